This is an optimization exercise on Yosys and OpenROAD, whose aim is small area, not a production implementation.
At most, simulation tests tie the RTL to the original design; equivalence was not proved.
The runs stand in the order in which they began. Some may have run side by side, so a run need not build on the results above it, and the first need not be the original design.
The series may have gaps, and a smaller design here may also do less where the tests do not look.
No functional check of the RTL was part of runs 9 and 11.
No driver is modelled on the clock port, so clocking that relies on it looks cheaper here than on a real chip.
Power is estimated from default activity; no workload was simulated.

==> design/flow/design.v <==
module epdl_framer #(
    parameter integer D_RESET = 2000,    
    parameter integer D_POLL  = 250,     
    parameter integer MAX_POLLS = 400
) (
    input  wire        clk,
    input  wire        rst_n,
    input  wire        start,
    input  wire [1:0]  kind,
    input  wire        do_begin,
    input  wire        do_shift,
    input  wire        do_end,
    input  wire [6:0]  len,
    input  wire [15:0] half,
    input  wire        idle_req,    
    input  wire        busy_sync,
    output reg  [6:0]  byte_idx,
    input  wire        byte_dc,
    input  wire [7:0]  byte_data,
    output reg         cs_n,
    output reg         dc,
    output reg         sck,
    output reg         mosi,
    output reg         done,
    output reg         smp_valid,   
    output reg         smp_value,
    output reg         smp_begin,   
    output reg         timeout      
);
    localparam [1:0] K_TXN = 2'd0, K_WAIT = 2'd1, K_POLL = 2'd2, K_DELAY = 2'd3;
    localparam [3:0] E_IDLE = 4'd0,
                     E_CSW  = 4'd1,    
                     E_LOAD = 4'd2,    
                     E_LO   = 4'd3,    
                     E_HI   = 4'd4,    
                     E_HOLD = 4'd5,    
                     E_END  = 4'd6,    
                     E_CSH  = 4'd7,    
                     E_POLL = 4'd8,    
                     E_DLY  = 4'd9;    
    reg [3:0]  st;
    reg [1:0]  k;
    reg        f_shift, f_end;
    reg [6:0]  n_bytes;
    reg [15:0] cnt;
    reg [2:0]  bitn;
    reg [7:0]  sh;
    reg [8:0]  polls;
    always @(posedge clk or negedge rst_n) begin
        if (!rst_n) begin
            st        <= E_IDLE;
            k         <= K_TXN;
            f_shift   <= 1'b0;
            f_end     <= 1'b0;
            n_bytes   <= 7'd0;
            cnt       <= 16'd0;
            bitn      <= 3'd0;
            sh        <= 8'd0;
            polls     <= 9'd0;
            byte_idx  <= 7'd0;
            cs_n      <= 1'b1;
            dc        <= 1'b1;
            sck       <= 1'b0;
            mosi      <= 1'b0;
            done      <= 1'b0;
            smp_valid <= 1'b0;
            smp_value <= 1'b0;
            smp_begin <= 1'b0;
            timeout   <= 1'b0;
        end else begin
            done      <= 1'b0;
            smp_valid <= 1'b0;
            smp_begin <= 1'b0;
            timeout   <= 1'b0;
            if (idle_req) begin
                cs_n <= 1'b1;
                dc   <= 1'b1;
                sck  <= 1'b0;
            end
            case (st)
                E_IDLE: begin
                    if (start) begin
                        k        <= kind;
                        f_shift  <= do_shift;
                        f_end    <= do_end;
                        n_bytes  <= len;
                        byte_idx <= 7'd0;
                        polls    <= 9'd0;
                        case (kind)
                            K_TXN: begin
                                if (do_begin) begin
                                    smp_valid <= 1'b1;
                                    smp_value <= busy_sync;
                                    smp_begin <= 1'b1;
                                    cs_n      <= 1'b0;
                                    cnt       <= half - 16'd1;
                                    st        <= E_CSW;
                                end else if (do_shift) begin
                                    st <= E_LOAD;
                                end else begin
                                    st <= E_END;
                                end
                            end
                            K_WAIT:  st <= E_POLL;
                            K_POLL: begin
                                smp_valid <= 1'b1;
                                smp_value <= busy_sync;
                                done      <= 1'b1;
                            end
                            default: begin
                                cnt <= D_RESET - 1;
                                st  <= E_DLY;
                            end
                        endcase
                    end
                end
                E_CSW: begin
                    if (cnt == 16'd0) begin
                        if (f_shift)
                            st <= E_LOAD;
                        else if (f_end)
                            st <= E_END;
                        else begin
                            done <= 1'b1;
                            st   <= E_IDLE;
                        end
                    end else
                        cnt <= cnt - 16'd1;
                end
                E_LOAD: begin
                    dc   <= byte_dc;
                    mosi <= byte_data[7];
                    sh   <= {byte_data[6:0], 1'b0};
                    bitn <= 3'd7;
                    cnt  <= half - 16'd1;
                    st   <= E_LO;
                end
                E_LO: begin
                    if (cnt == 16'd0) begin
                        sck <= 1'b1;
                        cnt <= half - 16'd1;
                        st  <= E_HI;
                    end else
                        cnt <= cnt - 16'd1;
                end
                E_HI: begin
                    if (cnt == 16'd0) begin
                        sck <= 1'b0;
                        cnt <= half - 16'd1;
                        if (bitn == 3'd0)
                            st <= E_HOLD;
                        else begin
                            bitn <= bitn - 3'd1;
                            mosi <= sh[7];
                            sh   <= {sh[6:0], 1'b0};
                            st   <= E_LO;
                        end
                    end else
                        cnt <= cnt - 16'd1;
                end
                E_HOLD: begin
                    if (cnt == 16'd0) begin
                        if (byte_idx + 7'd1 < n_bytes) begin
                            byte_idx <= byte_idx + 7'd1;
                            st       <= E_LOAD;
                        end else begin
                            dc <= 1'b1;
                            if (f_end)
                                st <= E_END;
                            else begin
                                done <= 1'b1;
                                st   <= E_IDLE;
                            end
                        end
                    end else
                        cnt <= cnt - 16'd1;
                end
                E_END: begin
                    cs_n <= 1'b1;
                    cnt  <= half - 16'd1;
                    st   <= E_CSH;
                end
                E_CSH: begin
                    if (cnt == 16'd0) begin
                        done <= 1'b1;
                        st   <= E_IDLE;
                    end else
                        cnt <= cnt - 16'd1;
                end
                E_POLL: begin
                    smp_valid <= 1'b1;
                    smp_value <= busy_sync;
                    if (!busy_sync) begin
                        done <= 1'b1;
                        st   <= E_IDLE;
                    end else begin
                        polls <= polls + 9'd1;
                        cnt   <= D_POLL - 1;
                        st    <= E_DLY;
                    end
                end
                E_DLY: begin
                    if (cnt == 16'd0) begin
                        if (k == K_WAIT) begin
                            if (polls == MAX_POLLS) begin
                                timeout <= 1'b1;
                                done    <= 1'b1;
                                st      <= E_IDLE;
                            end else
                                st <= E_POLL;
                        end else begin
                            done <= 1'b1;
                            st   <= E_IDLE;
                        end
                    end else
                        cnt <= cnt - 16'd1;
                end
                default: st <= E_IDLE;
            endcase
        end
    end
endmodule
module epdl_core (
    input  wire        clk,
    input  wire        rst_n,
    input  wire        op_valid,
    output wire        op_ready,
    input  wire [63:0] op_word,
    output reg         rsp_valid,
    output reg  [31:0] rsp_word,
    output reg         rsp_refused,
    output wire        cs_n,
    output wire        dc,
    output reg         epd_rst_n,
    output wire        sck,
    output wire        mosi,
    input  wire        busy
);
    localparam integer W  = 32;
    localparam integer H  = 16;
    localparam integer XB = (W + 7) / 8;
    localparam integer N  = XB * H;
    localparam integer XE = XB - 1;
    localparam integer YE = H - 1;
    localparam integer CLK_HZ         = 50000;
    localparam integer SPI_HZ_DEFAULT = 25000;
    localparam [0:0]   SYNC_MODE      = 1'b1;
    localparam [7:0]   THRESHOLD      = 8'd7;
    localparam [0:0]   POAME          = 1'b0;    
    localparam [0:0]   POAU           = 1'b0;    
    localparam [0:0]   PSW            = 1'b1;    
    localparam [7:0]   POWER_OFF_CTRL = 8'h03;
    localparam [7:0]   LUT_LEN        = 8'd30;
    localparam integer D_RESET = (40 * CLK_HZ + 999) / 1000;
    localparam integer D_POLL  = (5 * CLK_HZ + 999) / 1000;
    localparam [15:0]  CLK_NUM = CLK_HZ;
    localparam [15:0]  HALF_DEFAULT = (CLK_HZ + 2 * SPI_HZ_DEFAULT - 1) / (2 * SPI_HZ_DEFAULT);
    localparam [31:0] CONFIG_REG = {LUT_LEN, POWER_OFF_CTRL, THRESHOLD, 4'b0000,
                                    PSW, POAU, POAME, SYNC_MODE};
    localparam [7:0] OP_BUS_RESET = 8'h01, OP_BUS_INIT = 8'h02, OP_TXN_START = 8'h03,
                     OP_TXN_END = 8'h04, OP_WCMD = 8'h05, OP_WDATA = 8'h06,
                     OP_WCMD_T = 8'h07, OP_WDATA_T = 8'h08, OP_INIT = 8'h10,
                     OP_ENTER_FULL = 8'h11, OP_ENTER_PARTIAL = 8'h12,
                     OP_DRAW_PIXEL = 8'h13, OP_FILL = 8'h14, OP_UPDATE = 8'h15,
                     OP_UPDATE_PF = 8'h16, OP_IS_BUSY = 8'h17, OP_WAIT_BUSY = 8'h18,
                     OP_SET_ROTATION = 8'h19, OP_GET_PIXEL = 8'h1A, OP_READ_REG = 8'h1B,
                     OP_CLEAR_STATUS = 8'h1C;
    localparam integer F_NO_TXN = 0, F_REENTRANT = 1, F_UNMATCHED_END = 2, F_ROTATION = 3,
                       F_POWER_STATE = 4, F_WAIT_TIMEOUT = 5, F_UPDATE_DROPPED = 6,
                       F_ILLEGAL_OP = 7, F_NOT_INIT = 8, F_HAZ_BUSY = 9,
                       F_TXN_ABANDONED = 10, F_RESTORE = 11;
    localparam [3:0] SQ_CFG = 4'd0, SQ_AREA = 4'd1, SQ_PTR = 4'd2, SQ_LUTF = 4'd3,
                     SQ_LUTP = 4'd4, SQ_PON = 4'd5, SQ_POFF = 4'd6, SQ_UPDF = 4'd7,
                     SQ_UPDP = 4'd8, SQ_PIX = 4'd9, SQ_RAWC = 4'd10, SQ_RAWD = 4'd11;
    localparam [1:0] K_TXN = 2'd0, K_WAIT = 2'd1, K_POLL = 2'd2, K_DELAY = 2'd3;
    localparam [3:0] M_FIN = 4'd0, M_TXN = 4'd1, M_WAIT = 4'd2, M_WAITPSW = 4'd3,
                     M_WAITSYNC = 4'd4, M_DLY = 4'd5, M_CFGIDLE = 4'd6, M_RSTLO = 4'd7,
                     M_RSTHI = 4'd8, M_CLRPS = 4'd9, M_JMP = 4'd10, M_RESTORE = 4'd11,
                     M_CALL = 4'd12, M_RET = 4'd13, M_EM = 4'd14, M_MISC = 4'd15;
    localparam [3:0] X_POLLDROP = 4'd0, X_NOTINIT = 4'd1, X_PFCHK = 4'd2, X_PFEND = 4'd3,
                     X_POLL = 4'd4;
    localparam [3:0] C_ALWAYS = 4'd0, C_NOT_INITOP = 4'd1, C_PWRON = 4'd2, C_FULL = 4'd3,
                     C_NOT_POAME = 4'd4, C_NOT_POAU = 4'd5;
    localparam [5:0] PC_BUS_INIT = 6'd0, PC_BUS_RESET = 6'd1, PC_ENTER_FULL = 6'd10,
                     PC_ENTER_PARTIAL = 6'd12, PC_UPDATE = 6'd14, PC_UPDATE_PF = 6'd16,
                     PC_EM1 = 6'd24, PC_EM0 = 6'd29, PC_DU = 6'd37, PC_WAIT_BUSY = 6'd60,
                     PC_IS_BUSY = 6'd62;
    function [13:0] ucode(input [5:0] a);
        case (a)
            6'd0:  ucode = {M_CFGIDLE,  4'd0,        6'd0};    
            6'd1:  ucode = {M_RSTLO,    4'd0,        6'd0};    
            6'd2:  ucode = {M_DLY,      4'd0,        6'd0};
            6'd3:  ucode = {M_RSTHI,    4'd0,        6'd0};
            6'd4:  ucode = {M_DLY,      4'd0,        6'd0};
            6'd5:  ucode = {M_CLRPS,    4'd0,        6'd0};
            6'd6:  ucode = {M_JMP,      C_NOT_INITOP, 6'd9};
            6'd7:  ucode = {M_TXN,      SQ_CFG,      6'd0};
            6'd8:  ucode = {M_RESTORE,  4'd0,        6'd0};
            6'd9:  ucode = {M_FIN,      4'd0,        6'd0};
            6'd10: ucode = {M_CALL,     4'd0,        PC_EM1};  
            6'd11: ucode = {M_FIN,      4'd0,        6'd0};
            6'd12: ucode = {M_CALL,     4'd0,        PC_EM0};  
            6'd13: ucode = {M_FIN,      4'd0,        6'd0};
            6'd14: ucode = {M_CALL,     4'd0,        PC_DU};   
            6'd15: ucode = {M_FIN,      4'd0,        6'd0};
            6'd16: ucode = {M_MISC,     X_PFCHK,     PC_UPDATE};  
            6'd17: ucode = {M_CALL,     4'd0,        PC_DU};
            6'd18: ucode = {M_CALL,     4'd0,        PC_EM1};
            6'd19: ucode = {M_WAIT,     4'd0,        6'd0};
            6'd20: ucode = {M_CALL,     4'd0,        PC_DU};
            6'd21: ucode = {M_CALL,     4'd0,        PC_EM0};
            6'd22: ucode = {M_MISC,     X_PFEND,     6'd0};
            6'd23: ucode = {M_FIN,      4'd0,        6'd0};
            6'd24: ucode = {M_EM,       4'd1,        6'd0};    
            6'd25: ucode = {M_TXN,      SQ_AREA,     6'd0};
            6'd26: ucode = {M_TXN,      SQ_PTR,      6'd0};
            6'd27: ucode = {M_TXN,      SQ_LUTF,     6'd0};
            6'd28: ucode = {M_JMP,      C_ALWAYS,    6'd31};
            6'd29: ucode = {M_EM,       4'd0,        6'd0};    
            6'd30: ucode = {M_TXN,      SQ_LUTP,     6'd0};
            6'd31: ucode = {M_TXN,      SQ_PON,      6'd0};
            6'd32: ucode = {M_WAITPSW,  4'd0,        6'd0};
            6'd33: ucode = {M_JMP,      C_NOT_POAME, 6'd36};
            6'd34: ucode = {M_TXN,      SQ_POFF,     6'd0};
            6'd35: ucode = {M_WAITPSW,  4'd0,        6'd0};
            6'd36: ucode = {M_RET,      4'd0,        6'd0};
            6'd37: ucode = {M_MISC,     X_POLLDROP,  6'd0};    
            6'd38: ucode = {M_MISC,     X_NOTINIT,   6'd0};
            6'd39: ucode = {M_JMP,      C_PWRON,     6'd42};
            6'd40: ucode = {M_TXN,      SQ_PON,      6'd0};
            6'd41: ucode = {M_WAITPSW,  4'd0,        6'd0};
            6'd42: ucode = {M_JMP,      C_FULL,      6'd45};
            6'd43: ucode = {M_TXN,      SQ_AREA,     6'd0};
            6'd44: ucode = {M_TXN,      SQ_PTR,      6'd0};
            6'd45: ucode = {M_WAIT,     4'd0,        6'd0};
            6'd46: ucode = {M_TXN,      SQ_PIX,      6'd0};
            6'd47: ucode = {M_JMP,      C_FULL,      6'd54};
            6'd48: ucode = {M_TXN,      SQ_UPDP,     6'd0};
            6'd49: ucode = {M_TXN,      SQ_AREA,     6'd0};
            6'd50: ucode = {M_TXN,      SQ_PTR,      6'd0};
            6'd51: ucode = {M_WAIT,     4'd0,        6'd0};
            6'd52: ucode = {M_TXN,      SQ_PIX,      6'd0};
            6'd53: ucode = {M_JMP,      C_ALWAYS,    6'd55};
            6'd54: ucode = {M_TXN,      SQ_UPDF,     6'd0};
            6'd55: ucode = {M_WAITSYNC, 4'd0,        6'd0};
            6'd56: ucode = {M_JMP,      C_NOT_POAU,  6'd59};
            6'd57: ucode = {M_TXN,      SQ_POFF,     6'd0};
            6'd58: ucode = {M_WAITPSW,  4'd0,        6'd0};
            6'd59: ucode = {M_RET,      4'd0,        6'd0};
            6'd60: ucode = {M_WAIT,     4'd0,        6'd0};    
            6'd61: ucode = {M_FIN,      4'd0,        6'd0};
            6'd62: ucode = {M_MISC,     X_POLL,      6'd0};    
            default: ucode = {M_FIN,    4'd0,        6'd0};
        endcase
    endfunction
    function [7:0] lut_full(input [4:0] i);
        case (i)
            5'd0: lut_full = 8'h02;  5'd1: lut_full = 8'h02;  5'd2: lut_full = 8'h01;
            5'd3: lut_full = 8'h11;  5'd4: lut_full = 8'h12;  5'd5: lut_full = 8'h12;
            5'd6: lut_full = 8'h22;  5'd7: lut_full = 8'h22;  5'd8: lut_full = 8'h66;
            5'd9: lut_full = 8'h69;  5'd10: lut_full = 8'h69; 5'd11: lut_full = 8'h59;
            5'd12: lut_full = 8'h58; 5'd13: lut_full = 8'h99; 5'd14: lut_full = 8'h99;
            5'd15: lut_full = 8'h88; 5'd20: lut_full = 8'hF8; 5'd21: lut_full = 8'hB4;
            5'd22: lut_full = 8'h13; 5'd23: lut_full = 8'h51; 5'd24: lut_full = 8'h35;
            5'd25: lut_full = 8'h51; 5'd26: lut_full = 8'h51; 5'd27: lut_full = 8'h19;
            5'd28: lut_full = 8'h01;
            default: lut_full = 8'h00;
        endcase
    endfunction
    function [7:0] lut_part(input [4:0] i);
        case (i)
            5'd0: lut_part = 8'h10;  5'd1: lut_part = 8'h18;  5'd2: lut_part = 8'h18;
            5'd3: lut_part = 8'h08;  5'd4: lut_part = 8'h18;  5'd5: lut_part = 8'h18;
            5'd6: lut_part = 8'h08;  5'd20: lut_part = 8'h13; 5'd21: lut_part = 8'h14;
            5'd22: lut_part = 8'h44; 5'd23: lut_part = 8'h12;
            default: lut_part = 8'h00;
        endcase
    endfunction
    function [8:0] cfg_byte(input [3:0] i);
        case (i)
            4'd0:  cfg_byte = {1'b0, 8'h01};
            4'd1:  cfg_byte = {1'b1, YE[7:0]};
            4'd2:  cfg_byte = {1'b1, YE[15:8]};
            4'd3:  cfg_byte = {1'b1, 8'h00};
            4'd4:  cfg_byte = {1'b0, 8'h0C};
            4'd5:  cfg_byte = {1'b1, 8'hD7};
            4'd6:  cfg_byte = {1'b1, 8'hD6};
            4'd7:  cfg_byte = {1'b1, 8'h9D};
            4'd8:  cfg_byte = {1'b0, 8'h2C};
            4'd9:  cfg_byte = {1'b1, 8'hA8};
            4'd10: cfg_byte = {1'b0, 8'h3A};
            4'd11: cfg_byte = {1'b1, 8'h1A};
            4'd12: cfg_byte = {1'b0, 8'h3B};
            4'd13: cfg_byte = {1'b1, 8'h08};
            4'd14: cfg_byte = {1'b0, 8'h11};
            default: cfg_byte = {1'b1, 8'h03};
        endcase
    endfunction
    function [6:0] seq_len(input [3:0] sq);
        case (sq)
            SQ_CFG:  seq_len = 7'd16;
            SQ_AREA: seq_len = 7'd8;
            SQ_PTR:  seq_len = 7'd5;
            SQ_LUTF, SQ_LUTP: seq_len = 7'd31;
            SQ_PON, SQ_POFF:  seq_len = 7'd3;
            SQ_UPDF, SQ_UPDP: seq_len = 7'd4;
            SQ_PIX:  seq_len = N + 1;
            default: seq_len = 7'd1;
        endcase
    endfunction
    localparam [2:0] S_IDLE = 3'd0, S_DEC = 3'd1, S_DIV = 3'd2, S_RUN = 3'd3,
                     S_WAITF = 3'd4;
    reg [2:0]  state;
    reg [63:0] op_r;
    reg [5:0]  pc;
    reg [5:0]  ret_pc;
    reg        raw_op;          
    reg        drop_chk;        
    reg [31:0] spi_hz;
    reg [15:0] half;
    reg [7:0]  count;
    reg        initialized;
    reg        full_mode;
    reg        power_on;
    reg [1:0]  rotation;
    reg [11:0] status;
    reg        busy_last;
    reg        busy_s1, busy_s2;
    reg        em_ran;          
    reg        du_all;          
    reg        forced;          
    reg        op_timeout;
    reg [4:0]  div_i;
    reg [33:0] div_rem;
    reg [15:0] div_q;
    reg [8*N-1:0] pbuf;         
    reg        f_start;
    reg [1:0]  f_kind;
    reg        f_begin, f_shift, f_end;
    reg [3:0]  f_seq;
    reg        f_idle;
    wire [6:0] f_idx;
    wire       f_done, f_smp_valid, f_smp_value, f_smp_begin, f_timeout;
    reg        b_dc;
    reg [7:0]  b_data;
    wire txn_open = ~cs_n;
    wire [7:0] opc = op_r[63:56];
    reg legal;
    always @(*) begin
        case (opc)
            OP_BUS_RESET, OP_TXN_START, OP_TXN_END, OP_ENTER_FULL, OP_ENTER_PARTIAL,
            OP_UPDATE, OP_UPDATE_PF, OP_IS_BUSY, OP_WAIT_BUSY:
                legal = (op_r[55:0] == 56'd0);
            OP_WCMD, OP_WDATA, OP_WCMD_T, OP_WDATA_T, OP_READ_REG, OP_SET_ROTATION:
                legal = (op_r[55:8] == 48'd0);
            OP_BUS_INIT:
                legal = (op_r[55:32] == 24'd0);
            OP_INIT:
                legal = (op_r[55:33] == 23'd0) &&
                        (op_r[32] ? (op_r[7:3] == 5'd0 && op_r[31:16] == 16'd0)
                                  : (op_r[31:0] == 32'd0));
            OP_DRAW_PIXEL:
                legal = (op_r[55:48] == 8'd0);
            OP_GET_PIXEL:
                legal = (op_r[55:48] == 8'd0) && (op_r[15:0] == 16'd0);
            OP_FILL:
                legal = (op_r[55:16] == 40'd0);
            OP_CLEAR_STATUS:
                legal = (op_r[55:12] == 44'd0);
            default:
                legal = 1'b0;
        endcase
    end
    wire signed [15:0] px_x = op_r[47:32];
    wire signed [15:0] px_y = op_r[31:16];
    wire [15:0] lw = rotation[0] ? H : W;
    wire [15:0] lh = rotation[0] ? W : H;
    wire in_range = !px_x[15] && !px_y[15] && (px_x < lw) && (px_y < lh);
    reg [15:0] phys_x, phys_y;
    always @(*) begin
        case (rotation)
            2'd0: begin phys_x = px_x;              phys_y = px_y;              end
            2'd1: begin phys_x = W - 1 - px_y;      phys_y = px_x;              end
            2'd2: begin phys_x = W - 1 - px_x;      phys_y = H - 1 - px_y;      end
            default: begin phys_x = px_y;           phys_y = H - 1 - px_x;      end
        endcase
    end
    wire [15:0] byte_index = phys_y * XB + (phys_x >> 3);
    wire [15:0] bit_addr   = byte_index * 8 + (7 - phys_x[2:0]);
    wire        pix_bit    = pbuf[bit_addr];
    reg [31:0] reg_val;
    always @(*) begin
        case (op_r[7:0])
            8'd0: reg_val = {14'd0, busy_last, txn_open, 4'd0, status};
            8'd1: reg_val = {16'd0, count, 5'd0, power_on, full_mode, initialized};
            8'd2: reg_val = CONFIG_REG;
            8'd3: reg_val = {H[15:0], W[15:0]};
            8'd4: reg_val = {30'd0, rotation};
            8'd5: reg_val = spi_hz;
            8'd6: reg_val = N;
            default: reg_val = 32'd0;
        endcase
    end
    always @(*) begin
        b_dc   = 1'b1;
        b_data = 8'h00;
        case (f_seq)
            SQ_CFG: {b_dc, b_data} = cfg_byte(f_idx[3:0]);
            SQ_AREA: begin
                case (f_idx)
                    7'd0: begin b_dc = 1'b0; b_data = 8'h44; end
                    7'd2: b_data = XE;
                    7'd3: begin b_dc = 1'b0; b_data = 8'h45; end
                    7'd6: b_data = YE[7:0];
                    7'd7: b_data = YE[15:8];
                    default: b_data = 8'h00;
                endcase
            end
            SQ_PTR: begin
                case (f_idx)
                    7'd0: begin b_dc = 1'b0; b_data = 8'h4E; end
                    7'd2: begin b_dc = 1'b0; b_data = 8'h4F; end
                    default: b_data = 8'h00;
                endcase
            end
            SQ_LUTF: begin
                if (f_idx == 7'd0) begin b_dc = 1'b0; b_data = 8'h32; end
                else b_data = lut_full(f_idx[4:0] - 5'd1);
            end
            SQ_LUTP: begin
                if (f_idx == 7'd0) begin b_dc = 1'b0; b_data = 8'h32; end
                else b_data = lut_part(f_idx[4:0] - 5'd1);
            end
            SQ_PON, SQ_POFF: begin
                case (f_idx)
                    7'd0: begin b_dc = 1'b0; b_data = 8'h22; end
                    7'd1: b_data = (f_seq == SQ_PON) ? 8'hC0 : POWER_OFF_CTRL;
                    default: begin b_dc = 1'b0; b_data = 8'h20; end
                endcase
            end
            SQ_UPDF, SQ_UPDP: begin
                case (f_idx)
                    7'd0: begin b_dc = 1'b0; b_data = 8'h22; end
                    7'd1: b_data = (f_seq == SQ_UPDF) ? 8'hC4 : 8'h04;
                    7'd2: begin b_dc = 1'b0; b_data = 8'h20; end
                    default: begin b_dc = 1'b0; b_data = 8'hFF; end
                endcase
            end
            SQ_PIX: begin
                if (f_idx == 7'd0) begin b_dc = 1'b0; b_data = 8'h24; end
                else b_data = pbuf[8*(f_idx-1) +: 8];
            end
            SQ_RAWC: begin b_dc = 1'b0; b_data = op_r[7:0]; end
            default: begin b_dc = 1'b1; b_data = op_r[7:0]; end
        endcase
    end
    wire [13:0] uinst = ucode(pc);
    wire [3:0]  u_op  = uinst[13:10];
    wire [3:0]  u_arg = uinst[9:6];
    wire [5:0]  u_tgt = uinst[5:0];
    reg cond;
    always @(*) begin
        case (u_arg)
            C_ALWAYS:     cond = 1'b1;
            C_NOT_INITOP: cond = (opc != OP_INIT);
            C_PWRON:      cond = power_on;
            C_FULL:       cond = full_mode;
            C_NOT_POAME:  cond = !POAME;
            C_NOT_POAU:   cond = !POAU;
            default:      cond = 1'b0;
        endcase
    end
    wire [8:0] pf_next = {1'b0, count} + 9'd1;
    assign op_ready = (state == S_IDLE);
    always @(posedge clk or negedge rst_n) begin
        if (!rst_n) begin
            state       <= S_IDLE;
            op_r        <= 64'd0;
            pc          <= 6'd0;
            ret_pc      <= 6'd0;
            raw_op      <= 1'b0;
            drop_chk    <= 1'b0;
            spi_hz      <= SPI_HZ_DEFAULT;
            half        <= HALF_DEFAULT;
            count       <= 8'd0;
            initialized <= 1'b0;
            full_mode   <= 1'b1;
            power_on    <= 1'b0;
            rotation    <= 2'd0;
            status      <= 12'd0;
            busy_last   <= 1'b1;
            busy_s1     <= 1'b1;
            busy_s2     <= 1'b1;
            em_ran      <= 1'b0;
            du_all      <= 1'b1;
            forced      <= 1'b0;
            op_timeout  <= 1'b0;
            div_i       <= 5'd0;
            div_rem     <= 34'd0;
            div_q       <= 16'd0;
            epd_rst_n   <= 1'b1;
            rsp_valid   <= 1'b0;
            rsp_word    <= 32'd0;
            rsp_refused <= 1'b0;
            f_start     <= 1'b0;
            f_kind      <= K_TXN;
            f_begin     <= 1'b0;
            f_shift     <= 1'b0;
            f_end       <= 1'b0;
            f_seq       <= SQ_CFG;
            f_idle      <= 1'b0;
        end else begin
            busy_s1   <= busy;
            busy_s2   <= busy_s1;
            rsp_valid <= 1'b0;
            f_start   <= 1'b0;
            f_idle    <= 1'b0;
            if (f_smp_valid) begin
                busy_last <= f_smp_value;
                if (f_smp_begin && f_smp_value)
                    status[F_HAZ_BUSY] <= 1'b1;
            end
            if (f_timeout) begin
                status[F_WAIT_TIMEOUT] <= 1'b1;
                op_timeout <= 1'b1;
            end
            case (state)
                S_IDLE: begin
                    if (op_valid) begin
                        op_r  <= op_word;
                        state <= S_DEC;
                    end
                end
                S_DEC: begin
                    em_ran     <= 1'b0;
                    du_all     <= 1'b1;
                    forced     <= 1'b0;
                    op_timeout <= 1'b0;
                    raw_op     <= 1'b0;
                    rsp_word    <= 32'd0;
                    rsp_refused <= 1'b0;
                    if (!legal) begin
                        status[F_ILLEGAL_OP] <= 1'b1;
                        rsp_refused <= 1'b1;
                        rsp_valid   <= 1'b1;
                        state       <= S_IDLE;
                    end else begin
                        case (opc)
                            OP_BUS_RESET: begin
                                pc    <= PC_BUS_RESET;
                                state <= S_RUN;
                            end
                            OP_BUS_INIT: begin
                                if (op_r[31:0] == 32'd0) begin
                                    status[F_ILLEGAL_OP] <= 1'b1;
                                    rsp_refused <= 1'b1;
                                    rsp_valid   <= 1'b1;
                                    state       <= S_IDLE;
                                end else begin
                                    div_i   <= 5'd16;
                                    div_rem <= 34'd0;
                                    div_q   <= 16'd0;
                                    state   <= S_DIV;
                                end
                            end
                            OP_TXN_START, OP_WCMD_T, OP_WDATA_T: begin
                                if (txn_open) begin
                                    status[F_REENTRANT] <= 1'b1;
                                    rsp_refused <= 1'b1;
                                    rsp_valid   <= 1'b1;
                                    state       <= S_IDLE;
                                end else begin
                                    f_start <= 1'b1;
                                    f_kind  <= K_TXN;
                                    f_begin <= 1'b1;
                                    f_shift <= (opc != OP_TXN_START);
                                    f_end   <= (opc != OP_TXN_START);
                                    f_seq   <= (opc == OP_WDATA_T) ? SQ_RAWD : SQ_RAWC;
                                    raw_op  <= 1'b1;
                                    state   <= S_WAITF;
                                end
                            end
                            OP_TXN_END: begin
                                if (!txn_open) begin
                                    status[F_UNMATCHED_END] <= 1'b1;
                                    rsp_refused <= 1'b1;
                                    rsp_valid   <= 1'b1;
                                    state       <= S_IDLE;
                                end else begin
                                    f_start <= 1'b1;
                                    f_kind  <= K_TXN;
                                    f_begin <= 1'b0;
                                    f_shift <= 1'b0;
                                    f_end   <= 1'b1;
                                    raw_op  <= 1'b1;
                                    state   <= S_WAITF;
                                end
                            end
                            OP_WCMD, OP_WDATA: begin
                                if (!txn_open) begin
                                    status[F_NO_TXN] <= 1'b1;
                                    rsp_refused <= 1'b1;
                                    rsp_valid   <= 1'b1;
                                    state       <= S_IDLE;
                                end else begin
                                    f_start <= 1'b1;
                                    f_kind  <= K_TXN;
                                    f_begin <= 1'b0;
                                    f_shift <= 1'b1;
                                    f_end   <= 1'b0;
                                    f_seq   <= (opc == OP_WDATA) ? SQ_RAWD : SQ_RAWC;
                                    raw_op  <= 1'b1;
                                    state   <= S_WAITF;
                                end
                            end
                            OP_INIT: begin
                                pc    <= PC_BUS_INIT;
                                state <= S_RUN;
                            end
                            OP_ENTER_FULL, OP_ENTER_PARTIAL, OP_UPDATE, OP_UPDATE_PF: begin
                                if (txn_open) begin
                                    status[F_REENTRANT] <= 1'b1;
                                    rsp_refused <= 1'b1;
                                    rsp_valid   <= 1'b1;
                                    state       <= S_IDLE;
                                end else begin
                                    case (opc)
                                        OP_ENTER_FULL:    pc <= PC_ENTER_FULL;
                                        OP_ENTER_PARTIAL: pc <= PC_ENTER_PARTIAL;
                                        OP_UPDATE:        pc <= PC_UPDATE;
                                        default:          pc <= PC_UPDATE_PF;
                                    endcase
                                    state <= S_RUN;
                                end
                            end
                            OP_DRAW_PIXEL, OP_FILL: begin
                                rsp_valid <= 1'b1;
                                state     <= S_IDLE;
                            end
                            OP_IS_BUSY: begin
                                pc    <= PC_IS_BUSY;
                                state <= S_RUN;
                            end
                            OP_WAIT_BUSY: begin
                                pc    <= PC_WAIT_BUSY;
                                state <= S_RUN;
                            end
                            OP_SET_ROTATION: begin
                                if (op_r[7:0] >= 8'd4)
                                    status[F_ROTATION] <= 1'b1;
                                else
                                    rotation <= op_r[1:0];
                                rsp_valid <= 1'b1;
                                state     <= S_IDLE;
                            end
                            OP_GET_PIXEL: begin
                                rsp_word  <= in_range ? {31'd0, pix_bit} : 32'h0000_0100;
                                rsp_valid <= 1'b1;
                                state     <= S_IDLE;
                            end
                            OP_READ_REG: begin
                                if (op_r[7:0] >= 8'd7) begin
                                    status[F_ILLEGAL_OP] <= 1'b1;
                                    rsp_refused <= 1'b1;
                                end else
                                    rsp_word <= reg_val;
                                rsp_valid <= 1'b1;
                                state     <= S_IDLE;
                            end
                            default: begin  
                                status    <= status & ~op_r[11:0];
                                rsp_valid <= 1'b1;
                                state     <= S_IDLE;
                            end
                        endcase
                    end
                end
                S_DIV: begin
                    if (div_i == 5'd0) begin
                        pc    <= PC_BUS_INIT;
                        state <= S_RUN;
                    end else begin
                        if ({div_rem[32:0], CLK_NUM[div_i - 1]} >= {1'b0, op_r[31:0], 1'b0}) begin
                            div_rem <= {div_rem[32:0], CLK_NUM[div_i - 1]} - {1'b0, op_r[31:0], 1'b0};
                            div_q   <= {div_q[14:0], 1'b1};
                        end else begin
                            div_rem <= {div_rem[32:0], CLK_NUM[div_i - 1]};
                            div_q   <= {div_q[14:0], 1'b0};
                        end
                        div_i <= div_i - 5'd1;
                    end
                end
                S_RUN: begin
                    pc       <= pc + 6'd1;
                    drop_chk <= 1'b0;
                    case (u_op)
                        M_FIN: begin
                            case (opc)
                                OP_ENTER_FULL, OP_ENTER_PARTIAL:
                                    rsp_word <= {30'd0, op_timeout, em_ran};
                                OP_UPDATE:
                                    rsp_word <= {30'd0, op_timeout, du_all};
                                OP_UPDATE_PF:
                                    rsp_word <= {29'd0, forced, op_timeout, du_all};
                                OP_WAIT_BUSY:
                                    rsp_word <= {30'd0, op_timeout, !op_timeout};
                                OP_IS_BUSY:
                                    rsp_word <= {31'd0, busy_last};
                                default:
                                    rsp_word <= 32'd0;
                            endcase
                            rsp_valid <= 1'b1;
                            state     <= S_IDLE;
                        end
                        M_TXN: begin
                            if (u_arg == SQ_PON) begin
                                if (power_on) status[F_POWER_STATE] <= 1'b1;
                                power_on <= 1'b1;
                            end
                            if (u_arg == SQ_POFF) begin
                                if (!power_on) status[F_POWER_STATE] <= 1'b1;
                                power_on <= 1'b0;
                            end
                            f_start <= 1'b1;
                            f_kind  <= K_TXN;
                            f_begin <= 1'b1;
                            f_shift <= 1'b1;
                            f_end   <= 1'b1;
                            f_seq   <= u_arg;
                            state   <= S_WAITF;
                        end
                        M_WAIT, M_WAITPSW, M_WAITSYNC: begin
                            if (u_op == M_WAIT || (u_op == M_WAITPSW && PSW) ||
                                (u_op == M_WAITSYNC && SYNC_MODE)) begin
                                f_start <= 1'b1;
                                f_kind  <= K_WAIT;
                                state   <= S_WAITF;
                            end
                        end
                        M_DLY: begin
                            f_start <= 1'b1;
                            f_kind  <= K_DELAY;
                            state   <= S_WAITF;
                        end
                        M_CFGIDLE: begin
                            if (opc == OP_BUS_INIT) begin
                                spi_hz <= op_r[31:0];
                                half   <= (div_q == 16'd0) ? 16'd1
                                                           : div_q + (div_rem != 34'd0);
                            end
                            if (txn_open)
                                status[F_TXN_ABANDONED] <= 1'b1;
                            f_idle    <= 1'b1;
                            epd_rst_n <= 1'b1;
                        end
                        M_RSTLO: epd_rst_n <= 1'b0;
                        M_RSTHI: epd_rst_n <= 1'b1;
                        M_CLRPS: begin
                            initialized <= 1'b0;
                            power_on    <= 1'b0;
                        end
                        M_JMP: begin
                            if (cond) pc <= u_tgt;
                        end
                        M_RESTORE: begin
                            if (op_r[32]) begin
                                full_mode   <= op_r[1];
                                power_on    <= op_r[2];
                                initialized <= 1'b0;
                                if (op_r[15:8] > THRESHOLD) begin
                                    status[F_RESTORE] <= 1'b1;
                                    count <= THRESHOLD;
                                end else
                                    count <= op_r[15:8];
                            end
                        end
                        M_CALL: begin
                            ret_pc <= pc + 6'd1;
                            pc     <= u_tgt;
                        end
                        M_RET: pc <= ret_pc;
                        M_EM: begin
                            if (full_mode == u_arg[0] && initialized)
                                pc <= ret_pc;
                            else begin
                                em_ran      <= 1'b1;
                                initialized <= 1'b1;
                                full_mode   <= u_arg[0];
                            end
                        end
                        default: begin  
                            case (u_arg)
                                X_POLLDROP: begin
                                    if (!SYNC_MODE) begin
                                        f_start  <= 1'b1;
                                        f_kind   <= K_POLL;
                                        drop_chk <= 1'b1;
                                        state    <= S_WAITF;
                                    end
                                end
                                X_NOTINIT: begin
                                    if (!initialized)
                                        status[F_NOT_INIT] <= 1'b1;
                                end
                                X_PFCHK: begin
                                    if (pf_next < {1'b0, THRESHOLD}) begin
                                        count <= pf_next[7:0];
                                        pc    <= u_tgt;
                                    end else
                                        forced <= 1'b1;
                                end
                                X_PFEND: count <= 8'd0;
                                default: begin  
                                    f_start <= 1'b1;
                                    f_kind  <= K_POLL;
                                    state   <= S_WAITF;
                                end
                            endcase
                        end
                    endcase
                end
                S_WAITF: begin
                    if (f_done) begin
                        if (raw_op) begin
                            rsp_valid <= 1'b1;
                            state     <= S_IDLE;
                        end else begin
                            state <= S_RUN;
                            if (drop_chk && f_smp_value) begin
                                status[F_UPDATE_DROPPED] <= 1'b1;
                                du_all <= 1'b0;
                                pc     <= ret_pc;
                            end
                        end
                    end
                end
                default: state <= S_IDLE;
            endcase
        end
    end
    always @(posedge clk) begin
        if (state == S_DEC && legal) begin
            if (opc == OP_FILL)
                pbuf <= {N{op_r[7:0]}};
            else if (opc == OP_DRAW_PIXEL && in_range)
                pbuf[bit_addr] <= (op_r[15:0] != 16'd0);
        end
    end
    epdl_framer #(
        .D_RESET(D_RESET),
        .D_POLL(D_POLL),
        .MAX_POLLS(400)
    ) u_framer (
        .clk(clk),
        .rst_n(rst_n),
        .start(f_start),
        .kind(f_kind),
        .do_begin(f_begin),
        .do_shift(f_shift),
        .do_end(f_end),
        .len(seq_len(f_seq)),
        .half(half),
        .idle_req(f_idle),
        .busy_sync(busy_s2),
        .byte_idx(f_idx),
        .byte_dc(b_dc),
        .byte_data(b_data),
        .cs_n(cs_n),
        .dc(dc),
        .sck(sck),
        .mosi(mosi),
        .done(f_done),
        .smp_valid(f_smp_valid),
        .smp_value(f_smp_value),
        .smp_begin(f_smp_begin),
        .timeout(f_timeout)
    );
endmodule
==> design/flow/run.sh <==
#!/bin/bash
# synth_recipe.tcl (not shown) runs the flow's synth.tcl, then flattens the netlist and writes it again
# the make line also repeats each setting of config.mk as NAME=value (left out here)
make -C /OpenROAD-flow-scripts/flow DESIGN_CONFIG=/design/flow/config.mk WORK_HOME=/design/flow/orfs CLKGATE_MAP_FILE= SYNTH_SCRIPT=/design/flow/synth_recipe.tcl finish
==> design/flow/config.mk <==
export PLATFORM = sky130hd
export DESIGN_NAME = epdl_core
export DESIGN_NICKNAME = epdl_core
export VERILOG_FILES = /design/flow/design.v
export SDC_FILE = /design/flow/constraint.sdc
export NUM_CORES = 4
export LEC_CHECK = 0
export CAP_MARGIN = 30
export CORE_MARGIN = 2
export CORE_UTILIZATION = 35
export SLEW_MARGIN = 40
==> design/flow/constraint.sdc <==
create_clock -name core_clock -period 10.0 [get_ports {clk}]
set_input_delay 2.0000 -clock core_clock [delete_from_list [all_inputs] [get_ports {clk}]]
set_output_delay 2.0000 -clock core_clock [all_outputs]
set_load 0.01 [all_outputs]
==> flow_summary.yaml, run 1 <==
layout:
  multi_input_area_um2: 34600
  seqCellArea_um2: 23500
  n_fill_cell: 17400
  fin_cells: 8798
  layout-drive-gt1-share_pct: 11.0
  nets: 6541
  area_delta_synth_final_pct: 10.6
logic_synthesis:
  async_flop_share_pct: 38.8
  synthMuxAreaShare_pct: 9.95
  synth_fa_ha_area_share_pct: 1.87
  synth_simple_gate_area_share_pct: 13.7
  synth-compound-area-share_pct: 28.3
  synth_comb_area_leader: "compound AO/OA/AOI/OAI gates"
  synth-xor-area-share_pct: 2.02
  synth.net_count: 6885
  synth_edf_count: 512
  synth_area_leaders: "edfxtp_1, dfrtp_1, o31ai_1"
  synth_cell_type_count: 106
  synth.cell_area_um2: 60900
  synth_top_area_cell: "edfxtp_1"
  synthCells: 6727
  synth_ff_type: "edfxtp_1"
  yosys_warnings: 2
  synth_top_area_share_pct: 25.2
  postSynthRegisterBits: 837
  avgSynthCellArea_um2: 9.05
  yosysSeqAreaShare_pct: 38.6
die:
  ioPinCount: 108
  die_area_um2: 177000
  core_um2: 173000
  die_h_um: 421
  num_rows: 153
  chipWidth_um: 421
  initial_utilization_pct: 35.1
global_routing:
  grt_pass1_wl_mm: 386
  grt_pass1_vias: 55300
  grtUsageTotal_pct: 28.4
  grt_overflow: 0
  grt_max_degree: 148
  antenna_found_initial: 7
placed_design:
  place_congestion: 1.03
  dpl.cell_count: 8609
  pre_cts_slack_ns: 3.15
  hpwl_mm: 174
  portBuffers: 107
setup_path:
  end_kind: "register"
  worstPathMaxFanout: 100
  r2r_start: "rotation[1]"
  cp-endpoint: "pbuf[294]"
  arrival_ns: 7.88
  critPathRequiredTime_ns: 10.60
  critPathLaunchType: "register"
  crit_type: "register to register"
  rr_worst_depth: 14
  rrSetupSlack_ns: 2.71
  r2r_end: "pbuf[294]"
  startpoint: "rotation[1]"
sta:
  finalCritPeriodShare_pct: 72.9
  fin_ws_ns: 2.71
  worstMarginPinSlew_ns: 0.996
  timing.final.crit_period_ns: 7.29
  rsz0062_at_grt: "no"
  final-hold-violation-count: 0
  fmax_mhz: 137
  final_max_slew_viol_count: 0
  slew-limit-headroom_pct: 33.6
  clock_skew_ns: 0.0541
  setup_viol: 0
clock_tree:
  cts_tree: "built"
  cts_setup_buffers: 0
  cts.sinks: 837
  clk_latency_ns: 0.78
  htreeDepth: 3
  cts_resized: 0
  cts_buffers: 95
  clockRootBuffer: "clkbuf_16"
  cts_max_path_buffers: 3
  clk_pin_slew_ns: 0.06
  postCtsHoldBufs: 0
detailed_routing:
  vias: 60300
  via_per_inst: 6.85
  ant_nets: 0
  drtIter0Drc: 9442
  wl_met2_mm: 112
  post_drt_wl_per_cell_um: 29.9
  drc: 0
  met1Wirelength_mm: 102
  top_layer: "met5"
  routed_wl_mm: 263
  wl_met3_mm: 33.0
  first_pass_iters: 7
worst_hold_path:
  holdPathStages: 0
  worstHoldPathType: "register to register"
status:
  status: "finished clean"
job:
  drv_cap: 0
==> stage by stage <==
| stage | TNS (ns) | cell area (um2) | hold slack [ns] | utilization (%) |
|---|---|---|---|---|
| 2_1_floorplan | -654.95 | 60900 | 0.345 | - |
| 3_3_place_gp | 0 | 63600 | 0.348 | 36.7 |
| 3_5_place_dp | 0 | 64000 | 0.351 | 36.9 |
| 4_1_cts | 0 | 67200 | 0.354 | 38.7 |
| 5_1_grt | 0 | 67300 | 0.352 | 38.8 |
| 6_report | 0 | 67300 | 0.355 | 38.8 |
==> worst min path at each step <==
stage	from	end	slack (ns)
after detailed placement	busy_s1	busy_s2	0.35
after global routing	busy_s1	busy_s2	0.35
after floorplan	busy_s1	busy_s2	0.35
after global placement	busy_s1	busy_s2	0.35
final	busy_s1	busy_s2	0.36
after CTS	busy_s1	busy_s2	0.35
==> logic make-up (layout without fill, tap and decap cells) <==
kind of cell / Yosys count / count (layout)
XOR/XNOR: 137 / 137
adder cells (fa/ha/maj): 90 / 90
AND/OR/NAND/NOR: 1764 / 1764
other: 0 / 9
AO/OA/AOI/OAI: 2664 / 2664
multiplexers: 425 / 425
flip-flops: 837 / 837
buffers and inverters: 810 / 547
==> cells in the mapped netlist, types with 56 or more instances <==
| library cell | n |
|---|---|
| inv_1 | 114 |
| edfxtp_1 | 512 |
| o21ai_1 | 179 |
| clkbuf_1 | 479 |
| nor2_1 | 378 |
| o21ai_0 | 626 |
| o31ai_1 | 544 |
| mux2i_1 | 185 |
| buf_2 | 135 |
| a21oi_1 | 182 |
| a211oi_1 | 74 |
| nand3_1 | 211 |
| nand2_1 | 627 |
| nand2b_1 | 104 |
| nor3_1 | 104 |
| mux4_2 | 133 |
| ha_1 | 88 |
| xnor2_1 | 79 |
| xor2_1 | 56 |
| a31oi_1 | 572 |
| mux2_2 | 105 |
| dfrtp_1 | 311 |
==> state kept, by name, indices dropped and copies added (netlist names), 6 cells and up <==
name,flops
pbuf,512
op_r,64
div_rem,34
rsp_word,32
spi_hz,32
div_q,16
half,16
u_framer.cnt,16
status,12
u_framer.polls,9
count,8
u_framer.byte_idx,7
u_framer.sh,7
pc,6
ret_pc,6
u_framer.n_bytes,6
==> worst max-delay path, cell delays in order, from the launching register on <==
cell and delay [ns]:
dfrtp_4 0.79, buf_4 0.41, or3_2 0.70, nand2_4 0.65
inv_6 0.62, ha_1 0.34, nand3_2 0.22, nor4_4 0.59
xnor2_1 0.21, nor2_4 0.18, buf_12 0.42, buf_16 0.40
buf_4 0.80, a31oi_1 0.17, o21ai_0 0.21
==> cells in the final DEF, fill, tap and decap left out, types with 104 or more instances in the layout <==
cell type,count
o21ai_0,625
nand2_1,609
a31oi_1,572
o31ai_1,544
edfxtp_1,512
nor2_1,353
dfrtp_1,306
nand3_1,207
mux2i_1,185
a21oi_1,180
o21ai_1,179
mux4_2,133
inv_1,113
clkdlybuf4s50_1,106
mux2_2,105
buf_4,105
nand2b_1,104
==> per-layer routing <==
metal  vias up  GRT usage, %
li1      25400             -
met1     29600          38.1
met2      4327          41.2
met3       897          8.04
met4         8          15.4
met5         -         0.376
==> final cells by class <==
| type | instances | share of cell area, % |
|---|---|---|
| well taps | 2325 | 4.32 |
| clock buffers | 122 | 3.83 |
| diodes | 9 | 0.0334 |
| repair buffers | 250 | 3.87 |
| flip-flops and latches | 837 | 35.0 |
| inverters | 119 | 0.671 |
| clock inverters | 56 | 0.881 |
| multi-input cells | 5080 | 51.4 |
Power of run 1 is not shown: the default activity estimate is doubtful for this run.
==> run 2, diff against run 1 <==
==> design/flow/design.v (replaced) <==
module epdl_framer (
    input  wire        clk,
    input  wire        rst_n,
    input  wire        start,
    input  wire [1:0]  kind,
    input  wire        do_begin,
    input  wire        do_shift,
    input  wire        do_end,
    input  wire        pix,         
    input  wire        last_byte,   
    input  wire        spi_big,     
    input  wire [14:0] spi_f,       
    input  wire        idle_req,    
    input  wire        busy_sync,
    output wire [6:0]  byte_idx,
    output wire [2:0]  bit_idx,     
    input  wire        byte_dc,
    output reg         cs_n,
    output reg         dc,
    output wire        sck,
    output wire        done,
    output wire        smp_valid,   
    output wire        smp_begin,   
    output wire        timeout      
);
    localparam [1:0] K_TXN = 2'd0, K_WAIT = 2'd1, K_POLL = 2'd2, K_DELAY = 2'd3;
    localparam [3:0] E_IDLE = 4'd0,
                     E_CSW  = 4'd1,    
                     E_LOAD = 4'd2,    
                     E_LO   = 4'd3,    
                     E_HI   = 4'd4,    
                     E_HOLD = 4'd5,    
                     E_END  = 4'd6,    
                     E_CSH  = 4'd7,    
                     E_POLL = 4'd8,    
                     E_DLY  = 4'd9,    
                     E_DONE = 4'd10;   
    localparam [15:0] ACC0 = 16'd15536;
    reg [3:0]  st;
    reg [15:0] acc;
    reg [9:0]  cnt;
    assign byte_idx = cnt[9:3];
    assign bit_idx  = cnt[2:0];
    assign done     = (st == E_DONE);
    wire timed = (st == E_CSW) || (st == E_LO) || (st == E_HI) || (st == E_HOLD) ||
                 (st == E_CSH) || (st == E_DLY);
    wire dly   = (st == E_DLY);
    wire [15:0] step = dly ? ((kind == K_WAIT) ? 16'd200 : 16'd25) : {spi_f, 1'b0};
    wire [16:0] sum  = {1'b0, acc} + {1'b0, step};
    wire tick = (!dly && spi_big) || sum[16];
    wire st_start = (st == E_IDLE) && start;
    assign smp_begin = st_start && (kind == K_TXN) && do_begin;
    assign smp_valid = smp_begin || (st_start && kind == K_POLL) || (st == E_POLL);
    assign timeout   = dly && tick && (kind == K_WAIT) && (cnt == 10'd400);
    assign sck       = (st == E_HI);
    always @(posedge clk) begin
        acc <= (timed && !tick) ? sum[15:0] : ACC0;
        if (st_start)
            cnt <= {{7{pix && kind == K_TXN}}, 3'd0};
        else if ((st == E_HI && tick) || (st == E_POLL && busy_sync))
            cnt <= cnt + 10'd1;
    end
    always @(posedge clk or negedge rst_n) begin
        if (!rst_n) begin
            st   <= E_IDLE;
            cs_n <= 1'b1;
            dc   <= 1'b1;
        end else begin
            if (idle_req) begin
                cs_n <= 1'b1;
                dc   <= 1'b1;
            end
            case (st)
                E_IDLE: begin
                    if (start) begin
                        case (kind)
                            K_TXN: begin
                                if (do_begin) begin
                                    cs_n <= 1'b0;
                                    st   <= E_CSW;
                                end else if (do_shift)
                                    st <= E_LOAD;
                                else
                                    st <= E_END;
                            end
                            K_WAIT:  st <= E_POLL;
                            K_POLL:  st <= E_DONE;
                            default: st <= E_DLY;
                        endcase
                    end
                end
                E_CSW: begin
                    if (tick) begin
                        if (do_shift)
                            st <= E_LOAD;
                        else if (do_end)
                            st <= E_END;
                        else
                            st <= E_DONE;
                    end
                end
                E_LOAD: begin
                    dc <= byte_dc;
                    st <= E_LO;
                end
                E_LO: if (tick) st <= E_HI;
                E_HI: begin
                    if (tick)
                        st <= (cnt[2:0] == 3'd7) ? E_HOLD : E_LO;
                end
                E_HOLD: begin
                    if (tick) begin
                        if (!last_byte)
                            st <= E_LOAD;
                        else begin
                            dc <= 1'b1;
                            st <= do_end ? E_END : E_DONE;
                        end
                    end
                end
                E_END: begin
                    cs_n <= 1'b1;
                    st   <= E_CSH;
                end
                E_CSH: if (tick) st <= E_DONE;
                E_POLL: st <= busy_sync ? E_DLY : E_DONE;
                E_DLY: begin
                    if (tick)
                        st <= (kind == K_WAIT && cnt != 10'd400) ? E_POLL : E_DONE;
                end
                default: st <= E_IDLE;
            endcase
        end
    end
endmodule
module epdl_core (
    input  wire        clk,
    input  wire        rst_n,
    input  wire        op_valid,
    output wire        op_ready,
    input  wire [63:0] op_word,
    output reg         rsp_valid,
    output reg  [31:0] rsp_word,
    output reg         rsp_refused,
    output wire        cs_n,
    output wire        dc,
    output reg         epd_rst_n,
    output wire        sck,
    output wire        mosi,
    input  wire        busy
);
    localparam [7:0] THRESHOLD = 8'd7;
    localparam [31:0] SPI_HZ_DEFAULT = 32'd25000;
    localparam [7:0] OP_BUS_RESET = 8'h01, OP_BUS_INIT = 8'h02, OP_TXN_START = 8'h03,
                     OP_TXN_END = 8'h04, OP_WCMD = 8'h05, OP_WDATA = 8'h06,
                     OP_WCMD_T = 8'h07, OP_WDATA_T = 8'h08, OP_INIT = 8'h10,
                     OP_ENTER_FULL = 8'h11, OP_ENTER_PARTIAL = 8'h12,
                     OP_DRAW_PIXEL = 8'h13, OP_FILL = 8'h14, OP_UPDATE = 8'h15,
                     OP_UPDATE_PF = 8'h16, OP_IS_BUSY = 8'h17, OP_WAIT_BUSY = 8'h18,
                     OP_SET_ROTATION = 8'h19, OP_GET_PIXEL = 8'h1A, OP_READ_REG = 8'h1B,
                     OP_CLEAR_STATUS = 8'h1C;
    localparam integer F_NO_TXN = 0, F_REENTRANT = 1, F_UNMATCHED_END = 2, F_ROTATION = 3,
                       F_POWER_STATE = 4, F_WAIT_TIMEOUT = 5, F_UPDATE_DROPPED = 6,
                       F_ILLEGAL_OP = 7, F_NOT_INIT = 8, F_HAZ_BUSY = 9,
                       F_TXN_ABANDONED = 10, F_RESTORE = 11;
    localparam [3:0] SQ_PTR = 4'd0, SQ_AREA = 4'd1, SQ_LUTF = 4'd2, SQ_LUTP = 4'd3,
                     SQ_PIX = 4'd4, SQ_PON = 4'd5, SQ_UPDF = 4'd6, SQ_UPDP = 4'd7,
                     SQ_CFG = 4'd8,
                     SQ_R_START = 4'd9,     
                     SQ_R_END   = 4'd10,    
                     SQ_R_C     = 4'd11,    
                     SQ_R_D     = 4'd12,    
                     SQ_R_CT    = 4'd13,    
                     SQ_R_DT    = 4'd14;    
    localparam [1:0] K_TXN = 2'd0, K_WAIT = 2'd1, K_POLL = 2'd2, K_DELAY = 2'd3;
    localparam [3:0] U_FIN = 4'd0, U_TXN = 4'd1, U_WAIT = 4'd2, U_DLY = 4'd3,
                     U_CFGIDLE = 4'd4, U_RSTLO = 4'd5, U_RSTHI = 4'd6, U_NOP = 4'd7,
                     U_JMP = 4'd8, U_CALL = 4'd9, U_RET = 4'd10, U_EM = 4'd11,
                     U_NOTINIT = 4'd12, U_PFCHK = 4'd13, U_PFEND = 4'd14, U_POLL = 4'd15;
    localparam [3:0] C_ALWAYS = 4'd0, C_NOT_INITOP = 4'd1, C_PWRON = 4'd2, C_FULL = 4'd3;
    localparam [5:0] PC_BUS_INIT = 6'd0, PC_BUS_RESET = 6'd1, PC_ENTER_FULL = 6'd10,
                     PC_ENTER_PARTIAL = 6'd12, PC_UPDATE = 6'd14, PC_UPDATE_PF = 6'd16,
                     PC_EM1 = 6'd24, PC_EM0 = 6'd29, PC_DU = 6'd37, PC_WAIT_BUSY = 6'd60,
                     PC_IS_BUSY = 6'd62, PC_DIV = 6'd46;
    function [13:0] ucode(input [5:0] a);
        case (a)
            6'd0:  ucode = {U_CFGIDLE, 4'd0,         6'd0};    
            6'd1:  ucode = {U_RSTLO,   4'd0,         6'd0};    
            6'd2:  ucode = {U_DLY,     4'd0,         6'd0};
            6'd3:  ucode = {U_RSTHI,   4'd0,         6'd0};
            6'd4:  ucode = {U_DLY,     4'd0,         6'd0};
            6'd5:  ucode = {U_NOP,     4'd0,         6'd0};
            6'd6:  ucode = {U_JMP,     C_NOT_INITOP, 6'd9};
            6'd7:  ucode = {U_TXN,     SQ_CFG,       6'd0};
            6'd8:  ucode = {U_NOP,     4'd0,         6'd0};
            6'd9:  ucode = {U_FIN,     4'd0,         6'd0};
            6'd10: ucode = {U_CALL,    4'd0,         PC_EM1};  
            6'd11: ucode = {U_FIN,     4'd0,         6'd0};
            6'd12: ucode = {U_CALL,    4'd0,         PC_EM0};  
            6'd13: ucode = {U_FIN,     4'd0,         6'd0};
            6'd14: ucode = {U_CALL,    4'd0,         PC_DU};   
            6'd15: ucode = {U_FIN,     4'd0,         6'd0};
            6'd16: ucode = {U_PFCHK,   4'd0,         PC_UPDATE};  
            6'd17: ucode = {U_CALL,    4'd0,         PC_DU};
            6'd18: ucode = {U_CALL,    4'd0,         PC_EM1};
            6'd19: ucode = {U_WAIT,    4'd0,         6'd0};
            6'd20: ucode = {U_CALL,    4'd0,         PC_DU};
            6'd21: ucode = {U_CALL,    4'd0,         PC_EM0};
            6'd22: ucode = {U_PFEND,   4'd0,         6'd0};
            6'd23: ucode = {U_FIN,     4'd0,         6'd0};
            6'd24: ucode = {U_EM,      4'd1,         6'd0};    
            6'd25: ucode = {U_TXN,     SQ_AREA,      6'd0};
            6'd26: ucode = {U_TXN,     SQ_PTR,       6'd0};
            6'd27: ucode = {U_TXN,     SQ_LUTF,      6'd0};
            6'd28: ucode = {U_JMP,     C_ALWAYS,     6'd31};
            6'd29: ucode = {U_EM,      4'd0,         6'd0};    
            6'd30: ucode = {U_TXN,     SQ_LUTP,      6'd0};
            6'd31: ucode = {U_TXN,     SQ_PON,       6'd0};
            6'd32: ucode = {U_WAIT,    4'd0,         6'd0};
            6'd33: ucode = {U_JMP,     C_ALWAYS,     6'd36};
            6'd36: ucode = {U_RET,     4'd0,         6'd0};
            6'd37: ucode = {U_NOP,     4'd0,         6'd0};    
            6'd38: ucode = {U_NOTINIT, 4'd0,         6'd0};
            6'd39: ucode = {U_JMP,     C_PWRON,      6'd42};
            6'd40: ucode = {U_TXN,     SQ_PON,       6'd0};
            6'd41: ucode = {U_WAIT,    4'd0,         6'd0};
            6'd42: ucode = {U_JMP,     C_FULL,       6'd45};
            6'd43: ucode = {U_TXN,     SQ_AREA,      6'd0};
            6'd44: ucode = {U_TXN,     SQ_PTR,       6'd0};
            6'd45: ucode = {U_WAIT,    4'd0,         6'd0};
            6'd46: ucode = {U_TXN,     SQ_PIX,       6'd0};
            6'd47: ucode = {U_JMP,     C_FULL,       6'd54};
            6'd48: ucode = {U_TXN,     SQ_UPDP,      6'd0};
            6'd49: ucode = {U_TXN,     SQ_AREA,      6'd0};
            6'd50: ucode = {U_TXN,     SQ_PTR,       6'd0};
            6'd51: ucode = {U_WAIT,    4'd0,         6'd0};
            6'd52: ucode = {U_TXN,     SQ_PIX,       6'd0};
            6'd53: ucode = {U_JMP,     C_ALWAYS,     6'd55};
            6'd54: ucode = {U_TXN,     SQ_UPDF,      6'd0};
            6'd55: ucode = {U_WAIT,    4'd0,         6'd0};
            6'd56: ucode = {U_JMP,     C_ALWAYS,     6'd59};
            6'd59: ucode = {U_RET,     4'd0,         6'd0};
            6'd60: ucode = {U_WAIT,    4'd0,         6'd0};    
            6'd61: ucode = {U_FIN,     4'd0,         6'd0};
            6'd62: ucode = {U_POLL,    4'd0,         6'd0};    
            default: ucode = {U_FIN,   4'd0,         6'd0};
        endcase
    endfunction
    function [7:0] lut_full(input [6:0] i);    
        case (i[4:0])
            5'd1:  lut_full = 8'h02; 5'd2:  lut_full = 8'h02; 5'd3:  lut_full = 8'h01;
            5'd4:  lut_full = 8'h11; 5'd5:  lut_full = 8'h12; 5'd6:  lut_full = 8'h12;
            5'd7:  lut_full = 8'h22; 5'd8:  lut_full = 8'h22; 5'd9:  lut_full = 8'h66;
            5'd10: lut_full = 8'h69; 5'd11: lut_full = 8'h69; 5'd12: lut_full = 8'h59;
            5'd13: lut_full = 8'h58; 5'd14: lut_full = 8'h99; 5'd15: lut_full = 8'h99;
            5'd16: lut_full = 8'h88; 5'd21: lut_full = 8'hF8; 5'd22: lut_full = 8'hB4;
            5'd23: lut_full = 8'h13; 5'd24: lut_full = 8'h51; 5'd25: lut_full = 8'h35;
            5'd26: lut_full = 8'h51; 5'd27: lut_full = 8'h51; 5'd28: lut_full = 8'h19;
            5'd29: lut_full = 8'h01;
            default: lut_full = 8'h00;
        endcase
    endfunction
    function [7:0] lut_part(input [6:0] i);    
        case (i[4:0])
            5'd1:  lut_part = 8'h10; 5'd2:  lut_part = 8'h18; 5'd3:  lut_part = 8'h18;
            5'd4:  lut_part = 8'h08; 5'd5:  lut_part = 8'h18; 5'd6:  lut_part = 8'h18;
            5'd7:  lut_part = 8'h08; 5'd21: lut_part = 8'h13; 5'd22: lut_part = 8'h14;
            5'd23: lut_part = 8'h44; 5'd24: lut_part = 8'h12;
            default: lut_part = 8'h00;
        endcase
    endfunction
    function [8:0] cfg_byte(input [3:0] i);    
        case (i)
            4'd0:  cfg_byte = {1'b0, 8'h01};
            4'd1:  cfg_byte = {1'b1, 8'h0F};
            4'd2:  cfg_byte = {1'b1, 8'h00};
            4'd3:  cfg_byte = {1'b1, 8'h00};
            4'd4:  cfg_byte = {1'b0, 8'h0C};
            4'd5:  cfg_byte = {1'b1, 8'hD7};
            4'd6:  cfg_byte = {1'b1, 8'hD6};
            4'd7:  cfg_byte = {1'b1, 8'h9D};
            4'd8:  cfg_byte = {1'b0, 8'h2C};
            4'd9:  cfg_byte = {1'b1, 8'hA8};
            4'd10: cfg_byte = {1'b0, 8'h3A};
            4'd11: cfg_byte = {1'b1, 8'h1A};
            4'd12: cfg_byte = {1'b0, 8'h3B};
            4'd13: cfg_byte = {1'b1, 8'h08};
            4'd14: cfg_byte = {1'b0, 8'h11};
            default: cfg_byte = {1'b1, 8'h03};
        endcase
    endfunction
    localparam [2:0] S_IDLE = 3'd0, S_DEC_R = 3'd1, S_DEC_F = 3'd2, S_DEC_X = 3'd3,
                     S_DIV = 3'd4, S_RUN = 3'd5, S_WAITF0 = 3'd6, S_WAITF = 3'd7;
    localparam [2:0] RK_ZERO = 3'd0, RK_EM = 3'd1, RK_UPD = 3'd2, RK_UPF = 3'd3,
                     RK_WAIT = 3'd4, RK_ISB = 3'd5, RK_PIX = 3'd6, RK_REG = 3'd7;
    reg [2:0]  state;
    reg [5:0]  pc;
    reg [5:0]  pc_nxt;
    reg [5:0]  ret_pc;
    reg [2:0]  rk;
    reg        fa, fb, fc;      
    reg [7:0]  raw_byte;
    reg [31:0] spi_hz;
    reg [2:0]  count;
    reg        initialized;
    reg        full_mode;
    reg        power_on;
    reg [1:0]  rotation;
    reg [11:0] status;
    reg        busy_last;
    reg        busy_s1, busy_s2;
    reg [1:0]  f_kind;
    reg [3:0]  f_seq;
    reg        f_idle;
    wire [6:0] f_idx;
    wire [2:0] f_bit;
    wire       f_done, f_smp_valid, f_smp_begin, f_timeout;
    wire txn_open = ~cs_n;
    wire accept   = (state == S_IDLE) && op_valid;
    assign op_ready = (state == S_IDLE);
    wire [63:0] w   = op_word;
    wire [7:0]  opc = w[63:56];
    reg legal;
    always @(*) begin
        case (opc)
            OP_BUS_RESET, OP_TXN_START, OP_TXN_END, OP_ENTER_FULL, OP_ENTER_PARTIAL,
            OP_UPDATE, OP_UPDATE_PF, OP_IS_BUSY, OP_WAIT_BUSY:
                legal = (w[55:0] == 56'd0);
            OP_WCMD, OP_WDATA, OP_WCMD_T, OP_WDATA_T, OP_READ_REG, OP_SET_ROTATION:
                legal = (w[55:8] == 48'd0);
            OP_BUS_INIT:
                legal = (w[55:32] == 24'd0);
            OP_INIT:
                legal = (w[55:33] == 23'd0) &&
                        (w[32] ? (w[7:3] == 5'd0 && w[31:16] == 16'd0)
                               : (w[31:0] == 32'd0));
            OP_DRAW_PIXEL:
                legal = (w[55:48] == 8'd0);
            OP_GET_PIXEL:
                legal = (w[55:48] == 8'd0) && (w[15:0] == 16'd0);
            OP_FILL:
                legal = (w[55:16] == 40'd0);
            OP_CLEAR_STATUS:
                legal = (w[55:12] == 44'd0);
            default:
                legal = 1'b0;
        endcase
    end
    wire [15:0] px_x = w[47:32];
    wire [15:0] px_y = w[31:16];
    wire in_range = (px_x[15:5] == 11'd0) && (px_y[15:5] == 11'd0) &&
                    (rotation[0] ? !px_x[4] : !px_y[4]);
    reg [4:0] phys_x;
    reg [3:0] phys_y;
    always @(*) begin
        case (rotation)
            2'd0: begin phys_x = px_x[4:0];  phys_y = px_y[3:0];  end
            2'd1: begin phys_x = ~px_y[4:0]; phys_y = px_x[3:0];  end
            2'd2: begin phys_x = ~px_x[4:0]; phys_y = ~px_y[3:0]; end
            default: begin phys_x = px_y[4:0]; phys_y = ~px_x[3:0]; end
        endcase
    end
    wire [8:0] buf_addr = op_ready ? {phys_y, phys_x} : {f_idx[5:0], f_bit};
    wire       buf_bit;
    wire do_fill = accept && legal && (opc == OP_FILL);
    wire do_draw = accept && legal && (opc == OP_DRAW_PIXEL) && in_range;
    epdl_pixbuf u_buf (
        .clk(clk),
        .fill(do_fill),
        .draw(do_draw),
        .addr(buf_addr),
        .fill_byte(w[7:0]),
        .color(w[15:0] != 16'd0),
        .rd(buf_bit)
    );
    reg       b_dc;
    reg [7:0] b_data;
    reg       b_last;
    reg       b_pix;    
    always @(*) begin
        b_dc   = 1'b1;
        b_data = 8'h00;
        b_pix  = 1'b0;
        case (f_seq)
            SQ_CFG: {b_dc, b_data} = cfg_byte(f_idx[3:0]);
            SQ_AREA: begin
                case (f_idx[2:0])
                    3'd0: begin b_dc = 1'b0; b_data = 8'h44; end
                    3'd2: b_data = 8'h03;
                    3'd3: begin b_dc = 1'b0; b_data = 8'h45; end
                    3'd6: b_data = 8'h0F;
                    default: b_data = 8'h00;
                endcase
            end
            SQ_PTR: begin
                case (f_idx[2:0])
                    3'd0: begin b_dc = 1'b0; b_data = 8'h4E; end
                    3'd2: begin b_dc = 1'b0; b_data = 8'h4F; end
                    default: b_data = 8'h00;
                endcase
            end
            SQ_LUTF: begin
                if (f_idx == 7'd0) begin b_dc = 1'b0; b_data = 8'h32; end
                else b_data = lut_full(f_idx);
            end
            SQ_LUTP: begin
                if (f_idx == 7'd0) begin b_dc = 1'b0; b_data = 8'h32; end
                else b_data = lut_part(f_idx);
            end
            SQ_PON: begin
                case (f_idx[1:0])
                    2'd0: begin b_dc = 1'b0; b_data = 8'h22; end
                    2'd1: b_data = 8'hC0;
                    default: begin b_dc = 1'b0; b_data = 8'h20; end
                endcase
            end
            SQ_UPDF, SQ_UPDP: begin
                case (f_idx[1:0])
                    2'd0: begin b_dc = 1'b0; b_data = 8'h22; end
                    2'd1: b_data = (f_seq == SQ_UPDF) ? 8'hC4 : 8'h04;
                    2'd2: begin b_dc = 1'b0; b_data = 8'h20; end
                    default: begin b_dc = 1'b0; b_data = 8'hFF; end
                endcase
            end
            SQ_PIX: begin
                if (f_idx[6]) begin b_dc = 1'b0; b_data = 8'h24; end
                else b_pix = 1'b1;
            end
            SQ_R_C, SQ_R_CT: begin b_dc = 1'b0; b_data = raw_byte; end
            default: begin b_dc = 1'b1; b_data = raw_byte; end
        endcase
        case (f_seq)
            SQ_CFG:           b_last = (f_idx == 7'd16);
            SQ_AREA:          b_last = (f_idx == 7'd8);
            SQ_PTR:           b_last = (f_idx == 7'd5);
            SQ_LUTF, SQ_LUTP: b_last = (f_idx == 7'd31);
            SQ_PON:           b_last = (f_idx == 7'd3);
            SQ_UPDF, SQ_UPDP: b_last = (f_idx == 7'd4);
            SQ_PIX:           b_last = (f_idx == 7'd64);
            default:          b_last = (f_idx == 7'd1);
        endcase
    end
    assign mosi = b_pix ? buf_bit : b_data[~f_bit];
    wire f_raw   = (f_seq >= SQ_R_START);
    wire f_begin = !f_raw || f_seq == SQ_R_START || f_seq == SQ_R_CT || f_seq == SQ_R_DT;
    wire f_shift = !f_raw || f_seq == SQ_R_C || f_seq == SQ_R_D ||
                   f_seq == SQ_R_CT || f_seq == SQ_R_DT;
    wire f_end   = !f_raw || f_seq == SQ_R_END || f_seq == SQ_R_CT || f_seq == SQ_R_DT;
    reg [31:0] reg_val;
    always @(*) begin
        case ({fc, fb, fa})
            3'd0: reg_val = {14'd0, busy_last, txn_open, 4'd0, status};
            3'd1: reg_val = {16'd0, 5'd0, count, 5'd0, power_on, full_mode, initialized};
            3'd2: reg_val = 32'h1E03_0709;
            3'd3: reg_val = 32'h0010_0020;
            3'd4: reg_val = {30'd0, rotation};
            3'd5: reg_val = spi_hz;
            default: reg_val = 32'd64;
        endcase
    end
    always @(*) begin
        rsp_word = 32'd0;
        case (rk)
            RK_EM:   rsp_word[1:0] = {fb, fa};
            RK_UPD:  rsp_word[1:0] = {fb, 1'b1};
            RK_UPF:  rsp_word[2:0] = {fa, fb, 1'b1};
            RK_WAIT: rsp_word[1:0] = {fb, ~fb};
            RK_ISB:  rsp_word[0]   = busy_last;
            RK_PIX:  begin rsp_word[0] = fa; rsp_word[8] = fb; end
            RK_REG:  rsp_word = reg_val;
            default: rsp_word = 32'd0;
        endcase
    end
    wire [13:0] uinst = ucode(pc);
    wire [3:0]  u_op  = uinst[13:10];
    wire [3:0]  u_arg = uinst[9:6];
    wire [5:0]  u_tgt = uinst[5:0];
    reg cond;
    always @(*) begin
        case (u_arg)
            C_NOT_INITOP: cond = !fa;
            C_PWRON:      cond = power_on;
            C_FULL:       cond = full_mode;
            default:      cond = 1'b1;
        endcase
    end
    wire bus_init_go = (w[31:0] != 32'd0);
    always @(posedge clk or negedge rst_n) begin
        if (!rst_n) begin
            state       <= S_IDLE;
            spi_hz      <= SPI_HZ_DEFAULT;
            count       <= 3'd0;
            initialized <= 1'b0;
            full_mode   <= 1'b1;
            power_on    <= 1'b0;
            rotation    <= 2'd0;
            status      <= 12'd0;
            busy_last   <= 1'b1;
            busy_s1     <= 1'b1;
            busy_s2     <= 1'b1;
            epd_rst_n   <= 1'b1;
            rsp_valid   <= 1'b0;
            f_idle      <= 1'b0;
        end else begin
            busy_s1   <= busy;
            busy_s2   <= busy_s1;
            rsp_valid <= 1'b0;
            f_idle    <= 1'b0;
            if (f_smp_valid) begin
                busy_last <= busy_s2;
                if (f_smp_begin && busy_s2)
                    status[F_HAZ_BUSY] <= 1'b1;
            end
            if (f_timeout)
                status[F_WAIT_TIMEOUT] <= 1'b1;
            case (state)
                S_IDLE: begin
                    if (op_valid) begin
                        state <= S_DEC_R;
                        if (!legal)
                            status[F_ILLEGAL_OP] <= 1'b1;
                        else begin
                            case (opc)
                                OP_BUS_RESET: begin
                                    initialized <= 1'b0;
                                    power_on    <= 1'b0;
                                    state       <= S_DEC_X;
                                end
                                OP_BUS_INIT: begin
                                    if (!bus_init_go)
                                        status[F_ILLEGAL_OP] <= 1'b1;
                                    else begin
                                        spi_hz      <= w[31:0];
                                        initialized <= 1'b0;
                                        power_on    <= 1'b0;
                                        if (txn_open)
                                            status[F_TXN_ABANDONED] <= 1'b1;
                                        state <= S_DIV;
                                    end
                                end
                                OP_INIT: begin
                                    initialized <= 1'b0;
                                    power_on    <= w[32] & w[2];
                                    if (w[32]) begin
                                        full_mode <= w[1];
                                        if (w[15:8] > THRESHOLD) begin
                                            status[F_RESTORE] <= 1'b1;
                                            count <= THRESHOLD[2:0];
                                        end else
                                            count <= w[10:8];
                                    end
                                    if (txn_open)
                                        status[F_TXN_ABANDONED] <= 1'b1;
                                    state <= S_DEC_X;
                                end
                                OP_TXN_START, OP_WCMD_T, OP_WDATA_T: begin
                                    if (txn_open)
                                        status[F_REENTRANT] <= 1'b1;
                                    else
                                        state <= S_DEC_F;
                                end
                                OP_TXN_END: begin
                                    if (!txn_open)
                                        status[F_UNMATCHED_END] <= 1'b1;
                                    else
                                        state <= S_DEC_F;
                                end
                                OP_WCMD, OP_WDATA: begin
                                    if (!txn_open)
                                        status[F_NO_TXN] <= 1'b1;
                                    else
                                        state <= S_DEC_F;
                                end
                                OP_ENTER_FULL, OP_ENTER_PARTIAL, OP_UPDATE, OP_UPDATE_PF: begin
                                    if (txn_open)
                                        status[F_REENTRANT] <= 1'b1;
                                    else
                                        state <= S_DEC_X;
                                end
                                OP_IS_BUSY, OP_WAIT_BUSY:
                                    state <= S_DEC_X;
                                OP_SET_ROTATION: begin
                                    if (w[7:0] >= 8'd4)
                                        status[F_ROTATION] <= 1'b1;
                                    else
                                        rotation <= w[1:0];
                                end
                                OP_READ_REG: begin
                                    if (w[7:0] >= 8'd7)
                                        status[F_ILLEGAL_OP] <= 1'b1;
                                end
                                OP_CLEAR_STATUS:
                                    status <= status & ~w[11:0];
                                default: ;
                            endcase
                        end
                    end
                end
                S_DEC_R: begin
                    rsp_valid <= 1'b1;
                    state     <= S_IDLE;
                end
                S_DEC_F: begin
                    state <= S_WAITF0;
                end
                S_DEC_X: state <= S_RUN;
                S_DIV: begin
                    if (pc == 6'd63)
                        state <= S_RUN;
                end
                S_RUN: begin
                    case (u_op)
                        U_FIN: begin
                            rsp_valid <= 1'b1;
                            state     <= S_IDLE;
                        end
                        U_TXN: begin
                            if (u_arg == SQ_PON) begin
                                if (power_on) status[F_POWER_STATE] <= 1'b1;
                                power_on <= 1'b1;
                            end
                            state <= S_WAITF0;
                        end
                        U_WAIT, U_DLY, U_POLL: begin
                            state <= S_WAITF0;
                        end
                        U_CFGIDLE: f_idle <= 1'b1;
                        U_RSTLO:   epd_rst_n <= 1'b0;
                        U_RSTHI:   epd_rst_n <= 1'b1;
                        U_EM: begin
                            if (!(full_mode == u_arg[0] && initialized)) begin
                                initialized <= 1'b1;
                                full_mode   <= u_arg[0];
                            end
                        end
                        U_NOTINIT: begin
                            if (!initialized)
                                status[F_NOT_INIT] <= 1'b1;
                        end
                        U_PFCHK: begin
                            if (count < 3'd6)
                                count <= count + 3'd1;
                        end
                        U_PFEND: count <= 3'd0;
                        default: ;
                    endcase
                end
                S_WAITF0: state <= S_WAITF;
                S_WAITF: begin
                    if (f_done) begin
                        if (f_raw && f_kind == K_TXN) begin
                            rsp_valid <= 1'b1;
                            state     <= S_IDLE;
                        end else
                            state <= S_RUN;
                    end
                end
                default: state <= S_IDLE;
            endcase
        end
    end
    always @(posedge clk) begin
        if (accept) begin
            rsp_refused <= 1'b0;
            rk <= RK_ZERO;
            fa <= 1'b0;
            fb <= 1'b0;
            fc <= 1'b0;
            f_kind <= K_TXN;
            raw_byte <= w[7:0];
            if (!legal)
                rsp_refused <= 1'b1;
            else begin
                case (opc)
                    OP_BUS_INIT: begin
                        if (!bus_init_go) rsp_refused <= 1'b1;
                    end
                    OP_INIT: begin
                        fa <= 1'b1;
                    end
                    OP_TXN_START, OP_WCMD_T, OP_WDATA_T: begin
                        if (txn_open) rsp_refused <= 1'b1;
                        f_seq <= (opc == OP_TXN_START) ? SQ_R_START :
                                 (opc == OP_WCMD_T) ? SQ_R_CT : SQ_R_DT;
                    end
                    OP_TXN_END: begin
                        if (!txn_open) rsp_refused <= 1'b1;
                        f_seq <= SQ_R_END;
                    end
                    OP_WCMD, OP_WDATA: begin
                        if (!txn_open) rsp_refused <= 1'b1;
                        f_seq <= (opc == OP_WCMD) ? SQ_R_C : SQ_R_D;
                    end
                    OP_ENTER_FULL, OP_ENTER_PARTIAL, OP_UPDATE, OP_UPDATE_PF: begin
                        if (txn_open) rsp_refused <= 1'b1;
                        else begin
                            case (opc)
                                OP_ENTER_FULL, OP_ENTER_PARTIAL: rk <= RK_EM;
                                OP_UPDATE:                       rk <= RK_UPD;
                                default:                         rk <= RK_UPF;
                            endcase
                        end
                    end
                    OP_IS_BUSY:   rk <= RK_ISB;
                    OP_WAIT_BUSY: rk <= RK_WAIT;
                    OP_GET_PIXEL: begin
                        rk <= RK_PIX;
                        fa <= in_range & buf_bit;
                        fb <= !in_range;
                    end
                    OP_READ_REG: begin
                        if (w[7:0] >= 8'd7) rsp_refused <= 1'b1;
                        else begin
                            rk <= RK_REG;
                            {fc, fb, fa} <= w[2:0];
                        end
                    end
                    default: ;
                endcase
            end
        end else begin
            if (f_timeout)
                fb <= 1'b1;
            if (state == S_RUN) begin
                    case (u_op)
                        U_TXN: begin
                            f_kind <= K_TXN;
                            f_seq  <= u_arg;
                        end
                        U_WAIT:  f_kind <= K_WAIT;
                        U_DLY:   f_kind <= K_DELAY;
                        U_POLL:  f_kind <= K_POLL;
                        U_CALL:  ret_pc <= pc + 6'd1;
                        U_EM: begin
                            if (!(full_mode == u_arg[0] && initialized))
                                fa <= 1'b1;
                        end
                        U_PFCHK: begin
                            if (count >= 3'd6)
                                fa <= 1'b1;
                        end
                        default: ;
                    endcase
            end
        end
    end
    always @(*) begin
        pc_nxt = pc;
        case (state)
            S_IDLE: begin
                case (opc)
                    OP_BUS_RESET:     pc_nxt = PC_BUS_RESET;
                    OP_BUS_INIT:      pc_nxt = PC_DIV;
                    OP_INIT:          pc_nxt = PC_BUS_INIT;
                    OP_ENTER_FULL:    pc_nxt = PC_ENTER_FULL;
                    OP_ENTER_PARTIAL: pc_nxt = PC_ENTER_PARTIAL;
                    OP_UPDATE:        pc_nxt = PC_UPDATE;
                    OP_UPDATE_PF:     pc_nxt = PC_UPDATE_PF;
                    OP_IS_BUSY:       pc_nxt = PC_IS_BUSY;
                    default:          pc_nxt = PC_WAIT_BUSY;
                endcase
            end
            S_DIV: pc_nxt = pc + 6'd1;
            S_RUN: begin
                pc_nxt = pc + 6'd1;
                case (u_op)
                    U_JMP:   if (cond) pc_nxt = u_tgt;
                    U_CALL:  pc_nxt = u_tgt;
                    U_RET:   pc_nxt = ret_pc;
                    U_EM:    if (full_mode == u_arg[0] && initialized) pc_nxt = ret_pc;
                    U_PFCHK: if (count < 3'd6) pc_nxt = u_tgt;
                    default: ;
                endcase
            end
            default: ;
        endcase
    end
    always @(posedge clk or negedge rst_n) begin
        if (!rst_n)
            pc <= 6'd0;
        else
            pc <= pc_nxt;
    end
    epdl_framer u_framer (
        .clk(clk),
        .rst_n(rst_n),
        .start(state == S_WAITF0),
        .kind(f_kind),
        .do_begin(f_begin),
        .do_shift(f_shift),
        .do_end(f_end),
        .pix(f_seq == SQ_PIX),
        .last_byte(b_last),
        .spi_big(spi_hz >= 32'd25000),
        .spi_f(spi_hz[14:0]),
        .idle_req(f_idle),
        .busy_sync(busy_s2),
        .byte_idx(f_idx),
        .bit_idx(f_bit),
        .byte_dc(b_dc),
        .cs_n(cs_n),
        .dc(dc),
        .sck(sck),
        .done(f_done),
        .smp_valid(f_smp_valid),
        .smp_begin(f_smp_begin),
        .timeout(f_timeout)
    );
endmodule
module epdl_pixbuf (
    input  wire       clk,
    input  wire       fill,
    input  wire       draw,
    input  wire [8:0] addr,
    input  wire [7:0] fill_byte,
    input  wire       color,
    output wire       rd
);
    reg [511:0] pbuf;
    wire [3:0] ry = addr[8:5];
    wire [4:0] cx = addr[4:0];
    wire [15:0] rowhot = 16'd1 << ry;
    wire [31:0] colhot = 32'd1 << cx;
    wire [31:0] colv;
    wire [31:0] d;
    genvar i, c;
    generate
        for (c = 0; c < 32; c = c + 1) begin : g_col
            wire [15:0] bits;
            for (i = 0; i < 16; i = i + 1) begin : g_r
                assign bits[i] = pbuf[i*32 + c];
            end
            assign colv[c] = |(bits & rowhot);
            assign d[c] = fill ? fill_byte[7 - (c % 8)] : (colhot[c] ? color : colv[c]);
        end
        for (i = 0; i < 512; i = i + 1) begin : g_bit
            always @(posedge clk)
                if (fill | (draw & rowhot[i / 32]))
                    pbuf[i] <= d[i % 32];
        end
    endgenerate
    assign rd = |(colv & colhot);
endmodule
==> flow_summary.yaml, run 2 <==
worst_hold_path:
  worstHoldPathType: "register to register"
clock_tree:
  clockRootBuffer: "clkbuf_16"
  cts.sinks: 661
  clk_latency_ns: 0.66
  postCtsHoldBufs: 0
  cts_buffers: 76
  htreeDepth: 3
  cts_max_path_buffers: 3
  cts_resized: 0
  cts_tree: "built"
  clk_pin_slew_ns: 0.05
  cts_setup_buffers: 0
sta:
  worstMarginPinSlew_ns: 0.891
  rsz0062_at_grt: "no"
  fmax_mhz: 105
  clock_skew_ns: 0.0346
  slew-limit-headroom_pct: 40.4
  setup_tns_ns: 0
  finalCritPeriodShare_pct: 95.5
  final-hold-violation-count: 0
  setup_viol: 0
  timing.final.crit_period_ns: 9.55
  final_max_slew_viol_count: 0
global_routing:
  grt_pass1_wl_mm: 180
  grt_overflow: 0
  grt_max_degree: 64
  grtUsageTotal_pct: 24.5
  antenna_found_initial: 2
  grt_pass1_vias: 26200
detailed_routing:
  vias: 27700
  via_per_inst: 6.16
  drc: 0
  top_layer: "met4"
  first_pass_iters: 7
  ant_nets: 0
  post_drt_wl_per_cell_um: 27.6
  met1Wirelength_mm: 49.4
  drtIter0Drc: 3919
  wl_met3_mm: 13.2
  routed_wl_mm: 124
  wl_met2_mm: 55.6
layout:
  reg_top3: "u_buf.pbuf: 512 flops, spi_hz: 32 flops, u_framer.acc: 16 flops"
  layout-drive-gt1-share_pct: 13.4
  final_cell_mix: "edfxtp_1, nand2_1, o21ai_0, nor2_1, nand3_1"
  nets: 3300
  fin_area_um2: 39700
  final_util_pct: 41.7
  n_fill_cell: 8948
  largest_register: "u_buf.pbuf"
  largest_reg_flops: 512
  layout_commonest_cell: "edfxtp_1"
  area_delta_synth_final_pct: 17.8
setup_path:
  arrival_ns: 7.55
  worst_path_max_delay_cell: "clkdlybuf4s50_1"
  worstPathMaxFanout: 44
  worst_path_most_repeated_cell: "or4_1"
  crit_family: "simple AND/OR/NAND/NOR gates"
  critPathRequiredTime_ns: 8.00
  crit_path_cell_trace: "clkdlybuf4s50_1 -> nor2b_1 -> a22oi_1 -> a31o_2 -> buf_12 -> a221o_1 -> a2111oi_2 -> a211oi_1 -> or4_1 -> or4_1 -> or4_1 -> mux2_2 -> clkdlybuf4s50_1"
  critPathLaunchType: "input port"
  end_kind: "output port"
  crit_buf_inv: 3
  cpPeakStageDelay_ns: 0.73
  crit_type: "input port to output port"
logic_synthesis:
  synthCells: 3038
  synth_edf_count: 544
  synth.net_count: 3161
  async_flop_share_pct: 11.0
  yosys_warnings: 3
  synth_cell_type_count: 96
  postSynthRegisterBits: 661
  synth.cell_area_um2: 33700
  synth_top_area_share_pct: 48.5
  yosys-top-cells-count: "edfxtp_1, nand2_1, o21ai_0"
  synth_area_leaders: "edfxtp_1, dfrtp_1, o21ai_0"
  synth_most_common_cell: "edfxtp_1"
  avgSynthCellArea_um2: 11.1
  synth_ff_type: "edfxtp_1"
  synth_top_area_cell: "edfxtp_1"
  yosysSeqAreaShare_pct: 56.6
power_and_ir_drop:
  power_uw: 10300
  cellLeakagePower_uw: 0.0137
  ir_drop_mv: 0.127
  p_per_area_nw_per_um2: 259
die:
  initial_utilization_pct: 35.4
  chipWidth_um: 314
  ioPinCount: 108
  core_um2: 95200
  die_h_um: 314
  die_area_um2: 98700
  num_rows: 113
placed_design:
  portBuffers: 107
  place_congestion: 1.01
  placedInstanceArea_um2: 37200
  hpwl_mm: 84.5
status:
  status: "finished clean"
job:
  drv_cap: 0
==> run 2: cell types whose count changed after synthesis, moves of 101 or more <==
cell | before | now
o21ai_1 | 179 | 4
nor2_1 | 378 | 187
dfrtp_1 | 311 | 60
mux2i_1 | 185 | 84
o31ai_1 | 544 | 23
nand2_1 | 627 | 280
a31oi_1 | 572 | 36
clkbuf_1 | 479 | 146
mux4_2 | 133 | 9
buf_2 | 135 | 21
o21ai_0 | 626 | 214
==> run 2: kinds of logic (layout without fill, tap and decap cells) <==
| group | after synthesis | in the layout | synth area share (%) |
|---|---|---|---|
| multiplexers | 159 | 159 | 5.33 |
| other | 0 | 1 | 0 |
| adder cells (fa/ha/maj) | 55 | 55 | 2.07 |
| XOR/XNOR | 43 | 43 | 1.12 |
| AO/OA/AOI/OAI | 881 | 881 | 17.7 |
| AND/OR/NAND/NOR | 986 | 986 | 14.3 |
| buffers and inverters | 253 | 450 | 2.97 |
| flip-flops | 661 | 661 | 56.6 |
==> run 2: power breakdown <==
group / leakage, uW / switching [uW] / total [uW] / internal, uW
registers: 0.00616 / 185 / 3780 / 3600
logic: 0.00639 / 2610 / 3790 / 1180
clock network: 0.00117 / 1180 / 2710 / 1540
total: 0.0137 / 3980 / 10300 / 6320
==> run 2: path summary, 6_finish.rpt <==
kind	slack, ns	start	cells past startpoint	endpoint
worst max-delay path	0.45	op_word[17]	13	mosi
worst min-delay path	0.35	busy_s1	0	busy_s2
worst max register to register	3.61	u_framer.st[0]	18	register
worst min register to register	0.35	busy_s1	0	busy_s2
max in group asynchronous	7.92	rst_n	2	spi_hz[19]
min in group asynchronous	1.21	rst_n	1	f_idle
==> run 2: area by class of cell <==
type	instances	area, um2	area share [%]
Multi-Input combinational cell	2124	14000	35.3
Clock buffer	98	2040	5.15
Sequential cell	661	19100	48.0
Inverter	60	226	0.571
Tap cell	1265	1580	3.99
Timing Repair Buffer	254	2380	6.00
Clock inverter	38	360	0.908
Antenna cell	1	2.50	0.00631
==> run 2: worst register-to-register path, cell delays in order, from the launching register on <==
cell	delay (ns)
dfrtp_1	0.65
nor2b_1	0.33
nand2_1	0.50
and2_1	0.41
fa_1	0.47
a21o_1	0.18
a21oi_1	0.25
o211ai_1	0.20
a311o_1	0.37
a2111oi_2	0.31
buf_4	0.31
a21o_1	0.41
nand2_1	0.33
o211a_1	0.42
inv_1	0.13
ha_1	0.35
inv_1	0.13
a221oi_1	0.33
a21oi_1	0.13
==> run 2: per-layer routing <==
metal  vias up  global-route usage [%]
li1      12000                       -
met1     13600                    32.7
met2      1734                    38.1
met3       343                    5.63
met4         0                    10.9
met5         -                       0
==> run 2: per-stage QoR <==
| step | hold WS (ns) | instances | setup slack, ns |
|---|---|---|---|
| 2_1_floorplan | 0.345 | 3038 | 2.32 |
| 3_3_place_gp | 0.350 | 4352 | 0.612 |
| 3_5_place_dp | 0.350 | 4362 | 0.577 |
| 4_1_cts | 0.355 | 4498 | 0.562 |
| 5_1_grt | 0.363 | 4500 | 0.396 |
| 6_report | 0.354 | 4501 | 0.452 |
==> run 3, diff against run 2 <==
==> design/flow/config.mk (replaced) <==
export PLATFORM = sky130hd
export DESIGN_NAME = epdl_core
export DESIGN_NICKNAME = epdl_core
export VERILOG_FILES = /design/flow/design.v
export SDC_FILE = /design/flow/constraint.sdc
export NUM_CORES = 4
export LEC_CHECK = 0
export CAP_MARGIN = 20
export CORE_MARGIN = 2
export CORE_UTILIZATION = 50
export CTS_BUF_LIST = sky130_fd_sc_hd__clkbuf_4 sky130_fd_sc_hd__clkbuf_8
export CTS_CLUSTER_SIZE = 30
export SLEW_MARGIN = 20
==> flow_summary.yaml, run 3 <==
logic_synthesis:
  postSynthRegisterBits: 661
  synth_cell_type_count: 96
  synth_simple_gate_area_share_pct: 14.3
  synth_comb_area_leader: "compound AO/OA/AOI/OAI gates"
  synth_edf_count: 544
  synth_fa_ha_area_share_pct: 2.07
  synth-compound-area-share_pct: 17.7
  synthMuxAreaShare_pct: 5.33
  yosys_warnings: 3
  synth_ff_type: "edfxtp_1"
  synth-xor-area-share_pct: 1.12
  synth.net_count: 3161
  synthCells: 3038
  yosys-top-cells-count: "edfxtp_1, nand2_1, o21ai_0"
  synth_most_common_cell: "edfxtp_1"
  avgSynthCellArea_um2: 11.1
  yosysSeqAreaShare_pct: 56.6
  async_flop_share_pct: 11.0
  synth.cell_area_um2: 33700
  synth_top_area_share_pct: 48.5
  synth_top_area_cell: "edfxtp_1"
  synth_area_leaders: "edfxtp_1, dfrtp_1, o21ai_0"
sta:
  setup_tns_ns: 0
  final_max_slew_viol_count: 0
  final-hold-violation-count: 0
  fmax_mhz: 104
  setup_viol: 0
  rsz0062_at_grt: "no"
  timing.final.crit_period_ns: 9.65
  clock_skew_ns: 0.0459
  finalCritPeriodShare_pct: 96.5
  slew-limit-headroom_pct: 19.2
  worstMarginPinSlew_ns: 1.21
power_and_ir_drop:
  cellLeakagePower_uw: 0.0136
  power_uw: 10100
  p_per_area_nw_per_um2: 260
  ir_drop_mv: 0.165
die:
  ioPinCount: 108
  die_area_um2: 69400
  core_um2: 66900
  chipWidth_um: 264
  die_h_um: 264
  initial_utilization_pct: 50.3
  num_rows: 95
layout:
  layout-drive-gt1-share_pct: 14.3
  fin_cells: 4172
  n_fill_cell: 5696
  largest_register: "u_buf.pbuf"
  area_delta_synth_final_pct: 15.2
  final_cell_mix: "edfxtp_1, nand2_1, o21ai_0, nor2_1, nand3_1"
  layout_commonest_cell: "edfxtp_1"
  nets: 3324
  reg_top3: "u_buf.pbuf: 512 flops, spi_hz: 32 flops, u_framer.acc: 16 flops"
  final_util_pct: 58.0
  largest_reg_flops: 512
detailed_routing:
  ant_nets: 0
  vias: 28000
  via_per_inst: 6.71
  drc: 0
  routed_wl_mm: 124
  post_drt_wl_per_cell_um: 29.8
  drtIter0Drc: 3681
  first_pass_iters: 6
clock_tree:
  cts_tree: "built"
  cts_setup_buffers: 0
  htreeDepth: 3
  clk_latency_ns: 0.75
  clk_pin_slew_ns: 0.06
  clockRootBuffer: "clkbuf_8"
  postCtsHoldBufs: 0
  cts_resized: 0
  cts_max_path_buffers: 3
  cts_buffers: 109
  cts.sinks: 661
global_routing:
  grt_overflow: 0
  grt_pass1_wl_mm: 181
  grt_max_degree: 72
  grtUsageTotal_pct: 35.1
  grt_pass1_vias: 27100
  antenna_found_initial: 3
setup_path:
  worst_path_max_delay_cell: "or4_1"
  arrival_ns: 7.65
  crit_path_cell_trace: "clkdlybuf4s50_1 -> nand2b_1 -> o22ai_1 -> o31ai_4 -> buf_4 -> a222oi_1 -> nor2_1 -> a2111oi_0 -> o31ai_1 -> mux2i_1 -> o211ai_1 -> or4_1 -> mux2_2 -> clkdlybuf4s50_1"
  crit_type: "input port to output port"
  cpPeakStageDelay_ns: 0.78
  critPathLaunchType: "input port"
  worst_path_most_repeated_cell: "clkdlybuf4s50_1"
  critPathRequiredTime_ns: 8.00
  worstPathMaxFanout: 17
  end_kind: "output port"
placed_design:
  place_congestion: 1.00
  dpl.cell_count: 3963
  portBuffers: 107
  hpwl_mm: 84.5
status:
  status: "finished clean"
job:
  drv_cap: 0
worst_hold_path:
  worstHoldPathType: "register to register"
## run 3: final timing paths
check	startpoint	to	slack [ns]	depth (start not counted)
worst max register to register	u_framer.st[0]	register	3.65	18
max in group asynchronous	rst_n	count[0]	7.78	2
worst max-delay path	op_word[33]	mosi	0.35	14
min in group asynchronous	rst_n	pc[2]	1.06	1
worst min-delay path	busy_s1	busy_s2	0.36	0
worst min register to register	busy_s1	busy_s2	0.36	0
## run 3: where the power goes
part | switching, uW | leakage, uW | internal [uW]
Combinational | 2680 | 0.00628 | 1180
Clock | 1160 | 0.00120 | 1340
Sequential | 143 | 0.00616 | 3600
## run 3: metrics by stage
stage	instance area [um2]	worst slack, ns	hold slack, ns
4_1_cts	38800	0.585	0.360
6_report	38800	0.352	0.358
3_3_place_gp	36500	0.624	0.350
2_1_floorplan	33700	2.32	0.345
5_1_grt	38800	0.311	0.362
3_5_place_dp	36500	0.608	0.348
## run 3: critical path: cells and delay by family
kind	cells	cell delay [ns]
AO/OA/AOI/OAI	6	2.21
buffers and inverters	3	1.44
AND/OR/NAND/NOR	3	1.18
multiplexers	2	0.79
## run 3: area by class of cell
type / count / area, um2 / share of cell area, %
Sequential cell: 661 / 19100 / 49.1
Multi-Input combinational cell: 2124 / 13900 / 35.9
Timing Repair Buffer: 245 / 2190 / 5.65
Clock buffer: 143 / 1790 / 4.62
Tap cell: 873 / 1090 / 2.81
Clock inverter: 64 / 504 / 1.30
Inverter: 60 / 226 / 0.584
Antenna cell: 2 / 5.00 / 0.0129
## run 3: cell families (layout without fill, tap and decap cells)
| family | after synthesis | count (layout) |
|---|---|---|
| fa+ha+maj | 55 | 55 |
| flops | 661 | 661 |
| compound gates | 881 | 881 |
| mux | 159 | 159 |
| buf+inv | 253 | 512 |
| xor+xnor | 43 | 43 |
| other cells | 0 | 2 |
| simple gates | 986 | 986 |
## run 3: metal layers
layer	global-route usage, %	up-vias	part of all wire, %
met1	44.3	13700	37
met2	56.6	1781	47
met3	6.70	418	9.6
met5	0	-	0.0097
li1	-	12100	-
met4	20.2	2	6.1
==> run 4, diff against run 3 <==
--- a/design/flow/design.v
+++ b/design/flow/design.v
@@ -177,75 +177,11 @@
                      U_CFGIDLE = 4'd4, U_RSTLO = 4'd5, U_RSTHI = 4'd6, U_NOP = 4'd7,
                      U_JMP = 4'd8, U_CALL = 4'd9, U_RET = 4'd10, U_EM = 4'd11,
                      U_NOTINIT = 4'd12, U_PFCHK = 4'd13, U_PFEND = 4'd14, U_POLL = 4'd15;
-    localparam [3:0] C_ALWAYS = 4'd0, C_NOT_INITOP = 4'd1, C_PWRON = 4'd2, C_FULL = 4'd3;
+    localparam [1:0] C_ALWAYS = 2'd0, C_NOT_INITOP = 2'd1, C_PWRON = 2'd2, C_FULL = 2'd3;
     localparam [5:0] PC_BUS_INIT = 6'd0, PC_BUS_RESET = 6'd1, PC_ENTER_FULL = 6'd10,
                      PC_ENTER_PARTIAL = 6'd12, PC_UPDATE = 6'd14, PC_UPDATE_PF = 6'd16,
                      PC_EM1 = 6'd24, PC_EM0 = 6'd29, PC_DU = 6'd37, PC_WAIT_BUSY = 6'd60,
                      PC_IS_BUSY = 6'd62, PC_DIV = 6'd46;
-    function [13:0] ucode(input [5:0] a);
-        case (a)
-            6'd0:  ucode = {U_CFGIDLE, 4'd0,         6'd0};    
-            6'd1:  ucode = {U_RSTLO,   4'd0,         6'd0};    
-            6'd2:  ucode = {U_DLY,     4'd0,         6'd0};
-            6'd3:  ucode = {U_RSTHI,   4'd0,         6'd0};
-            6'd4:  ucode = {U_DLY,     4'd0,         6'd0};
-            6'd5:  ucode = {U_NOP,     4'd0,         6'd0};
-            6'd6:  ucode = {U_JMP,     C_NOT_INITOP, 6'd9};
-            6'd7:  ucode = {U_TXN,     SQ_CFG,       6'd0};
-            6'd8:  ucode = {U_NOP,     4'd0,         6'd0};
-            6'd9:  ucode = {U_FIN,     4'd0,         6'd0};
-            6'd10: ucode = {U_CALL,    4'd0,         PC_EM1};  
-            6'd11: ucode = {U_FIN,     4'd0,         6'd0};
-            6'd12: ucode = {U_CALL,    4'd0,         PC_EM0};  
-            6'd13: ucode = {U_FIN,     4'd0,         6'd0};
-            6'd14: ucode = {U_CALL,    4'd0,         PC_DU};   
-            6'd15: ucode = {U_FIN,     4'd0,         6'd0};
-            6'd16: ucode = {U_PFCHK,   4'd0,         PC_UPDATE};  
-            6'd17: ucode = {U_CALL,    4'd0,         PC_DU};
-            6'd18: ucode = {U_CALL,    4'd0,         PC_EM1};
-            6'd19: ucode = {U_WAIT,    4'd0,         6'd0};
-            6'd20: ucode = {U_CALL,    4'd0,         PC_DU};
-            6'd21: ucode = {U_CALL,    4'd0,         PC_EM0};
-            6'd22: ucode = {U_PFEND,   4'd0,         6'd0};
-            6'd23: ucode = {U_FIN,     4'd0,         6'd0};
-            6'd24: ucode = {U_EM,      4'd1,         6'd0};    
-            6'd25: ucode = {U_TXN,     SQ_AREA,      6'd0};
-            6'd26: ucode = {U_TXN,     SQ_PTR,       6'd0};
-            6'd27: ucode = {U_TXN,     SQ_LUTF,      6'd0};
-            6'd28: ucode = {U_JMP,     C_ALWAYS,     6'd31};
-            6'd29: ucode = {U_EM,      4'd0,         6'd0};    
-            6'd30: ucode = {U_TXN,     SQ_LUTP,      6'd0};
-            6'd31: ucode = {U_TXN,     SQ_PON,       6'd0};
-            6'd32: ucode = {U_WAIT,    4'd0,         6'd0};
-            6'd33: ucode = {U_JMP,     C_ALWAYS,     6'd36};
-            6'd36: ucode = {U_RET,     4'd0,         6'd0};
-            6'd37: ucode = {U_NOP,     4'd0,         6'd0};    
-            6'd38: ucode = {U_NOTINIT, 4'd0,         6'd0};
-            6'd39: ucode = {U_JMP,     C_PWRON,      6'd42};
-            6'd40: ucode = {U_TXN,     SQ_PON,       6'd0};
-            6'd41: ucode = {U_WAIT,    4'd0,         6'd0};
-            6'd42: ucode = {U_JMP,     C_FULL,       6'd45};
-            6'd43: ucode = {U_TXN,     SQ_AREA,      6'd0};
-            6'd44: ucode = {U_TXN,     SQ_PTR,       6'd0};
-            6'd45: ucode = {U_WAIT,    4'd0,         6'd0};
-            6'd46: ucode = {U_TXN,     SQ_PIX,       6'd0};
-            6'd47: ucode = {U_JMP,     C_FULL,       6'd54};
-            6'd48: ucode = {U_TXN,     SQ_UPDP,      6'd0};
-            6'd49: ucode = {U_TXN,     SQ_AREA,      6'd0};
-            6'd50: ucode = {U_TXN,     SQ_PTR,       6'd0};
-            6'd51: ucode = {U_WAIT,    4'd0,         6'd0};
-            6'd52: ucode = {U_TXN,     SQ_PIX,       6'd0};
-            6'd53: ucode = {U_JMP,     C_ALWAYS,     6'd55};
-            6'd54: ucode = {U_TXN,     SQ_UPDF,      6'd0};
-            6'd55: ucode = {U_WAIT,    4'd0,         6'd0};
-            6'd56: ucode = {U_JMP,     C_ALWAYS,     6'd59};
-            6'd59: ucode = {U_RET,     4'd0,         6'd0};
-            6'd60: ucode = {U_WAIT,    4'd0,         6'd0};    
-            6'd61: ucode = {U_FIN,     4'd0,         6'd0};
-            6'd62: ucode = {U_POLL,    4'd0,         6'd0};    
-            default: ucode = {U_FIN,   4'd0,         6'd0};
-        endcase
-    endfunction
     function [7:0] lut_full(input [6:0] i);    
         case (i[4:0])
             5'd1:  lut_full = 8'h02; 5'd2:  lut_full = 8'h02; 5'd3:  lut_full = 8'h01;
@@ -297,9 +233,9 @@
     reg [5:0]  pc;
     reg [5:0]  pc_nxt;
     reg [5:0]  ret_pc;
+    wire [7:0] raw_byte = {ret_pc[4:0], fc, fb, fa};
     reg [2:0]  rk;
     reg        fa, fb, fc;      
-    reg [7:0]  raw_byte;
     reg [31:0] spi_hz;
     reg [2:0]  count;
     reg        initialized;
@@ -471,13 +407,15 @@
             default: rsp_word = 32'd0;
         endcase
     end
-    wire [13:0] uinst = ucode(pc);
-    wire [3:0]  u_op  = uinst[13:10];
-    wire [3:0]  u_arg = uinst[9:6];
-    wire [5:0]  u_tgt = uinst[5:0];
+    wire [7:0]  uinst;
+    epdl_ucode u_ucode (.pc(pc), .uinst(uinst));
+    wire [3:0]  u_op  = uinst[7:4];
+    wire [3:0]  u_arg = uinst[3:0];
+    wire [5:0]  u_jmp = pc + ((u_arg[1:0] == 2'd1) ? 6'd7 : (u_arg[1:0] == 2'd2) ? 6'd2 : 6'd3);
+    wire [5:0]  u_sub = (u_arg[1:0] == 2'd0) ? PC_EM1 : (u_arg[1:0] == 2'd1) ? PC_EM0 : PC_DU;
     reg cond;
     always @(*) begin
-        case (u_arg)
+        case (u_arg[3:2])
             C_NOT_INITOP: cond = !fa;
             C_PWRON:      cond = power_on;
             C_FULL:       cond = full_mode;
@@ -667,7 +605,7 @@
             fb <= 1'b0;
             fc <= 1'b0;
             f_kind <= K_TXN;
-            raw_byte <= w[7:0];
+            ret_pc[4:0] <= w[7:3];
             if (!legal)
                 rsp_refused <= 1'b1;
             else begin
@@ -680,6 +618,7 @@
                     end
                     OP_TXN_START, OP_WCMD_T, OP_WDATA_T: begin
                         if (txn_open) rsp_refused <= 1'b1;
+                        {fc, fb, fa} <= w[2:0];
                         f_seq <= (opc == OP_TXN_START) ? SQ_R_START :
                                  (opc == OP_WCMD_T) ? SQ_R_CT : SQ_R_DT;
                     end
@@ -689,6 +628,7 @@
                     end
                     OP_WCMD, OP_WDATA: begin
                         if (!txn_open) rsp_refused <= 1'b1;
+                        {fc, fb, fa} <= w[2:0];
                         f_seq <= (opc == OP_WCMD) ? SQ_R_C : SQ_R_D;
                     end
                     OP_ENTER_FULL, OP_ENTER_PARTIAL, OP_UPDATE, OP_UPDATE_PF: begin
@@ -764,11 +704,11 @@
             S_RUN: begin
                 pc_nxt = pc + 6'd1;
                 case (u_op)
-                    U_JMP:   if (cond) pc_nxt = u_tgt;
-                    U_CALL:  pc_nxt = u_tgt;
+                    U_JMP:   if (cond) pc_nxt = u_jmp;
+                    U_CALL:  pc_nxt = u_sub;
                     U_RET:   pc_nxt = ret_pc;
                     U_EM:    if (full_mode == u_arg[0] && initialized) pc_nxt = ret_pc;
-                    U_PFCHK: if (count < 3'd6) pc_nxt = u_tgt;
+                    U_PFCHK: if (count < 3'd6) pc_nxt = PC_UPDATE;
                     default: ;
                 endcase
             end
@@ -830,7 +770,7 @@
             for (i = 0; i < 16; i = i + 1) begin : g_r
                 assign bits[i] = pbuf[i*32 + c];
             end
-            assign colv[c] = |(bits & rowhot);
+            epdl_aor16 u_rd (.a(bits), .s(rowhot), .y(colv[c]));
             assign d[c] = fill ? fill_byte[7 - (c % 8)] : (colhot[c] ? color : colv[c]);
         end
         for (i = 0; i < 512; i = i + 1) begin : g_bit
@@ -841,3 +781,82 @@
     endgenerate
     assign rd = |(colv & colhot);
 endmodule
+module epdl_aor16 (input wire [15:0] a, input wire [15:0] s, output wire y);
+    assign y = |(a & s);
+endmodule
+module epdl_ucode (input wire [5:0] pc, output reg [7:0] uinst);
+    localparam [3:0] SQ_PTR = 4'd0, SQ_AREA = 4'd1, SQ_LUTF = 4'd2, SQ_LUTP = 4'd3,
+                     SQ_PIX = 4'd4, SQ_PON = 4'd5, SQ_UPDF = 4'd6, SQ_UPDP = 4'd7,
+                     SQ_CFG = 4'd8;
+    localparam [3:0] U_FIN = 4'd0, U_TXN = 4'd1, U_WAIT = 4'd2, U_DLY = 4'd3,
+                     U_CFGIDLE = 4'd4, U_RSTLO = 4'd5, U_RSTHI = 4'd6, U_NOP = 4'd7,
+                     U_JMP = 4'd8, U_CALL = 4'd9, U_RET = 4'd10, U_EM = 4'd11,
+                     U_NOTINIT = 4'd12, U_PFCHK = 4'd13, U_PFEND = 4'd14, U_POLL = 4'd15;
+    localparam [1:0] C_ALWAYS = 2'd0, C_NOT_INITOP = 2'd1, C_PWRON = 2'd2, C_FULL = 2'd3;
+    localparam [1:0] J3 = 2'd0, J7 = 2'd1, J2 = 2'd2;
+    localparam [3:0] S_EM1 = 4'd0, S_EM0 = 4'd1, S_DU = 4'd2;
+    always @(*) begin
+        case (pc)
+            6'd0:  uinst = {U_CFGIDLE, 4'd0};    
+            6'd1:  uinst = {U_RSTLO,   4'd0};    
+            6'd2:  uinst = {U_DLY,     4'd0};
+            6'd3:  uinst = {U_RSTHI,   4'd0};
+            6'd4:  uinst = {U_DLY,     4'd0};
+            6'd5:  uinst = {U_NOP,     4'd0};
+            6'd6:  uinst = {U_JMP,     C_NOT_INITOP, J3};    
+            6'd7:  uinst = {U_TXN,     SQ_CFG};
+            6'd8:  uinst = {U_NOP,     4'd0};
+            6'd9:  uinst = {U_FIN,     4'd0};
+            6'd10: uinst = {U_CALL,    S_EM1};   
+            6'd11: uinst = {U_FIN,     4'd0};
+            6'd12: uinst = {U_CALL,    S_EM0};   
+            6'd13: uinst = {U_FIN,     4'd0};
+            6'd14: uinst = {U_CALL,    S_DU};    
+            6'd15: uinst = {U_FIN,     4'd0};
+            6'd16: uinst = {U_PFCHK,   4'd0};    
+            6'd17: uinst = {U_CALL,    S_DU};
+            6'd18: uinst = {U_CALL,    S_EM1};
+            6'd19: uinst = {U_WAIT,    4'd0};
+            6'd20: uinst = {U_CALL,    S_DU};
+            6'd21: uinst = {U_CALL,    S_EM0};
+            6'd22: uinst = {U_PFEND,   4'd0};
+            6'd23: uinst = {U_FIN,     4'd0};
+            6'd24: uinst = {U_EM,      4'd1};    
+            6'd25: uinst = {U_TXN,     SQ_AREA};
+            6'd26: uinst = {U_TXN,     SQ_PTR};
+            6'd27: uinst = {U_TXN,     SQ_LUTF};
+            6'd28: uinst = {U_JMP,     C_ALWAYS, J3};        
+            6'd29: uinst = {U_EM,      4'd0};    
+            6'd30: uinst = {U_TXN,     SQ_LUTP};
+            6'd31: uinst = {U_TXN,     SQ_PON};
+            6'd32: uinst = {U_WAIT,    4'd0};
+            6'd33: uinst = {U_JMP,     C_ALWAYS, J3};        
+            6'd36: uinst = {U_RET,     4'd0};
+            6'd37: uinst = {U_NOP,     4'd0};    
+            6'd38: uinst = {U_NOTINIT, 4'd0};
+            6'd39: uinst = {U_JMP,     C_PWRON, J3};         
+            6'd40: uinst = {U_TXN,     SQ_PON};
+            6'd41: uinst = {U_WAIT,    4'd0};
+            6'd42: uinst = {U_JMP,     C_FULL, J3};          
+            6'd43: uinst = {U_TXN,     SQ_AREA};
+            6'd44: uinst = {U_TXN,     SQ_PTR};
+            6'd45: uinst = {U_WAIT,    4'd0};
+            6'd46: uinst = {U_TXN,     SQ_PIX};
+            6'd47: uinst = {U_JMP,     C_FULL, J7};          
+            6'd48: uinst = {U_TXN,     SQ_UPDP};
+            6'd49: uinst = {U_TXN,     SQ_AREA};
+            6'd50: uinst = {U_TXN,     SQ_PTR};
+            6'd51: uinst = {U_WAIT,    4'd0};
+            6'd52: uinst = {U_TXN,     SQ_PIX};
+            6'd53: uinst = {U_JMP,     C_ALWAYS, J2};        
+            6'd54: uinst = {U_TXN,     SQ_UPDF};
+            6'd55: uinst = {U_WAIT,    4'd0};
+            6'd56: uinst = {U_JMP,     C_ALWAYS, J3};        
+            6'd59: uinst = {U_RET,     4'd0};
+            6'd60: uinst = {U_WAIT,    4'd0};    
+            6'd61: uinst = {U_FIN,     4'd0};
+            6'd62: uinst = {U_POLL,    4'd0};    
+            default: uinst = {U_FIN,   4'd0};
+        endcase
+    end
+endmodule
--- a/design/flow/config.mk
+++ b/design/flow/config.mk
@@ -8,6 +8,8 @@
 export CAP_MARGIN = 20
 export CORE_MARGIN = 2
 export CORE_UTILIZATION = 50
-export CTS_BUF_LIST = sky130_fd_sc_hd__clkbuf_4 sky130_fd_sc_hd__clkbuf_8
-export CTS_CLUSTER_SIZE = 30
+export CTS_BUF_LIST = sky130_fd_sc_hd__clkbuf_16
+export CTS_CLUSTER_DIAMETER = 80
+export CTS_CLUSTER_SIZE = 24
 export SLEW_MARGIN = 20
+export SYNTH_HIERARCHICAL = 1
==> flow_summary.yaml, run 4 <==
setup_path:
  end_kind: "output port"
  rr_worst_depth: 18
  worstPathMaxFanout: 15
  crit_family: "compound AO/OA/AOI/OAI gates"
  crit_type: "input port to output port"
  critPathLaunchType: "input port"
  arrival_ns: 7.36
  worst_path_max_delay_cell: "a2111oi_0"
  critPathRequiredTime_ns: 8.00
  crit_path_cell_trace: "clkdlybuf4s50_1 -> mux2i_1 -> xor2_1 -> o21ai_0 -> nand2_1 -> nor2_4 -> a22o_1 -> a221oi_2 -> nand4_1 -> mux2i_1 -> a2111oi_0 -> o31ai_1 -> nand4_1 -> a211o_1 -> inv_1 -> a2bb2oi_1 -> clkdlybuf4s50_1"
  r2r_end: "fa"
  rrSetupSlack_ns: 4.04
  crit_buf_inv: 3
  r2r_start: "state[0]"
  cpPeakStageDelay_ns: 0.67
clock_tree:
  clockRootBuffer: "clkbuf_16"
  cts_tree: "built"
  cts_setup_buffers: 0
  clk_latency_ns: 0.58
  cts_max_path_buffers: 3
  htreeDepth: 2
  postCtsHoldBufs: 0
  cts_resized: 0
  cts_buffers: 37
  clk_pin_slew_ns: 0.09
  cts.sinks: 630
die:
  num_rows: 91
  ioPinCount: 108
  die_area_um2: 64200
  die_h_um: 253
  initial_utilization_pct: 50.5
  chipWidth_um: 253
  core_um2: 61600
logic_synthesis:
  synth_area_leaders: "edfxtp_1, a221oi_2, dfrtp_1"
  async_flop_share_pct: 11.6
  synth_most_common_cell: "edfxtp_1"
  synth_edf_count: 536
  synthCells: 2420
  yosys-top-cells-count: "edfxtp_1, nand2_1, nor2_1"
  yosysSeqAreaShare_pct: 59.1
  synth.cell_area_um2: 31100
  avgSynthCellArea_um2: 12.8
  yosys_warnings: 10
  postSynthRegisterBits: 630
  synth_top_area_share_pct: 51.8
  synth_ff_type: "edfxtp_1"
  synth_top_area_cell: "edfxtp_1"
  synth_cell_type_count: 101
  synth.net_count: 2536
sta:
  slew-limit-headroom_pct: 25.7
  finalCritPeriodShare_pct: 93.6
  setup_viol: 0
  hold_ws_ns: 0.351
  fmax_mhz: 107
  final-hold-violation-count: 0
  worstMarginPinSlew_ns: 1.11
  clock_skew_ns: 0.0175
  rsz0062_at_grt: "no"
  timing.final.crit_period_ns: 9.36
  setup_tns_ns: 0
  final_max_slew_viol_count: 0
layout:
  area_delta_synth_final_pct: 12.4
  n_fill_cell: 5044
  layout_commonest_cell: "edfxtp_1"
  seqCellArea_um2: 18400
  largest_reg_flops: 512
  nets: 2657
  final_cell_mix: "edfxtp_1, nand2_1, a22o_1, nor2_1, a221oi_2"
  antennaDiodeCount: 0
  reg_top3: "u_buf.pbuf: 512 flops, spi_hz: 32 flops, u_framer.acc: 16 flops"
  layout-drive-gt1-share_pct: 16.4
  largest_register: "u_buf.pbuf"
  multi_input_area_um2: 12300
worst_hold_path:
  holdPathStages: 0
  hold_path_startpoint: "busy_s1"
  worstHoldPathType: "register to register"
  whs_endpoint: "busy_s2"
detailed_routing:
  vias: 22200
  first_pass_iters: 6
  via_per_inst: 6.53
  drtIter0Drc: 2165
  drc: 0
  ant_nets: 0
  routed_wl_mm: 93.6
  post_drt_wl_per_cell_um: 27.6
global_routing:
  grt_pass1_vias: 21800
  grtUsageTotal_pct: 29.0
  grt_pass1_wl_mm: 139
  antenna_found_initial: 0
  grt_max_degree: 68
  grt_overflow: 0
job:
  drv_cap: 0
placed_design:
  portBuffers: 107
  place_congestion: 0.932
  hpwl_mm: 63.1
power_and_ir_drop:
  switching_share_pct: 39.2
  ir_drop_mv: 0.145
  internal-power_uw: 5850
  combinationalPowerShare_pct: 41.4
  seqPwrFrac_pct: 41.2
  p_clk_share_pct: 17.5
  p_per_area_nw_per_um2: 275
  cellLeakagePower_uw: 0.0119
  p_switching_uw: 3770
status:
  status: "finished clean"
run 4: cell count changes in the layout (fill, tap and decap cells not counted), sizes merged, moves of 32 or more:
cell	change
buf	-49
a22oi	-58
a21oi	-32
nand2	-112
nand3	-116
clkbuf	-103
o22ai	-42
nor2	-45
clkinv	-50
a22o	+100
o21ai	-97
a221oi	+107
run 4: metal layers:
layer  routed length [um]  GRT usage [%]
met1                38800           38.3
met2                45800           49.3
met3                 5490           3.56
met4                 3530           10.4
met5                    0              0
run 4: logic make-up (layout without fill, tap and decap cells):
| family | count (synthesis) | in the layout | share of synthesized area [%] |
|---|---|---|---|
| mux | 105 | 105 | 4.13 |
| fa+ha+maj | 48 | 48 | 1.96 |
| buf+inv | 171 | 310 | 2.40 |
| xor+xnor | 39 | 39 | 1.10 |
| simple gates | 689 | 689 | 11.4 |
| flops | 630 | 630 | 59.1 |
| compound gates | 738 | 738 | 19.9 |
run 4: worst reg2reg max path: stages, from the launching register on:
cell,delay [ns]
dfrtp_1,0.60
or3_1,0.72
buf_4,0.31
o21ai_0,0.35
nand2b_1,0.58
buf_4,0.27
nor3_2,0.05
buf_4,0.24
a22o_1,0.29
a221oi_2,0.17
nand4_1,0.23
mux2_4,0.33
a22o_1,0.23
a22oi_1,0.23
nand4_1,0.13
a211o_1,0.37
a31o_2,0.24
a21oi_1,0.10
o21ai_0,0.19
run 4: worst max path at each step:
stage | start | end | slack, ns | cells past startpoint
2_1_floorplan | op_word[32] | mosi | 0.79 | 15
3_3_place_gp | op_word[32] | mosi | 0.80 | 17
3_5_place_dp | op_word[32] | mosi | 0.87 | 17
4_1_cts | op_word[32] | mosi | 0.83 | 17
5_1_grt | op_word[16] | mosi | 0.46 | 17
6_report | op_word[16] | mosi | 0.64 | 17
run 4: per-module statistics from Yosys (local to each module, per instance):
module	cell area, um2	cells inside	flops+latches	times used
epdl_aor16	101	9	0	32
epdl_core	7890	990	86	1
epdl_framer	2390	287	32	1
epdl_pixbuf	16800	751	512	1
epdl_ucode	761	104	0	1
run 4: layout make-up:
class	count	share of cell area (%)
Clock buffer	40	2.87
Sequential cell	630	52.6
Inverter	57	0.612
Timing Repair Buffer	196	5.08
Clock inverter	17	0.577
Tap cell	837	3.00
Multi-Input combinational cell	1619	35.3
run 4: power by group through the flow:
stage,Clock [uW],Combinational [uW],Sequential [uW]
6_report,1680,3980,3960
5_1_grt,1790,4280,3970
4_1_cts,1710,3900,3960
3_5_place_dp,0,3890,4020
3_3_place_gp,0,3800,4020
2_1_floorplan,0,2480,3920
run 4: per-stage QoR:
stage / area [um2] / power [uW] / cells / worst slack [ns] / utilization, %
floorplan: 31100 / 6410 / 2420 / 0.793 / -
global placement: 33700 / 7820 / 3336 / 0.800 / 54.6
detailed placement: 33700 / 7910 / 3339 / 0.870 / 54.7
CTS: 34900 / 9570 / 3396 / 0.832 / 56.6
global route: 34900 / 10000 / 3396 / 0.465 / 56.7
finish: 34900 / 9610 / 3396 / 0.644 / 56.7
==> run 5, diff against run 4 <==
--- a/design/flow/config.mk
+++ b/design/flow/config.mk
@@ -8,8 +8,8 @@
 export CAP_MARGIN = 20
 export CORE_MARGIN = 2
 export CORE_UTILIZATION = 50
-export CTS_BUF_LIST = sky130_fd_sc_hd__clkbuf_16
-export CTS_CLUSTER_DIAMETER = 80
-export CTS_CLUSTER_SIZE = 24
+export CTS_BUF_LIST = sky130_fd_sc_hd__clkbuf_8
+export CTS_CLUSTER_DIAMETER = 60
+export CTS_CLUSTER_SIZE = 16
 export SLEW_MARGIN = 20
 export SYNTH_HIERARCHICAL = 1
==> flow_summary.yaml, run 5 <==
clock_tree:
  postCtsHoldBufs: 0
  clk_pin_slew_ns: 0.10
  cts_buffers: 52
  cts_tree: "built"
  htreeDepth: 2
  cts.sinks: 630
  cts_setup_buffers: 0
  cts_resized: 0
  cts_max_path_buffers: 3
  clk_latency_ns: 0.71
  clockRootBuffer: "clkbuf_8"
sta:
  worstMarginPinSlew_ns: 1.16
  finalCritPeriodShare_pct: 93.6
  timing.final.crit_period_ns: 9.36
  setup_viol: 0
  slew-limit-headroom_pct: 22.9
  clock_skew_ns: 0.0425
  fmax_mhz: 107
  fin_ws_ns: 0.636
  setup_tns_ns: 0
  final_max_slew_viol_count: 0
  rsz0062_at_grt: "no"
  final-hold-violation-count: 0
setup_path:
  critPathLaunchType: "input port"
  arrival_ns: 7.36
  worstPathMaxFanout: 17
  crit_buf_inv: 3
  critPathRequiredTime_ns: 8.00
  rrSetupSlack_ns: 4.06
  crit_family: "compound AO/OA/AOI/OAI gates"
  cpPeakStageDelay_ns: 0.66
  worst_path_max_delay_cell: "nor2_4"
  end_kind: "output port"
  crit_type: "input port to output port"
  crit_path_cell_trace: "clkdlybuf4s50_1 -> mux2i_1 -> xor2_1 -> o21ai_0 -> nand2_1 -> nor2_4 -> a22o_1 -> a221oi_2 -> nand4_1 -> mux2i_1 -> a2111oi_0 -> o31ai_1 -> nand4_1 -> a211o_1 -> inv_1 -> a2bb2oi_1 -> clkdlybuf4s50_1"
detailed_routing:
  drc: 0
  routed_wl_mm: 94.0
  first_pass_iters: 5
  post_drt_wl_per_cell_um: 27.5
  ant_nets: 0
  via_per_inst: 6.48
  vias: 22200
  drtIter0Drc: 2115
layout:
  multi_input_area_um2: 12300
  seqCellArea_um2: 18400
  layout_commonest_cell: "edfxtp_1"
  fin_cells: 3417
  area_delta_synth_final_pct: 11.8
  largest_reg_flops: 512
  largest_register: "u_buf.pbuf"
  n_fill_cell: 5082
  layout-drive-gt1-share_pct: 17.0
  nets: 2673
  final_cell_mix: "edfxtp_1, nand2_1, a22o_1, nor2_1, a221oi_2"
  reg_top3: "u_buf.pbuf: 512 flops, spi_hz: 32 flops, u_framer.acc: 16 flops"
global_routing:
  antenna_found_initial: 1
  grt_max_degree: 68
  grt_overflow: 0
  grt_pass1_vias: 21900
  grt_pass1_wl_mm: 140
  grtUsageTotal_pct: 29.1
placed_design:
  pre_cts_slack_ns: 0.870
  portBuffers: 107
  dpl.cell_count: 3339
  place_congestion: 0.932
  hpwl_mm: 63.1
logic_synthesis:
  yosys-top-cells-count: "edfxtp_1, nand2_1, nor2_1"
  synth_most_common_cell: "edfxtp_1"
  synth_ff_type: "edfxtp_1"
  synth.net_count: 2536
  synth.cell_area_um2: 31100
  yosys_warnings: 10
  synth_cell_type_count: 101
  synth_top_area_share_pct: 51.8
  synthCells: 2420
  yosysSeqAreaShare_pct: 59.1
  synth_edf_count: 536
  synth_area_leaders: "edfxtp_1, a221oi_2, dfrtp_1"
  postSynthRegisterBits: 630
  avgSynthCellArea_um2: 12.8
  async_flop_share_pct: 11.6
  synth_top_area_cell: "edfxtp_1"
die:
  core_um2: 61600
  initial_utilization_pct: 50.5
  chipWidth_um: 253
  num_rows: 91
  die_h_um: 253
  ioPinCount: 108
  die_area_um2: 64200
worst_hold_path:
  worstHoldPathType: "register to register"
power_and_ir_drop:
  p_per_area_nw_per_um2: 271
  cellLeakagePower_uw: 0.0119
  ir_drop_mv: 0.171
job:
  drv_cap: 0
status:
  status: "finished clean"
[run 5: modules after synthesis, one instance, submodules excluded]
module | cell area (um2) | times used | cells
epdl_aor16 | 101 | 32 | 9
epdl_core | 7890 | 1 | 990
epdl_framer | 2390 | 1 | 287
epdl_pixbuf | 16800 | 1 | 751
epdl_ucode | 761 | 1 | 104
[run 5: worst register-to-register path: cells and delay by family, from the launching register on]
kind	cells	cell delay, ns
buffers and inverters	3	0.82
and+or+nand+nor	5	1.73
AOI/OAI and AO/OA	9	2.17
DFF	1	0.61
muxes	1	0.33
[run 5: cells by family (layout without fill, tap and decap cells)]
| family | Yosys count | count (layout) | share of synthesized area, % |
|---|---|---|---|
| AO/OA/AOI/OAI | 738 | 738 | 19.9 |
| AND/OR/NAND/NOR | 689 | 689 | 11.4 |
| flip-flops | 630 | 630 | 59.1 |
| buffers and inverters | 171 | 329 | 2.40 |
| multiplexers | 105 | 105 | 4.13 |
| adder cells (fa/ha/maj) | 48 | 48 | 1.96 |
| XOR/XNOR | 39 | 39 | 1.10 |
| other | 0 | 2 | 0 |
[run 5: layout make-up]
class | count | area share, %
inverter | 57 | 0.616
tap | 837 | 3.02
sequential | 630 | 52.9
clock buffer | 54 | 2.14
clock inverter | 21 | 0.724
antenna | 2 | 0.0144
multi-input combinational | 1619 | 35.5
timing repair buffer | 197 | 5.13
[run 5: power breakdown]
group | internal (uW) | switching [uW]
clock | 594 | 891
sequential | 3800 | 162
combinational | 1280 | 2700
total | 5670 | 3760
[run 5: layer usage]
metal / share of wire (%) / GRT usage, %
met4: 3.6 / 10.4
met3: 6.5 / 3.88
met5: 0 / 0
met1: 41 / 38.2
met2: 49 / 49.5
[run 5: worst paths after layout]
check | start | to | depth (start not counted)
setup reg to reg | state[0] | fa | 18
hold reg to reg | busy_s1 | busy_s2 | 0
setup / recovery | op_word[32] | mosi | 17
min in group asynchronous | rst_n | pc[2] | 1
hold / removal | busy_s1 | busy_s2 | 0
max in group asynchronous | rst_n | spi_hz[21] | 2
[run 5: through the flow]
step | total power, uW | util, % | hold slack (ns) | area, um2
2_1_floorplan | 6410 | - | 0.345 | 31100
3_3_place_gp | 7820 | 54.6 | 0.346 | 33700
3_5_place_dp | 7910 | 54.7 | 0.355 | 33700
4_1_cts | 9370 | 56.3 | 0.351 | 34700
5_1_grt | 9860 | 56.4 | 0.350 | 34700
6_report | 9420 | 56.4 | 0.345 | 34700
==> run 6, diff against run 5 <==
==> design/flow/flow/run.sh (new file) <==
#!/bin/bash
# The standard layout (standard.sh: standard synthesis unchanged,
# then ORFS floorplan .. finish), with three changes to how the layout is
# built:
#  - after the floorplan, every logic gate is replaced by the smallest cell
#    of the same function (flow/downsize.tcl); the later repair steps size
#    cells up again where slew, capacitance or timing need it;
#  - the port buffers are the smallest buffer cell;
#  - clock tree synthesis uses the clustering of config.mk and adds no
#    dummy loads.
# The standard flow's whole output is in standard.log here; ORFS's own
# per-step logs are under orfs/logs/.
set -euo pipefail
here=$(pwd)
export POST_FLOORPLAN_TCL="$here/flow/downsize.tcl"
export BUFFER_PORTS_ARGS="-buffer_cell sky130_fd_sc_hd__buf_1"
export CTS_ARGS="-sink_clustering_enable -repair_clock_nets -sink_clustering_size 16 -sink_clustering_max_diameter 60 -buf_list sky130_fd_sc_hd__clkbuf_8 -dont_use_dummy_load"
bash standard.sh > standard.log 2>&1
==> design/flow/flow/downsize.tcl (new file) <==
# Replace each logic gate by the smallest cell of the same function
# (same name up to the drive-strength suffix). Registers, buffers and
# special cells are left alone. Later repair steps resize where needed.
set ds_map {
  sky130_fd_sc_hd__a2111o_2 sky130_fd_sc_hd__a2111o_1
  sky130_fd_sc_hd__a2111o_4 sky130_fd_sc_hd__a2111o_1
  sky130_fd_sc_hd__a2111oi_1 sky130_fd_sc_hd__a2111oi_0
  sky130_fd_sc_hd__a2111oi_2 sky130_fd_sc_hd__a2111oi_0
  sky130_fd_sc_hd__a2111oi_4 sky130_fd_sc_hd__a2111oi_0
  sky130_fd_sc_hd__a211o_2 sky130_fd_sc_hd__a211o_1
  sky130_fd_sc_hd__a211o_4 sky130_fd_sc_hd__a211o_1
  sky130_fd_sc_hd__a211oi_2 sky130_fd_sc_hd__a211oi_1
  sky130_fd_sc_hd__a211oi_4 sky130_fd_sc_hd__a211oi_1
  sky130_fd_sc_hd__a21bo_4 sky130_fd_sc_hd__a21bo_1
  sky130_fd_sc_hd__a21boi_2 sky130_fd_sc_hd__a21boi_0
  sky130_fd_sc_hd__a21boi_4 sky130_fd_sc_hd__a21boi_0
  sky130_fd_sc_hd__a21o_2 sky130_fd_sc_hd__a21o_1
  sky130_fd_sc_hd__a21o_4 sky130_fd_sc_hd__a21o_1
  sky130_fd_sc_hd__a21oi_2 sky130_fd_sc_hd__a21oi_1
  sky130_fd_sc_hd__a21oi_4 sky130_fd_sc_hd__a21oi_1
  sky130_fd_sc_hd__a221o_2 sky130_fd_sc_hd__a221o_1
  sky130_fd_sc_hd__a221o_4 sky130_fd_sc_hd__a221o_1
  sky130_fd_sc_hd__a221oi_2 sky130_fd_sc_hd__a221oi_1
  sky130_fd_sc_hd__a221oi_4 sky130_fd_sc_hd__a221oi_1
  sky130_fd_sc_hd__a22o_2 sky130_fd_sc_hd__a22o_1
  sky130_fd_sc_hd__a22o_4 sky130_fd_sc_hd__a22o_1
  sky130_fd_sc_hd__a22oi_2 sky130_fd_sc_hd__a22oi_1
  sky130_fd_sc_hd__a22oi_4 sky130_fd_sc_hd__a22oi_1
  sky130_fd_sc_hd__a2bb2o_2 sky130_fd_sc_hd__a2bb2o_1
  sky130_fd_sc_hd__a2bb2o_4 sky130_fd_sc_hd__a2bb2o_1
  sky130_fd_sc_hd__a2bb2oi_2 sky130_fd_sc_hd__a2bb2oi_1
  sky130_fd_sc_hd__a2bb2oi_4 sky130_fd_sc_hd__a2bb2oi_1
  sky130_fd_sc_hd__a311o_2 sky130_fd_sc_hd__a311o_1
  sky130_fd_sc_hd__a311o_4 sky130_fd_sc_hd__a311o_1
  sky130_fd_sc_hd__a311oi_2 sky130_fd_sc_hd__a311oi_1
  sky130_fd_sc_hd__a311oi_4 sky130_fd_sc_hd__a311oi_1
  sky130_fd_sc_hd__a31o_4 sky130_fd_sc_hd__a31o_1
  sky130_fd_sc_hd__a31oi_2 sky130_fd_sc_hd__a31oi_1
  sky130_fd_sc_hd__a31oi_4 sky130_fd_sc_hd__a31oi_1
  sky130_fd_sc_hd__a32o_2 sky130_fd_sc_hd__a32o_1
  sky130_fd_sc_hd__a32o_4 sky130_fd_sc_hd__a32o_1
  sky130_fd_sc_hd__a32oi_2 sky130_fd_sc_hd__a32oi_1
  sky130_fd_sc_hd__a32oi_4 sky130_fd_sc_hd__a32oi_1
  sky130_fd_sc_hd__a41o_2 sky130_fd_sc_hd__a41o_1
  sky130_fd_sc_hd__a41o_4 sky130_fd_sc_hd__a41o_1
  sky130_fd_sc_hd__a41oi_2 sky130_fd_sc_hd__a41oi_1
  sky130_fd_sc_hd__a41oi_4 sky130_fd_sc_hd__a41oi_1
  sky130_fd_sc_hd__and2_2 sky130_fd_sc_hd__and2_0
  sky130_fd_sc_hd__and2_4 sky130_fd_sc_hd__and2_0
  sky130_fd_sc_hd__and2b_2 sky130_fd_sc_hd__and2b_1
  sky130_fd_sc_hd__and2b_4 sky130_fd_sc_hd__and2b_1
  sky130_fd_sc_hd__and3_2 sky130_fd_sc_hd__and3_1
  sky130_fd_sc_hd__and3_4 sky130_fd_sc_hd__and3_1
  sky130_fd_sc_hd__and3b_2 sky130_fd_sc_hd__and3b_1
  sky130_fd_sc_hd__and3b_4 sky130_fd_sc_hd__and3b_1
  sky130_fd_sc_hd__and4_2 sky130_fd_sc_hd__and4_1
  sky130_fd_sc_hd__and4_4 sky130_fd_sc_hd__and4_1
  sky130_fd_sc_hd__and4b_2 sky130_fd_sc_hd__and4b_1
  sky130_fd_sc_hd__and4b_4 sky130_fd_sc_hd__and4b_1
  sky130_fd_sc_hd__and4bb_4 sky130_fd_sc_hd__and4bb_1
  sky130_fd_sc_hd__fa_2 sky130_fd_sc_hd__fa_1
  sky130_fd_sc_hd__fa_4 sky130_fd_sc_hd__fa_1
  sky130_fd_sc_hd__ha_2 sky130_fd_sc_hd__ha_1
  sky130_fd_sc_hd__ha_4 sky130_fd_sc_hd__ha_1
  sky130_fd_sc_hd__inv_4 sky130_fd_sc_hd__inv_1
  sky130_fd_sc_hd__inv_6 sky130_fd_sc_hd__inv_1
  sky130_fd_sc_hd__inv_8 sky130_fd_sc_hd__inv_1
  sky130_fd_sc_hd__inv_12 sky130_fd_sc_hd__inv_1
  sky130_fd_sc_hd__inv_16 sky130_fd_sc_hd__inv_1
  sky130_fd_sc_hd__maj3_2 sky130_fd_sc_hd__maj3_1
  sky130_fd_sc_hd__maj3_4 sky130_fd_sc_hd__maj3_1
  sky130_fd_sc_hd__mux2_4 sky130_fd_sc_hd__mux2_1
  sky130_fd_sc_hd__mux2_8 sky130_fd_sc_hd__mux2_1
  sky130_fd_sc_hd__mux2i_2 sky130_fd_sc_hd__mux2i_1
  sky130_fd_sc_hd__mux2i_4 sky130_fd_sc_hd__mux2i_1
  sky130_fd_sc_hd__mux4_4 sky130_fd_sc_hd__mux4_2
  sky130_fd_sc_hd__mux4_1 sky130_fd_sc_hd__mux4_2
  sky130_fd_sc_hd__nand2_2 sky130_fd_sc_hd__nand2_1
  sky130_fd_sc_hd__nand2_4 sky130_fd_sc_hd__nand2_1
  sky130_fd_sc_hd__nand2_8 sky130_fd_sc_hd__nand2_1
  sky130_fd_sc_hd__nand2b_2 sky130_fd_sc_hd__nand2b_1
  sky130_fd_sc_hd__nand2b_4 sky130_fd_sc_hd__nand2b_1
  sky130_fd_sc_hd__nand3_2 sky130_fd_sc_hd__nand3_1
  sky130_fd_sc_hd__nand3_4 sky130_fd_sc_hd__nand3_1
  sky130_fd_sc_hd__nand3b_2 sky130_fd_sc_hd__nand3b_1
  sky130_fd_sc_hd__nand3b_4 sky130_fd_sc_hd__nand3b_1
  sky130_fd_sc_hd__nand4_2 sky130_fd_sc_hd__nand4_1
  sky130_fd_sc_hd__nand4_4 sky130_fd_sc_hd__nand4_1
  sky130_fd_sc_hd__nand4b_2 sky130_fd_sc_hd__nand4b_1
  sky130_fd_sc_hd__nand4b_4 sky130_fd_sc_hd__nand4b_1
  sky130_fd_sc_hd__nand4bb_2 sky130_fd_sc_hd__nand4bb_1
  sky130_fd_sc_hd__nand4bb_4 sky130_fd_sc_hd__nand4bb_1
  sky130_fd_sc_hd__nor2_2 sky130_fd_sc_hd__nor2_1
  sky130_fd_sc_hd__nor2_4 sky130_fd_sc_hd__nor2_1
  sky130_fd_sc_hd__nor2_8 sky130_fd_sc_hd__nor2_1
  sky130_fd_sc_hd__nor2b_2 sky130_fd_sc_hd__nor2b_1
  sky130_fd_sc_hd__nor2b_4 sky130_fd_sc_hd__nor2b_1
  sky130_fd_sc_hd__nor3_2 sky130_fd_sc_hd__nor3_1
  sky130_fd_sc_hd__nor3_4 sky130_fd_sc_hd__nor3_1
  sky130_fd_sc_hd__nor3b_2 sky130_fd_sc_hd__nor3b_1
  sky130_fd_sc_hd__nor3b_4 sky130_fd_sc_hd__nor3b_1
  sky130_fd_sc_hd__nor4_2 sky130_fd_sc_hd__nor4_1
  sky130_fd_sc_hd__nor4_4 sky130_fd_sc_hd__nor4_1
  sky130_fd_sc_hd__nor4b_2 sky130_fd_sc_hd__nor4b_1
  sky130_fd_sc_hd__nor4b_4 sky130_fd_sc_hd__nor4b_1
  sky130_fd_sc_hd__nor4bb_2 sky130_fd_sc_hd__nor4bb_1
  sky130_fd_sc_hd__nor4bb_4 sky130_fd_sc_hd__nor4bb_1
  sky130_fd_sc_hd__o2111a_2 sky130_fd_sc_hd__o2111a_1
  sky130_fd_sc_hd__o2111a_4 sky130_fd_sc_hd__o2111a_1
  sky130_fd_sc_hd__o2111ai_2 sky130_fd_sc_hd__o2111ai_1
  sky130_fd_sc_hd__o2111ai_4 sky130_fd_sc_hd__o2111ai_1
  sky130_fd_sc_hd__o211a_4 sky130_fd_sc_hd__o211a_1
  sky130_fd_sc_hd__o211ai_2 sky130_fd_sc_hd__o211ai_1
  sky130_fd_sc_hd__o211ai_4 sky130_fd_sc_hd__o211ai_1
  sky130_fd_sc_hd__o21a_2 sky130_fd_sc_hd__o21a_1
  sky130_fd_sc_hd__o21a_4 sky130_fd_sc_hd__o21a_1
  sky130_fd_sc_hd__o21ai_2 sky130_fd_sc_hd__o21ai_0
  sky130_fd_sc_hd__o21ai_4 sky130_fd_sc_hd__o21ai_0
  sky130_fd_sc_hd__o21ba_4 sky130_fd_sc_hd__o21ba_1
  sky130_fd_sc_hd__o21bai_2 sky130_fd_sc_hd__o21bai_1
  sky130_fd_sc_hd__o21bai_4 sky130_fd_sc_hd__o21bai_1
  sky130_fd_sc_hd__o221a_4 sky130_fd_sc_hd__o221a_1
  sky130_fd_sc_hd__o221ai_2 sky130_fd_sc_hd__o221ai_1
  sky130_fd_sc_hd__o221ai_4 sky130_fd_sc_hd__o221ai_1
  sky130_fd_sc_hd__o22a_2 sky130_fd_sc_hd__o22a_1
  sky130_fd_sc_hd__o22a_4 sky130_fd_sc_hd__o22a_1
  sky130_fd_sc_hd__o22ai_2 sky130_fd_sc_hd__o22ai_1
  sky130_fd_sc_hd__o22ai_4 sky130_fd_sc_hd__o22ai_1
  sky130_fd_sc_hd__o2bb2a_2 sky130_fd_sc_hd__o2bb2a_1
  sky130_fd_sc_hd__o2bb2a_4 sky130_fd_sc_hd__o2bb2a_1
  sky130_fd_sc_hd__o2bb2ai_2 sky130_fd_sc_hd__o2bb2ai_1
  sky130_fd_sc_hd__o2bb2ai_4 sky130_fd_sc_hd__o2bb2ai_1
  sky130_fd_sc_hd__o311a_2 sky130_fd_sc_hd__o311a_1
  sky130_fd_sc_hd__o311a_4 sky130_fd_sc_hd__o311a_1
  sky130_fd_sc_hd__o311ai_2 sky130_fd_sc_hd__o311ai_0
  sky130_fd_sc_hd__o311ai_4 sky130_fd_sc_hd__o311ai_0
  sky130_fd_sc_hd__o31a_2 sky130_fd_sc_hd__o31a_1
  sky130_fd_sc_hd__o31a_4 sky130_fd_sc_hd__o31a_1
  sky130_fd_sc_hd__o31ai_2 sky130_fd_sc_hd__o31ai_1
  sky130_fd_sc_hd__o31ai_4 sky130_fd_sc_hd__o31ai_1
  sky130_fd_sc_hd__o32a_2 sky130_fd_sc_hd__o32a_1
  sky130_fd_sc_hd__o32a_4 sky130_fd_sc_hd__o32a_1
  sky130_fd_sc_hd__o32ai_2 sky130_fd_sc_hd__o32ai_1
  sky130_fd_sc_hd__o32ai_4 sky130_fd_sc_hd__o32ai_1
  sky130_fd_sc_hd__o41a_2 sky130_fd_sc_hd__o41a_1
  sky130_fd_sc_hd__o41a_4 sky130_fd_sc_hd__o41a_1
  sky130_fd_sc_hd__o41ai_2 sky130_fd_sc_hd__o41ai_1
  sky130_fd_sc_hd__o41ai_4 sky130_fd_sc_hd__o41ai_1
  sky130_fd_sc_hd__or2_4 sky130_fd_sc_hd__or2_0
  sky130_fd_sc_hd__or2b_2 sky130_fd_sc_hd__or2b_1
  sky130_fd_sc_hd__or2b_4 sky130_fd_sc_hd__or2b_1
  sky130_fd_sc_hd__or3_2 sky130_fd_sc_hd__or3_1
  sky130_fd_sc_hd__or3_4 sky130_fd_sc_hd__or3_1
  sky130_fd_sc_hd__or3b_4 sky130_fd_sc_hd__or3b_1
  sky130_fd_sc_hd__or4_2 sky130_fd_sc_hd__or4_1
  sky130_fd_sc_hd__or4_4 sky130_fd_sc_hd__or4_1
  sky130_fd_sc_hd__or4b_4 sky130_fd_sc_hd__or4b_1
  sky130_fd_sc_hd__or4bb_2 sky130_fd_sc_hd__or4bb_1
  sky130_fd_sc_hd__or4bb_4 sky130_fd_sc_hd__or4bb_1
  sky130_fd_sc_hd__sedfxbp_2 sky130_fd_sc_hd__sedfxbp_1
  sky130_fd_sc_hd__sedfxtp_2 sky130_fd_sc_hd__sedfxtp_1
  sky130_fd_sc_hd__sedfxtp_4 sky130_fd_sc_hd__sedfxtp_1
  sky130_fd_sc_hd__xnor2_2 sky130_fd_sc_hd__xnor2_1
  sky130_fd_sc_hd__xnor2_4 sky130_fd_sc_hd__xnor2_1
  sky130_fd_sc_hd__xnor3_2 sky130_fd_sc_hd__xnor3_1
  sky130_fd_sc_hd__xnor3_4 sky130_fd_sc_hd__xnor3_1
  sky130_fd_sc_hd__xor2_2 sky130_fd_sc_hd__xor2_1
  sky130_fd_sc_hd__xor2_4 sky130_fd_sc_hd__xor2_1
  sky130_fd_sc_hd__xor3_2 sky130_fd_sc_hd__xor3_1
  sky130_fd_sc_hd__xor3_4 sky130_fd_sc_hd__xor3_1
}
set ds_n 0
foreach inst [get_cells *] {
  set master [get_property $inst ref_name]
  if {[dict exists $ds_map $master]} {
    replace_cell [get_property $inst full_name] [dict get $ds_map $master]
    incr ds_n
  }
}
puts "downsize: replaced $ds_n cells"
==> design/flow/standard.sh (new file) <==
#!/bin/bash
# synth_recipe.tcl (not shown) runs the flow's synth.tcl, then flattens the netlist and writes it again
# the make line also repeats each setting of config.mk as NAME=value (left out here)
make -C /OpenROAD-flow-scripts/flow DESIGN_CONFIG=/design/flow/config.mk WORK_HOME=/design/flow/orfs CLKGATE_MAP_FILE= SYNTH_SCRIPT=/design/flow/synth_recipe.tcl "${@:-finish}"
removed: design/flow/run.sh
==> flow_summary.yaml, run 6 <==
detailed_routing:
  first_pass_iters: 6
  via_per_inst: 6.55
  ant_nets: 0
  drtIter0Drc: 2251
  vias: 22100
  post_drt_wl_per_cell_um: 27.3
  routed_wl_mm: 91.9
  drc: 0
placed_design:
  dpl.cell_count: 3313
  place_congestion: 0.923
  hpwl_mm: 59.8
  portBuffers: 107
logic_synthesis:
  synthCells: 2420
  yosys_warnings: 10
  async_flop_share_pct: 11.6
  synth.net_count: 2536
  synth_area_leaders: "edfxtp_1, a221oi_2, dfrtp_1"
  postSynthRegisterBits: 630
  synth.cell_area_um2: 31100
  synth_top_area_share_pct: 51.8
  synth_most_common_cell: "edfxtp_1"
  yosys-top-cells-count: "edfxtp_1, nand2_1, nor2_1"
  synth_ff_type: "edfxtp_1"
  yosysSeqAreaShare_pct: 59.1
  synth_edf_count: 536
  synth_top_area_cell: "edfxtp_1"
  synth_cell_type_count: 101
  avgSynthCellArea_um2: 12.8
job:
  drv_cap: 0
sta:
  fmax_mhz: 117
  setup_tns_ns: 0
  setup_viol: 0
  slew-limit-headroom_pct: 22.2
  worstMarginPinSlew_ns: 1.16
  finalCritPeriodShare_pct: 85.8
  final_max_slew_viol_count: 0
  clock_skew_ns: 0.144
  final-hold-violation-count: 0
  rsz0062_at_grt: "no"
  timing.final.crit_period_ns: 8.58
clock_tree:
  cts_resized: 0
  clk_latency_ns: 0.73
  cts.sinks: 630
  postCtsHoldBufs: 0
  cts_tree: "built"
  clk_pin_slew_ns: 0.07
  clockRootBuffer: "clkbuf_8"
  cts_buffers: 52
  htreeDepth: 2
  cts_max_path_buffers: 3
  cts_setup_buffers: 0
layout:
  final_cell_mix: "edfxtp_1, nand2_1, a221oi_1, a22o_1, nor2_1"
  nets: 2651
  largest_register: "u_buf.pbuf"
  largest_reg_flops: 512
  reg_top3: "u_buf.pbuf: 512 flops, spi_hz: 32 flops, u_framer.acc: 16 flops"
  layout-drive-gt1-share_pct: 8.72
  n_fill_cell: 5281
  fin_cells: 3371
  layout_commonest_cell: "edfxtp_1"
  area_delta_synth_final_pct: 4.99
global_routing:
  grt_pass1_vias: 21500
  grt_overflow: 0
  grt_max_degree: 58
  grt_pass1_wl_mm: 137
  grtUsageTotal_pct: 28.5
  antenna_found_initial: 1
setup_path:
  crit_path_cell_trace: "buf_1 -> mux2i_1 -> xor2_1 -> o21ai_0 -> nand2b_1 -> nor2_4 -> a22o_1 -> a221oi_1 -> nand4_1 -> mux2i_1 -> a2111oi_0 -> o31ai_1 -> nand4_1 -> a211o_1 -> inv_1 -> a2bb2oi_1 -> buf_1"
  critPathRequiredTime_ns: 8.00
  worst_path_max_delay_cell: "nor2_4"
  worstPathMaxFanout: 32
  crit_type: "input port to output port"
  cpPeakStageDelay_ns: 1.01
  arrival_ns: 6.58
  end_kind: "output port"
  critPathLaunchType: "input port"
die:
  core_um2: 61600
  die_h_um: 253
  die_area_um2: 64200
  chipWidth_um: 253
  initial_utilization_pct: 50.5
  num_rows: 91
  ioPinCount: 108
power_and_ir_drop:
  p_per_area_nw_per_um2: 272
  ir_drop_mv: 0.152
  cellLeakagePower_uw: 0.0109
status:
  status: "finished clean"
worst_hold_path:
  worstHoldPathType: "register to register"
-- run 6: worst paths after layout --
path | from | to | slack [ns] | cells after the start
worst max-delay path | op_word[18] | mosi | 1.42 | 17
worst min-delay path | busy_s1 | busy_s2 | 0.36 | 0
worst max register to register | state[0] | fa | 4.34 | 16
worst min register to register | busy_s1 | busy_s2 | 0.36 | 0
max in group asynchronous | rst_n | spi_hz[15] | 7.58 | 2
min in group asynchronous | rst_n | power_on | 1.25 | 1
-- run 6: Yosys stat by module (local to each module, per instance) --
module / cell area (um2) / flops+latches / cells / times used
epdl_pixbuf: 16800 / 512 / 751 / 1
epdl_core: 7890 / 86 / 990 / 1
epdl_framer: 2390 / 32 / 287 / 1
epdl_ucode: 761 / 0 / 104 / 1
epdl_aor16: 101 / 0 / 9 / 32
-- run 6: where the power goes --
part	total, uW	leakage [uW]	switching [uW]	internal [uW]
clock	1270	0.000374	805	462
sequential	3990	0.00591	191	3800
combinational	3620	0.00465	2540	1080
-- run 6: cell families (layout without fill, tap and decap cells) --
family	Yosys count	after routing	share of synthesized area [%]
muxes	105	105	4.13
xor gates and xnor gates	39	39	1.10
buffers and inverters	171	284	2.40
other	0	1	0
and+or+nand+nor	689	689	11.4
AOI/OAI and AO/OA	738	738	19.9
DFF	630	630	59.1
adders and majority gates	48	48	1.96
-- run 6: stage by stage --
step           setup WS (ns)  power, uW  utilization, %  area, um2  hold WS [ns]
6_report                1.42       8880            53.0      32600         0.357
5_1_grt                 1.14       9310            53.0      32600         0.368
4_1_cts                 1.54       8800            52.7      32500         0.359
3_5_place_dp            1.56       7550            51.6      31800         0.349
3_3_place_gp            1.64       7470            51.5      31800         0.347
2_1_floorplan          0.793       6410               -      31100         0.345
-- run 6: final cells by class --
cell class / instances / area [um2] / area share, %
sequential: 630 / 18400 / 56.3
multi-input combinational: 1619 / 11300 / 34.7
tap: 837 / 1050 / 3.21
timing repair buffer: 175 / 966 / 2.96
clock buffer: 52 / 716 / 2.19
inverter: 57 / 214 / 0.656
antenna: 1 / 2.50 / 0.00767
-- run 6: critical path, delay by kind of cell --
kind,cells,cell delay (ns)
multiplexers,2,0.24
XOR/XNOR,1,0.16
AO/OA/AOI/OAI,7,1.72
AND/OR/NAND/NOR,4,1.87
buffers and inverters,3,0.54
-- run 6: per-layer routing --
| metal | part of all wire [%] | routed length (um) | GRT usage [%] | vias to the layer above |
|---|---|---|---|---|
| li1 | - | - | - | 9834 |
| met1 | 40 | 37100 | 37.7 | 11000 |
| met2 | 49 | 44900 | 48.0 | 1003 |
| met3 | 7.0 | 6390 | 3.68 | 197 |
| met4 | 3.8 | 3500 | 10.9 | 0 |
| met5 | 0 | 0 | 0 | - |
==> run 7, diff against run 6 <==
--- a/design/flow/flow/run.sh
+++ b/design/flow/flow/run.sh
@@ -7,12 +7,15 @@
 #    cells up again where slew, capacitance or timing need it;
 #  - the port buffers are the smallest buffer cell;
 #  - clock tree synthesis uses the clustering of config.mk and adds no
-#    dummy loads.
+#    dummy loads;
+#  - after clock tree synthesis, cells that no path needs at their size
+#    are sized down again (flow/recover.tcl).
 # The standard flow's whole output is in standard.log here; ORFS's own
 # per-step logs are under orfs/logs/.
 set -euo pipefail
 here=$(pwd)
 export POST_FLOORPLAN_TCL="$here/flow/downsize.tcl"
+export POST_CTS_TCL="$here/flow/recover.tcl"
 export BUFFER_PORTS_ARGS="-buffer_cell sky130_fd_sc_hd__buf_1"
 export CTS_ARGS="-sink_clustering_enable -repair_clock_nets -sink_clustering_size 16 -sink_clustering_max_diameter 60 -buf_list sky130_fd_sc_hd__clkbuf_8 -dont_use_dummy_load"
 bash standard.sh > standard.log 2>&1
==> design/flow/flow/recover.tcl (new file) <==
# After clock tree synthesis: give back drive strength that no path needs,
# then legalize the placement again.
repair_timing -recover_power 100 -setup_margin 0.2
detailed_placement
--- a/design/flow/config.mk
+++ b/design/flow/config.mk
@@ -5,11 +5,11 @@
 export SDC_FILE = /design/flow/constraint.sdc
 export NUM_CORES = 4
 export LEC_CHECK = 0
-export CAP_MARGIN = 20
+export CAP_MARGIN = 0
 export CORE_MARGIN = 2
 export CORE_UTILIZATION = 50
 export CTS_BUF_LIST = sky130_fd_sc_hd__clkbuf_8
 export CTS_CLUSTER_DIAMETER = 60
 export CTS_CLUSTER_SIZE = 16
-export SLEW_MARGIN = 20
+export SLEW_MARGIN = 0
 export SYNTH_HIERARCHICAL = 1
==> flow_summary.yaml, run 7 <==
status:
  status: "finished with violations"
  so_faults: "capacitance limit, slew limit"
layout:
  seqCellArea_um2: 18400
  reg_top3: "u_buf.pbuf: 512 flops, spi_hz: 32 flops, u_framer.acc: 16 flops"
  area_delta_synth_final_pct: 4.93
  layout-drive-gt1-share_pct: 7.70
  largest_reg_flops: 512
  multi_input_area_um2: 11200
  n_fill_cell: 5234
  layout_commonest_cell: "edfxtp_1"
  largest_register: "u_buf.pbuf"
  final_cell_mix: "edfxtp_1, nand2_1, a221oi_1, a22o_1"
  nets: 2663
logic_synthesis:
  yosysSeqAreaShare_pct: 59.1
  synth_top_area_share_pct: 51.8
  synthCells: 2420
  synth.net_count: 2536
  async_flop_share_pct: 11.6
  synth-compound-area-share_pct: 19.9
  postSynthRegisterBits: 630
  yosys-top-cells-count: "edfxtp_1, nand2_1, nor2_1"
  yosys_warnings: 10
  synthMuxAreaShare_pct: 4.13
  synth_most_common_cell: "edfxtp_1"
  avgSynthCellArea_um2: 12.8
  synth_area_leaders: "edfxtp_1, a221oi_2, dfrtp_1"
  synth-xor-area-share_pct: 1.10
  synth.cell_area_um2: 31100
  synth_fa_ha_area_share_pct: 1.96
  synth_edf_count: 536
  synth_cell_type_count: 101
  synth_comb_area_leader: "compound AO/OA/AOI/OAI gates"
  synth_ff_type: "edfxtp_1"
  synth_simple_gate_area_share_pct: 11.4
  synth_top_area_cell: "edfxtp_1"
clock_tree:
  clk_pin_slew_ns: 0.06
  clk_latency_ns: 0.72
  cts_tree: "built"
  cts.sinks: 630
power_and_ir_drop:
  p_switching_uw: 3510
  internal-power_uw: 5290
  power_uw: 8800
  p_per_area_nw_per_um2: 270
  p_clk_share_pct: 14.5
  seqPwrFrac_pct: 45.6
  ir_drop_mv: 0.163
  combinationalPowerShare_pct: 39.9
  switching_share_pct: 39.9
  cellLeakagePower_uw: 0.0109
sta:
  slew-limit-headroom_pct: -0.933
  setup_viol: 0
  finalCritPeriodShare_pct: 85.0
  hold_ws_ns: 0.357
  final_max_slew_viol_count: 17
  final-hold-violation-count: 0
  setup_tns_ns: 0
  clock_skew_ns: 0.132
  timing.final.crit_period_ns: 8.50
  fmax_mhz: 118
  worstMarginPinSlew_ns: 1.51
  fin_ws_ns: 1.50
  rsz0062_at_grt: "no"
die:
  ioPinCount: 108
  core_um2: 61600
  die_h_um: 253
  chipWidth_um: 253
  die_area_um2: 64200
  num_rows: 91
  initial_utilization_pct: 50.5
setup_path:
  crit_type: "input port to output port"
  critPathLaunchType: "input port"
  arrival_ns: 6.50
  worst_path_max_delay_cell: "nor2_4"
  worstPathMaxFanout: 32
  cpPeakStageDelay_ns: 1.05
  critPathRequiredTime_ns: 8.00
  crit_path_cell_trace: "buf_1 -> mux2i_1 -> xor2_1 -> o21ai_0 -> nand2_1 -> nor2_4 -> a22o_1 -> a221oi_1 -> nand4_1 -> mux2i_1 -> a2111oi_0 -> o31ai_1 -> nand4_1 -> a211o_1 -> inv_1 -> a2bb2oi_1 -> buf_1"
  end_kind: "output port"
placed_design:
  place_congestion: 0.923
  portBuffers: 107
  pre_cts_slack_ns: 1.59
  hpwl_mm: 59.7
detailed_routing:
  vias: 22100
  post_drt_wl_per_cell_um: 27.2
  drc: 0
  first_pass_iters: 6
  ant_nets: 0
  routed_wl_mm: 92.2
  via_per_inst: 6.54
  drtIter0Drc: 2142
global_routing:
  grt_pass1_wl_mm: 137
  grt_overflow: 0
  antenna_found_initial: 2
  grtUsageTotal_pct: 28.5
  grt_max_degree: 58
  grt_pass1_vias: 21400
worst_hold_path:
  worstHoldPathType: "register to register"
job:
  drv_cap: 1
run 7: cell counts after synthesis:
No cell type changed its count.
run 7: stage by stage:
step,std cells,utilization (%),cell area [um2]
2_1_floorplan,2420,-,31100
3_3_place_gp,3313,51.5,31800
3_5_place_dp,3313,51.5,31800
5_1_grt,3383,52.9,32600
6_report,3384,52.9,32600
run 7: cell families after synthesis:
kind of cell	count (synthesis)
xor gates and xnor gates	39
muxes	105
AOI/OAI and AO/OA	738
adders and majority gates	48
buffers and inverters	171
DFF	630
and+or+nand+nor	689
run 7: modules after synthesis (local to each module, per instance):
module       copies in the design  flops+latches
epdl_framer                     1             32
epdl_ucode                      1              0
epdl_core                       1             86
epdl_pixbuf                     1            512
epdl_aor16                     32              0
run 7: area by class of cell:
type                    instances  share of cell area (%)
diodes                          2                  0.0153
clock buffers                  53                    2.24
inverters                      57                   0.656
multi-input cells            1619                    34.3
flip-flops and latches        630                    56.3
well taps                     837                    3.21
repair buffers                186                    3.29
run 7: worst max-delay path, delay by kind of cell:
family	cells	cell delay [ns]
simple gates	4	1.84
xor+xnor	1	0.17
compound gates	7	1.68
mux	2	0.25
buf+inv	3	0.54
run 7: power groups by stage:
stage / combinational (uW) / clock [uW] / sequential [uW]
floorplan: 2480 / 0 / 3920
finish: 3510 / 1280 / 4010
global placement: 3410 / 0 / 4050
global route: 3800 / 1400 / 4030
detailed placement: 3490 / 0 / 4060
run 7: worst paths after layout:
| path | from | to | slack (ns) | cells past startpoint |
|---|---|---|---|---|
| worst max register to register | state[0] | u_buf.pbuf[90] | 4.16 | 12 |
| worst min-delay path | busy_s1 | busy_s2 | 0.36 | 0 |
| min in group asynchronous | rst_n | status[4] | 1.52 | 1 |
| worst min register to register | busy_s1 | busy_s2 | 0.36 | 0 |
| worst max-delay path | op_word[33] | mosi | 1.50 | 17 |
| max in group asynchronous | rst_n | spi_hz[12] | 6.81 | 2 |
run 7: layer usage:
metal | wire length (um) | up-vias | global-route usage [%]
met3 | 6770 | 175 | 4.43
met4 | 3030 | 0 | 9.43
met1 | 37100 | 11100 | 37.3
met2 | 45300 | 1002 | 48.6
li1 | - | 9855 | -
met5 | 0 | - | 0
==> run 8, diff against run 7 <==
--- a/design/flow/flow/run.sh
+++ b/design/flow/flow/run.sh
@@ -7,15 +7,12 @@
 #    cells up again where slew, capacitance or timing need it;
 #  - the port buffers are the smallest buffer cell;
 #  - clock tree synthesis uses the clustering of config.mk and adds no
-#    dummy loads;
-#  - after clock tree synthesis, cells that no path needs at their size
-#    are sized down again (flow/recover.tcl).
+#    dummy loads.
 # The standard flow's whole output is in standard.log here; ORFS's own
 # per-step logs are under orfs/logs/.
 set -euo pipefail
 here=$(pwd)
 export POST_FLOORPLAN_TCL="$here/flow/downsize.tcl"
-export POST_CTS_TCL="$here/flow/recover.tcl"
 export BUFFER_PORTS_ARGS="-buffer_cell sky130_fd_sc_hd__buf_1"
 export CTS_ARGS="-sink_clustering_enable -repair_clock_nets -sink_clustering_size 16 -sink_clustering_max_diameter 60 -buf_list sky130_fd_sc_hd__clkbuf_8 -dont_use_dummy_load"
 bash standard.sh > standard.log 2>&1
==> design/flow/config.mk (replaced) <==
export PLATFORM = sky130hd
export DESIGN_NAME = epdl_core
export DESIGN_NICKNAME = epdl_core
export VERILOG_FILES = /design/flow/design.v
export SDC_FILE = /design/flow/constraint.sdc
export NUM_CORES = 4
export LEC_CHECK = 0
export CAP_MARGIN = 20
export CORE_MARGIN = 2
export CORE_UTILIZATION = 65
export CTS_BUF_LIST = sky130_fd_sc_hd__clkbuf_8
export CTS_CLUSTER_DIAMETER = 60
export CTS_CLUSTER_SIZE = 16
export SLEW_MARGIN = 20
export SYNTH_HIERARCHICAL = 1
removed: design/flow/flow/recover.tcl
==> flow_summary.yaml, run 8 <==
clock_tree:
  htreeDepth: 2
  clk_pin_slew_ns: 0.06
  cts_resized: 0
  cts_setup_buffers: 0
  cts_tree: "built"
  clockRootBuffer: "clkbuf_8"
  cts.sinks: 630
  cts_max_path_buffers: 3
  postCtsHoldBufs: 0
  cts_buffers: 50
  clk_latency_ns: 0.68
sta:
  setup_viol: 0
  clock_skew_ns: 0.107
  fmax_mhz: 114
  finalCritPeriodShare_pct: 88.0
  fin_ws_ns: 1.20
  final-hold-violation-count: 0
  final_max_slew_viol_count: 0
  setup_tns_ns: 0
  slew-limit-headroom_pct: 17.4
  timing.final.crit_period_ns: 8.80
  worstMarginPinSlew_ns: 1.24
  rsz0062_at_grt: "no"
logic_synthesis:
  synth_simple_gate_area_share_pct: 11.4
  synth_top_area_share_pct: 51.8
  async_flop_share_pct: 11.6
  postSynthRegisterBits: 630
  synth_cell_type_count: 101
  synth_comb_area_leader: "compound AO/OA/AOI/OAI gates"
  avgSynthCellArea_um2: 12.8
  synthMuxAreaShare_pct: 4.13
  synth.cell_area_um2: 31100
  yosysSeqAreaShare_pct: 59.1
  synth_ff_type: "edfxtp_1"
  synth_top_area_cell: "edfxtp_1"
  yosys_warnings: 10
  synthCells: 2420
  synth-xor-area-share_pct: 1.10
  synth_fa_ha_area_share_pct: 1.96
  synth_edf_count: 536
  yosys-top-cells-count: "edfxtp_1, nand2_1, nor2_1"
  synth_most_common_cell: "edfxtp_1"
  synth_area_leaders: "edfxtp_1, a221oi_2, dfrtp_1"
  synth.net_count: 2536
  synth-compound-area-share_pct: 19.9
global_routing:
  grt_pass1_wl_mm: 131
  grt_overflow: 0
  antenna_found_initial: 0
  grt_pass1_vias: 21400
  grt_max_degree: 74
  grtUsageTotal_pct: 34.9
setup_path:
  crit_path_cell_trace: "buf_1 -> mux2i_1 -> xor2_1 -> o21ai_0 -> nand2b_1 -> nor2_4 -> a22o_1 -> a221oi_1 -> nand4_1 -> mux2i_1 -> a2111oi_0 -> o31ai_1 -> nand4_1 -> a211o_1 -> inv_1 -> a2bb2oi_1 -> buf_1"
  end_kind: "output port"
  arrival_ns: 6.80
  crit_type: "input port to output port"
  worstPathMaxFanout: 32
  cpPeakStageDelay_ns: 1.06
  worst_path_max_delay_cell: "nor2_4"
  critPathRequiredTime_ns: 8.00
  critPathLaunchType: "input port"
power_and_ir_drop:
  internal-power_uw: 5330
  combinationalPowerShare_pct: 41.2
  p_per_area_nw_per_um2: 274
  seqPwrFrac_pct: 45.0
  switching_share_pct: 39.7
  p_switching_uw: 3500
  ir_drop_mv: 0.213
  p_clk_share_pct: 13.7
  cellLeakagePower_uw: 0.0109
placed_design:
  hpwl_mm: 56.3
  portBuffers: 107
  pre_cts_slack_ns: 1.43
  place_congestion: 0.960
layout:
  area_delta_synth_final_pct: 3.85
  reg_top3: "u_buf.pbuf: 512 flops, spi_hz: 32 flops, u_framer.acc: 16 flops"
  layout_commonest_cell: "edfxtp_1"
  layout-drive-gt1-share_pct: 8.24
  nets: 2641
  largest_register: "u_buf.pbuf"
  antennaDiodeCount: 0
  final_cell_mix: "edfxtp_1, nand2_1, a221oi_1, a22o_1, nor2_1"
  largest_reg_flops: 512
detailed_routing:
  post_drt_wl_per_cell_um: 28.0
  routed_wl_mm: 87.8
  first_pass_iters: 7
  ant_nets: 0
  drc: 0
  vias: 22600
  drtIter0Drc: 2955
  via_per_inst: 7.21
die:
  ioPinCount: 108
  die_area_um2: 49600
  initial_utilization_pct: 65.5
  num_rows: 80
  die_h_um: 223
  core_um2: 47400
  chipWidth_um: 223
worst_hold_path:
  worstHoldPathType: "register to register"
job:
  drv_cap: 0
status:
  status: "finished clean"
==> run 8: worst max-delay path: cells and delay by family <==
kind            cells  cell delay (ns)
xor+xnor            1             0.17
simple gates        4             1.96
mux                 2             0.23
buf+inv             3             0.49
compound gates      7             1.87
==> run 8: path summary, 6_finish.rpt <==
check	start	endpoint	slack (ns)	cells after the start
worst max-delay path	op_word[17]	mosi	1.20	17
worst min-delay path	busy_s1	busy_s2	0.36	0
worst max register to register	state[0]	fa	4.07	16
worst min register to register	busy_s1	busy_s2	0.36	0
max in group asynchronous	rst_n	busy_s2	7.94	3
min in group asynchronous	rst_n	pc[3]	1.36	2
==> run 8: Yosys stat by module, one instance, submodules excluded <==
module | cells | times used
epdl_pixbuf | 751 | 1
epdl_core | 990 | 1
epdl_framer | 287 | 1
epdl_ucode | 104 | 1
epdl_aor16 | 9 | 32
==> run 8: kinds of logic (layout without fill, tap and decap cells) <==
kind of cell / after synthesis / after routing
AOI/OAI and AO/OA: 738 / 738
and+or+nand+nor: 689 / 689
muxes: 105 / 105
buffers and inverters: 171 / 274
adders and majority gates: 48 / 48
DFF: 630 / 630
xor gates and xnor gates: 39 / 39
==> run 8: layout make-up <==
class                           instances  area [um2]
Clock buffer                           50         688
Timing Repair Buffer                  167         936
Tap cell                              615         769
Fill cell                            3479       15200
Inverter                               57         214
Multi-Input combinational cell       1619       11300
Sequential cell                       630       18400
==> run 8: power groups by stage <==
stage	logic [uW]	registers, uW	clock network [uW]
after global placement	3410	4030	0
after global routing	3910	3990	1310
final	3640	3980	1210
after detailed placement	3510	4030	0
after CTS	3520	3970	1230
after floorplan	2480	3920	0
==> run 8: routing by layer <==
metal	track usage, %	vias to the layer above	share of wire, %	wire (um)
li1	-	9807	-	-
met1	47.7	11200	39	34000
met2	56.0	1367	47	41400
met3	5.69	222	9.4	8290
met4	15.0	0	4.6	4060
met5	0	-	0	0
==> run 8: through the flow <==
| stage | util, % | instances | instance area (um2) | hold WS (ns) | total power [uW] |
|---|---|---|---|---|---|
| after floorplan | - | 2420 | 31100 | 0.345 | 6410 |
| after global placement | 66.2 | 3084 | 31400 | 0.346 | 7440 |
| after detailed placement | 66.3 | 3084 | 31400 | 0.351 | 7540 |
| after CTS | 67.7 | 3134 | 32100 | 0.360 | 8720 |
| after global routing | 68.0 | 3138 | 32300 | 0.363 | 9210 |
| final | 68.0 | 3138 | 32300 | 0.359 | 8830 |
==> run 9, diff against run 8 <==
--- a/design/flow/design.v
+++ b/design/flow/design.v
@@ -232,7 +232,7 @@
     reg [2:0]  state;
     reg [5:0]  pc;
     reg [5:0]  pc_nxt;
-    reg [5:0]  ret_pc;
+    reg [4:0]  ret_pc;          
     wire [7:0] raw_byte = {ret_pc[4:0], fc, fb, fa};
     reg [2:0]  rk;
     reg        fa, fb, fc;      
@@ -595,6 +595,7 @@
                 end
                 default: state <= S_IDLE;
             endcase
+            status[F_UPDATE_DROPPED] <= 1'b0;
         end
     end
     always @(posedge clk) begin
@@ -605,7 +606,7 @@
             fb <= 1'b0;
             fc <= 1'b0;
             f_kind <= K_TXN;
-            ret_pc[4:0] <= w[7:3];
+            ret_pc <= w[7:3];
             if (!legal)
                 rsp_refused <= 1'b1;
             else begin
@@ -670,7 +671,7 @@
                         U_WAIT:  f_kind <= K_WAIT;
                         U_DLY:   f_kind <= K_DELAY;
                         U_POLL:  f_kind <= K_POLL;
-                        U_CALL:  ret_pc <= pc + 6'd1;
+                        U_CALL:  ret_pc <= pc[4:0] + 5'd1;
                         U_EM: begin
                             if (!(full_mode == u_arg[0] && initialized))
                                 fa <= 1'b1;
@@ -706,8 +707,8 @@
                 case (u_op)
                     U_JMP:   if (cond) pc_nxt = u_jmp;
                     U_CALL:  pc_nxt = u_sub;
-                    U_RET:   pc_nxt = ret_pc;
-                    U_EM:    if (full_mode == u_arg[0] && initialized) pc_nxt = ret_pc;
+                    U_RET:   pc_nxt = {1'b0, ret_pc};
+                    U_EM:    if (full_mode == u_arg[0] && initialized) pc_nxt = {1'b0, ret_pc};
                     U_PFCHK: if (count < 3'd6) pc_nxt = PC_UPDATE;
                     default: ;
                 endcase
--- a/design/flow/config.mk
+++ b/design/flow/config.mk
@@ -7,7 +7,7 @@
 export LEC_CHECK = 0
 export CAP_MARGIN = 20
 export CORE_MARGIN = 2
-export CORE_UTILIZATION = 65
+export CORE_UTILIZATION = 50
 export CTS_BUF_LIST = sky130_fd_sc_hd__clkbuf_8
 export CTS_CLUSTER_DIAMETER = 60
 export CTS_CLUSTER_SIZE = 16
==> flow_summary.yaml, run 9 <==
status:
  status: "finished clean"
sta:
  setup_viol: 0
  finalCritPeriodShare_pct: 89.1
  fmax_mhz: 112
  setup_tns_ns: 0
  hold_ws_ns: 0.361
  timing.final.crit_period_ns: 8.91
  final-hold-violation-count: 0
  slew-limit-headroom_pct: 21.9
  worstMarginPinSlew_ns: 1.17
  clock_skew_ns: 0.108
  final_max_slew_viol_count: 0
  fin_ws_ns: 1.09
  rsz0062_at_grt: "no"
placed_design:
  hpwl_mm: 61.3
  pre_cts_slack_ns: 1.23
  portBuffers: 107
  place_congestion: 0.920
logic_synthesis:
  synth.cell_area_um2: 31400
  yosys-top-cells-count: "edfxtp_1, nand2_1, a21oi_1"
  yosys_warnings: 10
  synth.net_count: 2571
  synth_top_area_share_pct: 51.2
  synthCells: 2455
  synth_cell_type_count: 115
  postSynthRegisterBits: 628
  yosysSeqAreaShare_pct: 58.3
  synth_top_area_cell: "edfxtp_1"
  avgSynthCellArea_um2: 12.8
  synth_edf_count: 535
  synth_most_common_cell: "edfxtp_1"
  async_flop_share_pct: 11.5
  synth_ff_type: "edfxtp_1"
  synth_area_leaders: "edfxtp_1, a221oi_2, dfrtp_1"
setup_path:
  r2r_start: "state[1]"
  end_kind: "output port"
  critPathRequiredTime_ns: 8.00
  arrival_ns: 6.91
  crit_type: "input port to output port"
  worstPathMaxFanout: 18
  startpoint: "op_word[17]"
  critPathLaunchType: "input port"
clock_tree:
  htreeDepth: 2
  postCtsHoldBufs: 0
  clockRootBuffer: "clkbuf_8"
  cts_max_path_buffers: 3
  cts_setup_buffers: 0
  clk_latency_ns: 0.72
  cts_tree: "built"
  cts.sinks: 628
  cts_buffers: 52
  clk_pin_slew_ns: 0.09
  cts_resized: 0
detailed_routing:
  vias: 22400
  via_per_inst: 6.59
  drc: 0
  ant_nets: 0
  drtIter0Drc: 2267
  post_drt_wl_per_cell_um: 27.5
  first_pass_iters: 6
  routed_wl_mm: 93.5
worst_hold_path:
  worstHoldPathType: "register to register"
  hold_path_startpoint: "busy_s1"
layout:
  reg_top3: "u_buf.pbuf: 512 flops, spi_hz: 32 flops, u_framer.acc: 16 flops"
  nets: 2681
  area_delta_synth_final_pct: 4.45
  final_util_pct: 53.0
  largest_register: "u_buf.pbuf"
  largest_reg_flops: 512
  seqCellArea_um2: 18300
  layout-drive-gt1-share_pct: 8.43
  final_cell_mix: "edfxtp_1, nand2_1, a221oi_1, nor2_1, a22o_1"
  n_fill_cell: 5343
  multi_input_area_um2: 11500
  layout_commonest_cell: "edfxtp_1"
job:
  drv_cap: 0
global_routing:
  grt_pass1_wl_mm: 138
  grt_max_degree: 54
  antenna_found_initial: 1
  grtUsageTotal_pct: 28.6
  grt_overflow: 0
  grt_pass1_vias: 21600
die:
  die_h_um: 255
  initial_utilization_pct: 50.8
  core_um2: 61800
  num_rows: 91
  die_area_um2: 64800
  chipWidth_um: 255
  ioPinCount: 108
power_and_ir_drop:
  cellLeakagePower_uw: 0.0110
  power_uw: 8240
  ir_drop_mv: 0.141
  p_per_area_nw_per_um2: 251
-- run 9: cell count changes after synthesis, moves of 5 or more --
cell / before / now
nand2_1: 169 / 158
a31oi_1: 31 / 25
a32o_1: 6 / 1
o211ai_1: 15 / 21
a21oi_1: 129 / 146
o21ai_0: 119 / 133
a21o_1: 7 / 14
or4_1: 6 / 11
o31a_1: 1 / 8
mux2_1: 2 / 7
-- run 9: cells by family after synthesis --
family	Yosys count	share of synthesized area (%)
AO/OA/AOI/OAI	778	20.6
XOR/XNOR	33	0.921
adder cells (fa/ha/maj)	48	1.94
buffers and inverters	172	2.59
flip-flops	628	58.3
multiplexers	105	4.02
AND/OR/NAND/NOR	691	11.6
-- run 9: modules after synthesis, one instance, submodules excluded --
module	cells inside	copies in the design	area, um2	flops+latches
epdl_framer	331	1	2740	32
epdl_core	981	1	7850	84
epdl_pixbuf	751	1	16800	512
epdl_aor16	9	32	101	0
epdl_ucode	104	1	761	0
-- run 9: layout make-up --
class                   instances  share of cell area [%]
well taps                     837                    3.20
multi-input cells            1655                    35.2
repair buffers                175                    2.99
diodes                          1                 0.00763
flip-flops and latches        628                    55.8
inverters                      53                   0.607
clock buffers                  52                    2.18
-- run 9: metal layers --
| layer | wire length [um] | global-route usage (%) | share of wire (%) | up-vias |
|---|---|---|---|---|
| met4 | 3660 | 10.8 | 3.9 | 0 |
| met3 | 6610 | 3.80 | 7.1 | 181 |
| met2 | 45000 | 47.7 | 48 | 1025 |
| met1 | 38300 | 38.2 | 41 | 11200 |
| li1 | - | - | - | 9966 |
| met5 | 0 | 0 | 0 | - |
-- run 9: where the power goes --
group | total, uW | internal, uW | switching [uW]
clock network | 1270 | 463 | 807
registers | 3800 | 3600 | 195
logic | 3180 | 978 | 2200
-- run 9: final timing paths --
| path | endpoint | slack [ns] | cells after the start |
|---|---|---|---|
| hold / removal | busy_s2 | 0.36 | 0 |
| setup reg to reg | fa | 4.09 | 16 |
| max in group asynchronous | pc[4] | 7.65 | 2 |
| setup / recovery | mosi | 1.09 | 18 |
| min in group asynchronous | u_framer.st[3] | 1.28 | 1 |
| hold reg to reg | busy_s2 | 0.36 | 0 |
-- run 9: per-stage QoR --
step           instance area, um2  instances
4_1_cts                     32600       3395
5_1_grt                     32800       3401
3_3_place_gp                31900       3343
2_1_floorplan               31400       2455
6_report                    32800       3401
3_5_place_dp                31900       3343
-- run 9: critical path, stage by stage --
cell and delay, ns:
buf_1 0.12, mux2i_1 0.26, xor2_1 0.19, o21ai_0 0.42, nand2b_1 0.74, nor2_4 0.30
buf_4 0.32, a22o_1 0.20, a221oi_1 0.25, nand4_1 0.17, mux2_1 0.33, a22o_1 0.26
a22oi_1 0.21, nand4_1 0.13, a211o_1 0.38, a32oi_1 0.23, o211ai_1 0.20, buf_1 0.18
==> run 10, diff against run 9 <==
--- a/design/flow/design.v
+++ b/design/flow/design.v
@@ -232,7 +232,7 @@
     reg [2:0]  state;
     reg [5:0]  pc;
     reg [5:0]  pc_nxt;
-    reg [4:0]  ret_pc;          
+    reg [5:0]  ret_pc;
     wire [7:0] raw_byte = {ret_pc[4:0], fc, fb, fa};
     reg [2:0]  rk;
     reg        fa, fb, fc;      
@@ -595,7 +595,6 @@
                 end
                 default: state <= S_IDLE;
             endcase
-            status[F_UPDATE_DROPPED] <= 1'b0;
         end
     end
     always @(posedge clk) begin
@@ -606,7 +605,7 @@
             fb <= 1'b0;
             fc <= 1'b0;
             f_kind <= K_TXN;
-            ret_pc <= w[7:3];
+            ret_pc[4:0] <= w[7:3];
             if (!legal)
                 rsp_refused <= 1'b1;
             else begin
@@ -671,7 +670,7 @@
                         U_WAIT:  f_kind <= K_WAIT;
                         U_DLY:   f_kind <= K_DELAY;
                         U_POLL:  f_kind <= K_POLL;
-                        U_CALL:  ret_pc <= pc[4:0] + 5'd1;
+                        U_CALL:  ret_pc <= pc + 6'd1;
                         U_EM: begin
                             if (!(full_mode == u_arg[0] && initialized))
                                 fa <= 1'b1;
@@ -707,8 +706,8 @@
                 case (u_op)
                     U_JMP:   if (cond) pc_nxt = u_jmp;
                     U_CALL:  pc_nxt = u_sub;
-                    U_RET:   pc_nxt = {1'b0, ret_pc};
-                    U_EM:    if (full_mode == u_arg[0] && initialized) pc_nxt = {1'b0, ret_pc};
+                    U_RET:   pc_nxt = ret_pc;
+                    U_EM:    if (full_mode == u_arg[0] && initialized) pc_nxt = ret_pc;
                     U_PFCHK: if (count < 3'd6) pc_nxt = PC_UPDATE;
                     default: ;
                 endcase
--- a/design/flow/flow/run.sh
+++ b/design/flow/flow/run.sh
@@ -14,5 +14,5 @@
 here=$(pwd)
 export POST_FLOORPLAN_TCL="$here/flow/downsize.tcl"
 export BUFFER_PORTS_ARGS="-buffer_cell sky130_fd_sc_hd__buf_1"
-export CTS_ARGS="-sink_clustering_enable -repair_clock_nets -sink_clustering_size 16 -sink_clustering_max_diameter 60 -buf_list sky130_fd_sc_hd__clkbuf_8 -dont_use_dummy_load"
+export CTS_ARGS="-sink_clustering_enable -repair_clock_nets -sink_clustering_size 19 -sink_clustering_max_diameter 68 -buf_list sky130_fd_sc_hd__clkbuf_8 -dont_use_dummy_load"
 bash standard.sh > standard.log 2>&1
--- a/design/flow/config.mk
+++ b/design/flow/config.mk
@@ -9,7 +9,7 @@
 export CORE_MARGIN = 2
 export CORE_UTILIZATION = 50
 export CTS_BUF_LIST = sky130_fd_sc_hd__clkbuf_8
-export CTS_CLUSTER_DIAMETER = 60
-export CTS_CLUSTER_SIZE = 16
+export CTS_CLUSTER_DIAMETER = 68
+export CTS_CLUSTER_SIZE = 19
 export SLEW_MARGIN = 20
 export SYNTH_HIERARCHICAL = 1
==> flow_summary.yaml, run 10 <==
power_and_ir_drop:
  p_clk_share_pct: 13.5
  combinationalPowerShare_pct: 41.1
  cellLeakagePower_uw: 0.0109
  seqPwrFrac_pct: 45.4
  p_switching_uw: 3510
  ir_drop_mv: 0.209
  internal-power_uw: 5290
  p_per_area_nw_per_um2: 270
  switching_share_pct: 39.9
worst_hold_path:
  whs_endpoint: "busy_s2"
  worstHoldPathType: "register to register"
  holdPathStages: 0
  hold_path_startpoint: "busy_s1"
logic_synthesis:
  synth_most_common_cell: "edfxtp_1"
  synth_top_area_cell: "edfxtp_1"
  yosysSeqAreaShare_pct: 59.1
  synth_cell_type_count: 101
  synth_top_area_share_pct: 51.8
  avgSynthCellArea_um2: 12.8
  synth_edf_count: 536
  async_flop_share_pct: 11.6
  synth.net_count: 2536
  synth.cell_area_um2: 31100
  yosys-top-cells-count: "edfxtp_1, nand2_1, nor2_1"
  synthCells: 2420
  synth_ff_type: "edfxtp_1"
  synth_area_leaders: "edfxtp_1, a221oi_2, dfrtp_1"
  postSynthRegisterBits: 630
  yosys_warnings: 10
die:
  num_rows: 91
  core_um2: 61600
  initial_utilization_pct: 50.5
  die_area_um2: 64200
  ioPinCount: 108
  chipWidth_um: 253
  die_h_um: 253
clock_tree:
  postCtsHoldBufs: 0
  clk_latency_ns: 0.70
  clockRootBuffer: "clkbuf_8"
  cts_resized: 0
  cts_tree: "built"
  htreeDepth: 2
  cts_buffers: 45
  cts.sinks: 630
  clk_pin_slew_ns: 0.09
  cts_setup_buffers: 0
  cts_max_path_buffers: 3
global_routing:
  grt_pass1_vias: 21400
  grt_overflow: 0
  grtUsageTotal_pct: 28.4
  grt_pass1_wl_mm: 136
  antenna_found_initial: 1
  grt_max_degree: 58
setup_path:
  arrival_ns: 6.53
  worstPathMaxFanout: 32
  critPathLaunchType: "input port"
  r2r_start: "state[0]"
  cpPeakStageDelay_ns: 1.08
  rrSetupSlack_ns: 4.33
  crit_type: "input port to output port"
  crit_buf_inv: 3
  critPathRequiredTime_ns: 8.00
  worst_path_max_delay_cell: "nor2_4"
  r2r_end: "fa"
  rr_worst_depth: 16
  crit_family: "simple AND/OR/NAND/NOR gates"
  end_kind: "output port"
  crit_path_cell_trace: "buf_1 -> mux2i_1 -> xor2_1 -> o21ai_0 -> nand2_1 -> nor2_4 -> a22o_1 -> a221oi_1 -> nand4_1 -> mux2i_1 -> a2111oi_0 -> o31ai_1 -> nand4_1 -> a211o_1 -> inv_1 -> a2bb2oi_1 -> buf_1"
layout:
  reg_top3: "u_buf.pbuf: 512 flops, spi_hz: 32 flops, u_framer.acc: 16 flops"
  area_delta_synth_final_pct: 4.68
  fin_cells: 3364
  largest_reg_flops: 512
  final_cell_mix: "edfxtp_1, nand2_1, a221oi_1, a22o_1, nor2_1"
  nets: 2644
  layout_commonest_cell: "edfxtp_1"
  largest_register: "u_buf.pbuf"
  multi_input_area_um2: 11300
  n_fill_cell: 5277
  seqCellArea_um2: 18400
  layout-drive-gt1-share_pct: 8.47
detailed_routing:
  drtIter0Drc: 2075
  drc: 0
  via_per_inst: 6.55
  vias: 22000
  first_pass_iters: 6
  post_drt_wl_per_cell_um: 27.3
  routed_wl_mm: 91.8
  ant_nets: 0
sta:
  fmax_mhz: 117
  slew-limit-headroom_pct: 20.7
  timing.final.crit_period_ns: 8.53
  final-hold-violation-count: 0
  worstMarginPinSlew_ns: 1.19
  final_max_slew_viol_count: 0
  clock_skew_ns: 0.130
  rsz0062_at_grt: "no"
  setup_tns_ns: 0
  hold_ws_ns: 0.361
  finalCritPeriodShare_pct: 85.3
  setup_viol: 0
placed_design:
  dpl.cell_count: 3313
  place_congestion: 0.923
  portBuffers: 107
  hpwl_mm: 59.8
job:
  drv_cap: 0
status:
  status: "finished clean"
[run 10: cell types whose count changed after synthesis, moves of 5 or more]
cell,delta
a31oi_1,+6
a21oi_1,-17
o211ai_1,-6
a21o_1,-7
or4_1,-5
o31a_1,-7
o21ai_0,-14
a32o_1,+5
nand2_1,+11
mux2_1,-5
[run 10: modules after synthesis (local to each module, per instance)]
module | flip-flops and latches | cells | times used
epdl_ucode | 0 | 104 | 1
epdl_pixbuf | 512 | 751 | 1
epdl_aor16 | 0 | 9 | 32
epdl_framer | 32 | 287 | 1
epdl_core | 86 | 990 | 1
[run 10: power groups by stage]
stage	sequential [uW]	combinational [uW]	clock (uW)
3_5_place_dp	4060	3490	0
4_1_cts	4000	3500	1220
6_report	3990	3610	1190
5_1_grt	4010	3920	1290
2_1_floorplan	3920	2480	0
3_3_place_gp	4050	3410	0
[run 10: layout make-up]
cell class / instances / area share, %
clock buffer: 45 / 1.90
multi-input combinational: 1619 / 34.8
inverter: 57 / 0.658
tap: 837 / 3.22
timing repair buffer: 175 / 2.97
antenna: 1 / 0.00769
sequential: 630 / 56.4
[run 10: per-stage QoR]
step	setup WS, ns	total power, uW	instance area [um2]	util, %
detailed placement	1.56	7550	31800	51.6
floorplan	0.793	6410	31100	-
global placement	1.64	7470	31800	51.5
finish	1.47	8790	32500	52.8
global route	1.15	9220	32500	52.8
CTS	1.54	8720	32400	52.6
[run 10: worst max-delay path by stage]
stage                 from  endpoint  depth (start not counted)
2_1_floorplan  op_word[32]      mosi                         15
3_3_place_gp   op_word[17]      mosi                         17
3_5_place_dp   op_word[18]      mosi                         17
4_1_cts        op_word[18]      mosi                         17
5_1_grt        op_word[34]      mosi                         17
6_report       op_word[34]      mosi                         17
[run 10: per-layer routing]
layer | track usage, % | routed length [um]
met5 | 0 | 0
met4 | 10.5 | 3360
met3 | 3.16 | 6410
met2 | 48.2 | 45000
met1 | 37.7 | 37000
[run 10: cell families (layout without fill, tap and decap cells)]
group           count (synthesis)  in the layout  synth area share, %
simple gates                  689            689                 11.4
flops                         630            630                 59.1
xor+xnor                       39             39                 1.10
compound gates                738            738                 19.9
fa+ha+maj                      48             48                 1.96
buf+inv                       171            277                 2.40
mux                           105            105                 4.13
other cells                     0              1                    0
==> run 11, diff against run 10 <==
--- a/design/flow/design.v
+++ b/design/flow/design.v
@@ -782,7 +782,17 @@
     assign rd = |(colv & colhot);
 endmodule
 module epdl_aor16 (input wire [15:0] a, input wire [15:0] s, output wire y);
-    assign y = |(a & s);
+    wire [5:0] g;
+    epdl_aoi222 u_g0 (.a(a[2:0]),   .s(s[2:0]),   .y(g[0]));
+    epdl_aoi222 u_g1 (.a(a[5:3]),   .s(s[5:3]),   .y(g[1]));
+    epdl_aoi222 u_g2 (.a(a[8:6]),   .s(s[8:6]),   .y(g[2]));
+    epdl_aoi222 u_g3 (.a(a[11:9]),  .s(s[11:9]),  .y(g[3]));
+    epdl_aoi222 u_g4 (.a(a[14:12]), .s(s[14:12]), .y(g[4]));
+    assign g[5] = ~(a[15] & s[15]);
+    assign y = ~(g[0] & g[1] & g[2]) | ~(g[3] & g[4] & g[5]);
+endmodule
+module epdl_aoi222 (input wire [2:0] a, input wire [2:0] s, output wire y);
+    assign y = ~((a[0] & s[0]) | (a[1] & s[1]) | (a[2] & s[2]));
 endmodule
 module epdl_ucode (input wire [5:0] pc, output reg [7:0] uinst);
     localparam [3:0] SQ_PTR = 4'd0, SQ_AREA = 4'd1, SQ_LUTF = 4'd2, SQ_LUTP = 4'd3,
--- a/design/flow/flow/run.sh
+++ b/design/flow/flow/run.sh
@@ -14,5 +14,5 @@
 here=$(pwd)
 export POST_FLOORPLAN_TCL="$here/flow/downsize.tcl"
 export BUFFER_PORTS_ARGS="-buffer_cell sky130_fd_sc_hd__buf_1"
-export CTS_ARGS="-sink_clustering_enable -repair_clock_nets -sink_clustering_size 19 -sink_clustering_max_diameter 68 -buf_list sky130_fd_sc_hd__clkbuf_8 -dont_use_dummy_load"
+export CTS_ARGS="-sink_clustering_enable -repair_clock_nets -sink_clustering_size 16 -sink_clustering_max_diameter 60 -buf_list sky130_fd_sc_hd__clkbuf_8 -dont_use_dummy_load"
 bash standard.sh > standard.log 2>&1
--- a/design/flow/config.mk
+++ b/design/flow/config.mk
@@ -9,7 +9,7 @@
 export CORE_MARGIN = 2
 export CORE_UTILIZATION = 50
 export CTS_BUF_LIST = sky130_fd_sc_hd__clkbuf_8
-export CTS_CLUSTER_DIAMETER = 68
-export CTS_CLUSTER_SIZE = 19
+export CTS_CLUSTER_DIAMETER = 60
+export CTS_CLUSTER_SIZE = 16
 export SLEW_MARGIN = 20
 export SYNTH_HIERARCHICAL = 1
==> flow_summary.yaml, run 11 <==
status:
  status: "finished clean"
logic_synthesis:
  synth_simple_gate_area_share_pct: 12.6
  async_flop_share_pct: 11.6
  synth_top_area_cell: "edfxtp_1"
  postSynthRegisterBits: 630
  synth_ff_type: "edfxtp_1"
  synth.cell_area_um2: 30000
  synth_comb_area_leader: "compound AO/OA/AOI/OAI gates"
  synth_cell_type_count: 102
  synthCells: 2387
  synth_fa_ha_area_share_pct: 2.03
  synth_most_common_cell: "edfxtp_1"
  yosys_warnings: 10
  yosys-top-cells-count: "edfxtp_1, nand2_1, a222oi_1"
  yosysSeqAreaShare_pct: 61.2
  synth-xor-area-share_pct: 1.14
  synth_area_leaders: "edfxtp_1, a222oi_1, dfrtp_1"
  synth.net_count: 2503
  synthMuxAreaShare_pct: 4.25
  synth_edf_count: 536
  avgSynthCellArea_um2: 12.6
  synth-compound-area-share_pct: 16.3
  synth_top_area_share_pct: 53.6
sta:
  setup_viol: 0
  timing.final.crit_period_ns: 9.01
  clock_skew_ns: 0.110
  fmax_mhz: 111
  final_max_slew_viol_count: 0
  final-hold-violation-count: 0
  rsz0062_at_grt: "no"
  worstMarginPinSlew_ns: 1.18
  finalCritPeriodShare_pct: 90.1
  slew-limit-headroom_pct: 21.5
  setup_tns_ns: 0
clock_tree:
  cts_max_path_buffers: 3
  cts.sinks: 630
  cts_tree: "built"
  clockRootBuffer: "clkbuf_8"
  cts_setup_buffers: 0
  cts_resized: 0
  clk_latency_ns: 0.71
  postCtsHoldBufs: 0
  clk_pin_slew_ns: 0.09
  cts_buffers: 51
  htreeDepth: 2
die:
  initial_utilization_pct: 50.7
  num_rows: 89
  core_um2: 59100
  chipWidth_um: 249
  die_h_um: 249
  die_area_um2: 62000
  ioPinCount: 108
setup_path:
  cpPeakStageDelay_ns: 1.03
  critPathRequiredTime_ns: 8.00
  rr_worst_depth: 17
  crit_family: "simple AND/OR/NAND/NOR gates"
  crit_buf_inv: 3
  worst_path_max_delay_cell: "nor2_4"
  cp-endpoint: "mosi"
  r2r_start: "state[0]"
  crit_type: "input port to output port"
  crit_cells: 16
  critPathLaunchType: "input port"
  rrSetupSlack_ns: 4.28
  startpoint: "op_word[18]"
  end_kind: "output port"
  worstPathMaxFanout: 32
  r2r_end: "fa"
  arrival_ns: 7.01
  crit_path_cell_trace: "buf_1 -> mux2i_1 -> xor2_1 -> o21ai_0 -> nand2_1 -> nor2_4 -> a222oi_1 -> nand4_1 -> mux2i_1 -> a2111oi_0 -> o31ai_1 -> nand4_1 -> a211o_1 -> inv_1 -> a2bb2oi_1 -> buf_1"
global_routing:
  top_usage_layer: "met2"
  grtUsageMet1_pct: 39.6
  use_met3_pct: 3.46
  grtUsageTotal_pct: 29.4
  grt_pass1_vias: 21600
  gr-usage-met2_pct: 48.5
  grt_pass1_wl_mm: 139
  grt_max_degree: 74
  grt_overflow: 0
  antenna_found_initial: 1
job:
  drv_cap: 0
layout:
  layout-drive-gt1-share_pct: 8.76
  n_fill_cell: 5053
  layout_commonest_cell: "edfxtp_1"
  nets: 2618
  area_delta_synth_final_pct: 7.44
  largest_register: "u_buf.pbuf"
  final_cell_mix: "edfxtp_1, nand2_1, a222oi_1, nor2_1, a21oi_1"
  reg_top3: "u_buf.pbuf: 512 flops, spi_hz: 32 flops, u_framer.acc: 16 flops"
  fin_area_um2: 32200
  largest_reg_flops: 512
worst_hold_path:
  worstHoldPathType: "register to register"
  holdPathStages: 0
detailed_routing:
  first_pass_iters: 14
  drc: 0
  via_per_inst: 6.81
  vias: 22300
  post_drt_wl_per_cell_um: 28.5
  drtIter0Drc: 2621
  routed_wl_mm: 93.2
  ant_nets: 0
placed_design:
  portBuffers: 107
  placedInstanceArea_um2: 31500
  hpwl_mm: 60.6
  place_congestion: 0.997
power_and_ir_drop:
  ir_drop_mv: 0.162
  cellLeakagePower_uw: 0.0108
  power_uw: 8710
  p_per_area_nw_per_um2: 270
-- run 11: layout make-up --
type | count | area (um2) | area share [%]
multi-input combinational | 1584 | 11000 | 34.2
clock buffer | 51 | 702 | 2.18
inverter | 59 | 221 | 0.687
sequential | 630 | 18400 | 56.9
antenna | 2 | 5.00 | 0.0155
tap | 773 | 967 | 3.00
timing repair buffer | 176 | 943 | 2.93
-- run 11: power breakdown --
group | total (uW) | internal, uW | switching, uW
logic | 3500 | 1020 | 2470
registers | 3970 | 3790 | 178
clock network | 1250 | 454 | 791
total | 8710 | 5270 | 3440
-- run 11: modules after synthesis (local to each module, per instance) --
module | flops+latches | area (um2)
epdl_aoi222 | 0 | 10.0
epdl_aor16 | 0 | 16.3
epdl_core | 86 | 7890
epdl_framer | 32 | 2440
epdl_pixbuf | 512 | 16800
epdl_ucode | 0 | 761
-- run 11: worst min-delay path by stage --
stage | startpoint | endpoint | slack (ns)
2_1_floorplan | busy_s1 | busy_s2 | 0.35
3_3_place_gp | busy_s1 | busy_s2 | 0.38
3_5_place_dp | busy_s1 | busy_s2 | 0.38
4_1_cts | busy_s1 | busy_s2 | 0.34
5_1_grt | busy_s1 | busy_s2 | 0.33
6_report | busy_s1 | busy_s2 | 0.33
-- run 11: cells by family after synthesis --
kind of cell	after synthesis
buffers and inverters	173
AO/OA/AOI/OAI	660
adder cells (fa/ha/maj)	48
AND/OR/NAND/NOR	733
XOR/XNOR	39
flip-flops	630
multiplexers	104
-- run 11: routing by layer --
metal  vias to the layer above  share of wire, %
met1                     11100                40
met5                         -                 0
li1                       9783                 -
met2                      1219                47
met4                         0               4.5
met3                       229               7.9
-- run 11: stage by stage --
stage	worst slack (ns)	cells	utilization [%]	hold slack, ns
final	0.988	3275	54.5	0.331
after global routing	0.930	3274	54.5	0.326
after CTS	1.27	3271	54.4	0.336
after detailed placement	1.30	3220	53.2	0.377
after global placement	1.36	3219	53.2	0.382
after floorplan	1.95	2387	-	0.345
==> run 12, diff against run 11 <==
--- a/design/flow/design.v
+++ b/design/flow/design.v
@@ -763,6 +763,14 @@
     wire [31:0] colhot = 32'd1 << cx;
     wire [31:0] colv;
     wire [31:0] d;
+    wire [31:0] colsel = colhot | {32{fill}};
+    wire [7:0]  val;
+    genvar k;
+    generate
+        for (k = 0; k < 8; k = k + 1) begin : g_val
+            assign val[k] = fill ? fill_byte[7 - k] : color;
+        end
+    endgenerate
     genvar i, c;
     generate
         for (c = 0; c < 32; c = c + 1) begin : g_col
@@ -771,7 +779,7 @@
                 assign bits[i] = pbuf[i*32 + c];
             end
             epdl_aor16 u_rd (.a(bits), .s(rowhot), .y(colv[c]));
-            assign d[c] = fill ? fill_byte[7 - (c % 8)] : (colhot[c] ? color : colv[c]);
+            assign d[c] = colsel[c] ? val[c % 8] : colv[c];
         end
         for (i = 0; i < 512; i = i + 1) begin : g_bit
             always @(posedge clk)
==> flow_summary.yaml, run 12 <==
sta:
  worstMarginPinSlew_ns: 1.14
  slew-limit-headroom_pct: 23.5
  setup_viol: 0
  clock_skew_ns: 0.126
  final-hold-violation-count: 0
  setup_tns_ns: 0
  fmax_mhz: 106
  finalCritPeriodShare_pct: 94.1
  rsz0062_at_grt: "no"
  timing.final.crit_period_ns: 9.41
  final_max_slew_viol_count: 0
clock_tree:
  cts_buffers: 54
  cts_setup_buffers: 0
  cts.sinks: 630
  htreeDepth: 2
  cts_resized: 0
  cts_max_path_buffers: 3
  clk_latency_ns: 0.73
  clockRootBuffer: "clkbuf_8"
  clk_pin_slew_ns: 0.08
  postCtsHoldBufs: 0
  cts_tree: "built"
global_routing:
  grt_pass1_vias: 21200
  antenna_found_initial: 0
  grtUsageTotal_pct: 29.1
  grt_overflow: 0
  grt_max_degree: 64
  grt_pass1_wl_mm: 137
die:
  num_rows: 89
  ioPinCount: 108
  core_um2: 59100
  die_h_um: 249
  die_area_um2: 61900
  chipWidth_um: 249
  initial_utilization_pct: 50.7
worst_hold_path:
  whs_endpoint: "busy_s2"
  hold_path_startpoint: "busy_s1"
  holdPathStages: 0
  worstHoldPathType: "register to register"
power_and_ir_drop:
  p_per_area_nw_per_um2: 270
  cellLeakagePower_uw: 0.0108
  ir_drop_mv: 0.145
logic_synthesis:
  synth_area_leaders: "edfxtp_1, a222oi_1, dfrtp_1"
  synth.net_count: 2493
  synth_ff_type: "edfxtp_1"
  synth_most_common_cell: "edfxtp_1"
  synthCells: 2377
  synth_top_area_share_pct: 53.7
  avgSynthCellArea_um2: 12.6
  synth_top_area_cell: "edfxtp_1"
  synth.cell_area_um2: 30000
  yosysSeqAreaShare_pct: 61.3
  synth_cell_type_count: 103
  synth_edf_count: 536
  yosys-top-cells-count: "edfxtp_1, nand2_1, a222oi_1"
  async_flop_share_pct: 11.6
  postSynthRegisterBits: 630
  yosys_warnings: 10
setup_path:
  worstPathMaxFanout: 22
  arrival_ns: 7.41
  worst_path_max_delay_cell: "nor4_1"
  crit_family: "simple AND/OR/NAND/NOR gates"
  rr_worst_depth: 17
  r2r_end: "fa"
  critPathLaunchType: "input port"
  crit_type: "input port to output port"
  worst_path_most_repeated_cell: "buf_1"
  rrSetupSlack_ns: 3.62
  critPathRequiredTime_ns: 8.00
  end_kind: "output port"
  crit_cells: 18
  crit_buf_inv: 4
  cpPeakStageDelay_ns: 0.75
  crit_path_cell_trace: "buf_1 -> mux2i_1 -> xor2_1 -> o21ai_0 -> nand2b_1 -> nor2_4 -> buf_4 -> a222oi_1 -> and3_1 -> nand4_1 -> mux2_2 -> a22oi_1 -> o22ai_1 -> nor4_1 -> o311ai_1 -> inv_1 -> a2bb2oi_1 -> buf_1"
  r2r_start: "state[0]"
placed_design:
  place_congestion: 0.973
  hpwl_mm: 60.8
  portBuffers: 107
detailed_routing:
  first_pass_iters: 14
  drc: 0
  post_drt_wl_per_cell_um: 28.2
  via_per_inst: 6.72
  drtIter0Drc: 3021
  routed_wl_mm: 91.9
  ant_nets: 0
  vias: 22000
layout:
  largest_register: "u_buf.pbuf"
  nets: 2611
  final_util_pct: 54.5
  reg_top3: "u_buf.pbuf: 512 flops, spi_hz: 32 flops, u_framer.acc: 16 flops"
  largest_reg_flops: 512
  layout_commonest_cell: "edfxtp_1"
  antennaDiodeCount: 0
  final_cell_mix: "edfxtp_1, nand2_1, a222oi_1, nor2_1, a21oi_1"
  area_delta_synth_final_pct: 7.56
  layout-drive-gt1-share_pct: 8.99
status:
  status: "finished clean"
job:
  drv_cap: 0
run 12: kinds of logic (layout without fill, tap and decap cells):
group / after synthesis / in the layout / share of synthesized area [%]
xor gates and xnor gates: 39 / 39 / 1.14
muxes: 106 / 106 / 4.32
adders and majority gates: 48 / 48 / 2.03
and+or+nand+nor: 726 / 726 / 12.6
AOI/OAI and AO/OA: 657 / 657 / 16.2
buffers and inverters: 171 / 287 / 2.48
DFF: 630 / 630 / 61.3
run 12: layer usage:
layer  vias up  global-route usage (%)  share of wire [%]  routed length [um]
met2      1082                    47.9                 48               43700
met3       185                    4.12                7.7                7050
met1     10900                    39.4                 41               37600
li1       9754                       -                  -                   -
met4         0                    10.7                3.9                3600
met5         -                       0                  0                   0
run 12: area by class of cell:
class | count | area [um2]
fill | 5011 | 26900
timing repair buffer | 173 | 933
tap | 773 | 967
clock buffer | 54 | 743
multi-input combinational | 1576 | 11000
inverter | 60 | 225
sequential | 630 | 18400
run 12: worst max-delay path by stage:
stage,from,to,slack (ns)
after floorplan,op_word[33],mosi,2.12
final,op_word[34],mosi,0.59
after global routing,op_word[18],mosi,0.55
after global placement,op_word[18],mosi,1.0
after CTS,op_word[18],mosi,0.95
after detailed placement,op_word[18],mosi,0.98
run 12: per-module statistics from Yosys (local to each module, per instance):
| module | area [um2] | times used |
|---|---|---|
| epdl_ucode | 761 | 1 |
| epdl_aor16 | 16.3 | 32 |
| epdl_pixbuf | 16700 | 1 |
| epdl_core | 7890 | 1 |
| epdl_aoi222 | 10.0 | 160 |
| epdl_framer | 2440 | 1 |
run 12: through the flow:
stage	setup slack [ns]	total power (uW)	area, um2	std cells	hold WS [ns]
after global placement	0.996	7290	31400	3210	0.349
after CTS	0.949	8620	32100	3265	0.364
after global routing	0.553	9120	32200	3266	0.371
after detailed placement	0.979	7350	31400	3211	0.347
after floorplan	2.12	6160	30000	2377	0.345
final	0.589	8690	32200	3266	0.363
run 12: power breakdown:
group          total [uW]  internal (uW)  switching (uW)
clock network        1280            478             801
registers            4000           3790             211
logic                3400           1020            2390
==> run 13, diff against run 12 <==
--- a/design/flow/flow/run.sh
+++ b/design/flow/flow/run.sh
@@ -14,5 +14,5 @@
 here=$(pwd)
 export POST_FLOORPLAN_TCL="$here/flow/downsize.tcl"
 export BUFFER_PORTS_ARGS="-buffer_cell sky130_fd_sc_hd__buf_1"
-export CTS_ARGS="-sink_clustering_enable -repair_clock_nets -sink_clustering_size 16 -sink_clustering_max_diameter 60 -buf_list sky130_fd_sc_hd__clkbuf_8 -dont_use_dummy_load"
+export CTS_ARGS="-sink_clustering_enable -repair_clock_nets -sink_clustering_size 19 -sink_clustering_max_diameter 68 -buf_list sky130_fd_sc_hd__clkbuf_8 -dont_use_dummy_load"
 bash standard.sh > standard.log 2>&1
--- a/design/flow/config.mk
+++ b/design/flow/config.mk
@@ -7,9 +7,9 @@
 export LEC_CHECK = 0
 export CAP_MARGIN = 20
 export CORE_MARGIN = 2
-export CORE_UTILIZATION = 50
+export CORE_UTILIZATION = 65
 export CTS_BUF_LIST = sky130_fd_sc_hd__clkbuf_8
-export CTS_CLUSTER_DIAMETER = 60
-export CTS_CLUSTER_SIZE = 16
+export CTS_CLUSTER_DIAMETER = 68
+export CTS_CLUSTER_SIZE = 19
 export SLEW_MARGIN = 20
 export SYNTH_HIERARCHICAL = 1
==> flow_summary.yaml, run 13 <==
status:
  status: "finished clean"
detailed_routing:
  vias: 22500
  post_drt_wl_per_cell_um: 28.5
  drc: 0
  drtIter0Drc: 4147
  ant_nets: 0
  routed_wl_mm: 87.9
  via_per_inst: 7.32
  first_pass_iters: 10
worst_hold_path:
  holdPathStages: 0
  worstHoldPathType: "register to register"
  hold_path_startpoint: "busy_s1"
  whs_endpoint: "busy_s2"
die:
  die_h_um: 219
  ioPinCount: 108
  core_um2: 45500
  chipWidth_um: 219
  initial_utilization_pct: 65.9
  die_area_um2: 47800
  num_rows: 78
global_routing:
  grt_pass1_vias: 21700
  antenna_found_initial: 3
  grtUsageTotal_pct: 36.6
  grt_max_degree: 74
  grt_pass1_wl_mm: 132
  grt_overflow: 0
setup_path:
  arrival_ns: 7.16
  r2r_start: "state[0]"
  critPathLaunchType: "input port"
  critPathRequiredTime_ns: 8.00
  r2r_end: "fa"
  rrSetupSlack_ns: 3.78
  rr_worst_depth: 17
  crit_type: "input port to output port"
  end_kind: "output port"
  worstPathMaxFanout: 22
sta:
  setup_tns_ns: 0
  hold_ws_ns: 0.363
  worstMarginPinSlew_ns: 1.16
  final_max_slew_viol_count: 0
  rsz0062_at_grt: "no"
  final-hold-violation-count: 0
  setup_viol: 0
  fmax_mhz: 109
  clock_skew_ns: 0.126
  slew-limit-headroom_pct: 22.2
  timing.final.crit_period_ns: 9.16
  finalCritPeriodShare_pct: 91.6
logic_synthesis:
  yosys-top-cells-count: "edfxtp_1, nand2_1, a222oi_1"
  synth_top_area_share_pct: 53.7
  synth_area_leaders: "edfxtp_1, a222oi_1, dfrtp_1"
  avgSynthCellArea_um2: 12.6
  yosys_warnings: 10
  synth_top_area_cell: "edfxtp_1"
  synth_cell_type_count: 103
  synth_ff_type: "edfxtp_1"
  synthCells: 2377
  postSynthRegisterBits: 630
  yosysSeqAreaShare_pct: 61.3
  async_flop_share_pct: 11.6
  synth_edf_count: 536
  synth.cell_area_um2: 30000
  synth.net_count: 2493
  synth_most_common_cell: "edfxtp_1"
layout:
  largest_reg_flops: 512
  final_cell_mix: "edfxtp_1, nand2_1, a222oi_1, nor2_1, a21oi_1"
  largest_register: "u_buf.pbuf"
  antennaDiodeCount: 0
  layout_commonest_cell: "edfxtp_1"
  fin_cells: 3080
  area_delta_synth_final_pct: 6.04
  nets: 2598
  reg_top3: "u_buf.pbuf: 512 flops, spi_hz: 32 flops, u_framer.acc: 16 flops"
  multi_input_area_um2: 11000
  n_fill_cell: 3274
  layout-drive-gt1-share_pct: 8.23
  seqCellArea_um2: 18400
clock_tree:
  cts.sinks: 630
  clk_pin_slew_ns: 0.07
  cts_resized: 0
  clockRootBuffer: "clkbuf_8"
  postCtsHoldBufs: 0
  clk_latency_ns: 0.69
  cts_setup_buffers: 0
  htreeDepth: 2
  cts_tree: "built"
  cts_max_path_buffers: 3
  cts_buffers: 44
power_and_ir_drop:
  cellLeakagePower_uw: 0.0107
  p_per_area_nw_per_um2: 269
  ir_drop_mv: 0.196
  power_uw: 8540
job:
  drv_cap: 0
placed_design:
  portBuffers: 107
  dpl.cell_count: 3033
  place_congestion: 0.984
  hpwl_mm: 56.4
[run 13: cell counts after synthesis]
No cell type changed its count.
[run 13: logic make-up (layout without fill, tap and decap cells)]
| kind of cell | after synthesis | in the layout | share of synthesized area [%] |
|---|---|---|---|
| AND/OR/NAND/NOR | 726 | 726 | 12.6 |
| AO/OA/AOI/OAI | 657 | 657 | 16.2 |
| flip-flops | 630 | 630 | 61.3 |
| buffers and inverters | 171 | 274 | 2.48 |
| multiplexers | 106 | 106 | 4.32 |
| adder cells (fa/ha/maj) | 48 | 48 | 2.03 |
| XOR/XNOR | 39 | 39 | 1.14 |
[run 13: per-module statistics from Yosys, one instance, submodules excluded]
module / flip-flops and latches / copies in the design
epdl_aoi222: 0 / 160
epdl_aor16: 0 / 32
epdl_core: 86 / 1
epdl_framer: 32 / 1
epdl_pixbuf: 512 / 1
epdl_ucode: 0 / 1
[run 13: final cells by class]
| class | count | area share (%) |
|---|---|---|
| repair buffers | 170 | 2.76 |
| flip-flops and latches | 630 | 57.8 |
| clock buffers | 44 | 1.91 |
| well taps | 600 | 2.36 |
| multi-input cells | 1576 | 34.5 |
| inverters | 60 | 0.709 |
[run 13: metrics by stage]
step	instance area (um2)	util, %	setup slack [ns]
finish	31800	69.9	0.842
global route	31800	69.9	0.835
CTS	31700	69.7	1.19
detailed placement	31100	68.4	1.19
global placement	31100	68.3	1.41
floorplan	30000	-	2.12
[run 13: worst max path at each step]
stage                           start   end  slack [ns]  depth (start not counted)
after floorplan           op_word[33]  mosi        2.12                         15
after global placement    op_word[17]  mosi        1.41                         17
after detailed placement  op_word[17]  mosi        1.19                         16
after CTS                 op_word[17]  mosi        1.19                         16
after global routing      op_word[18]  mosi        0.83                         18
final                     op_word[34]  mosi        0.84                         18
[run 13: critical path: stages]
cell and delay, ns:
buf_1 0.25, mux2i_1 0.17, xor2_1 0.19, o21ai_0 0.36
nand2b_1 0.68, nor2_4 0.32, buf_4 0.31, a222oi_1 0.27
and3_1 0.22, nand4_1 0.16, mux2_1 0.35, a2bb2oi_1 0.14
o22ai_1 0.12, nor4_1 0.71, o311ai_1 0.43, inv_1 0.20
a2bb2oi_1 0.10, buf_1 0.15
[run 13: power breakdown]
group | total [uW] | switching (uW) | internal [uW]
logic | 3410 | 2390 | 1020
registers | 3980 | 182 | 3790
clock network | 1150 | 757 | 395
total | 8540 | 3330 | 5210
[run 13: routing by layer]
metal	routed length, um	up-vias	global-route usage [%]
met5	22	-	0
met4	4640	4	18.6
met3	9140	308	6.49
met2	41000	1560	58.6
met1	33000	10900	48.6
li1	-	9738	-
==> run 14, diff against run 13 <==
--- a/design/flow/flow/run.sh
+++ b/design/flow/flow/run.sh
@@ -14,5 +14,5 @@
 here=$(pwd)
 export POST_FLOORPLAN_TCL="$here/flow/downsize.tcl"
 export BUFFER_PORTS_ARGS="-buffer_cell sky130_fd_sc_hd__buf_1"
-export CTS_ARGS="-sink_clustering_enable -repair_clock_nets -sink_clustering_size 19 -sink_clustering_max_diameter 68 -buf_list sky130_fd_sc_hd__clkbuf_8 -dont_use_dummy_load"
+export CTS_ARGS="-sink_clustering_enable -repair_clock_nets -sink_clustering_size 16 -sink_clustering_max_diameter 60 -buf_list sky130_fd_sc_hd__clkbuf_8 -dont_use_dummy_load"
 bash standard.sh > standard.log 2>&1
==> design/flow/config.mk (replaced) <==
export PLATFORM = sky130hd
export DESIGN_NAME = epdl_core
export DESIGN_NICKNAME = epdl_core
export VERILOG_FILES = /design/flow/design.v
export SDC_FILE = /design/flow/constraint.sdc
export NUM_CORES = 4
export LEC_CHECK = 0
export CAP_MARGIN = 10
export CORE_MARGIN = 2
export CORE_UTILIZATION = 50
export CTS_BUF_LIST = sky130_fd_sc_hd__clkbuf_8
export CTS_CLUSTER_DIAMETER = 60
export CTS_CLUSTER_SIZE = 16
export SLEW_MARGIN = 10
export SYNTH_HIERARCHICAL = 1
==> flow_summary.yaml, run 14 <==
status:
  status: "finished clean"
sta:
  hold_ws_ns: 0.401
  slew-limit-headroom_pct: 17.4
  finalCritPeriodShare_pct: 93.1
  final-hold-violation-count: 0
  setup_viol: 0
  clock_skew_ns: 0.0798
  setup_tns_ns: 0
  final_max_slew_viol_count: 0
  rsz0062_at_grt: "no"
  worstMarginPinSlew_ns: 1.23
  fmax_mhz: 107
  timing.final.crit_period_ns: 9.31
logic_synthesis:
  synth_area_leaders: "edfxtp_1, a222oi_1, dfrtp_1"
  postSynthRegisterBits: 630
  synth_ff_type: "edfxtp_1"
  async_flop_share_pct: 11.6
  yosysSeqAreaShare_pct: 61.3
  synth_top_area_share_pct: 53.7
  yosys-top-cells-count: "edfxtp_1, nand2_1, a222oi_1"
  synth.net_count: 2493
  synth_edf_count: 536
  synth_top_area_cell: "edfxtp_1"
  synth_most_common_cell: "edfxtp_1"
  synth_cell_type_count: 103
  yosys_warnings: 10
  avgSynthCellArea_um2: 12.6
  synthCells: 2377
  synth.cell_area_um2: 30000
setup_path:
  end_kind: "output port"
  worst_path_most_repeated_cell: "buf_1"
  crit_buf_inv: 4
  crit_type: "input port to output port"
  cpPeakStageDelay_ns: 0.71
  crit_family: "simple AND/OR/NAND/NOR gates"
  critPathLaunchType: "input port"
  critPathRequiredTime_ns: 8.00
  crit_path_cell_trace: "buf_1 -> mux2i_1 -> xor2_1 -> o21ai_0 -> nand2b_1 -> nor2_4 -> buf_4 -> a222oi_1 -> and3_1 -> nand4_1 -> mux2_2 -> a22oi_1 -> o22ai_1 -> nor4_1 -> o311ai_1 -> inv_1 -> a2bb2oi_1 -> buf_1"
  arrival_ns: 7.31
  worst_path_max_delay_cell: "nand2b_1"
  worstPathMaxFanout: 22
detailed_routing:
  vias: 22000
  drtIter0Drc: 2750
  routed_wl_mm: 91.7
  first_pass_iters: 10
  drc: 0
  via_per_inst: 6.72
  post_drt_wl_per_cell_um: 28.1
  ant_nets: 0
clock_tree:
  cts.sinks: 630
  cts_setup_buffers: 0
  postCtsHoldBufs: 0
  htreeDepth: 2
  clockRootBuffer: "clkbuf_8"
  cts_resized: 0
  clk_latency_ns: 0.70
  cts_max_path_buffers: 3
  cts_buffers: 53
  cts_tree: "built"
  clk_pin_slew_ns: 0.07
global_routing:
  grtUsageMet1_pct: 39.3
  use_met3_pct: 4.01
  grt_pass1_wl_mm: 137
  gr-usage-met2_pct: 47.5
  antenna_found_initial: 1
  grt_max_degree: 64
  grtUsageTotal_pct: 29.0
  grt_pass1_vias: 21100
  grt_overflow: 0
  top_usage_layer: "met2"
worst_hold_path:
  worstHoldPathType: "register to register"
layout:
  fin_cells: 3267
  nets: 2611
  largest_register: "u_buf.pbuf"
  reg_top3: "u_buf.pbuf: 512 flops, spi_hz: 32 flops, u_framer.acc: 16 flops"
  largest_reg_flops: 512
  final_cell_mix: "edfxtp_1, nand2_1, a222oi_1, a21oi_1, nor2_1"
  layout-drive-gt1-share_pct: 8.18
  area_delta_synth_final_pct: 7.22
  fin_area_um2: 32100
  layout_commonest_cell: "edfxtp_1"
die:
  die_h_um: 249
  ioPinCount: 108
  core_um2: 59100
  die_area_um2: 61900
  chipWidth_um: 249
  num_rows: 89
  initial_utilization_pct: 50.7
placed_design:
  hpwl_mm: 61.0
  place_congestion: 0.973
  placedInstanceArea_um2: 31400
  portBuffers: 107
  dpl.cell_count: 3210
power_and_ir_drop:
  cellLeakagePower_uw: 0.0108
  ir_drop_mv: 0.166
  p_per_area_nw_per_um2: 269
job:
  drv_cap: 0
run 14: final timing paths:
kind / start / end / slack (ns) / depth (start not counted)
hold / removal: busy_s1 / busy_s2 / 0.40 / 0
min in group asynchronous: rst_n / pc[4] / 1.23 / 1
max in group asynchronous: rst_n / status[8] / 7.61 / 2
setup reg to reg: state[0] / fa / 3.68 / 17
setup / recovery: op_word[34] / mosi / 0.69 / 18
hold reg to reg: busy_s1 / busy_s2 / 0.40 / 0
run 14: cell type report:
| class | instances | area [um2] |
|---|---|---|
| Fill cell | 5040 | 27000 |
| Sequential cell | 630 | 18400 |
| Multi-Input combinational cell | 1576 | 10900 |
| Tap cell | 773 | 967 |
| Timing Repair Buffer | 174 | 921 |
| Clock buffer | 53 | 729 |
| Inverter | 60 | 225 |
| Antenna cell | 1 | 2.50 |
run 14: per-stage QoR:
stage / setup slack, ns / util, % / total power, uW
after floorplan: 2.12 / - / 6160
after global placement: 0.996 / 53.0 / 7290
after detailed placement: 1.01 / 53.0 / 7340
after CTS: 0.988 / 54.3 / 8590
after global routing: 0.573 / 54.3 / 9070
final: 0.690 / 54.3 / 8640
run 14: Yosys stat by module, one instance, submodules excluded:
module | cells | cell area (um2) | times used | flip-flops and latches
epdl_pixbuf | 741 | 16700 | 1 | 512
epdl_core | 990 | 7890 | 1 | 86
epdl_framer | 286 | 2440 | 1 | 32
epdl_ucode | 104 | 761 | 1 | 0
epdl_aor16 | 3 | 16.3 | 32 | 0
epdl_aoi222 | 1 | 10.0 | 160 | 0
run 14: where the power goes:
part | switching (uW) | total, uW | internal, uW
clock | 793 | 1260 | 470
sequential | 211 | 4010 | 3800
combinational | 2360 | 3360 | 997
run 14: cell families after synthesis:
group	count (synthesis)	share of synthesized area, %
compound gates	657	16.2
xor+xnor	39	1.14
fa+ha+maj	48	2.03
buf+inv	171	2.48
flops	630	61.3
mux	106	4.32
simple gates	726	12.6
run 14: layer usage:
metal  wire length [um]  vias up
li1                   -     9742
met1              37500    10900
met2              43500     1084
met3               7060      188
met4               3610        0
met5                  0        -
==> run 15, diff against run 14 <==
--- a/design/flow/flow/run.sh
+++ b/design/flow/flow/run.sh
@@ -14,5 +14,5 @@
 here=$(pwd)
 export POST_FLOORPLAN_TCL="$here/flow/downsize.tcl"
 export BUFFER_PORTS_ARGS="-buffer_cell sky130_fd_sc_hd__buf_1"
-export CTS_ARGS="-sink_clustering_enable -repair_clock_nets -sink_clustering_size 16 -sink_clustering_max_diameter 60 -buf_list sky130_fd_sc_hd__clkbuf_8 -dont_use_dummy_load"
+export CTS_ARGS="-sink_clustering_enable -repair_clock_nets -sink_clustering_size 19 -sink_clustering_max_diameter 68 -buf_list sky130_fd_sc_hd__clkbuf_8 -dont_use_dummy_load"
 bash standard.sh > standard.log 2>&1
--- a/design/flow/config.mk
+++ b/design/flow/config.mk
@@ -7,9 +7,9 @@
 export LEC_CHECK = 0
 export CAP_MARGIN = 10
 export CORE_MARGIN = 2
-export CORE_UTILIZATION = 50
+export CORE_UTILIZATION = 65
 export CTS_BUF_LIST = sky130_fd_sc_hd__clkbuf_8
-export CTS_CLUSTER_DIAMETER = 60
-export CTS_CLUSTER_SIZE = 16
+export CTS_CLUSTER_DIAMETER = 68
+export CTS_CLUSTER_SIZE = 19
 export SLEW_MARGIN = 10
 export SYNTH_HIERARCHICAL = 1
==> flow_summary.yaml, run 15 <==
clock_tree:
  cts_buffers: 43
  htreeDepth: 2
  cts_max_path_buffers: 3
  cts_setup_buffers: 0
  cts_tree: "built"
  clk_latency_ns: 0.68
  clockRootBuffer: "clkbuf_8"
  clk_pin_slew_ns: 0.07
  cts_resized: 0
  postCtsHoldBufs: 0
  cts.sinks: 630
setup_path:
  critPathLaunchType: "input port"
  worst_path_max_delay_cell: "nand2b_1"
  worstPathMaxFanout: 32
  worst_path_most_repeated_cell: "buf_1"
  end_kind: "output port"
  crit_buf_inv: 3
  arrival_ns: 7.10
  crit_path_cell_trace: "buf_1 -> mux2i_1 -> xor2_1 -> o21ai_0 -> nand2b_1 -> nor2_4 -> a222oi_1 -> and3_1 -> nand4_1 -> mux2_2 -> a22oi_1 -> o22ai_1 -> nor4_1 -> o311ai_1 -> inv_1 -> a2bb2oi_1 -> buf_1"
  cpPeakStageDelay_ns: 0.72
  crit_family: "simple AND/OR/NAND/NOR gates"
  crit_type: "input port to output port"
  critPathRequiredTime_ns: 8.00
logic_synthesis:
  synth_top_area_share_pct: 53.7
  yosys_warnings: 10
  yosysSeqAreaShare_pct: 61.3
  async_flop_share_pct: 11.6
  synth.cell_area_um2: 30000
  synth_cell_type_count: 103
  avgSynthCellArea_um2: 12.6
  synth_most_common_cell: "edfxtp_1"
  synth_top_area_cell: "edfxtp_1"
  synthCells: 2377
  yosys-top-cells-count: "edfxtp_1, nand2_1, a222oi_1"
  synth_area_leaders: "edfxtp_1, a222oi_1, dfrtp_1"
  synth.net_count: 2493
  synth_edf_count: 536
  postSynthRegisterBits: 630
  synth_ff_type: "edfxtp_1"
worst_hold_path:
  worstHoldPathType: "register to register"
detailed_routing:
  vias: 22500
  ant_nets: 0
  first_pass_iters: 10
  drc: 0
  routed_wl_mm: 87.5
  via_per_inst: 7.33
  drtIter0Drc: 4253
  post_drt_wl_per_cell_um: 28.4
sta:
  clock_skew_ns: 0.0817
  final_max_slew_viol_count: 0
  worstMarginPinSlew_ns: 1.23
  fmax_mhz: 110
  finalCritPeriodShare_pct: 91.0
  slew-limit-headroom_pct: 18.2
  setup_tns_ns: 0
  rsz0062_at_grt: "no"
  final-hold-violation-count: 0
  setup_viol: 0
  timing.final.crit_period_ns: 9.10
layout:
  largest_reg_flops: 512
  largest_register: "u_buf.pbuf"
  layout-drive-gt1-share_pct: 7.55
  n_fill_cell: 3242
  seqCellArea_um2: 18400
  multi_input_area_um2: 10900
  area_delta_synth_final_pct: 5.76
  fin_area_um2: 31700
  nets: 2594
  antennaDiodeCount: 0
  final_util_pct: 69.7
  reg_top3: "u_buf.pbuf: 512 flops, spi_hz: 32 flops, u_framer.acc: 16 flops"
  layout_commonest_cell: "edfxtp_1"
  final_cell_mix: "edfxtp_1, nand2_1, a222oi_1, a21oi_1, nor2_1"
die:
  die_area_um2: 47800
  num_rows: 78
  chipWidth_um: 219
  die_h_um: 219
  core_um2: 45500
  initial_utilization_pct: 65.9
  ioPinCount: 108
global_routing:
  grt_pass1_vias: 21700
  grt_overflow: 0
  antenna_found_initial: 0
  grt_pass1_wl_mm: 131
  grt_max_degree: 74
  grtUsageTotal_pct: 36.4
job:
  drv_cap: 0
placed_design:
  place_congestion: 0.984
  portBuffers: 107
  hpwl_mm: 56.2
  placedInstanceArea_um2: 31100
power_and_ir_drop:
  p_per_area_nw_per_um2: 267
  p_switching_uw: 3290
  seqPwrFrac_pct: 47.1
  ir_drop_mv: 0.191
  internal-power_uw: 5170
  p_clk_share_pct: 13.5
  cellLeakagePower_uw: 0.0107
  switching_share_pct: 38.9
  combinationalPowerShare_pct: 39.4
status:
  status: "finished clean"
[run 15: cell count changes in the layout (fill, tap and decap cells not counted)]
cell,previous run,this run
a21oi_1,130,131
a21oi_2,1,0
a31oi_1,30,29
a31oi_2,0,1
buf_12,1,0
buf_4,66,60
clkbuf_8,53,43
diode_2,1,0
nor2_2,0,4
nor2_4,12,8
[run 15: path summary, 6_finish.rpt]
check / startpoint / end / slack [ns] / cells after the start
max: op_word[17] / mosi / 0.90 / 17
min: busy_s1 / busy_s2 / 0.36 / 0
max reg2reg: state[0] / fa / 3.83 / 16
min reg2reg: busy_s1 / busy_s2 / 0.36 / 0
max in group asynchronous: rst_n / pc[2] / 7.68 / 1
min in group asynchronous: rst_n / spi_hz[11] / 1.56 / 1
[run 15: final cells by class]
class | instances | share of cell area, %
Timing Repair Buffer | 167 | 2.70
Inverter | 60 | 0.711
Multi-Input combinational cell | 1576 | 34.4
Sequential cell | 630 | 57.9
Tap cell | 600 | 2.37
Clock buffer | 43 | 1.87
[run 15: cells by family (layout without fill, tap and decap cells)]
kind of cell	count (synthesis)	in the layout	synth area share (%)
AOI/OAI and AO/OA	657	657	16.2
adders and majority gates	48	48	2.03
buffers and inverters	171	270	2.48
and+or+nand+nor	726	726	12.6
xor gates and xnor gates	39	39	1.14
muxes	106	106	4.32
DFF	630	630	61.3
[run 15: modules after synthesis, one instance, submodules excluded]
module | times used | cell area [um2] | cells inside
epdl_aoi222 | 160 | 10.0 | 1
epdl_aor16 | 32 | 16.3 | 3
epdl_core | 1 | 7890 | 990
epdl_framer | 1 | 2440 | 286
epdl_pixbuf | 1 | 16700 | 741
epdl_ucode | 1 | 761 | 104
[run 15: per-stage QoR]
stage | hold slack (ns) | total power [uW] | instances | setup slack (ns)
final | 0.363 | 8460 | 3076 | 0.898
after detailed placement | 0.354 | 7260 | 3032 | 1.22
after global routing | 0.369 | 8830 | 3076 | 0.826
after CTS | 0.366 | 8360 | 3075 | 1.21
after floorplan | 0.345 | 6160 | 2377 | 2.12
after global placement | 0.351 | 7130 | 3032 | 1.41
[run 15: per-layer routing]
metal  global-route usage [%]  vias up  wire, um
li1                         -     9720         -
met1                     48.2    10900     32200
met2                     57.8     1578     40800
met3                     7.17      318      9620
met4                     18.3        0      4840
met5                        0        -         0
[run 15: power by group through the flow]
stage | registers (uW) | clock network, uW | logic, uW
after floorplan | 3900 | 0 | 2260
after global placement | 4030 | 0 | 3090
after detailed placement | 4040 | 0 | 3220
after CTS | 3980 | 1150 | 3230
after global routing | 4010 | 1240 | 3590
final | 3990 | 1140 | 3340
[run 15: worst reg2reg max path, delay by kind of cell, from the launching register on]
| kind | cells | cell delay, ns |
|---|---|---|
| flops | 1 | 0.61 |
| simple gates | 6 | 2.63 |
| mux | 1 | 0.31 |
| compound gates | 8 | 2.13 |
| buf+inv | 1 | 0.23 |

separate check: timing with driven ports:
In the flow no input, the clock included, has a driving cell. The finished layouts below were timed again as built, in two steps. Step 1 (the two cells are an assumption about what drives the block):
set clk [get_ports {clk}]
set_driving_cell -lib_cell sky130_fd_sc_hd__clkbuf_16 $clk
set_driving_cell -lib_cell sky130_fd_sc_hd__buf_2 [delete_from_list [all_inputs] $clk]
Step 2 adds t to the input delays and takes it off the output delays; t is the mean of the earliest and latest rising clock arrival at the registers after step 1. Input paths then give back, and output paths get back, about the clock's delay inside the block. a / b / c = ideal ports / drivers / drivers and shift; a / b = the first two.
| run | shift t [ns] | slack for setup (ns) | hold slack, ns | worst data-port slew with drivers (ns) |
|---|---|---|---|---|
| run 1 | 0.833 | 2.713 / 2.713 / 2.713 | 0.355 / 0.355 / 0.355 | 0.11 |
| run 2 | 0.699 | 0.452 / 0.419 / 0.419 | 0.354 / 0.354 / 0.354 | 0.10 |
| run 3 | 0.793 | 0.352 / 0.323 / 0.323 | 0.358 / 0.358 / 0.358 | 0.10 |
| run 4 | 0.639 | 0.644 / 0.607 / 0.607 | 0.351 / 0.351 / 0.351 | 0.09 |
| run 5 | 0.740 | 0.636 / 0.611 / 0.611 | 0.345 / 0.345 / 0.345 | 0.09 |
| run 6 | 0.718 | 1.418 / 1.395 / 1.395 | 0.357 / 0.357 / 0.357 | 0.12 |
| run 7 | 0.715 | 1.501 / 1.470 / 1.470 | 0.357 / 0.357 / 0.357 | 0.11 |
| run 8 | 0.687 | 1.201 / 1.175 / 1.175 | 0.359 / 0.359 / 0.359 | 0.04 |
| run 9 | 0.722 | 1.089 / 1.062 / 1.062 | 0.361 / 0.361 / 0.361 | 0.04 |
| run 10 | 0.690 | 1.466 / 1.442 / 1.442 | 0.361 / 0.361 / 0.361 | 0.12 |
| run 11 | 0.716 | 0.988 / 0.967 / 0.967 | 0.331 / 0.331 / 0.331 | 0.04 |
| run 12 | 0.714 | 0.589 / 0.564 / 0.564 | 0.363 / 0.363 / 0.363 | 0.05 |
| run 13 | 0.688 | 0.842 / 0.818 / 0.818 | 0.363 / 0.363 / 0.363 | 0.04 |
| run 14 | 0.706 | 0.690 / 0.665 / 0.665 | 0.401 / 0.401 / 0.401 | 0.05 |
| run 15 | 0.680 | 0.898 / 0.867 / 0.867 | 0.363 / 0.363 / 0.363 | 0.04 |
The setup slack of run 4, which loses most, moves by -0.037 ns with the drivers and by -0.037 ns with both steps.
